This is an optimization exercise on Yosys and OpenROAD, whose aim is small area and few clock cycles, not a production implementation. Where RTL was checked, it was by simulation tests only, not by an equivalence proof against the original. The runs stand in the order in which they began. Some may have run side by side, so a run need not build on the results above it, and the first need not be the original design. Not every run is shown, and edits may drop behaviour that the tests do not exercise. For runs 3 to 8, 11, 12 and 19, only the layout was checked, not whether the RTL still works. Power is estimated from default activity; no workload was simulated.

<file path="design/flow/run.sh">
#!/bin/bash
# synth_recipe.tcl (not shown) runs the flow's synth.tcl, then flattens the netlist and writes it again
# the make line also repeats each setting of config.mk as NAME=value (left out here)
make -C /OpenROAD-flow-scripts/flow DESIGN_CONFIG=/design/flow/config.mk WORK_HOME=/design/flow/orfs CLKGATE_MAP_FILE= SYNTH_SCRIPT=/design/flow/synth_recipe.tcl finish
</file>
<file path="design/flow/constraint.sdc">
create_clock -name core_clock -period 20.0 [get_ports {clk}]
set_input_delay 4.0000 -clock core_clock [delete_from_list [all_inputs] [get_ports {clk}]]
set_output_delay 4.0000 -clock core_clock [all_outputs]
set_load 0.01 [all_outputs]
</file>
<file path="design/flow/config.mk">
export PLATFORM = sky130hd
export DESIGN_NAME = eppe_page_engine
export DESIGN_NICKNAME = eppe_page_engine
export VERILOG_FILES = /design/flow/design.v
export SDC_FILE = /design/flow/constraint.sdc
export NUM_CORES = 4
export LEC_CHECK = 0
export CAP_MARGIN = 20
export CORE_MARGIN = 2
export CORE_UTILIZATION = 40
export SLEW_MARGIN = 40
</file>
<file path="design/flow/design.v">
module eppe_pixel_xform #(
    parameter integer W = 64,
    parameter integer H = 45
) (
    input  wire [1:0]  rot,
    input  wire        mirror,
    input  wire        phys,       
    input  wire [15:0] x_in,       
    input  wire [15:0] y_in,       
    output reg         in_range,
    output reg  [15:0] px,         
    output reg  [15:0] py          
);
    reg signed [19:0] x, y, lw, lh, mx, tx, ty;
    always @* begin
        x  = {{4{x_in[15]}}, x_in};
        y  = {{4{y_in[15]}}, y_in};
        lw = rot[0] ? H : W;
        lh = rot[0] ? W : H;
        mx = x;
        if (phys) begin
            in_range = (x >= 0) && (x < W) && (y >= 0) && (y < H);
            tx = x;
            ty = y;
        end else begin
            in_range = (x >= 0) && (x < lw) && (y >= 0) && (y < lh);
            mx = mirror ? (lw - 1 - x) : x;
            case (rot)
                2'd0: begin tx = mx;         ty = y;         end
                2'd1: begin tx = W - 1 - y;  ty = mx;        end
                2'd2: begin tx = W - 1 - mx; ty = H - 1 - y; end
                default: begin tx = y;       ty = H - 1 - mx; end
            endcase
        end
        px = tx[15:0];
        py = ty[15:0];
    end
endmodule
module eppe_win_clip #(
    parameter integer W = 64,
    parameter integer H = 45
) (
    input  wire [1:0]  rot,
    input  wire        mirror,
    input  wire [15:0] x_in,    
    input  wire [15:0] y_in,    
    input  wire [15:0] w_in,    
    input  wire [15:0] h_in,    
    output reg  [15:0] xa,
    output reg  [15:0] ya,
    output reg  [15:0] wa,
    output reg  [15:0] ha
);
    reg signed [19:0] x, y, w, h, lw, mx;
    reg signed [19:0] x1, y1, w1, h1;
    reg signed [19:0] w2, h2, x3s, y3s;
    reg        [7:0]  x3, y3, w4, h4, xe, xal, xend;    
    always @* begin
        x  = {{4{x_in[15]}}, x_in};
        y  = {{4{y_in[15]}}, y_in};
        w  = {{4{w_in[15]}}, w_in};
        h  = {{4{h_in[15]}}, h_in};
        lw = rot[0] ? H : W;
        mx = mirror ? (lw - x - w) : x;
        case (rot)
            2'd0: begin x1 = mx;         y1 = y;          w1 = w; h1 = h; end
            2'd1: begin x1 = W - y - h;  y1 = mx;         w1 = h; h1 = w; end
            2'd2: begin x1 = W - mx - w; y1 = H - y - h;  w1 = w; h1 = h; end
            default: begin x1 = y;       y1 = H - mx - w; w1 = h; h1 = w; end
        endcase
        w2 = (w1 < 0) ? 20'sd0 : w1;
        h2 = (h1 < 0) ? 20'sd0 : h1;
        x3s = (x1 < 0) ? 20'sd0 : ((x1 > W) ? W : x1);
        y3s = (y1 < 0) ? 20'sd0 : ((y1 > H) ? H : y1);
        x3  = x3s[7:0];
        y3  = y3s[7:0];
        w4 = (w2 > (W - x3s)) ? (W - x3) : w2[7:0];
        h4 = (h2 > (H - y3s)) ? (H - y3) : h2[7:0];
        xal  = x3 - (x3 % 8);
        xe   = x3 + w4 + 8'd7;
        xend = xe - (xe % 8);
        xa = {8'd0, xal};
        ya = {8'd0, y3};
        wa = (w4 == 0) ? 16'd0 : {8'd0, xend - xal};
        ha = {8'd0, h4};
    end
endmodule
module eppe_page_engine (
    input  wire        clk,
    input  wire        rst,
    input  wire        cmd_valid,
    output wire        cmd_ready,
    input  wire [2:0]  cmd_op,
    input  wire [2:0]  cmd_arg,
    input  wire [15:0] cmd_x,
    input  wire [15:0] cmd_y,
    input  wire [15:0] cmd_w,
    input  wire [15:0] cmd_h,
    output wire        out_valid,
    input  wire        out_ready,
    output reg  [7:0]  out_data,
    output wire [15:0] page,
    output wire [1:0]  rot,
    output wire        mirror,
    output wire        win_part,
    output wire [15:0] win_x,
    output wire [15:0] win_y,
    output wire [15:0] win_w,
    output wire [15:0] win_h,
    output wire [1:0]  diag
);
    localparam integer W   = 64;
    localparam integer H   = 45;
    localparam integer BPR = W / 8;
    localparam integer CAP = 40;
    localparam integer PH  = CAP / BPR;
    localparam integer PC  = (H + PH - 1) / PH;
    localparam [3:0] NIB_BLACK  = 4'h0;
    localparam [3:0] NIB_WHITE  = 4'h3;
    localparam [3:0] NIB_ACCENT = 4'h4;
    localparam [2:0] OP_SET_ROTATION  = 3'd0;
    localparam [2:0] OP_SET_FULL_WIN  = 3'd1;
    localparam [2:0] OP_SET_PART_WIN  = 3'd2;
    localparam [2:0] OP_FILL          = 3'd3;
    localparam [2:0] OP_SET_PIXEL     = 3'd4;
    localparam [2:0] OP_SET_PIXEL_PHY = 3'd5;
    localparam [2:0] OP_BEGIN_FRAME   = 3'd6;
    localparam [2:0] OP_ADVANCE_PAGE  = 3'd7;
    localparam [1:0] C_WHITE  = 2'd0;
    localparam [1:0] C_BLACK  = 2'd1;
    localparam [1:0] C_ACCENT = 2'd2;
    reg  [1:0]  s_rot;
    reg         s_mirror;
    reg         s_win_part;
    reg  [15:0] s_win_x, s_win_y, s_win_w, s_win_h;
    reg  [15:0] pass_x, pass_y, pass_w, pass_h;
    reg  signed [15:0] s_cursor;           
    reg         diag_badcmd, diag_passlock;
    reg  [CAP*8-1:0] fb0;                  
    reg  [CAP*8-1:0] fb1;                  
    reg         streaming;
    reg  [15:0] st_y, st_yend;             
    reg  [15:0] st_c, st_c0, st_cend;      
    reg  [1:0]  st_j;                      
    wire accept = cmd_valid && cmd_ready;
    wire active = (s_cursor != -16'sd1);
    assign cmd_ready = !streaming;
    assign out_valid = streaming;
    assign page     = s_cursor;
    assign rot      = s_rot;
    assign mirror   = s_mirror;
    assign win_part = s_win_part;
    assign win_x    = s_win_part ? s_win_x : 16'd0;
    assign win_y    = s_win_part ? s_win_y : 16'd0;
    assign win_w    = s_win_part ? s_win_w : W;
    assign win_h    = s_win_part ? s_win_h : H;
    assign diag     = {diag_passlock, diag_badcmd};
    wire        pix_in_range;
    wire [15:0] pix_x, pix_y;
    eppe_pixel_xform #(.W(W), .H(H)) u_xform (
        .rot(s_rot), .mirror(s_mirror),
        .phys(cmd_op == OP_SET_PIXEL_PHY),
        .x_in(cmd_x), .y_in(cmd_y),
        .in_range(pix_in_range), .px(pix_x), .py(pix_y)
    );
    wire [15:0] clip_x, clip_y, clip_w, clip_h;
    eppe_win_clip #(.W(W), .H(H)) u_clip (
        .rot(s_rot), .mirror(s_mirror),
        .x_in(cmd_x), .y_in(cmd_y), .w_in(cmd_w), .h_in(cmd_h),
        .xa(clip_x), .ya(clip_y), .wa(clip_w), .ha(clip_h)
    );
    wire signed [19:0] cur       = s_cursor;
    wire signed [19:0] pg_start  = cur * PH;
    wire signed [19:0] pg_end    = (pg_start + PH > H) ? H : pg_start + PH;
    wire signed [19:0] pix_row   = active ? ({4'd0, pix_y} - pg_start) : {4'd0, pix_y};
    wire               row_ok    = active ? (pix_row >= 0 && pix_row < PH)
                                          : (pix_row >= 0 && pix_row < ((PH < H) ? PH : H));
    wire [19:0]        pix_bit   = (pix_row * BPR + pix_x / 8) * 8 + (7 - pix_x % 8);
    wire signed [19:0] pr_y0     = ($signed({4'd0, pass_y}) > pg_start) ? {4'd0, pass_y} : pg_start;
    wire signed [19:0] pr_ytop   = {4'd0, pass_y} + {4'd0, pass_h};
    wire signed [19:0] pr_y1     = (pr_ytop < pg_end) ? pr_ytop : pg_end;
    wire               pr_empty  = (pass_w == 0) || (pr_y1 <= pr_y0);
    wire signed [19:0] st_row    = {4'd0, st_y} - pg_start;
    wire [19:0]        st_idx    = st_row * BPR + st_c;
    wire [7:0]         ink_b     = fb0[st_idx*8 +: 8];
    wire [7:0]         ink_a     = fb1[st_idx*8 +: 8];
    function [3:0] nib_code(input bk, input ak);
        nib_code = bk ? NIB_BLACK : (ak ? NIB_ACCENT : NIB_WHITE);
    endfunction
    always @* begin
        case (st_j)
            2'd0: out_data = {nib_code(ink_b[7], ink_a[7]), nib_code(ink_b[6], ink_a[6])};
            2'd1: out_data = {nib_code(ink_b[5], ink_a[5]), nib_code(ink_b[4], ink_a[4])};
            2'd2: out_data = {nib_code(ink_b[3], ink_a[3]), nib_code(ink_b[2], ink_a[2])};
            default: out_data = {nib_code(ink_b[1], ink_a[1]), nib_code(ink_b[0], ink_a[0])};
        endcase
    end
    wire st_last = (st_j == 2'd3) && (st_c + 1 >= st_cend) && (st_y + 1 >= st_yend);
    wire signed [15:0] next_cursor = (s_cursor + 1 < PC) ? s_cursor + 16'sd1 : -16'sd1;
    always @(posedge clk) begin
        if (rst) begin
            s_rot         <= 2'd0;
            s_mirror      <= 1'b0;
            s_win_part    <= 1'b0;
            s_win_x       <= 16'd0;
            s_win_y       <= 16'd0;
            s_win_w       <= 16'd0;
            s_win_h       <= 16'd0;
            pass_x        <= 16'd0;
            pass_y        <= 16'd0;
            pass_w        <= 16'd0;
            pass_h        <= 16'd0;
            s_cursor      <= -16'sd1;
            diag_badcmd   <= 1'b0;
            diag_passlock <= 1'b0;
            streaming     <= 1'b0;
            st_y          <= 16'd0;
            st_yend       <= 16'd0;
            st_c          <= 16'd0;
            st_c0         <= 16'd0;
            st_cend       <= 16'd0;
            st_j          <= 2'd0;
        end else if (streaming) begin
            if (out_ready) begin
                if (st_last) begin
                    streaming <= 1'b0;
                    s_cursor  <= next_cursor;
                end
                st_j <= st_j + 2'd1;
                if (st_j == 2'd3) begin
                    if (st_c + 1 < st_cend) begin
                        st_c <= st_c + 16'd1;
                    end else begin
                        st_c <= st_c0;
                        st_y <= st_y + 16'd1;
                    end
                end
            end
        end else if (accept) begin
            case (cmd_op)
                OP_SET_ROTATION: begin
                    s_rot    <= cmd_arg[1:0];
                    s_mirror <= cmd_arg[2];
                end
                OP_SET_FULL_WIN: begin
                    if (active) diag_passlock <= 1'b1;
                    else        s_win_part    <= 1'b0;
                end
                OP_SET_PART_WIN: begin
                    if (active) begin
                        diag_passlock <= 1'b1;
                    end else begin
                        s_win_part <= 1'b1;
                        s_win_x    <= clip_x;
                        s_win_y    <= clip_y;
                        s_win_w    <= clip_w;
                        s_win_h    <= clip_h;
                    end
                end
                OP_FILL, OP_SET_PIXEL, OP_SET_PIXEL_PHY: begin
                    if (cmd_arg[1:0] == 2'd3) diag_badcmd <= 1'b1;
                end
                OP_BEGIN_FRAME: begin
                    pass_x   <= s_win_part ? s_win_x : 16'd0;
                    pass_y   <= s_win_part ? s_win_y : 16'd0;
                    pass_w   <= s_win_part ? s_win_w : W;
                    pass_h   <= s_win_part ? s_win_h : H;
                    s_cursor <= 16'sd0;
                end
                OP_ADVANCE_PAGE: begin
                    if (active) begin
                        if (pr_empty) begin
                            s_cursor <= next_cursor;
                        end else begin
                            streaming <= 1'b1;
                            st_y      <= pr_y0[15:0];
                            st_yend   <= pr_y1[15:0];
                            st_c      <= pass_x / 8;
                            st_c0     <= pass_x / 8;
                            st_cend   <= (pass_x + pass_w) / 8;
                            st_j      <= 2'd0;
                        end
                    end
                end
                default: ;
            endcase
        end
    end
    wire adv_done = (streaming && out_ready && st_last) ||
                    (!streaming && accept && cmd_op == OP_ADVANCE_PAGE && active && pr_empty);
    always @(posedge clk) begin
        if (!rst) begin
            if (!streaming && accept && cmd_op == OP_BEGIN_FRAME) begin
                fb0 <= {CAP*8{1'b0}};
                fb1 <= {CAP*8{1'b0}};
            end else if (adv_done && next_cursor != -16'sd1) begin
                fb0 <= {CAP*8{1'b0}};
                fb1 <= {CAP*8{1'b0}};
            end else if (!streaming && accept && cmd_op == OP_FILL) begin
                case (cmd_arg[1:0])
                    C_WHITE:  begin fb0 <= {CAP*8{1'b0}}; fb1 <= {CAP*8{1'b0}}; end
                    C_BLACK:  begin fb0 <= {CAP*8{1'b1}}; fb1 <= {CAP*8{1'b0}}; end
                    C_ACCENT: begin fb0 <= {CAP*8{1'b0}}; fb1 <= {CAP*8{1'b1}}; end
                    default: ;
                endcase
            end else if (!streaming && accept &&
                         (cmd_op == OP_SET_PIXEL || cmd_op == OP_SET_PIXEL_PHY) &&
                         pix_in_range && row_ok) begin
                case (cmd_arg[1:0])
                    C_WHITE:  begin fb0[pix_bit] <= 1'b0; fb1[pix_bit] <= 1'b0; end
                    C_BLACK:  begin fb0[pix_bit] <= 1'b1; fb1[pix_bit] <= 1'b0; end
                    C_ACCENT: begin fb0[pix_bit] <= 1'b0; fb1[pix_bit] <= 1'b1; end
                    default: ;
                endcase
            end
        end
    end
endmodule
</file>
==> flow_metrics.tcl, run 1 <==
set metrics [dict create \
    ys_seq_area_share_pct 37.5 \
    reg2reg_depth 59 \
    synth_cell_types 103 \
    die-area_mm2 0.149 \
    synth_top_cell_area_share_pct 32.9 \
    syn_inst 6281 \
    clk-insertion-delay-late_ps 720 \
    io_buffers 129 \
    dp.cells 7994 \
    gr-total-overflow 0 \
    status "complete, no violations" \
    wl_um 198000 \
    grtUsageTotal_pct 25.9 \
    cts_max_path_buffers 3 \
    via_per_inst 6.24 \
    die_height_um 386 \
    reg2reg_from "s_rot[0]" \
    crit_path_end "s_win_w[7]" \
    fin_tns_setup_ps 0 \
    first_global_vias 48100 \
    worstMarginPinSlew_ps 910 \
    final_nets 6575 \
    cts_num_sinks 776 \
    critPathMostFrequentCell "ha_1" \
    ys_warn_count 3 \
    fill_cells 14000 \
    hold_class "reg -> reg" \
    start_kind "primary input" \
    slew_violations 0 \
    placeableCoreArea_mm2 0.145 \
    min_period_over_period_pct 85.1 \
    cp_max_fo 14 \
    dp_hpwl_um 139000 \
    hold_viol_final 0 \
    post-cts-setup-buffers 0 \
    r2r_setup_slack_ps 6110 \
    cp.required_ps 20630 \
    skew_ps 69.7 \
    rsz0062_at_grt "false" \
    drtIter0Drc 5920 \
    drcViolationCount 0 \
    critPathLaunch "cmd_x[3]" \
    vdd_ir_drop_max_mv 0.0833 \
    reg2reg_to "s_win_w[7]" \
    syn_area_mm2 0.0585 \
    critical_path_class "in -> reg" \
    crit_slowest_cell "clkdlybuf4s50_1" \
    cts_tree "done" \
    max_stage_delay_ps 630 \
    clk_pin_slew_ps 60 \
    root_buffer "clkbuf_16" \
    postRouteAntennaNets 0 \
    wl_per_cell_um 24.3 \
    grt_max_degree 190 \
    layout.cells.most_common "edfxtp_1" \
    antenna_found_initial 11 \
    arrival_ps 17650 \
    maxCapViolations 0 \
    syn_avg_cell_area_um2 9.31 \
    setup_viol 0 \
    syn_to_final_growth_pct 10.1 \
    synth_seq_cells 776 \
    pwr-share-comb_pct 35.8 \
    pin_count 170 \
    seq_power_share_pct 34.3 \
    std_cell_rows 140 \
    async_flop_share_pct 0 \
    synth.largest_area_cell "edfxtp_1" \
    finalCriticalPeriod_ps 17020 \
    synth_edf_count 640 \
    gp_congestion 0.947 \
    switching_power_w 0.00204 \
    p_leak_nw 22.5 \
    internal-power_w 0.00346 \
    power.density_mw_per_mm2 85.5 \
    sw_frac_of_total_pct 37.1 \
    grt_pass1_wl_um 301000 \
    synthFlopType "edfxtp_1" \
    hold_buffers 0 \
    slew_headroom_pct 37.6 \
    final_cells 8163 \
    fmax_mhz 58.7 \
    cp-end-kind "flop" \
    layout_common_cells "edfxtp_1, nor2_1, nand2_1, a21oi_1, nand3_1" \
    p_clk_share_pct 30.0 \
    cts_buffers 88 \
    synth.area.top_cells "edfxtp_1, mux4_2, ha_1" \
    ctsResizeCount 0 \
    start_util_pct 40.2 \
    cts_max_level 3 \
    die_w_um 386 \
    vias 51000 \
    drive_gt1_share_pct 8.40 \
    drt-pass1-iter-count 11 \
]
flip-flops by register name (all words and copies together), names as in the netlist, 2 cells and up:
register  cells
s_win_w       5
st_y         16
s_cursor     16
s_win_y       8
fb0         320
pass_x        5
st_cend       6
st_c0         5
pass_y        8
s_win_x       5
st_yend      16
pass_h        8
s_rot         2
fb1         320
st_j          2
st_c         16
s_win_h       8
pass_w        5
metrics by stage:
step	power [W]	setup slack, ps	utilization, %	instance area, µm²	hold WS, ps
CTS	0.00548	3040	44.2	64200	447
global route	0.00577	1960	44.3	64400	471
floorplan	0.00329	4010	-	58700	417
detailed placement	0.00383	2310	42.2	61400	438
finish	0.00550	2980	44.3	64400	446
global placement	0.00380	2580	42.1	61200	433
power groups by stage:
stage               Combinational (W)  Clock [W]  Sequential [W]
floorplan                     0.00136          0         0.00192
global placement              0.00188          0         0.00192
detailed placement            0.00192          0         0.00192
CTS                           0.00193    0.00167         0.00188
global route                  0.00214    0.00173         0.00189
finish                        0.00197    0.00165         0.00189
cells by family after synthesis:
logic type                 synth area share (%)
DFF                                        37.5
adders and majority gates                  7.23
muxes                                      9.62
buffers and inverters                      4.83
other                                    0.0128
and+or+nand+nor                            17.1
AOI/OAI and AO/OA                          20.5
xor gates and xnor gates                   3.23
cells in the mapped netlist (47+ instances only):
cell	n
nor3_1	120
inv_1	214
edfxtp_1	640
xnor2_1	132
and2_1	75
a21o_1	69
nand3_1	408
mux2i_1	101
nand2_1	569
dfxtp_1	136
nor2b_1	50
o21ai_1	334
nand2b_1	52
mux4_2	201
clkbuf_1	350
a32o_1	159
or3_1	48
o21ai_0	172
nor2_1	625
xor2_1	82
o22ai_1	47
nand4_1	48
o2bb2ai_1	165
a21oi_1	443
ha_1	319
a31oi_1	58
buf_4	50
worst min path at each step:
stage,from,to,slack [ps],depth (start not counted)
after floorplan,s_win_y[3],s_win_y[3],420,2
after detailed placement,s_win_y[3],s_win_y[3],440,2
after global placement,s_win_y[6],s_win_y[6],430,1
after CTS,s_win_h[7],s_win_h[7],450,2
after global routing,s_win_x[5],s_win_x[5],470,2
final,s_win_h[7],s_win_h[7],450,2
layout make-up:
class | instances | area (µm²) | area share [%]
clock buffer | 103 | 2270 | 3.52
inverter | 218 | 818 | 1.27
tap | 1917 | 2400 | 3.73
clock inverter | 58 | 597 | 0.927
antenna | 5 | 12.5 | 0.0194
timing repair buffer | 224 | 2210 | 3.43
multi-input combinational | 4862 | 34100 | 53.0
sequential | 776 | 22000 | 34.1
metal layers:
metal / global-route usage [%] / routed length [µm] / up-vias
met5: 0 / 57 / -
met4: 6.59 / 4550 / 8
met3: 4.25 / 16100 / 275
met2: 40.2 / 89000 / 2190
met1: 37.5 / 88300 / 24900
li1: - / - / 23600
worst max-delay path, delay by kind of cell:
kind | cells | cell delay, ps
fa+ha+maj | 10 | 3520
buf+inv | 4 | 970
simple gates | 15 | 3650
xor+xnor | 6 | 910
compound gates | 21 | 4240
mux | 1 | 320
Testbench counts, summed over its fixed seeds: cycles 23,338.
==> inputs of run 2 (changes only) <==
==> design/flow/design.v (replaced) <==
module eppe_pixel_xform (
    input  wire [1:0]  rot,
    input  wire        mirror,
    input  wire        phys,       
    input  wire [15:0] x_in,       
    input  wire [15:0] y_in,       
    output wire        in_range,
    output wire [5:0]  px,         
    output wire [5:0]  py          
);
    wire [5:0] xl = x_in[5:0];
    wire [5:0] yl = y_in[5:0];
    wire       xz = (x_in[15:6] == 10'd0);
    wire       yz = (y_in[15:6] == 10'd0);
    wire       x45 = xz && (xl < 6'd45);
    wire       y45 = yz && (yl < 6'd45);
    wire       swap = rot[0] && !phys;
    assign in_range = swap ? (x45 && yz) : (xz && y45);
    wire       fx = !phys && (rot[0] ? !rot[1] : (mirror ^ rot[1]));
    wire       fy = !phys && (rot[0] ? (mirror ^ rot[1]) : rot[1]);
    wire [5:0] u  = swap ? yl : xl;
    wire [5:0] v  = swap ? xl : yl;
    assign px = u ^ {6{fx}};
    assign py = fy ? (6'd44 - v) : v;
endmodule
module eppe_clip_axis (
    input  wire [15:0] s_in,    
    input  wire [15:0] l_in,    
    input  wire        flip,
    input  wire        d64,     
    output wire [6:0]  s3,
    output wire [6:0]  l4
);
    wire [6:0]  d   = d64 ? 7'd64 : 7'd45;
    wire [16:0] t   = {s_in[15], s_in} + {l_in[15], l_in};
    wire [16:0] v   = flip ? t : {s_in[15], s_in};
    wire        neg = v[16];
    wire        big = !v[16] && ((v[15:7] != 9'd0) || (v[6:0] > d));
    wire [6:0]  vc  = neg ? 7'd0 : (big ? d : v[6:0]);
    assign s3 = flip ? (d - vc) : vc;
    wire [6:0]  rem = d - s3;
    wire        lneg = l_in[15];
    wire        lbig = !lneg && ((l_in[14:7] != 8'd0) || (l_in[6:0] > rem));
    assign l4 = lneg ? 7'd0 : (lbig ? rem : l_in[6:0]);
endmodule
module eppe_win_clip (
    input  wire [1:0]  rot,
    input  wire        mirror,
    input  wire [15:0] x_in,    
    input  wire [15:0] y_in,    
    input  wire [15:0] w_in,    
    input  wire [15:0] h_in,    
    output wire [3:0]  xa8,     
    output wire [3:0]  xe8,     
    output wire [5:0]  ya,      
    output wire [5:0]  ha       
);
    wire [6:0] sa, la, sb, lb;
    eppe_clip_axis u_a (.s_in(x_in), .l_in(w_in), .flip(rot[1] ^ mirror),
                        .d64(!rot[0]), .s3(sa), .l4(la));
    eppe_clip_axis u_b (.s_in(y_in), .l_in(h_in), .flip(rot[1] ^ rot[0]),
                        .d64(rot[0]), .s3(sb), .l4(lb));
    wire [6:0] x3 = rot[0] ? sb : sa;
    wire [6:0] w4 = rot[0] ? lb : la;
    wire [6:0] y3 = rot[0] ? sa : sb;
    wire [6:0] h4 = rot[0] ? la : lb;
    wire [6:0] xe = x3 + w4 + 7'd7;
    assign xa8 = x3[6:3];
    assign xe8 = (w4 == 7'd0) ? x3[6:3] : xe[6:3];
    assign ya  = y3[5:0];
    assign ha  = h4[5:0];
endmodule
module eppe_page_engine (
    input  wire        clk,
    input  wire        rst,
    input  wire        cmd_valid,
    output wire        cmd_ready,
    input  wire [2:0]  cmd_op,
    input  wire [2:0]  cmd_arg,
    input  wire [15:0] cmd_x,
    input  wire [15:0] cmd_y,
    input  wire [15:0] cmd_w,
    input  wire [15:0] cmd_h,
    output wire        out_valid,
    input  wire        out_ready,
    output wire [7:0]  out_data,
    output wire [15:0] page,
    output wire [1:0]  rot,
    output wire        mirror,
    output wire        win_part,
    output wire [15:0] win_x,
    output wire [15:0] win_y,
    output wire [15:0] win_w,
    output wire [15:0] win_h,
    output wire [1:0]  diag
);
    localparam [2:0] OP_SET_ROTATION  = 3'd0;
    localparam [2:0] OP_SET_FULL_WIN  = 3'd1;
    localparam [2:0] OP_SET_PART_WIN  = 3'd2;
    localparam [2:0] OP_FILL          = 3'd3;
    localparam [2:0] OP_SET_PIXEL     = 3'd4;
    localparam [2:0] OP_SET_PIXEL_PHY = 3'd5;
    localparam [2:0] OP_BEGIN_FRAME   = 3'd6;
    localparam [2:0] OP_ADVANCE_PAGE  = 3'd7;
    reg  [1:0]  s_rot;
    reg         s_mirror;
    reg         s_win_part;
    reg  [3:0]  s_wx8, s_we8;              
    reg  [5:0]  s_wy, s_wh;
    reg  [3:0]  p_c0, p_c1;                
    reg  [5:0]  p_y0, p_y1;                
    reg  [3:0]  s_cur;                     
    reg         diag_badcmd, diag_passlock;
    reg  [1:0]  ph;                        
    reg  [2:0]  cw;                        
    reg         cw_all;                    
    reg         cv0, cv1;                  
    reg         streaming;
    reg  [2:0]  st_r, st_r0, st_rl;        
    reg  [2:0]  st_c, st_c0, st_cl;        
    reg  [1:0]  st_j;                      
    wire active = !(s_cur[3] && s_cur[0]);
    assign page     = active ? {12'd0, s_cur} : 16'hFFFF;
    assign rot      = s_rot;
    assign mirror   = s_mirror;
    assign win_part = s_win_part;
    assign win_x    = s_win_part ? {9'd0, s_wx8, 3'd0} : 16'd0;
    assign win_y    = s_win_part ? {10'd0, s_wy} : 16'd0;
    assign win_w    = s_win_part ? {9'd0, s_we8 - s_wx8, 3'd0} : 16'd64;
    assign win_h    = s_win_part ? {10'd0, s_wh} : 16'd45;
    assign diag     = {diag_passlock, diag_badcmd};
    wire       pix_in_range;
    wire [5:0] pix_x, pix_y;
    eppe_pixel_xform u_xform (
        .rot(s_rot), .mirror(s_mirror), .phys(cmd_op[0]),
        .x_in(cmd_x), .y_in(cmd_y),
        .in_range(pix_in_range), .px(pix_x), .py(pix_y)
    );
    wire [3:0] clip_x8, clip_e8;
    wire [5:0] clip_y, clip_h;
    eppe_win_clip u_clip (
        .rot(s_rot), .mirror(s_mirror),
        .x_in(cmd_x), .y_in(cmd_y), .w_in(cmd_w), .h_in(cmd_h),
        .xa8(clip_x8), .xe8(clip_e8), .ya(clip_y), .ha(clip_h)
    );
    wire [5:0] pg_start = {s_cur, 2'b00} + {2'b00, s_cur};    
    wire [5:0] pix_dr   = pix_y - pg_start;
    wire       row_ok   = (pix_y >= pg_start) && (pix_dr < 6'd5);
    wire [2:0] pix_r    = pix_dr[2:0];
    wire [2:0] pix_c    = pix_x[5:3];
    wire [1:0] pix_q    = pix_x[2:1];                         
    wire       pix_lo   = pix_x[0];                           
    wire [6:0] d0 = {1'b0, p_y0} - {1'b0, pg_start};
    wire [6:0] d1 = {1'b0, p_y1} - {1'b0, pg_start};
    wire [2:0] pr_r0 = d0[6] ? 3'd0 : d0[2:0];
    wire [2:0] pr_r1 = (!d1[6] && d1[5:0] > 6'd5) ? 3'd5 : d1[2:0];
    wire       rows_ok = !d1[6] && (d1 != 7'd0) && (d0[6] || d0[5:0] < 6'd5) &&
                         (d0[6] || d1[6:0] > d0[6:0]);
    wire       pr_empty = (p_c1 <= p_c0) || !rows_ok;
    wire st_lastc = (st_c == st_cl);
    wire st_lastr = (st_r == st_rl);
    wire st_vld   = streaming && (ph == st_j);
    wire st_take  = st_vld && out_ready;
    wire st_rd    = st_take && (st_j == 2'd3);            
    wire st_end   = st_rd && st_lastc && st_lastr;
    wire [1:0] head_b, head_a;                            
    function [3:0] nib_code(input bk, input ak);
        nib_code = bk ? 4'h0 : (ak ? 4'h4 : 4'h3);
    endfunction
    assign out_data  = {nib_code(head_b[1], head_a[1]), nib_code(head_b[0], head_a[0])};
    assign out_valid = st_vld;
    wire pend_col = (pix_c >= st_c0) && (pix_c <= st_cl);
    wire pend_row = ((pix_r == st_r) && (pix_c >= st_c)) ||
                    ((pix_r > st_r) && (pix_r <= st_rl));
    wire pix_pend = streaming && pend_col && pend_row;
    wire is_pix   = (cmd_op == OP_SET_PIXEL) || (cmd_op == OP_SET_PIXEL_PHY);
    wire col3     = (cmd_arg[1:0] == 2'd3);
    wire pix_do   = is_pix && !col3 && active && pix_in_range && row_ok;
    wire busy     = streaming && !st_end;
    wire cw_on    = (cw != 3'd0);
    reg stall;
    always @* begin
        case (cmd_op)
            OP_FILL:          stall = streaming && active && !col3;
            OP_SET_PIXEL,
            OP_SET_PIXEL_PHY: stall = pix_do && (pix_pend || ph != pix_q);
            OP_BEGIN_FRAME:   stall = streaming && active;
            OP_ADVANCE_PAGE:  stall = active && (busy || cw_on);
            default:          stall = 1'b0;
        endcase
    end
    assign cmd_ready = !stall;
    wire accept = cmd_valid && !stall;
    wire [3:0] next_cur = (s_cur == 4'd8) ? 4'hF : s_cur + 4'd1;
    always @(posedge clk) begin
        if (rst) begin
            s_rot         <= 2'd0;
            s_mirror      <= 1'b0;
            s_win_part    <= 1'b0;
            s_cur         <= 4'hF;
            diag_badcmd   <= 1'b0;
            diag_passlock <= 1'b0;
            streaming     <= 1'b0;
            ph            <= 2'd0;
            cw            <= 3'd0;
        end else begin
            ph <= ph + 2'd1;
            if (cw_on) cw <= cw - 3'd1;
            if (st_take) st_j <= st_j + 2'd1;
            if (st_rd) begin
                if (st_lastc) begin
                    st_c <= st_c0;
                    st_r <= st_r + 3'd1;
                end else begin
                    st_c <= st_c + 3'd1;
                end
            end
            if (st_end) streaming <= 1'b0;
            if (accept) begin
                case (cmd_op)
                    OP_SET_ROTATION: begin
                        s_rot    <= cmd_arg[1:0];
                        s_mirror <= cmd_arg[2];
                    end
                    OP_SET_FULL_WIN: begin
                        if (active) diag_passlock <= 1'b1;
                        else        s_win_part    <= 1'b0;
                    end
                    OP_SET_PART_WIN: begin
                        if (active) begin
                            diag_passlock <= 1'b1;
                        end else begin
                            s_win_part <= 1'b1;
                            s_wx8      <= clip_x8;
                            s_we8      <= clip_e8;
                            s_wy       <= clip_y;
                            s_wh       <= clip_h;
                        end
                    end
                    OP_FILL: begin
                        if (col3) begin
                            diag_badcmd <= 1'b1;
                        end else if (active) begin
                            cw     <= 3'd4;
                            cw_all <= 1'b1;
                            cv0    <= (cmd_arg[1:0] == 2'd1);
                            cv1    <= (cmd_arg[1:0] == 2'd2);
                        end
                    end
                    OP_SET_PIXEL, OP_SET_PIXEL_PHY: begin
                        if (col3) diag_badcmd <= 1'b1;
                    end
                    OP_BEGIN_FRAME: begin
                        p_c0  <= s_win_part ? s_wx8 : 4'd0;
                        p_c1  <= s_win_part ? s_we8 : 4'd8;
                        p_y0  <= s_win_part ? s_wy : 6'd0;
                        p_y1  <= s_win_part ? s_wy + s_wh : 6'd45;
                        s_cur <= 4'd0;
                        if (!streaming) begin
                            cw     <= 3'd4;
                            cw_all <= 1'b1;
                            cv0    <= 1'b0;
                            cv1    <= 1'b0;
                        end
                    end
                    OP_ADVANCE_PAGE: begin
                        if (active) begin
                            s_cur  <= next_cur;
                            cw     <= 3'd4;
                            cw_all <= pr_empty;
                            cv0    <= 1'b0;
                            cv1    <= 1'b0;
                            if (!pr_empty) begin
                                streaming <= 1'b1;
                                st_r  <= pr_r0;
                                st_r0 <= pr_r0;
                                st_rl <= pr_r1 - 3'd1;
                                st_c  <= p_c0[2:0];
                                st_c0 <= p_c0[2:0];
                                st_cl <= p_c1[2:0] - 3'd1;
                                st_j  <= 2'd0;
                            end
                        end
                    end
                    default: ;
                endcase
            end
        end
    end
    wire pix_wr = accept && pix_do;
    wire col0   = (cmd_arg[1:0] == 2'd1);
    wire col1   = (cmd_arg[1:0] == 2'd2);
    wire [79:0] heads_b, heads_a;           
    reg  [4:0] row_clr, row_rd, row_wr;
    reg  [7:0] col_clr, col_rd, col_hi, col_lo;
    integer i;
    always @* begin
        for (i = 0; i < 5; i = i + 1) begin
            row_clr[i] = cw_on && (cw_all || i < st_r0 || i > st_rl);
            row_rd[i]  = st_take && (st_r == i);
            row_wr[i]  = pix_wr && (pix_r == i);
        end
        for (i = 0; i < 8; i = i + 1) begin
            col_clr[i] = cw_on && (cw_all || i < st_c0 || i > st_cl);
            col_rd[i]  = (st_c == i);
            col_hi[i]  = (pix_c == i) && !pix_lo;
            col_lo[i]  = (pix_c == i) && pix_lo;
        end
    end
    genvar gr, gc;
    generate
        for (gr = 0; gr < 5; gr = gr + 1) begin : g_row
            for (gc = 0; gc < 8; gc = gc + 1) begin : g_col
                reg  [1:0] b0, b1, b2, b3;            
                reg  [1:0] a0, a1, a2, a3;            
                wire clr    = row_clr[gr] || col_clr[gc] || (row_rd[gr] && col_rd[gc]);
                wire wr_hi  = row_wr[gr] && col_hi[gc];
                wire wr_lo  = row_wr[gr] && col_lo[gc];
                wire [1:0] nb, na;
                assign nb[1] = wr_hi ? col0 : (clr ? cv0 : b0[1]);
                assign nb[0] = wr_lo ? col0 : (clr ? cv0 : b0[0]);
                assign na[1] = wr_hi ? col1 : (clr ? cv1 : a0[1]);
                assign na[0] = wr_lo ? col1 : (clr ? cv1 : a0[0]);
                always @(posedge clk) begin
                    b0 <= b1; b1 <= b2; b2 <= b3; b3 <= nb;
                    a0 <= a1; a1 <= a2; a2 <= a3; a3 <= na;
                end
                assign heads_b[(gr*8+gc)*2 +: 2] = b0;
                assign heads_a[(gr*8+gc)*2 +: 2] = a0;
            end
        end
    endgenerate
    assign head_b = heads_b[{st_r, st_c, 1'b0} +: 2];
    assign head_a = heads_a[{st_r, st_c, 1'b0} +: 2];
endmodule
==> flow_metrics.tcl, run 2 <==
set metrics [dict create \
    status "complete, no violations" \
    fill_cells 6697 \
    hold_viol_final 0 \
    ys_top_cells_by_count "dfxtp_1, a21oi_1, nor2_1" \
    arrival_ps 15380 \
    postRouteAntennaNets 0 \
    wl_per_cell_um 20.8 \
    setup_viol 0 \
    clk-insertion-delay-late_ps 620 \
    cts_buffers 72 \
    cts_num_sinks 719 \
    ys_seq_area_share_pct 51.4 \
    synth_most_common_cell "dfxtp_1" \
    fmax_mhz 66.6 \
    clk_pin_slew_ps 60 \
    ys_warn_count 1 \
    cts_tree "done" \
    synth_cell_types 88 \
    synth.area.top_cells "dfxtp_1, ha_1, edfxtp_1" \
    critical_path_class "in -> reg" \
    maxCapViolations 0 \
    slew_violations 0 \
    root_buffer "clkbuf_16" \
    via_per_inst 5.34 \
    pin_count 170 \
    cts_max_path_buffers 3 \
    power.density_mw_per_mm2 143 \
    grtUsageTotal_pct 21.1 \
    grt_max_degree 63 \
    drive_gt1_share_pct 9.87 \
    synth_seq_cells 719 \
    final_nets 3084 \
    cts_max_level 3 \
    syn_avg_cell_area_um2 10.7 \
    min_period_over_period_pct 75.1 \
    synth_top_cell_area_share_pct 45.0 \
    crit_slowest_cell "a2111oi_0" \
    wl_um 80100 \
    vias 20600 \
    syn_to_final_growth_pct 16.0 \
    syn_inst 2730 \
    antenna_found_initial 1 \
    n_antenna_cell 0 \
    io_buffers 123 \
    cp.required_ps 20360 \
    std_cell_rows 99 \
    syn_area_mm2 0.0292 \
    slew_headroom_pct 41.8 \
    worstMarginPinSlew_ps 873 \
    gr-total-overflow 0 \
    max_stage_delay_ps 590 \
    drtIter0Drc 1404 \
    hold_class "reg -> reg" \
    synthFlopType "dfxtp_1" \
    finalCriticalPeriod_ps 15020 \
    layout.cells.most_common "dfxtp_1" \
    fin_total_pwr_w 0.00484 \
    multi_input_area_mm2 0.0133 \
    seqCellArea_mm2 0.0150 \
    grt_pass1_wl_um 122000 \
    fin_area_mm2 0.0339 \
    layout_common_cells "dfxtp_1, a21oi_1, nor2_1, nand2_1, ha_1" \
    post-cts-setup-buffers 0 \
    p_leak_nw 14.0 \
    async_flop_share_pct 0 \
    gp_congestion 0.927 \
    drcViolationCount 0 \
    skew_ps 34.6 \
    drt-pass1-iter-count 6 \
    synth_edf_count 63 \
    placeableCoreArea_mm2 0.0726 \
    cp-end-kind "flop" \
    critPathMostFrequentCell "ha_1" \
    ctsResizeCount 0 \
    start_util_pct 40.2 \
    die_height_um 274 \
    start_kind "primary input" \
    rsz0062_at_grt "false" \
    cp_max_fo 14 \
    fin_tns_setup_ps 0 \
    vdd_ir_drop_max_mv 0.0876 \
    die-area_mm2 0.0752 \
    first_global_vias 20600 \
    dp_hpwl_um 59500 \
    hold_buffers 0 \
    die_w_um 274 \
    synth.largest_area_cell "dfxtp_1" \
    place_area_mm2 0.0313 \
]
[run 2: cell types whose count changed in the layout (fill, tap and decap cells not counted), sizes merged, moves of 163 or more]
cell	delta
o21ai	-431
a21oi	-215
dfxtp	+520
edfxtp	-577
nand2	-399
o2bb2ai	-163
nand3	-375
nor2	-396
[run 2: through the flow]
stage	std cells	setup slack (ps)	util, %	hold WS [ps]
3_3_place_gp	3724	4830	42.9	309
4_1_cts	3858	5170	46.6	316
2_1_floorplan	2775	6410	-	310
3_5_place_dp	3727	4550	43.1	312
5_1_grt	3858	4110	46.7	313
6_report	3858	4980	46.7	314
[run 2: cell type report]
| class | instances | share of cell area [%] |
|---|---|---|
| sequential | 719 | 44.4 |
| multi-input combinational | 1796 | 39.2 |
| clock buffer | 105 | 6.34 |
| timing repair buffer | 153 | 4.30 |
| tap | 959 | 3.54 |
| clock inverter | 26 | 1.14 |
| inverter | 100 | 1.11 |
[run 2: worst paths after layout]
path / from / end / slack (ps) / cells past startpoint
max: cmd_h[0] / s_we8[3] / 4980 / 50
min: g_row[0].g_col[7].a2[0] / g_row[0].g_col[7].a1[0] / 310 / 0
max reg2reg: s_rot[0] / s_we8[3] / 9220 / 42
min reg2reg: g_row[0].g_col[7].a2[0] / g_row[0].g_col[7].a1[0] / 310 / 0
[run 2: kinds of logic (layout without fill, tap and decap cells)]
kind of cell,after synthesis,count (layout),synth area share (%)
buffers and inverters,260,384,4.22
xor gates and xnor gates,83,83,2.59
and+or+nand+nor,673,673,11.0
AOI/OAI and AO/OA,587,587,13.0
muxes,239,239,10.4
adders and majority gates,168,168,7.40
DFF,719,719,51.4
other,1,46,0.0128
[run 2: worst max-delay path, delay by kind of cell]
kind,cells,cell delay (ps)
xor gates and xnor gates,2,380
buffers and inverters,4,910
muxes,1,190
and+or+nand+nor,17,3240
adders and majority gates,9,2530
AOI/OAI and AO/OA,17,4160
[run 2: metal layers]
layer / vias to the layer above / wire (µm) / GRT usage [%]
met5: - / 8 / 0
met3: 162 / 3650 / 3.11
met2: 595 / 39300 / 36.6
li1: 9886 / - / -
met4: 2 / 3230 / 9.14
met1: 9969 / 33900 / 26.0
[run 2: where the power goes]
| part | switching, W | internal [W] |
|---|---|---|
| clock | 0.000558 | 0.000845 |
| sequential | 0.000231 | 0.00215 |
| combinational | 0.000592 | 0.000465 |
Testbench counts for the RTL of run 2, summed over its fixed seeds: cycles 22,086.
==> inputs of run 3 (changes only) <==
--- a/design/flow/design.v
+++ b/design/flow/design.v
@@ -37,39 +37,13 @@
     wire        neg = v[16];
     wire        big = !v[16] && ((v[15:7] != 9'd0) || (v[6:0] > d));
     wire [6:0]  vc  = neg ? 7'd0 : (big ? d : v[6:0]);
-    assign s3 = flip ? (d - vc) : vc;
-    wire [6:0]  rem = d - s3;
+    wire [6:0]  dm  = d - vc;
+    assign s3 = flip ? dm : vc;
+    wire [6:0]  rem = flip ? vc : dm;
     wire        lneg = l_in[15];
     wire        lbig = !lneg && ((l_in[14:7] != 8'd0) || (l_in[6:0] > rem));
     assign l4 = lneg ? 7'd0 : (lbig ? rem : l_in[6:0]);
 endmodule
-module eppe_win_clip (
-    input  wire [1:0]  rot,
-    input  wire        mirror,
-    input  wire [15:0] x_in,    
-    input  wire [15:0] y_in,    
-    input  wire [15:0] w_in,    
-    input  wire [15:0] h_in,    
-    output wire [3:0]  xa8,     
-    output wire [3:0]  xe8,     
-    output wire [5:0]  ya,      
-    output wire [5:0]  ha       
-);
-    wire [6:0] sa, la, sb, lb;
-    eppe_clip_axis u_a (.s_in(x_in), .l_in(w_in), .flip(rot[1] ^ mirror),
-                        .d64(!rot[0]), .s3(sa), .l4(la));
-    eppe_clip_axis u_b (.s_in(y_in), .l_in(h_in), .flip(rot[1] ^ rot[0]),
-                        .d64(rot[0]), .s3(sb), .l4(lb));
-    wire [6:0] x3 = rot[0] ? sb : sa;
-    wire [6:0] w4 = rot[0] ? lb : la;
-    wire [6:0] y3 = rot[0] ? sa : sb;
-    wire [6:0] h4 = rot[0] ? la : lb;
-    wire [6:0] xe = x3 + w4 + 7'd7;
-    assign xa8 = x3[6:3];
-    assign xe8 = (w4 == 7'd0) ? x3[6:3] : xe[6:3];
-    assign ya  = y3[5:0];
-    assign ha  = h4[5:0];
-endmodule
 module eppe_page_engine (
     input  wire        clk,
     input  wire        rst,
@@ -136,13 +110,18 @@
         .x_in(cmd_x), .y_in(cmd_y),
         .in_range(pix_in_range), .px(pix_x), .py(pix_y)
     );
-    wire [3:0] clip_x8, clip_e8;
-    wire [5:0] clip_y, clip_h;
-    eppe_win_clip u_clip (
-        .rot(s_rot), .mirror(s_mirror),
-        .x_in(cmd_x), .y_in(cmd_y), .w_in(cmd_w), .h_in(cmd_h),
-        .xa8(clip_x8), .xe8(clip_e8), .ya(clip_y), .ha(clip_h)
+    reg        clip_step;                  
+    wire       clip_sw = s_rot[0] ^ clip_step;      
+    wire [6:0] ax_s3, ax_l4;
+    eppe_clip_axis u_axis (
+        .s_in(clip_sw ? cmd_y : cmd_x), .l_in(clip_sw ? cmd_h : cmd_w),
+        .flip(clip_step ? (s_rot[0] ? (s_rot[1] ^ s_mirror) : s_rot[1])
+                        : (s_rot[0] ? !s_rot[1] : (s_rot[1] ^ s_mirror))),
+        .d64(!clip_step), .s3(ax_s3), .l4(ax_l4)
     );
+    wire [6:0] ax_xe  = ax_s3 + ax_l4 + 7'd7;
+    wire [3:0] clip_x8 = ax_s3[6:3];
+    wire [3:0] clip_e8 = (ax_l4 == 7'd0) ? ax_s3[6:3] : ax_xe[6:3];
     wire [5:0] pg_start = {s_cur, 2'b00} + {2'b00, s_cur};    
     wire [5:0] pix_dr   = pix_y - pg_start;
     wire       row_ok   = (pix_y >= pg_start) && (pix_dr < 6'd5);
@@ -186,6 +165,7 @@
             OP_SET_PIXEL_PHY: stall = pix_do && (pix_pend || ph != pix_q);
             OP_BEGIN_FRAME:   stall = streaming && active;
             OP_ADVANCE_PAGE:  stall = active && (busy || cw_on);
+            OP_SET_PART_WIN:  stall = !active && !clip_step;
             default:          stall = 1'b0;
         endcase
     end
@@ -203,7 +183,13 @@
             streaming     <= 1'b0;
             ph            <= 2'd0;
             cw            <= 3'd0;
+            clip_step     <= 1'b0;
         end else begin
+            if (cmd_valid && cmd_op == OP_SET_PART_WIN && !active && !clip_step) begin
+                clip_step <= 1'b1;
+                p_c0      <= clip_x8;
+                p_c1      <= clip_e8;
+            end
             ph <= ph + 2'd1;
             if (cw_on) cw <= cw - 3'd1;
             if (st_take) st_j <= st_j + 2'd1;
@@ -231,10 +217,11 @@
                             diag_passlock <= 1'b1;
                         end else begin
                             s_win_part <= 1'b1;
-                            s_wx8      <= clip_x8;
-                            s_we8      <= clip_e8;
-                            s_wy       <= clip_y;
-                            s_wh       <= clip_h;
+                            clip_step  <= 1'b0;
+                            s_wx8      <= p_c0;
+                            s_we8      <= p_c1;
+                            s_wy       <= ax_s3[5:0];
+                            s_wh       <= ax_l4[5:0];
                         end
                     end
                     OP_FILL: begin
@@ -311,20 +298,15 @@
     generate
         for (gr = 0; gr < 5; gr = gr + 1) begin : g_row
             for (gc = 0; gc < 8; gc = gc + 1) begin : g_col
-                reg  [1:0] b0, b1, b2, b3;            
-                reg  [1:0] a0, a1, a2, a3;            
                 wire clr    = row_clr[gr] || col_clr[gc] || (row_rd[gr] && col_rd[gc]);
                 wire wr_hi  = row_wr[gr] && col_hi[gc];
                 wire wr_lo  = row_wr[gr] && col_lo[gc];
-                wire [1:0] nb, na;
-                assign nb[1] = wr_hi ? col0 : (clr ? cv0 : b0[1]);
-                assign nb[0] = wr_lo ? col0 : (clr ? cv0 : b0[0]);
-                assign na[1] = wr_hi ? col1 : (clr ? cv1 : a0[1]);
-                assign na[0] = wr_lo ? col1 : (clr ? cv1 : a0[0]);
-                always @(posedge clk) begin
-                    b0 <= b1; b1 <= b2; b2 <= b3; b3 <= nb;
-                    a0 <= a1; a1 <= a2; a2 <= a3; a3 <= na;
-                end
+                wire [1:0] b0, a0;
+                eppe_ring u_ring (
+                    .clk(clk), .clr(clr), .wr_hi(wr_hi), .wr_lo(wr_lo),
+                    .col0(col0), .col1(col1), .cv0(cv0), .cv1(cv1),
+                    .head_b(b0), .head_a(a0)
+                );
                 assign heads_b[(gr*8+gc)*2 +: 2] = b0;
                 assign heads_a[(gr*8+gc)*2 +: 2] = a0;
             end
@@ -333,3 +315,27 @@
     assign head_b = heads_b[{st_r, st_c, 1'b0} +: 2];
     assign head_a = heads_a[{st_r, st_c, 1'b0} +: 2];
 endmodule
+module eppe_ring (
+    input  wire       clk,
+    input  wire       clr,
+    input  wire       wr_hi,
+    input  wire       wr_lo,
+    input  wire       col0, col1,      
+    input  wire       cv0, cv1,        
+    output wire [1:0] head_b,
+    output wire [1:0] head_a
+);
+    reg  [1:0] b0, b1, b2, b3;         
+    reg  [1:0] a0, a1, a2, a3;         
+    wire [1:0] nb, na;
+    assign nb[1] = wr_hi ? col0 : (clr ? cv0 : b0[1]);
+    assign nb[0] = wr_lo ? col0 : (clr ? cv0 : b0[0]);
+    assign na[1] = wr_hi ? col1 : (clr ? cv1 : a0[1]);
+    assign na[0] = wr_lo ? col1 : (clr ? cv1 : a0[0]);
+    always @(posedge clk) begin
+        b0 <= b1; b1 <= b2; b2 <= b3; b3 <= nb;
+        a0 <= a1; a1 <= a2; a2 <= a3; a3 <= na;
+    end
+    assign head_b = b0;
+    assign head_a = a0;
+endmodule
--- a/design/flow/config.mk
+++ b/design/flow/config.mk
@@ -8,4 +8,6 @@
 export CAP_MARGIN = 20
 export CORE_MARGIN = 2
 export CORE_UTILIZATION = 40
+export CTS_BUF_LIST = sky130_fd_sc_hd__clkbuf_8
+export CTS_CLUSTER_SIZE = 30
 export SLEW_MARGIN = 40
==> flow_metrics.tcl, run 3 <==
set metrics [dict create \
    status "complete, no violations" \
    finalCriticalPeriod_ps 13990 \
    maxCapViolations 0 \
    syn_avg_cell_area_um2 11.0 \
    clk_pin_slew_ps 70 \
    via_per_inst 5.18 \
    grt_pass1_wl_um 110000 \
    p_leak_nw 13.6 \
    worstMarginPinSlew_ps 851 \
    syn_to_final_growth_pct 15.3 \
    placeableCoreArea_mm2 0.0686 \
    grt_max_degree 66 \
    hold_class "reg -> reg" \
    cp-end-kind "flop" \
    crit_family "compound AO/OA/AOI/OAI gates" \
    cts_tree "done" \
    cp_max_fo 10 \
    final_nets 2853 \
    cts_num_sinks 720 \
    ys_seq_area_share_pct 54.2 \
    dp_hpwl_um 51400 \
    critPathMostFrequentCell "ha_1" \
    synth_cell_types 87 \
    hold_viol_final 0 \
    clk-insertion-delay-late_ps 710 \
    max_stage_delay_ps 620 \
    ys_warn_count 2 \
    layout_common_cells "dfxtp_1, a21oi_1, nor2_1, nand2_1, mux2i_1" \
    wl_per_cell_um 19.5 \
    cts_max_path_buffers 3 \
    synth_top_cell_area_share_pct 47.4 \
    crit_buf_inv 3 \
    io_buffers 123 \
    cts_buffers 107 \
    cts_max_level 3 \
    hold_buffers 0 \
    syn_area_mm2 0.0277 \
    synthFlopType "dfxtp_1" \
    setup_viol 0 \
    drcViolationCount 0 \
    min_period_over_period_pct 69.9 \
    seqCellArea_mm2 0.0150 \
    fill_cells 6329 \
    wl_um 71700 \
    drtIter0Drc 1365 \
    antenna_found_initial 6 \
    root_buffer "clkbuf_8" \
    crit_slowest_cell "nor3_1" \
    post-cts-setup-buffers 0 \
    fin_tns_setup_ps 0 \
    drive_gt1_share_pct 11.3 \
    postRouteAntennaNets 0 \
    vias 19000 \
    drt-pass1-iter-count 7 \
    vdd_ir_drop_max_mv 0.0606 \
    synth_most_common_cell "dfxtp_1" \
    gr-total-overflow 0 \
    synth.largest_area_cell "dfxtp_1" \
    slew_headroom_pct 43.3 \
    power.density_mw_per_mm2 148 \
    syn_inst 2524 \
    cp.required_ps 20460 \
    skew_ps 36.8 \
    std_cell_rows 96 \
    synth.area.top_cells "dfxtp_1, edfxtp_1, mux2i_1" \
    fin_area_mm2 0.0320 \
    fmax_mhz 71.5 \
    synth_edf_count 63 \
    gp_congestion 0.876 \
    pin_count 170 \
    layout.cells.most_common "dfxtp_1" \
    grtUsageTotal_pct 19.9 \
    die_w_um 267 \
    synth_seq_cells 720 \
    die_height_um 267 \
    start_kind "primary input" \
    ctsResizeCount 0 \
    place_area_mm2 0.0298 \
    slew_violations 0 \
    first_global_vias 19400 \
    die-area_mm2 0.0715 \
    start_util_pct 40.4 \
    multi_input_area_mm2 0.0119 \
    critical_path_class "in -> reg" \
    async_flop_share_pct 0 \
    ys_top_cells_by_count "dfxtp_1, a21oi_1, nor2_1" \
    rsz0062_at_grt "false" \
    arrival_ps 14450 \
]
[run 3: changes by cell type in the layout (fill, tap and decap cells not counted), moves of 27 or more]
| cell | previous run | this run |
|---|---|---|
| clkbuf_8 | 16 | 138 |
| inv_1 | 97 | 128 |
| clkbuf_16 | 75 | 0 |
| a21oi_1 | 229 | 187 |
| o21ai_0 | 76 | 49 |
| nor2_1 | 227 | 185 |
| ha_1 | 160 | 113 |
[run 3: stage by stage]
| step | hold slack [ps] | total power, W | util [%] | std cells | setup WS [ps] |
|---|---|---|---|---|---|
| after detailed placement | 312 | 0.00357 | 43.4 | 3479 | 5560 |
| after global routing | 313 | 0.00499 | 46.6 | 3673 | 5500 |
| after floorplan | 310 | 0.00313 | - | 2569 | 7420 |
| after CTS | 296 | 0.00476 | 46.6 | 3669 | 6310 |
| after global placement | 310 | 0.00350 | 43.2 | 3479 | 5980 |
| final | 295 | 0.00474 | 46.6 | 3675 | 6010 |
[run 3: path summary, 6_finish.rpt]
| path | depth (start not counted) | end | from | slack (ps) |
|---|---|---|---|---|
| min reg2reg | 0 | g_row[3].g_col[2].u_ring.b2[0] | g_row[3].g_col[2].u_ring.b3[0] | 290 |
| max reg2reg | 46 | p_c1[3] | s_rot[0] | 8360 |
| min | 0 | g_row[3].g_col[2].u_ring.b2[0] | g_row[3].g_col[2].u_ring.b3[0] | 290 |
| max | 44 | p_c1[3] | cmd_y[0] | 6010 |
[run 3: per-layer routing]
metal	GRT usage [%]	vias up	part of all wire [%]
met5	0	-	0.038
met4	8.15	4	3.0
met2	33.4	596	47
met3	4.40	140	6.1
met1	24.8	9187	43
li1	-	9109	-
[run 3: where the power goes]
group	total, W	internal [W]	switching, W
Clock	0.00117	0.000619	0.000546
Sequential	0.00239	0.00216	0.000232
Combinational	0.00118	0.000521	0.000663
[run 3: cells by family (layout without fill, tap and decap cells)]
family                   Yosys count  after routing  share of synthesized area (%)
other                              1             50                         0.0135
flip-flops                       720            720                           54.2
XOR/XNOR                          70             70                           2.24
multiplexers                     256            256                           11.6
AO/OA/AOI/OAI                    496            496                           11.7
adder cells (fa/ha/maj)          120            120                           5.60
buffers and inverters            257            428                           4.36
AND/OR/NAND/NOR                  604            604                           10.2
[run 3: worst reg2reg max path: cells and delay by family, from the launching register on]
kind                     cells  cell delay (ps)
AO/OA/AOI/OAI               18             3820
multiplexers                 2              530
adder cells (fa/ha/maj)      7             1930
AND/OR/NAND/NOR             12             3030
buffers and inverters        4              930
XOR/XNOR                     3              580
flip-flops                   1              580
[run 3: layout make-up]
cell class,instances,area share [%]
Timing Repair Buffer,142,4.35
Multi-Input combinational cell,1592,37.1
Clock inverter,52,0.802
Antenna cell,4,0.0313
Tap cell,931,3.64
Inverter,96,1.13
Clock buffer,138,5.94
Sequential cell,720,47.0
==> inputs of run 4 (changes only) <==
--- a/design/flow/config.mk
+++ b/design/flow/config.mk
@@ -8,6 +8,5 @@
 export CAP_MARGIN = 20
 export CORE_MARGIN = 2
 export CORE_UTILIZATION = 40
-export CTS_BUF_LIST = sky130_fd_sc_hd__clkbuf_8
-export CTS_CLUSTER_SIZE = 30
+export CTS_BUF_LIST = sky130_fd_sc_hd__clkbuf_4
 export SLEW_MARGIN = 40
==> flow_metrics.tcl, run 4 <==
set metrics [dict create \
    async_flop_share_pct 0 \
    synthFlopType "dfxtp_1" \
    worstMarginPinSlew_ps 841 \
    synth_cell_types 87 \
    cts_max_level 4 \
    syn_to_final_growth_pct 15.7 \
    hold_class "reg -> reg" \
    wl_um 72300 \
    max_stage_delay_ps 610 \
    dp.cells 3479 \
    setup_viol 0 \
    fmax_mhz 73.0 \
    maxCapViolations 0 \
    drt-pass1-iter-count 6 \
    fin_total_pwr_w 0.00474 \
    status "complete, no violations" \
    std_cell_rows 96 \
    wl_per_cell_um 19.0 \
    placeableCoreArea_mm2 0.0686 \
    arrival_ps 14460 \
    root_buffer "clkbuf_4" \
    met1_usage_pct 24.4 \
    slew_headroom_pct 43.9 \
    die_w_um 267 \
    layout_common_cells "dfxtp_1, clkbuf_4, a21oi_1, nor2_1, nand2_1" \
    skew_ps 74.2 \
    min_period_over_period_pct 68.5 \
    place_ws_ps 5560 \
    cp_max_fo 10 \
    synth.largest_area_cell "dfxtp_1" \
    use_met3_pct 5.79 \
    grt_max_degree 66 \
    pin_count 170 \
    cts_num_sinks 720 \
    power.density_mw_per_mm2 148 \
    synth_seq_cells 720 \
    grt_pass1_wl_um 111000 \
    busiest_layer "met2" \
    ys_warn_count 2 \
    clk_pin_slew_ps 60 \
    final_cells 3800 \
    synth_most_common_cell "dfxtp_1" \
    drive_gt1_share_pct 15.0 \
    rsz0062_at_grt "false" \
    hold_viol_final 0 \
    layout.cells.most_common "dfxtp_1" \
    critPathMostFrequentCell "ha_1" \
    syn_inst 2524 \
    ys_seq_area_share_pct 54.2 \
    die_height_um 267 \
    synth_top_cell_area_share_pct 47.4 \
    met2_usage_pct 33.8 \
    first_global_vias 20000 \
    via_per_inst 5.15 \
    antenna_found_initial 7 \
    vias 19600 \
    ctsResizeCount 0 \
    drcViolationCount 0 \
    hold_buffers 0 \
    slew_violations 0 \
    start_util_pct 40.4 \
    synth_edf_count 63 \
    cts_tree "done" \
    setup_slack_ps 6300 \
    cts_buffers 177 \
    die-area_mm2 0.0715 \
    crit_slowest_cell "nor3_1" \
    clk-insertion-delay-late_ps 1010 \
    postRouteAntennaNets 0 \
    hold_ws_ps 280 \
    synth.area.top_cells "dfxtp_1, edfxtp_1, mux2i_1" \
    gp_congestion 0.876 \
    syn_avg_cell_area_um2 11.0 \
    ys_top_cells_by_count "dfxtp_1, a21oi_1, nor2_1" \
    dp_hpwl_um 51400 \
    finalCriticalPeriod_ps 13700 \
    io_buffers 123 \
    p_leak_nw 13.7 \
    syn_area_mm2 0.0277 \
    fin_tns_setup_ps 0 \
    start_kind "primary input" \
    final_nets 2924 \
    cp.required_ps 20760 \
    vdd_ir_drop_max_mv 0.0582 \
    drtIter0Drc 1458 \
    cp-end-kind "flop" \
    gr-total-overflow 0 \
    post-cts-setup-buffers 0 \
    critical_path_class "in -> reg" \
    grtUsageTotal_pct 20.2 \
    cts_max_path_buffers 3 \
]
[run 4: cell counts after synthesis]
No cell type changed its count.
[run 4: cell families after synthesis]
family	after synthesis	share of synthesized area [%]
DFF	720	54.2
and+or+nand+nor	604	10.2
AOI/OAI and AO/OA	496	11.7
buffers and inverters	257	4.36
muxes	256	11.6
adders and majority gates	120	5.60
xor gates and xnor gates	70	2.24
other	1	0.0135
[run 4: critical path: cells and delay by family]
kind	cells	cell delay [ps]
AO/OA/AOI/OAI	17	3570
multiplexers	2	540
AND/OR/NAND/NOR	13	3150
buffers and inverters	3	700
adder cells (fa/ha/maj)	7	2100
XOR/XNOR	2	400
[run 4: report_power, final]
part	internal, W	switching (W)	total [W]
combinational	0.000521	0.000661	0.00118
sequential	0.00215	0.000234	0.00239
clock	0.000605	0.000567	0.00117
[run 4: per-stage QoR]
stage | area, µm² | util (%)
after CTS | 32000 | 46.7
final | 32100 | 46.8
after detailed placement | 29800 | 43.4
after global routing | 32100 | 46.8
after floorplan | 27900 | -
after global placement | 29600 | 43.2
[run 4: layout make-up]
type,instances,area [µm²]
fillers,6369,36500
diodes,5,12.5
multi-input cells,1592,11900
well taps,931,1160
flip-flops and latches,720,15000
clock buffers,249,1870
repair buffers,143,1400
clock inverters,64,357
inverters,96,360
[run 4: path summary, 6_finish.rpt]
| kind | startpoint | end | slack (ps) | cells after the start |
|---|---|---|---|---|
| hold reg to reg | g_row[2].g_col[6].u_ring.a1[0] | g_row[2].g_col[6].u_ring.a0[0] | 280 | 0 |
| hold / removal | g_row[2].g_col[6].u_ring.a1[0] | g_row[2].g_col[6].u_ring.a0[0] | 280 | 0 |
| setup reg to reg | s_rot[0] | p_c1[3] | 8350 | 46 |
| setup / recovery | cmd_y[0] | p_c1[3] | 6300 | 44 |
[run 4: per-layer routing]
metal	routed length, µm	vias to the layer above
li1	-	9357
met1	31200	9392
met2	34500	655
met3	4530	156
met4	2090	4
met5	27	-
==> inputs of run 5 (changes only) <==
--- a/design/flow/design.v
+++ b/design/flow/design.v
@@ -76,20 +76,43 @@
     localparam [2:0] OP_SET_PIXEL_PHY = 3'd5;
     localparam [2:0] OP_BEGIN_FRAME   = 3'd6;
     localparam [2:0] OP_ADVANCE_PAGE  = 3'd7;
+    function [7:0] ge_mask(input [2:0] a);
+        ge_mask = 8'hFF << a;
+    endfunction
+    function [7:0] le_mask(input [2:0] a);
+        le_mask = ~(8'hFE << a);
+    endfunction
+    function [5:0] times5(input [3:0] p);
+        case (p)
+            4'd0: times5 = 6'd0;   4'd1: times5 = 6'd5;   4'd2: times5 = 6'd10;
+            4'd3: times5 = 6'd15;  4'd4: times5 = 6'd20;  4'd5: times5 = 6'd25;
+            4'd6: times5 = 6'd30;  4'd7: times5 = 6'd35;  default: times5 = 6'd40;
+        endcase
+    endfunction
+    function [6:0] divmod5(input [5:0] v);
+        integer i, q, r;
+        begin
+            divmod5 = 7'd0;
+            for (i = 0; i < 45; i = i + 1) begin
+                q = i / 5;
+                r = i % 5;
+                if (v == i) divmod5 = {q[3:0], r[2:0]};
+            end
+        end
+    endfunction
     reg  [1:0]  s_rot;
     reg         s_mirror;
     reg         s_win_part;
     reg  [3:0]  s_wx8, s_we8;              
     reg  [5:0]  s_wy, s_wh;
-    reg  [3:0]  p_c0, p_c1;                
-    reg  [5:0]  p_y0, p_y1;                
     reg  [3:0]  s_cur;                     
     reg         diag_badcmd, diag_passlock;
+    reg  [1:0]  bg;                        
     reg  [1:0]  ph;                        
     reg  [2:0]  cw;                        
     reg         cw_all;                    
-    reg         cv0, cv1;                  
     reg         streaming;
+    reg  [1:0]  st_bg;                     
     reg  [2:0]  st_r, st_r0, st_rl;        
     reg  [2:0]  st_c, st_c0, st_cl;        
     reg  [1:0]  st_j;                      
@@ -111,6 +134,7 @@
         .in_range(pix_in_range), .px(pix_x), .py(pix_y)
     );
     reg        clip_step;                  
+    reg  [3:0] clip_x8, clip_e8;
     wire       clip_sw = s_rot[0] ^ clip_step;      
     wire [6:0] ax_s3, ax_l4;
     eppe_clip_axis u_axis (
@@ -119,39 +143,51 @@
                         : (s_rot[0] ? !s_rot[1] : (s_rot[1] ^ s_mirror))),
         .d64(!clip_step), .s3(ax_s3), .l4(ax_l4)
     );
-    wire [6:0] ax_xe  = ax_s3 + ax_l4 + 7'd7;
-    wire [3:0] clip_x8 = ax_s3[6:3];
-    wire [3:0] clip_e8 = (ax_l4 == 7'd0) ? ax_s3[6:3] : ax_xe[6:3];
-    wire [5:0] pg_start = {s_cur, 2'b00} + {2'b00, s_cur};    
-    wire [5:0] pix_dr   = pix_y - pg_start;
-    wire       row_ok   = (pix_y >= pg_start) && (pix_dr < 6'd5);
-    wire [2:0] pix_r    = pix_dr[2:0];
-    wire [2:0] pix_c    = pix_x[5:3];
-    wire [1:0] pix_q    = pix_x[2:1];                         
-    wire       pix_lo   = pix_x[0];                           
-    wire [6:0] d0 = {1'b0, p_y0} - {1'b0, pg_start};
-    wire [6:0] d1 = {1'b0, p_y1} - {1'b0, pg_start};
+    wire [6:0] ax_xe = ax_s3 + ax_l4 + 7'd7;
+    always @(posedge clk) begin
+        clip_x8 <= ax_s3[6:3];
+        clip_e8 <= (ax_l4 == 7'd0) ? ax_s3[6:3] : ax_xe[6:3];
+    end
+    wire [5:0] pg_start = times5(s_cur);
+    wire [6:0] pix_dm  = divmod5(pix_y);
+    wire       row_ok  = (pix_dm[6:3] == s_cur);
+    wire [2:0] pix_r   = pix_dm[2:0];
+    wire [2:0] pix_c   = pix_x[5:3];
+    wire [1:0] pix_q   = pix_x[2:1];                          
+    wire       pix_lo  = pix_x[0];                            
+    wire [3:0] pw_c0 = s_win_part ? s_wx8 : 4'd0;
+    wire [3:0] pw_c1 = s_win_part ? s_we8 : 4'd8;
+    wire [5:0] pw_y0 = s_win_part ? s_wy : 6'd0;
+    wire [5:0] pw_y1 = s_win_part ? s_wy + s_wh : 6'd45;
+    wire [6:0] d0 = {1'b0, pw_y0} - {1'b0, pg_start};
+    wire [6:0] d1 = {1'b0, pw_y1} - {1'b0, pg_start};
     wire [2:0] pr_r0 = d0[6] ? 3'd0 : d0[2:0];
     wire [2:0] pr_r1 = (!d1[6] && d1[5:0] > 6'd5) ? 3'd5 : d1[2:0];
     wire       rows_ok = !d1[6] && (d1 != 7'd0) && (d0[6] || d0[5:0] < 6'd5) &&
                          (d0[6] || d1[6:0] > d0[6:0]);
-    wire       pr_empty = (p_c1 <= p_c0) || !rows_ok;
+    wire       pr_empty = (pw_c1 == pw_c0) || !rows_ok;
     wire st_lastc = (st_c == st_cl);
     wire st_lastr = (st_r == st_rl);
     wire st_vld   = streaming && (ph == st_j);
     wire st_take  = st_vld && out_ready;
     wire st_rd    = st_take && (st_j == 2'd3);            
     wire st_end   = st_rd && st_lastc && st_lastr;
-    wire [1:0] head_b, head_a;                            
-    function [3:0] nib_code(input bk, input ak);
-        nib_code = bk ? 4'h0 : (ak ? 4'h4 : 4'h3);
+    wire [1:0] head_h, head_l;                            
+    function [3:0] nib(input [1:0] code, input [1:0] bgc);
+        reg [1:0] c;
+        begin
+            c = (code == 2'd0) ? bgc : code - 2'd1;       
+            nib = (c == 2'd1) ? 4'h0 : ((c == 2'd2) ? 4'h4 : 4'h3);
+        end
     endfunction
-    assign out_data  = {nib_code(head_b[1], head_a[1]), nib_code(head_b[0], head_a[0])};
+    assign out_data  = {nib({head_h[1], head_l[1]}, st_bg), nib({head_h[0], head_l[0]}, st_bg)};
     assign out_valid = st_vld;
-    wire pend_col = (pix_c >= st_c0) && (pix_c <= st_cl);
-    wire pend_row = ((pix_r == st_r) && (pix_c >= st_c)) ||
-                    ((pix_r > st_r) && (pix_r <= st_rl));
-    wire pix_pend = streaming && pend_col && pend_row;
+    wire [7:0] reg_cols  = ge_mask(st_c0) & le_mask(st_cl);
+    wire [7:0] reg_rows  = ge_mask(st_r0) & le_mask(st_rl);
+    wire [7:0] rows_next = (8'hFE << st_r) & le_mask(st_rl);
+    wire [7:0] cols_left = ge_mask(st_c);
+    wire pix_pend = streaming && reg_cols[pix_c] &&
+                    (rows_next[pix_r] || (pix_r == st_r && cols_left[pix_c]));
     wire is_pix   = (cmd_op == OP_SET_PIXEL) || (cmd_op == OP_SET_PIXEL_PHY);
     wire col3     = (cmd_arg[1:0] == 2'd3);
     wire pix_do   = is_pix && !col3 && active && pix_in_range && row_ok;
@@ -160,12 +196,12 @@
     reg stall;
     always @* begin
         case (cmd_op)
+            OP_SET_PART_WIN:  stall = !active && !clip_step;
             OP_FILL:          stall = streaming && active && !col3;
             OP_SET_PIXEL,
             OP_SET_PIXEL_PHY: stall = pix_do && (pix_pend || ph != pix_q);
             OP_BEGIN_FRAME:   stall = streaming && active;
             OP_ADVANCE_PAGE:  stall = active && (busy || cw_on);
-            OP_SET_PART_WIN:  stall = !active && !clip_step;
             default:          stall = 1'b0;
         endcase
     end
@@ -185,11 +221,6 @@
             cw            <= 3'd0;
             clip_step     <= 1'b0;
         end else begin
-            if (cmd_valid && cmd_op == OP_SET_PART_WIN && !active && !clip_step) begin
-                clip_step <= 1'b1;
-                p_c0      <= clip_x8;
-                p_c1      <= clip_e8;
-            end
             ph <= ph + 2'd1;
             if (cw_on) cw <= cw - 3'd1;
             if (st_take) st_j <= st_j + 2'd1;
@@ -202,6 +233,8 @@
                 end
             end
             if (st_end) streaming <= 1'b0;
+            if (cmd_valid && cmd_op == OP_SET_PART_WIN && !active && !clip_step)
+                clip_step <= 1'b1;
             if (accept) begin
                 case (cmd_op)
                     OP_SET_ROTATION: begin
@@ -218,8 +251,8 @@
                         end else begin
                             s_win_part <= 1'b1;
                             clip_step  <= 1'b0;
-                            s_wx8      <= p_c0;
-                            s_we8      <= p_c1;
+                            s_wx8      <= clip_x8;
+                            s_we8      <= clip_e8;
                             s_wy       <= ax_s3[5:0];
                             s_wh       <= ax_l4[5:0];
                         end
@@ -230,41 +263,35 @@
                         end else if (active) begin
                             cw     <= 3'd4;
                             cw_all <= 1'b1;
-                            cv0    <= (cmd_arg[1:0] == 2'd1);
-                            cv1    <= (cmd_arg[1:0] == 2'd2);
+                            bg     <= cmd_arg[1:0];
                         end
                     end
                     OP_SET_PIXEL, OP_SET_PIXEL_PHY: begin
                         if (col3) diag_badcmd <= 1'b1;
                     end
                     OP_BEGIN_FRAME: begin
-                        p_c0  <= s_win_part ? s_wx8 : 4'd0;
-                        p_c1  <= s_win_part ? s_we8 : 4'd8;
-                        p_y0  <= s_win_part ? s_wy : 6'd0;
-                        p_y1  <= s_win_part ? s_wy + s_wh : 6'd45;
                         s_cur <= 4'd0;
+                        bg    <= 2'd0;
                         if (!streaming) begin
                             cw     <= 3'd4;
                             cw_all <= 1'b1;
-                            cv0    <= 1'b0;
-                            cv1    <= 1'b0;
                         end
                     end
                     OP_ADVANCE_PAGE: begin
                         if (active) begin
                             s_cur  <= next_cur;
+                            bg     <= 2'd0;
                             cw     <= 3'd4;
                             cw_all <= pr_empty;
-                            cv0    <= 1'b0;
-                            cv1    <= 1'b0;
                             if (!pr_empty) begin
                                 streaming <= 1'b1;
+                                st_bg <= bg;
                                 st_r  <= pr_r0;
                                 st_r0 <= pr_r0;
                                 st_rl <= pr_r1 - 3'd1;
-                                st_c  <= p_c0[2:0];
-                                st_c0 <= p_c0[2:0];
-                                st_cl <= p_c1[2:0] - 3'd1;
+                                st_c  <= pw_c0[2:0];
+                                st_c0 <= pw_c0[2:0];
+                                st_cl <= pw_c1[2:0] - 3'd1;
                                 st_j  <= 2'd0;
                             end
                         end
@@ -274,68 +301,58 @@
             end
         end
     end
-    wire pix_wr = accept && pix_do;
-    wire col0   = (cmd_arg[1:0] == 2'd1);
-    wire col1   = (cmd_arg[1:0] == 2'd2);
-    wire [79:0] heads_b, heads_a;           
-    reg  [4:0] row_clr, row_rd, row_wr;
-    reg  [7:0] col_clr, col_rd, col_hi, col_lo;
-    integer i;
-    always @* begin
-        for (i = 0; i < 5; i = i + 1) begin
-            row_clr[i] = cw_on && (cw_all || i < st_r0 || i > st_rl);
-            row_rd[i]  = st_take && (st_r == i);
-            row_wr[i]  = pix_wr && (pix_r == i);
-        end
-        for (i = 0; i < 8; i = i + 1) begin
-            col_clr[i] = cw_on && (cw_all || i < st_c0 || i > st_cl);
-            col_rd[i]  = (st_c == i);
-            col_hi[i]  = (pix_c == i) && !pix_lo;
-            col_lo[i]  = (pix_c == i) && pix_lo;
-        end
-    end
+    wire       pix_wr = accept && pix_do;
+    wire [1:0] code   = cmd_arg[1:0] + 2'd1;                
+    wire [4:0] row_clr = {5{cw_on}} & ({5{cw_all}} | ~reg_rows[4:0]);
+    wire [7:0] col_clr = {8{cw_on}} & ({8{cw_all}} | ~reg_cols);
+    wire [4:0] row_rd  = {5{st_take}} & (5'd1 << st_r);
+    wire [7:0] col_rd  = 8'd1 << st_c;
+    wire [4:0] row_wr  = {5{pix_wr}} & (5'd1 << pix_r);
+    wire [7:0] col_hi  = {8{!pix_lo}} & (8'd1 << pix_c);
+    wire [7:0] col_lo  = {8{pix_lo}} & (8'd1 << pix_c);
+    wire [79:0] heads_h, heads_l;           
     genvar gr, gc;
     generate
         for (gr = 0; gr < 5; gr = gr + 1) begin : g_row
             for (gc = 0; gc < 8; gc = gc + 1) begin : g_col
-                wire clr    = row_clr[gr] || col_clr[gc] || (row_rd[gr] && col_rd[gc]);
-                wire wr_hi  = row_wr[gr] && col_hi[gc];
-                wire wr_lo  = row_wr[gr] && col_lo[gc];
-                wire [1:0] b0, a0;
+                wire clr   = row_clr[gr] || col_clr[gc] || (row_rd[gr] && col_rd[gc]);
+                wire wr_hi = row_wr[gr] && col_hi[gc];
+                wire wr_lo = row_wr[gr] && col_lo[gc];
+                wire [1:0] h0, l0;
                 eppe_ring u_ring (
                     .clk(clk), .clr(clr), .wr_hi(wr_hi), .wr_lo(wr_lo),
-                    .col0(col0), .col1(col1), .cv0(cv0), .cv1(cv1),
-                    .head_b(b0), .head_a(a0)
+                    .code(code), .head_h(h0), .head_l(l0)
                 );
-                assign heads_b[(gr*8+gc)*2 +: 2] = b0;
-                assign heads_a[(gr*8+gc)*2 +: 2] = a0;
+                assign heads_h[(gr*8+gc)*2 +: 2] = h0;
+                assign heads_l[(gr*8+gc)*2 +: 2] = l0;
             end
         end
     endgenerate
-    assign head_b = heads_b[{st_r, st_c, 1'b0} +: 2];
-    assign head_a = heads_a[{st_r, st_c, 1'b0} +: 2];
+    assign head_h = heads_h[{st_r, st_c, 1'b0} +: 2];
+    assign head_l = heads_l[{st_r, st_c, 1'b0} +: 2];
 endmodule
 module eppe_ring (
     input  wire       clk,
     input  wire       clr,
     input  wire       wr_hi,
     input  wire       wr_lo,
-    input  wire       col0, col1,      
-    input  wire       cv0, cv1,        
-    output wire [1:0] head_b,
-    output wire [1:0] head_a
+    input  wire [1:0] code,
+    output wire [1:0] head_h,
+    output wire [1:0] head_l
 );
-    reg  [1:0] b0, b1, b2, b3;         
-    reg  [1:0] a0, a1, a2, a3;         
-    wire [1:0] nb, na;
-    assign nb[1] = wr_hi ? col0 : (clr ? cv0 : b0[1]);
-    assign nb[0] = wr_lo ? col0 : (clr ? cv0 : b0[0]);
-    assign na[1] = wr_hi ? col1 : (clr ? cv1 : a0[1]);
-    assign na[0] = wr_lo ? col1 : (clr ? cv1 : a0[0]);
+    reg  [1:0] h0, h1, h2, h3;
+    reg  [1:0] l0, l1, l2, l3;
+    wire       keep_hi = !(wr_hi || clr);
+    wire       keep_lo = !(wr_lo || clr);
+    wire [1:0] nh, nl;
+    assign nh[1] = (keep_hi && h0[1]) || (wr_hi && code[1]);
+    assign nh[0] = (keep_lo && h0[0]) || (wr_lo && code[1]);
+    assign nl[1] = (keep_hi && l0[1]) || (wr_hi && code[0]);
+    assign nl[0] = (keep_lo && l0[0]) || (wr_lo && code[0]);
     always @(posedge clk) begin
-        b0 <= b1; b1 <= b2; b2 <= b3; b3 <= nb;
-        a0 <= a1; a1 <= a2; a2 <= a3; a3 <= na;
+        h0 <= h1; h1 <= h2; h2 <= h3; h3 <= nh;
+        l0 <= l1; l1 <= l2; l2 <= l3; l3 <= nl;
     end
-    assign head_b = b0;
-    assign head_a = a0;
+    assign head_h = h0;
+    assign head_l = l0;
 endmodule
--- a/design/flow/config.mk
+++ b/design/flow/config.mk
@@ -8,5 +8,6 @@
 export CAP_MARGIN = 20
 export CORE_MARGIN = 2
 export CORE_UTILIZATION = 40
-export CTS_BUF_LIST = sky130_fd_sc_hd__clkbuf_4
 export SLEW_MARGIN = 40
+export SYNTH_HIERARCHICAL = 1
+export SYNTH_MINIMUM_KEEP_SIZE = 0
==> flow_metrics.tcl, run 5 <==
set metrics [dict create \
    io_buffers 123 \
    postRouteAntennaNets 0 \
    max_stage_delay_ps 550 \
    die_w_um 262 \
    slew_headroom_pct 40.4 \
    async_flop_share_pct 0 \
    fin_tns_setup_ps 0 \
    grtUsageTotal_pct 19.9 \
    dp.cells 3251 \
    cp-end-kind "flop" \
    drtIter0Drc 1405 \
    clk_pin_slew_ps 60 \
    reg2reg_to "clip_e8[3]" \
    rsz0062_at_grt "false" \
    cp_max_fo 14 \
    status "complete, no violations" \
    n_antenna_cell 0 \
    cts_buffers 69 \
    drive_gt1_share_pct 11.4 \
    drt-pass1-iter-count 5 \
    pin_count 170 \
    synth.area.top_cells "dfxtp_1, a22o_1, edfxtp_1" \
    syn_area_mm2 0.0267 \
    wl_per_cell_um 20.5 \
    syn_to_final_growth_pct 16.0 \
    crit_slowest_cell "clkdlybuf4s50_1" \
    final_cells 3372 \
    root_buffer "clkbuf_16" \
    antenna_found_initial 1 \
    synth_top_cell_area_share_pct 50.4 \
    hold_class "reg -> reg" \
    setup_viol 0 \
    maxCapViolations 0 \
    post-cts-setup-buffers 0 \
    start_util_pct 40.5 \
    synthFlopType "dfxtp_1" \
    hold_ws_ps 313 \
    gp_congestion 0.909 \
    ctsResizeCount 0 \
    worstMarginPinSlew_ps 891 \
    reg2reg_depth 50 \
    clk-insertion-delay-late_ps 600 \
    synth.largest_area_cell "dfxtp_1" \
    drcViolationCount 0 \
    die-area_mm2 0.0687 \
    gr-total-overflow 0 \
    final_nets 2634 \
    dp_hpwl_um 48500 \
    crit_path_end "clip_e8[3]" \
    min_period_over_period_pct 71.3 \
    start_kind "primary input" \
    fmax_mhz 70.1 \
    ys_warn_count 8 \
    ys_seq_area_share_pct 55.5 \
    die_height_um 262 \
    finalCriticalPeriod_ps 14260 \
    hold_viol_final 0 \
    vdd_ir_drop_max_mv 0.0721 \
    synth_cell_types 97 \
    synth_edf_count 45 \
    cts_tree "done" \
    std_cell_rows 94 \
    synth_most_common_cell "dfxtp_1" \
    ys_top_cells_by_count "dfxtp_1, nor2_1, a22o_1" \
    layout_common_cells "dfxtp_1, a22o_1, nor2_1, nand2_1, clkdlybuf4s50_1" \
    via_per_inst 5.41 \
    syn_avg_cell_area_um2 11.3 \
    cts_num_sinks 716 \
    first_global_vias 17700 \
    p_leak_nw 11.9 \
    slew_violations 0 \
    cts_max_path_buffers 3 \
    skew_ps 21.4 \
    hold-path-cell-count 0 \
    wl_um 69100 \
    critical_path_class "in -> reg" \
    arrival_ps 14710 \
    hold_buffers 0 \
    grt_pass1_wl_um 105000 \
    layout.cells.most_common "dfxtp_1" \
    utilization_pct 46.9 \
    r2r_setup_slack_ps 8470 \
    critPathLaunch "cmd_y[0]" \
    grt_max_degree 81 \
    synth_seq_cells 716 \
    critPathMostFrequentCell "ha_1" \
    vias 18200 \
    power.density_mw_per_mm2 107 \
    placeableCoreArea_mm2 0.0659 \
    cp.required_ps 20460 \
    reg2reg_from "s_rot[0]" \
    cts_max_level 3 \
    syn_inst 2361 \
]
==> run 5: through the flow <==
step / power (W) / area, µm² / setup WS (ps)
after global placement: 0.00199 / 28400 / 5630
final: 0.00331 / 30900 / 5740
after detailed placement: 0.00200 / 28500 / 5320
after floorplan: 0.00182 / 26800 / 7030
after CTS: 0.00333 / 30800 / 5890
after global routing: 0.00344 / 30900 / 5000
==> run 5: area by class of cell <==
type	count	area, µm²
fillers	6019	35000
flip-flops and latches	716	14800
multi-input cells	1446	11000
clock buffers	95	2020
repair buffers	149	1450
well taps	864	1080
clock inverters	23	325
inverters	79	297
==> run 5: kinds of logic (layout without fill, tap and decap cells) <==
family / count (synthesis) / after routing / share of synthesized area (%)
XOR/XNOR: 69 / 69 / 2.27
flip-flops: 716 / 716 / 55.5
buffers and inverters: 244 / 346 / 4.69
multiplexers: 133 / 133 / 7.49
AND/OR/NAND/NOR: 659 / 659 / 12.4
AO/OA/AOI/OAI: 437 / 437 / 12.7
other: 1 / 46 / 0.0141
adder cells (fa/ha/maj): 102 / 102 / 4.90
==> run 5: how the worst min path moves through the flow <==
| stage | startpoint | end | slack, ps |
|---|---|---|---|
| after floorplan | g_row[0].g_col[0].u_ring.h1[0] | g_row[0].g_col[0].u_ring.h0[0] | 310 |
| after global placement | g_row[0].g_col[1].u_ring.h2[0] | g_row[0].g_col[1].u_ring.h1[0] | 310 |
| after detailed placement | g_row[1].g_col[1].u_ring.l1[0] | g_row[1].g_col[1].u_ring.l0[0] | 310 |
| after CTS | g_row[4].g_col[6].u_ring.l2[0] | g_row[4].g_col[6].u_ring.l1[0] | 310 |
| after global routing | g_row[4].g_col[6].u_ring.l2[0] | g_row[4].g_col[6].u_ring.l1[0] | 320 |
| final | g_row[3].g_col[6].u_ring.l1[0] | g_row[3].g_col[6].u_ring.l0[0] | 310 |
==> run 5: layer usage <==
metal / wire length (µm) / up-vias / global-route usage, %
met4: 1910 / 2 / 6.04
met2: 31900 / 672 / 32.4
met3: 4310 / 140 / 3.68
met5: 12 / - / 0
met1: 31000 / 8773 / 26.9
li1: - / 8650 / -
==> run 5: modules after synthesis (local to each module, per instance) <==
module	cells inside	area (µm²)	times used
eppe_page_engine	1115	9470	1
eppe_clip_axis	309	2210	1
eppe_pixel_xform	57	453	1
eppe_ring	22	363	40
==> run 5: power by group <==
part	internal [W]	leakage, nW	switching, W
clock network	0.000788	1.15	0.000542
logic	0.000160	4.91	0.000365
registers	0.00145	5.81	0.00000738
total	0.00240	11.9	0.000914
==> run 5: critical path: cells and delay by family <==
family | cells | cell delay [ps]
adders and majority gates | 8 | 2200
xor gates and xnor gates | 3 | 360
muxes | 3 | 850
and+or+nand+nor | 14 | 2090
AOI/OAI and AO/OA | 17 | 4070
buffers and inverters | 6 | 1100
==> inputs of run 6 (changes only) <==
--- a/design/flow/config.mk
+++ b/design/flow/config.mk
@@ -8,6 +8,8 @@
 export CAP_MARGIN = 20
 export CORE_MARGIN = 2
 export CORE_UTILIZATION = 40
+export CTS_CLUSTER_DIAMETER = 84
+export CTS_CLUSTER_SIZE = 28
 export SLEW_MARGIN = 40
 export SYNTH_HIERARCHICAL = 1
 export SYNTH_MINIMUM_KEEP_SIZE = 0
==> flow_metrics.tcl, run 6 <==
set metrics [dict create \
    status "complete, no violations" \
    std_cell_rows 94 \
    slew_violations 0 \
    gr-total-overflow 0 \
    vias 17900 \
    cts_num_sinks 716 \
    p_leak_nw 11.2 \
    drcViolationCount 0 \
    rsz0062_at_grt "false" \
    die_height_um 262 \
    via_per_inst 5.43 \
    syn_inst 2361 \
    synth_most_common_cell "dfxtp_1" \
    die_w_um 262 \
    setup_viol 0 \
    root_buffer "clkbuf_16" \
    worstMarginPinSlew_ps 869 \
    drive_gt1_share_pct 8.93 \
    layout_common_cells "dfxtp_1, a22o_1, nor2_1, nand2_1, clkdlybuf4s50_1" \
    synth.area.top_cells "dfxtp_1, a22o_1, edfxtp_1" \
    cts_buffers 31 \
    post-cts-setup-buffers 0 \
    cp_max_fo 14 \
    cts_max_level 1 \
    drtIter0Drc 1479 \
    hold_viol_final 0 \
    pin_count 170 \
    synth.largest_area_cell "dfxtp_1" \
    crit_buf_inv 6 \
    placeableCoreArea_mm2 0.0659 \
    seq_power_share_pct 53.9 \
    slew_headroom_pct 42.1 \
    min_period_over_period_pct 71.2 \
    wl_um 67600 \
    skew_ps 31.4 \
    crit_family "compound AO/OA/AOI/OAI gates" \
    layout.cells.most_common "dfxtp_1" \
    clk-insertion-delay-late_ps 640 \
    sw_frac_of_total_pct 29.8 \
    critPathMostFrequentCell "ha_1" \
    r2r_setup_slack_ps 8430 \
    io_buffers 123 \
    crit_slowest_cell "clkdlybuf4s50_1" \
    clk_pin_slew_ps 100 \
    synthFlopType "dfxtp_1" \
    grtUsageTotal_pct 19.3 \
    start_kind "primary input" \
    ys_warn_count 8 \
    ys_seq_area_share_pct 55.5 \
    final_nets 2595 \
    die-area_mm2 0.0687 \
    synth_seq_cells 716 \
    p_clk_share_pct 26.8 \
    cts_tree "done" \
    cts_max_path_buffers 3 \
    cp.required_ps 20510 \
    critical_path_class "in -> reg" \
    fin_tns_setup_ps 0 \
    vdd_ir_drop_max_mv 0.0593 \
    hold_buffers 0 \
    synth_cell_types 97 \
    first_global_vias 17400 \
    antenna_found_initial 0 \
    arrival_ps 14750 \
    finalCriticalPeriod_ps 14240 \
    wl_per_cell_um 20.5 \
    drt-pass1-iter-count 7 \
    ys_top_cells_by_count "dfxtp_1, nor2_1, a22o_1" \
    grt_max_degree 81 \
    grt_pass1_wl_um 103000 \
    utilization_pct 44.7 \
    syn_avg_cell_area_um2 11.3 \
    async_flop_share_pct 0 \
    place_ws_ps 5320 \
    n_antenna_cell 0 \
    synth_edf_count 45 \
    fmax_mhz 70.2 \
    syn_area_mm2 0.0267 \
    start_util_pct 40.5 \
    ctsResizeCount 0 \
    power.density_mw_per_mm2 91.9 \
    max_stage_delay_ps 550 \
    internal-power_w 0.00190 \
    postRouteAntennaNets 0 \
    synth_top_cell_area_share_pct 50.4 \
    switching_power_w 0.000805 \
    dp_hpwl_um 48500 \
    maxCapViolations 0 \
    gp_congestion 0.909 \
    pwr-share-comb_pct 19.3 \
    hold_class "reg -> reg" \
    setup_slack_ps 5760 \
    cp-end-kind "flop" \
    syn_to_final_growth_pct 10.5 \
]
==> run 6: changes by cell type in the layout (fill, tap and decap cells not counted) <==
cell        change
clkinvlp_4      -3
buf_6           -1
clkinv_2        -8
clkbuf_1        -9
bufinv_16       -6
inv_8           +1
clkinv_8        -1
inv_12          +1
clkbuf_8       -11
inv_6           -1
clkbuf_16      -42
inv_16          +1
==> run 6: path summary, 6_finish.rpt <==
path,cells past startpoint,endpoint,start
hold / removal,0,g_row[4].g_col[3].u_ring.h1[0],g_row[4].g_col[3].u_ring.h2[0]
setup / recovery,49,clip_e8[3],cmd_y[0]
setup reg to reg,48,clip_e8[3],s_rot[0]
hold reg to reg,0,g_row[4].g_col[3].u_ring.h1[0],g_row[4].g_col[3].u_ring.h2[0]
==> run 6: per-module statistics from Yosys (local to each module, per instance) <==
module,cells inside,cell area [µm²],copies in the design
eppe_page_engine,1115,9470,1
eppe_clip_axis,309,2210,1
eppe_pixel_xform,57,453,1
eppe_ring,22,363,40
==> run 6: cell families (layout without fill, tap and decap cells) <==
| logic type | count (synthesis) | after routing | synth area share (%) |
|---|---|---|---|
| buf+inv | 244 | 267 | 4.69 |
| other cells | 1 | 46 | 0.0141 |
| mux | 133 | 133 | 7.49 |
| flops | 716 | 716 | 55.5 |
| compound gates | 437 | 437 | 12.7 |
| simple gates | 659 | 659 | 12.4 |
| xor+xnor | 69 | 69 | 2.27 |
| fa+ha+maj | 102 | 102 | 4.90 |
==> run 6: power groups by stage <==
stage          combinational (W)  sequential, W  clock [W]
2_1_floorplan           0.000337        0.00149          0
3_3_place_gp            0.000501        0.00149          0
3_5_place_dp            0.000514        0.00149          0
4_1_cts                 0.000516        0.00146   0.000740
5_1_grt                 0.000568        0.00146   0.000791
6_report                0.000523        0.00146   0.000725
==> run 6: layout make-up <==
class	instances	area (µm²)
Sequential cell	716	14800
Tap cell	864	1080
Fill cell	6159	36400
Timing Repair Buffer	148	1440
Clock buffer	33	783
Clock inverter	7	105
Multi-Input combinational cell	1446	11000
Inverter	79	297
==> run 6: metrics by stage <==
stage | area (µm²) | total power, W | std cells | hold slack, ps
6_report | 29400 | 0.00270 | 3293 | 312
5_1_grt | 29400 | 0.00282 | 3293 | 315
4_1_cts | 29400 | 0.00271 | 3291 | 312
3_5_place_dp | 28500 | 0.00200 | 3251 | 312
3_3_place_gp | 28400 | 0.00199 | 3250 | 310
2_1_floorplan | 26800 | 0.00182 | 2406 | 310
==> run 6: metal layers <==
layer	global-route usage (%)	up-vias	wire length, µm	share of wire (%)
met3	2.71	111	3780	5.6
met5	0	-	0	0
met1	26.5	8665	30700	45
met2	32.0	589	31300	46
li1	-	8525	-	-
met4	5.12	0	1850	2.7
==> inputs of run 7 (changes only) <==
==> design/flow/flow/run.sh (new file) <==
#!/bin/bash
# The standard layout, with two changes:
#  - input and output ports get the smallest buffer (buf_1);
#  - clock tree synthesis uses no dummy loads and larger sink clusters.
set -euo pipefail
export BUFFER_PORTS_ARGS="-buffer_cell sky130_fd_sc_hd__buf_1"
export CTS_ARGS="-sink_clustering_enable -repair_clock_nets -dont_use_dummy_load -sink_clustering_size 28 -sink_clustering_max_diameter 84"
bash standard.sh > make_flow.log 2>&1
==> design/flow/standard.sh (new file) <==
#!/bin/bash
# synth_recipe.tcl (not shown) runs the flow's synth.tcl, then flattens the netlist and writes it again
# the make line also repeats each setting of config.mk as NAME=value (left out here)
make -C /OpenROAD-flow-scripts/flow DESIGN_CONFIG=/design/flow/config.mk WORK_HOME=/design/flow/orfs CLKGATE_MAP_FILE= SYNTH_SCRIPT=/design/flow/synth_recipe.tcl "${@:-finish}"
--- a/design/flow/config.mk
+++ b/design/flow/config.mk
@@ -8,8 +8,6 @@
 export CAP_MARGIN = 20
 export CORE_MARGIN = 2
 export CORE_UTILIZATION = 40
-export CTS_CLUSTER_DIAMETER = 84
-export CTS_CLUSTER_SIZE = 28
 export SLEW_MARGIN = 40
 export SYNTH_HIERARCHICAL = 1
 export SYNTH_MINIMUM_KEEP_SIZE = 0
removed: design/flow/run.sh
==> flow_metrics.tcl, run 7 <==
set metrics [dict create \
    whs_endpoint "g_row[0].g_col[6].u_ring.h0[1]" \
    hold_class "reg -> reg" \
    clk-insertion-delay-late_ps 640 \
    vias 17800 \
    drt-pass1-iter-count 6 \
    crit_slowest_cell "or4b_1" \
    arrival_ps 14200 \
    layout_common_cells "dfxtp_1, a22o_1, nor2_1, nand2_1, buf_1" \
    std_cell_rows 94 \
    first_global_vias 17200 \
    fin_tns_setup_ps 0 \
    root_buffer "clkbuf_16" \
    start_kind "primary input" \
    syn_avg_cell_area_um2 11.3 \
    postRouteAntennaNets 0 \
    p_leak_nw 10.7 \
    fmax_mhz 72.7 \
    ys_top_cells_by_count "dfxtp_1, nor2_1, a22o_1" \
    cts_tree "done" \
    critical_path_class "in -> reg" \
    vdd_ir_drop_max_mv 0.0593 \
    rsz0062_at_grt "false" \
    hold_ws_ps 265 \
    crit_family "compound AO/OA/AOI/OAI gates" \
    cts_num_sinks 716 \
    n_antenna_cell 0 \
    io_buffers 123 \
    dp_hpwl_um 47800 \
    power.density_mw_per_mm2 92.4 \
    drive_gt1_share_pct 8.63 \
    via_per_inst 5.42 \
    cp-end-kind "flop" \
    synth_edf_count 45 \
    cp_max_fo 14 \
    cts_buffers 30 \
    use_met3_pct 3.11 \
    cts_max_level 1 \
    min_period_over_period_pct 68.8 \
    grt_pass1_wl_um 101000 \
    synth_most_common_cell "dfxtp_1" \
    reg2reg_to "clip_e8[3]" \
    reg2reg_from "s_rot[0]" \
    finalCriticalPeriod_ps 13760 \
    critPathMostFrequentCell "ha_1" \
    clk_pin_slew_ps 110 \
    slew_violations 0 \
    grt_max_degree 82 \
    r2r_setup_slack_ps 8620 \
    place_ws_ps 5710 \
    busiest_layer "met2" \
    ys_seq_area_share_pct 55.5 \
    cts_max_path_buffers 3 \
    start_util_pct 40.5 \
    fill_cells 6217 \
    drtIter0Drc 1451 \
    hold_start "g_row[0].g_col[6].u_ring.h1[1]" \
    met1_usage_pct 26.2 \
    hold_buffers 0 \
    post-cts-setup-buffers 0 \
    die-area_mm2 0.0687 \
    slew_headroom_pct 40.6 \
    synthFlopType "dfxtp_1" \
    wl_per_cell_um 20.2 \
    hold_viol_final 0 \
    placeableCoreArea_mm2 0.0659 \
    final_nets 2596 \
    layout.cells.most_common "dfxtp_1" \
    synth.area.top_cells "dfxtp_1, a22o_1, edfxtp_1" \
    worstMarginPinSlew_ps 886 \
    synth_seq_cells 716 \
    maxCapViolations 0 \
    ctsResizeCount 0 \
    grtUsageTotal_pct 19.0 \
    crit_buf_inv 6 \
    gp_congestion 0.868 \
    setup_viol 0 \
    skew_ps 92.0 \
    hold-path-cell-count 0 \
    synth_cell_types 97 \
    max_stage_delay_ps 480 \
    reg2reg_depth 48 \
    syn_area_mm2 0.0267 \
    ys_warn_count 8 \
    syn_inst 2361 \
    antenna_found_initial 0 \
    die_height_um 262 \
    die_w_um 262 \
    pin_count 170 \
    setup_slack_ps 6240 \
    async_flop_share_pct 0 \
    synth_top_cell_area_share_pct 50.4 \
    synth.largest_area_cell "dfxtp_1" \
    status "complete, no violations" \
    wl_um 66400 \
    syn_to_final_growth_pct 6.98 \
    met2_usage_pct 30.7 \
    drcViolationCount 0 \
    cp.required_ps 20450 \
    gr-total-overflow 0 \
]
[run 7: cell count changes in the layout (fill, tap and decap cells not counted), moves of 2 or more]
| cell | previous run | this run |
|---|---|---|
| clkbuf_1 | 2 | 0 |
| xnor2_2 | 5 | 3 |
| buf_1 | 0 | 123 |
| buf_4 | 19 | 22 |
| nor3_4 | 3 | 1 |
| xnor2_1 | 44 | 46 |
| clkdlybuf4s50_1 | 123 | 0 |
[run 7: per-stage QoR]
| step | cell area, µm² | total power [W] | utilization [%] | std cells |
|---|---|---|---|---|
| final | 28500 | 0.00264 | 43.3 | 3285 |
| after global routing | 28500 | 0.00275 | 43.3 | 3285 |
| after CTS | 28500 | 0.00265 | 43.2 | 3285 |
| after detailed placement | 27700 | 0.00199 | 42.1 | 3255 |
| after global placement | 27700 | 0.00198 | 42.0 | 3254 |
| after floorplan | 26800 | 0.00182 | - | 2406 |
[run 7: final cells by class]
class	count	area, µm²	area share [%]
flip-flops and latches	716	14800	51.9
multi-input cells	1446	10900	38.3
well taps	864	1080	3.79
clock buffers	30	751	2.63
repair buffers	150	677	2.37
inverters	79	297	1.04
[run 7: worst max-delay path by stage]
| stage | start | end | slack, ps | depth (start not counted) |
|---|---|---|---|---|
| after floorplan | cmd_x[4] | clip_e8[3] | 7030 | 48 |
| after global placement | cmd_y[0] | clip_e8[3] | 5990 | 48 |
| after detailed placement | cmd_y[0] | clip_e8[3] | 5710 | 49 |
| after CTS | cmd_y[0] | clip_e8[3] | 6290 | 49 |
| after global routing | cmd_x[0] | clip_e8[3] | 5300 | 51 |
| final | cmd_x[0] | clip_e8[3] | 6240 | 49 |
[run 7: Yosys stat by module (local to each module, per instance)]
module | cells | copies in the design
eppe_clip_axis | 309 | 1
eppe_page_engine | 1115 | 1
eppe_pixel_xform | 57 | 1
eppe_ring | 22 | 40
[run 7: logic make-up (layout without fill, tap and decap cells)]
logic type,count (synthesis),count (layout),share of synthesized area (%)
adder cells (fa/ha/maj),102,102,4.90
AO/OA/AOI/OAI,437,437,12.7
buffers and inverters,244,259,4.69
multiplexers,133,133,7.49
flip-flops,716,716,55.5
other,1,46,0.0141
XOR/XNOR,69,69,2.27
AND/OR/NAND/NOR,659,659,12.4
[run 7: metal layers]
layer / up-vias / share of wire, %
met2: 629 / 46
met1: 8533 / 45
met3: 130 / 6.1
met4: 0 / 3.4
met5: - / 0
li1: 8522 / -
[run 7: where the power goes]
group	internal [W]	leakage [nW]	total, W	switching, W
Sequential	0.00145	5.81	0.00146	0.00000870
Clock	0.000268	0.370	0.000673	0.000405
Combinational	0.000146	4.56	0.000504	0.000358
Total	0.00186	10.7	0.00264	0.000772
==> inputs of run 8 (changes only) <==
==> design/flow/run.sh (new file) <==
#!/bin/bash
# synth_recipe.tcl (not shown) runs the flow's synth.tcl, then flattens the netlist and writes it again
# the make line also repeats each setting of config.mk as NAME=value (left out here)
make -C /OpenROAD-flow-scripts/flow DESIGN_CONFIG=/design/flow/config.mk WORK_HOME=/design/flow/orfs CLKGATE_MAP_FILE= SYNTH_SCRIPT=/design/flow/synth_recipe.tcl finish
--- a/design/flow/config.mk
+++ b/design/flow/config.mk
@@ -8,6 +8,8 @@
 export CAP_MARGIN = 20
 export CORE_MARGIN = 2
 export CORE_UTILIZATION = 40
+export CTS_CLUSTER_DIAMETER = 72
+export CTS_CLUSTER_SIZE = 24
 export SLEW_MARGIN = 40
 export SYNTH_HIERARCHICAL = 1
 export SYNTH_MINIMUM_KEEP_SIZE = 0
removed: design/flow/flow/run.sh
removed: design/flow/standard.sh
==> flow_metrics.tcl, run 8 <==
set metrics [dict create \
    clk_pin_slew_ps 90 \
    min_period_over_period_pct 71.6 \
    drcViolationCount 0 \
    via_per_inst 5.42 \
    synth_edf_count 45 \
    fin_tns_setup_ps 0 \
    hold_start "g_row[4].g_col[3].u_ring.h2[0]" \
    reg2reg_to "clip_e8[3]" \
    hold_buffers 0 \
    syn_area_mm2 0.0267 \
    synth_most_common_cell "dfxtp_1" \
    vias 17900 \
    grt_pass1_wl_um 104000 \
    crit_family "compound AO/OA/AOI/OAI gates" \
    ys_warn_count 8 \
    hold_viol_final 0 \
    setup_viol 0 \
    sw_frac_of_total_pct 29.6 \
    cts_tree "done" \
    r2r_setup_slack_ps 8410 \
    gr-total-overflow 0 \
    gp_congestion 0.909 \
    synth.area.top_cells "dfxtp_1, a22o_1, edfxtp_1" \
    layout.cells.most_common "dfxtp_1" \
    slew_headroom_pct 41.2 \
    cts_max_level 2 \
    power.density_mw_per_mm2 94.6 \
    critical_path_class "in -> reg" \
    multi_input_area_mm2 0.0110 \
    die-area_mm2 0.0687 \
    cts_max_path_buffers 3 \
    fill_cells 6140 \
    p_leak_nw 11.3 \
    synth_top_cell_area_share_pct 50.4 \
    syn_avg_cell_area_um2 11.3 \
    cts_buffers 38 \
    synth_seq_cells 716 \
    ctsResizeCount 0 \
    synth.largest_area_cell "dfxtp_1" \
    rsz0062_at_grt "false" \
    root_buffer "clkbuf_16" \
    final_nets 2602 \
    dp_hpwl_um 48500 \
    switching_power_w 0.000829 \
    arrival_ps 14770 \
    status "complete, no violations" \
    skew_ps 30.3 \
    hold_ws_ps 307 \
    crit_buf_inv 6 \
    antenna_found_initial 0 \
    cp.required_ps 20460 \
    cp-end-kind "flop" \
    die_height_um 262 \
    maxCapViolations 0 \
    worstMarginPinSlew_ps 879 \
    wl_per_cell_um 20.6 \
    pwr-share-comb_pct 18.6 \
    post-cts-setup-buffers 0 \
    max_stage_delay_ps 550 \
    slew_violations 0 \
    p_clk_share_pct 29.4 \
    async_flop_share_pct 0 \
    postRouteAntennaNets 0 \
    io_buffers 123 \
    first_global_vias 17500 \
    cts_num_sinks 716 \
    synthFlopType "dfxtp_1" \
    seqCellArea_mm2 0.0148 \
    ys_top_cells_by_count "dfxtp_1, nor2_1, a22o_1" \
    reg2reg_from "s_rot[0]" \
    syn_to_final_growth_pct 11.3 \
    pin_count 170 \
    ys_seq_area_share_pct 55.5 \
    hold-path-cell-count 0 \
    fmax_mhz 69.9 \
    std_cell_rows 94 \
    internal-power_w 0.00198 \
    vdd_ir_drop_max_mv 0.0514 \
    reg2reg_depth 50 \
    synth_cell_types 97 \
    grtUsageTotal_pct 19.6 \
    finalCriticalPeriod_ps 14310 \
    crit_slowest_cell "clkdlybuf4s50_1" \
    cp_max_fo 14 \
    start_kind "primary input" \
    start_util_pct 40.5 \
    placeableCoreArea_mm2 0.0659 \
    drive_gt1_share_pct 9.35 \
    critPathMostFrequentCell "ha_1" \
    drtIter0Drc 1426 \
    syn_inst 2361 \
    layout_common_cells "dfxtp_1, a22o_1, nor2_1, nand2_1, clkdlybuf4s50_1" \
    hold_class "reg -> reg" \
    seq_power_share_pct 51.9 \
    die_w_um 262 \
    drt-pass1-iter-count 5 \
    clk-insertion-delay-late_ps 600 \
    whs_endpoint "g_row[4].g_col[3].u_ring.h1[0]" \
    wl_um 68100 \
    grt_max_degree 81 \
]
[run 8: cell count changes in the layout (fill, tap and decap cells not counted), sizes merged]
cell / change
inv: +7
buf: -124
clkbuf: +12
diode: +1
clkdlybuf4s50: +122
clkinv: +1
[run 8: final cells by class]
| type | count | area share (%) |
|---|---|---|
| antenna | 1 | 0.00844 |
| clock buffer | 42 | 3.34 |
| clock inverter | 8 | 0.397 |
| inverter | 79 | 1.00 |
| multi-input combinational | 1446 | 36.9 |
| sequential | 716 | 49.8 |
| tap | 864 | 3.64 |
| timing repair buffer | 148 | 4.83 |
[run 8: kinds of logic (layout without fill, tap and decap cells)]
family                   count (synthesis)  after routing  synth area share, %
AO/OA/AOI/OAI                          437            437                 12.7
XOR/XNOR                                69             69                 2.27
adder cells (fa/ha/maj)                102            102                 4.90
buffers and inverters                  244            277                 4.69
flip-flops                             716            716                 55.5
multiplexers                           133            133                 7.49
other                                    1             47               0.0141
AND/OR/NAND/NOR                        659            659                 12.4
[run 8: power by group through the flow]
stage	sequential [W]	clock [W]	combinational [W]
6_report	0.00146	0.000825	0.000523
5_1_grt	0.00146	0.000898	0.000567
4_1_cts	0.00146	0.000847	0.000516
3_5_place_dp	0.00149	0	0.000514
3_3_place_gp	0.00149	0	0.000501
2_1_floorplan	0.00149	0	0.000337
[run 8: routing by layer]
metal	vias up	GRT usage, %	part of all wire [%]
met3	112	3.26	5.7
met4	0	5.30	2.6
met1	8665	26.6	45
met2	591	32.3	47
li1	8552	-	-
met5	-	0	0
[run 8: worst max-delay path by stage]
stage / from / endpoint / slack (ps) / depth (start not counted)
after detailed placement: cmd_x[0] / clip_e8[3] / 5320 / 51
final: cmd_y[0] / clip_e8[3] / 5690 / 51
after CTS: cmd_x[0] / clip_e8[3] / 5890 / 51
after global placement: cmd_x[0] / clip_e8[3] / 5630 / 48
after global routing: cmd_y[0] / clip_e8[3] / 5000 / 51
after floorplan: cmd_x[4] / clip_e8[3] / 7030 / 48
[run 8: stage by stage]
step                      utilization, %  instances  power, W  setup WS [ps]  instance area, µm²
final                               45.0       3304   0.00281           5690               29700
after floorplan                        -       2406   0.00182           7030               26800
after global routing                45.0       3303   0.00292           5000               29700
after detailed placement            43.3       3251   0.00200           5320               28500
after CTS                           45.0       3301   0.00282           5890               29600
after global placement              43.1       3250   0.00199           5630               28400
[run 8: modules after synthesis, one instance, submodules excluded]
module | flops+latches | times used | cells | area (µm²)
eppe_ring | 16 | 40 | 22 | 363
eppe_pixel_xform | 0 | 1 | 57 | 453
eppe_clip_axis | 0 | 1 | 309 | 2210
eppe_page_engine | 76 | 1 | 1115 | 9470
==> inputs of run 9 (changes only) <==
--- a/design/flow/design.v
+++ b/design/flow/design.v
@@ -328,8 +328,32 @@
             end
         end
     endgenerate
-    assign head_h = heads_h[{st_r, st_c, 1'b0} +: 2];
-    assign head_l = heads_l[{st_r, st_c, 1'b0} +: 2];
+    reg [3:0] row_head [0:4];
+    reg [3:0] rd_head;
+    integer k;
+    always @* begin
+        for (k = 0; k < 5; k = k + 1) begin
+            case (st_c)
+                3'd0: row_head[k] = {heads_h[k*16+0  +: 2], heads_l[k*16+0  +: 2]};
+                3'd1: row_head[k] = {heads_h[k*16+2  +: 2], heads_l[k*16+2  +: 2]};
+                3'd2: row_head[k] = {heads_h[k*16+4  +: 2], heads_l[k*16+4  +: 2]};
+                3'd3: row_head[k] = {heads_h[k*16+6  +: 2], heads_l[k*16+6  +: 2]};
+                3'd4: row_head[k] = {heads_h[k*16+8  +: 2], heads_l[k*16+8  +: 2]};
+                3'd5: row_head[k] = {heads_h[k*16+10 +: 2], heads_l[k*16+10 +: 2]};
+                3'd6: row_head[k] = {heads_h[k*16+12 +: 2], heads_l[k*16+12 +: 2]};
+                default: row_head[k] = {heads_h[k*16+14 +: 2], heads_l[k*16+14 +: 2]};
+            endcase
+        end
+        case (st_r)
+            3'd0: rd_head = row_head[0];
+            3'd1: rd_head = row_head[1];
+            3'd2: rd_head = row_head[2];
+            3'd3: rd_head = row_head[3];
+            default: rd_head = row_head[4];
+        endcase
+    end
+    assign head_h = rd_head[3:2];
+    assign head_l = rd_head[1:0];
 endmodule
 module eppe_ring (
     input  wire       clk,
==> design/flow/flow/run.sh (new file) <==
#!/bin/bash
# The standard layout, with two changes:
#  - input and output ports get the smallest buffer (buf_1);
#  - clock tree synthesis uses no dummy loads and larger sink clusters.
set -euo pipefail
export BUFFER_PORTS_ARGS="-buffer_cell sky130_fd_sc_hd__buf_1"
export CTS_ARGS="-sink_clustering_enable -repair_clock_nets -dont_use_dummy_load -sink_clustering_size 28 -sink_clustering_max_diameter 84"
bash standard.sh > make_flow.log 2>&1
==> design/flow/standard.sh (new file) <==
#!/bin/bash
# synth_recipe.tcl (not shown) runs the flow's synth.tcl, then flattens the netlist and writes it again
# the make line also repeats each setting of config.mk as NAME=value (left out here)
make -C /OpenROAD-flow-scripts/flow DESIGN_CONFIG=/design/flow/config.mk WORK_HOME=/design/flow/orfs CLKGATE_MAP_FILE= SYNTH_SCRIPT=/design/flow/synth_recipe.tcl "${@:-finish}"
--- a/design/flow/config.mk
+++ b/design/flow/config.mk
@@ -8,8 +8,6 @@
 export CAP_MARGIN = 20
 export CORE_MARGIN = 2
 export CORE_UTILIZATION = 40
-export CTS_CLUSTER_DIAMETER = 72
-export CTS_CLUSTER_SIZE = 24
 export SLEW_MARGIN = 40
 export SYNTH_HIERARCHICAL = 1
 export SYNTH_MINIMUM_KEEP_SIZE = 0
removed: design/flow/run.sh
==> flow_metrics.tcl, run 9 <==
set metrics [dict create \
    drcViolationCount 0 \
    drt-pass1-iter-count 6 \
    antenna_found_initial 3 \
    ys_seq_area_share_pct 56.6 \
    cp.required_ps 20440 \
    max_stage_delay_ps 490 \
    cp_max_fo 14 \
    synth_most_common_cell "dfxtp_1" \
    worstMarginPinSlew_ps 826 \
    place_ws_ps 5780 \
    async_flop_share_pct 0 \
    internal-power_w 0.00190 \
    std_cell_rows 93 \
    status "complete, no violations" \
    rsz0062_at_grt "false" \
    hold_viol_final 0 \
    arrival_ps 14270 \
    hold_start "g_row[4].g_col[0].u_ring.l2[1]" \
    die_w_um 259 \
    placeableCoreArea_mm2 0.0645 \
    seq_power_share_pct 54.6 \
    layout_common_cells "dfxtp_1, nor2_1, a22o_1, buf_1, nand2_1" \
    sw_frac_of_total_pct 28.9 \
    synth_top_cell_area_share_pct 51.5 \
    grt_pass1_wl_um 100000 \
    syn_area_mm2 0.0261 \
    ys_warn_count 9 \
    start_kind "primary input" \
    io_buffers 123 \
    cts_max_level 2 \
    reg2reg_to "clip_e8[3]" \
    layout.cells.most_common "dfxtp_1" \
    fmax_mhz 72.3 \
    min_period_over_period_pct 69.2 \
    hold_class "reg -> reg" \
    wl_per_cell_um 19.8 \
    fill_cells 6119 \
    drtIter0Drc 1614 \
    wl_um 65400 \
    vias 17900 \
    clk-insertion-delay-late_ps 590 \
    setup_slack_ps 6160 \
    hold_buffers 0 \
    first_global_vias 17200 \
    skew_ps 83.4 \
    reg2reg_from "s_rot[0]" \
    synth_edf_count 45 \
    fin_tns_setup_ps 0 \
    clk_pin_slew_ps 100 \
    finalCriticalPeriod_ps 13840 \
    slew_headroom_pct 44.9 \
    critical_path_class "in -> reg" \
    die-area_mm2 0.0673 \
    grtUsageTotal_pct 19.0 \
    grt_max_degree 81 \
    crit_slowest_cell "or4b_1" \
    ctsResizeCount 0 \
    post-cts-setup-buffers 0 \
    final_nets 2620 \
    crit_family "compound AO/OA/AOI/OAI gates" \
    pin_count 170 \
    hold-path-cell-count 0 \
    switching_power_w 0.000770 \
    synth.area.top_cells "dfxtp_1, a22o_1, edfxtp_1" \
    syn_avg_cell_area_um2 11.0 \
    dp_hpwl_um 47200 \
    r2r_setup_slack_ps 8640 \
    cp-end-kind "flop" \
    gr-total-overflow 0 \
    cts_tree "done" \
    synth_seq_cells 716 \
    cts_buffers 34 \
    reg2reg_depth 53 \
    die_height_um 259 \
    start_util_pct 40.5 \
    vdd_ir_drop_max_mv 0.0474 \
    cts_num_sinks 716 \
    drive_gt1_share_pct 7.03 \
    synth_cell_types 107 \
    critPathMostFrequentCell "ha_1" \
    setup_viol 0 \
    cts_max_path_buffers 3 \
    ys_top_cells_by_count "dfxtp_1, nor2_1, a22o_1" \
    pwr-share-comb_pct 18.5 \
    crit_buf_inv 6 \
    utilization_pct 43.6 \
    synthFlopType "dfxtp_1" \
    slew_violations 0 \
    root_buffer "clkbuf_16" \
    via_per_inst 5.43 \
    syn_inst 2364 \
    power.density_mw_per_mm2 95.1 \
    whs_endpoint "g_row[4].g_col[0].u_ring.l1[1]" \
    gp_congestion 0.929 \
    p_clk_share_pct 26.9 \
    postRouteAntennaNets 0 \
    syn_to_final_growth_pct 7.54 \
    maxCapViolations 0 \
    synth.largest_area_cell "dfxtp_1" \
    p_leak_nw 10.8 \
]
-- run 9: worst max-delay path by stage --
stage,start,endpoint,slack (ps),cells past startpoint
3_3_place_gp,cmd_x[0],clip_e8[3],5910,48
2_1_floorplan,cmd_x[4],clip_e8[3],6930,48
3_5_place_dp,cmd_y[0],clip_e8[3],5780,51
5_1_grt,cmd_y[0],clip_e8[3],5330,51
4_1_cts,cmd_y[0],clip_e8[3],6300,51
6_report,cmd_y[0],clip_e8[3],6160,51
-- run 9: cells by family (layout without fill, tap and decap cells) --
logic type / Yosys count / count (layout) / synth area share, %
flip-flops: 716 / 716 / 56.6
AND/OR/NAND/NOR: 618 / 618 / 11.7
AO/OA/AOI/OAI: 553 / 553 / 16.6
buffers and inverters: 228 / 264 / 4.48
adder cells (fa/ha/maj): 102 / 102 / 5.00
multiplexers: 80 / 80 / 3.29
XOR/XNOR: 66 / 66 / 2.21
other: 1 / 48 / 0.0144
-- run 9: power groups by stage --
stage | Combinational, W | Sequential (W) | Clock, W
after floorplan | 0.000327 | 0.00149 | 0
after global placement | 0.000469 | 0.00149 | 0
after CTS | 0.000484 | 0.00146 | 0.000740
final | 0.000493 | 0.00146 | 0.000718
after global routing | 0.000534 | 0.00146 | 0.000790
after detailed placement | 0.000481 | 0.00149 | 0
-- run 9: area by class of cell --
type / count / area [µm²] / share of cell area (%)
Sequential cell: 716 / 14800 / 52.7
Multi-Input combinational cell: 1465 / 10400 / 37.0
Tap cell: 855 / 1070 / 3.81
Clock buffer: 34 / 851 / 3.03
Timing Repair Buffer: 150 / 663 / 2.36
Inverter: 80 / 303 / 1.08
Antenna cell: 2 / 5.00 / 0.0178
-- run 9: per-module statistics from Yosys (local to each module, per instance) --
module,cells inside,cell area (µm²),times used
eppe_clip_axis,309,2210,1
eppe_page_engine,1092,8810,1
eppe_ring,22,363,40
eppe_pixel_xform,83,568,1
-- run 9: worst reg2reg max path, delay by kind of cell (launching register included) --
| family | cells | cell delay [ps] |
|---|---|---|
| adder cells (fa/ha/maj) | 8 | 2030 |
| AND/OR/NAND/NOR | 15 | 2200 |
| XOR/XNOR | 4 | 560 |
| buffers and inverters | 7 | 1210 |
| AO/OA/AOI/OAI | 16 | 3940 |
| flip-flops | 1 | 300 |
| multiplexers | 3 | 1060 |
-- run 9: through the flow --
stage	hold slack (ps)	std cells	instance area [µm²]	power, W
after floorplan	310	2409	26300	0.00181
after global placement	310	3264	27200	0.00196
after detailed placement	312	3265	27200	0.00197
after CTS	261	3299	28000	0.00268
after global routing	257	3302	28100	0.00278
final	260	3302	28100	0.00267
-- run 9: per-layer routing --
layer / up-vias / track usage [%] / wire, µm
met5: - / 0 / 16
met2: 609 / 29.4 / 28500
met3: 123 / 2.93 / 4150
li1: 8556 / - / -
met1: 8640 / 26.8 / 30500
met4: 2 / 6.72 / 2120
Testbench counts for the RTL of run 9, summed over its fixed seeds: cycles 22,098.
==> inputs of run 10 (changes only) <==
==> design/flow/run.sh (new file) <==
#!/bin/bash
# synth_recipe.tcl (not shown) runs the flow's synth.tcl, then flattens the netlist and writes it again
# the make line also repeats each setting of config.mk as NAME=value (left out here)
make -C /OpenROAD-flow-scripts/flow DESIGN_CONFIG=/design/flow/config.mk WORK_HOME=/design/flow/orfs CLKGATE_MAP_FILE= SYNTH_SCRIPT=/design/flow/synth_recipe.tcl finish
--- a/design/flow/config.mk
+++ b/design/flow/config.mk
@@ -8,6 +8,8 @@
 export CAP_MARGIN = 20
 export CORE_MARGIN = 2
 export CORE_UTILIZATION = 40
+export CTS_CLUSTER_DIAMETER = 78
+export CTS_CLUSTER_SIZE = 26
 export SLEW_MARGIN = 40
 export SYNTH_HIERARCHICAL = 1
 export SYNTH_MINIMUM_KEEP_SIZE = 0
removed: design/flow/flow/run.sh
removed: design/flow/standard.sh
==> flow_metrics.tcl, run 10 <==
set metrics [dict create \
    synthFlopType "dfxtp_1" \
    final_nets 2620 \
    p_clk_share_pct 29.0 \
    die-area_mm2 0.0673 \
    antenna_found_initial 6 \
    hold_buffers 0 \
    grt_max_degree 81 \
    fin_area_mm2 0.0290 \
    power.density_mw_per_mm2 95.2 \
    dp_hpwl_um 47700 \
    clk_pin_slew_ps 100 \
    cp-end-kind "flop" \
    cts_tree "done" \
    wl_per_cell_um 20.0 \
    syn_to_final_growth_pct 11.3 \
    syn_inst 2364 \
    ys_warn_count 9 \
    ctsResizeCount 0 \
    hold_viol_final 0 \
    vdd_ir_drop_max_mv 0.0514 \
    synth.area.top_cells "dfxtp_1, a22o_1, edfxtp_1" \
    seq_power_share_pct 52.7 \
    switching_power_w 0.000810 \
    fmax_mhz 70.3 \
    multi_input_area_mm2 0.0104 \
    placeableCoreArea_mm2 0.0645 \
    grt_pass1_wl_um 101000 \
    root_buffer "clkbuf_16" \
    wl_met1_um 31100 \
    cp.required_ps 20470 \
    postRouteAntennaNets 0 \
    start_kind "primary input" \
    vias 17900 \
    slew_violations 0 \
    skew_ps 34.3 \
    slew_headroom_pct 41.9 \
    sw_frac_of_total_pct 29.3 \
    internal-power_w 0.00195 \
    cts_max_path_buffers 3 \
    synth_top_cell_area_share_pct 51.5 \
    reg2reg_from "clip_step" \
    critPathMostFrequentCell "ha_1" \
    maxCapViolations 0 \
    drive_gt1_share_pct 7.37 \
    arrival_ps 14690 \
    drt-pass1-iter-count 6 \
    ys_top_cells_by_count "dfxtp_1, nor2_1, a22o_1" \
    reg2reg_depth 49 \
    via_per_inst 5.41 \
    synth_edf_count 45 \
    min_period_over_period_pct 71.1 \
    cts_max_level 2 \
    dr_wl_met2_um 29100 \
    async_flop_share_pct 0 \
    critPathLaunch "cmd_x[0]" \
    finalCriticalPeriod_ps 14220 \
    pwr-share-comb_pct 18.3 \
    clk-insertion-delay-late_ps 590 \
    rsz0062_at_grt "false" \
    critical_path_class "in -> reg" \
    place_area_mm2 0.0279 \
    syn_area_mm2 0.0261 \
    pin_count 170 \
    std_cell_rows 93 \
    highest_layer "met5" \
    first_global_vias 17200 \
    layout_common_cells "dfxtp_1, nor2_1, a22o_1, clkdlybuf4s50_1, nand2_1" \
    hold_class "reg -> reg" \
    drcViolationCount 0 \
    fin_tns_setup_ps 0 \
    gp_congestion 0.913 \
    cts_buffers 36 \
    start_util_pct 40.5 \
    seqCellArea_mm2 0.0148 \
    cts_num_sinks 716 \
    die_height_um 259 \
    syn_avg_cell_area_um2 11.0 \
    max_stage_delay_ps 570 \
    synth.largest_area_cell "dfxtp_1" \
    hold_start "g_row[0].g_col[6].u_ring.h3[1]" \
    fill_cells 6011 \
    setup_viol 0 \
    dr_wl_met3_um 4200 \
    gr-total-overflow 0 \
    status "complete, no violations" \
    grtUsageTotal_pct 19.3 \
    drtIter0Drc 1474 \
    post-cts-setup-buffers 0 \
    layout.cells.most_common "dfxtp_1" \
    synth_cell_types 107 \
    hold-path-cell-count 0 \
    die_w_um 259 \
    io_buffers 123 \
    synth_seq_cells 716 \
    wl_um 66300 \
    crit_slowest_cell "clkdlybuf4s50_1" \
    p_leak_nw 11.2 \
    cp_max_fo 14 \
    synth_most_common_cell "dfxtp_1" \
    ys_seq_area_share_pct 56.6 \
    worstMarginPinSlew_ps 865 \
]
==> run 10: cell count changes in the layout (fill, tap and decap cells not counted), sizes merged <==
cell,before,now
buf,150,25
clkdlybuf4s50,0,123
clkbuf,34,39
inv,79,83
clkinv,1,4
clkinvlp,0,1
diode,2,3
==> run 10: cell families after synthesis <==
family,Yosys count,synth area share (%)
AO/OA/AOI/OAI,553,16.6
XOR/XNOR,66,2.21
other,1,0.0144
buffers and inverters,228,4.48
multiplexers,80,3.29
adder cells (fa/ha/maj),102,5.00
AND/OR/NAND/NOR,618,11.7
flip-flops,716,56.6
==> run 10: layout make-up <==
type | count | area share (%)
inverters | 80 | 1.04
multi-input cells | 1465 | 35.8
clock inverters | 8 | 0.526
flip-flops and latches | 716 | 50.9
well taps | 855 | 3.68
repair buffers | 148 | 4.88
diodes | 3 | 0.0258
clock buffers | 39 | 3.17
==> run 10: stage by stage <==
step                total power [W]  setup slack [ps]  utilization, %  std cells  hold slack (ps)
floorplan                   0.00181              6930               -       2409              310
finish                      0.00276              5780            45.1       3314              313
global route                0.00289              5010            45.1       3313              320
detailed placement          0.00199              5290            43.3       3263              312
global placement            0.00197              5550            43.3       3262              310
CTS                         0.00278              5850            45.0       3310              318
==> run 10: routing by layer <==
| metal | vias to the layer above | global-route usage (%) |
|---|---|---|
| met5 | - | 0 |
| met4 | 6 | 6.66 |
| met3 | 119 | 3.30 |
| met2 | 605 | 29.5 |
| met1 | 8641 | 27.4 |
| li1 | 8573 | - |
==> run 10: per-module statistics from Yosys (local to each module, per instance) <==
module,area [µm²],flip-flops and latches,cells
eppe_clip_axis,2210,0,309
eppe_page_engine,8810,76,1092
eppe_pixel_xform,568,0,83
eppe_ring,363,16,22
==> run 10: final timing paths <==
check                                   end  slack (ps)
max                              clip_e8[3]        5780
min          g_row[0].g_col[6].u_ring.h2[1]         310
max reg2reg                      clip_e8[3]        8420
min reg2reg  g_row[0].g_col[6].u_ring.h2[1]         310
==> run 10: worst max-delay path, delay by kind of cell <==
family / cells / cell delay [ps]
AO/OA/AOI/OAI: 17 / 4180
adder cells (fa/ha/maj): 8 / 2260
buffers and inverters: 4 / 970
AND/OR/NAND/NOR: 13 / 2030
multiplexers: 3 / 860
XOR/XNOR: 3 / 340
==> run 10: power by group through the flow <==
stage / clock network [W] / logic, W / registers, W
after floorplan: 0 / 0.000327 / 0.00149
after global placement: 0 / 0.000484 / 0.00149
after detailed placement: 0 / 0.000496 / 0.00149
after CTS: 0.000825 / 0.000499 / 0.00146
after global routing: 0.000879 / 0.000551 / 0.00146
final: 0.000801 / 0.000506 / 0.00146
==> inputs of run 11 (changes only) <==
--- a/design/flow/design.v
+++ b/design/flow/design.v
@@ -32,16 +32,16 @@
     output wire [6:0]  l4
 );
     wire [6:0]  d   = d64 ? 7'd64 : 7'd45;
-    wire [16:0] t   = {s_in[15], s_in} + {l_in[15], l_in};
-    wire [16:0] v   = flip ? t : {s_in[15], s_in};
+    wire [15:0] la  = l_in & {16{flip}};
+    wire [16:0] v   = {s_in[15], s_in} + {la[15], la};      
     wire        neg = v[16];
-    wire        big = !v[16] && ((v[15:7] != 9'd0) || (v[6:0] > d));
+    wire        big = !neg && ((v[15:7] != 9'd0) || v[6] || (!d64 && v[5:0] > 6'd45));
     wire [6:0]  vc  = neg ? 7'd0 : (big ? d : v[6:0]);
     wire [6:0]  dm  = d - vc;
     assign s3 = flip ? dm : vc;
-    wire [6:0]  rem = flip ? vc : dm;
+    wire [6:0]  rem  = flip ? vc : dm;                    
     wire        lneg = l_in[15];
-    wire        lbig = !lneg && ((l_in[14:7] != 8'd0) || (l_in[6:0] > rem));
+    wire        lbig = (l_in[14:7] != 8'd0) || (l_in[6:0] > rem);
     assign l4 = lneg ? 7'd0 : (lbig ? rem : l_in[6:0]);
 endmodule
 module eppe_page_engine (
==> design/flow/flow/run.sh (new file) <==
#!/bin/bash
# The standard layout, with two changes:
#  - input and output ports get the smallest buffer (buf_1);
#  - clock tree synthesis uses no dummy loads and larger sink clusters.
set -euo pipefail
export BUFFER_PORTS_ARGS="-buffer_cell sky130_fd_sc_hd__buf_1"
export CTS_ARGS="-sink_clustering_enable -repair_clock_nets -dont_use_dummy_load -sink_clustering_size 28 -sink_clustering_max_diameter 84"
bash standard.sh > make_flow.log 2>&1
==> design/flow/standard.sh (new file) <==
#!/bin/bash
# synth_recipe.tcl (not shown) runs the flow's synth.tcl, then flattens the netlist and writes it again
# the make line also repeats each setting of config.mk as NAME=value (left out here)
make -C /OpenROAD-flow-scripts/flow DESIGN_CONFIG=/design/flow/config.mk WORK_HOME=/design/flow/orfs CLKGATE_MAP_FILE= SYNTH_SCRIPT=/design/flow/synth_recipe.tcl "${@:-finish}"
==> design/flow/config.mk (replaced) <==
export PLATFORM = sky130hd
export DESIGN_NAME = eppe_page_engine
export DESIGN_NICKNAME = eppe_page_engine
export VERILOG_FILES = /design/flow/design.v
export SDC_FILE = /design/flow/constraint.sdc
export NUM_CORES = 4
export LEC_CHECK = 0
export CAP_MARGIN = 10
export CORE_MARGIN = 2
export CORE_UTILIZATION = 55
export SLEW_MARGIN = 10
export SYNTH_HIERARCHICAL = 1
export SYNTH_MINIMUM_KEEP_SIZE = 0
removed: design/flow/run.sh
==> flow_metrics.tcl, run 11 <==
set metrics [dict create \
    io_buffers 123 \
    skew_ps 106 \
    async_flop_share_pct 0 \
    postRouteAntennaNets 0 \
    wl_um 64400 \
    max_stage_delay_ps 970 \
    crit_slowest_cell "mux2i_1" \
    p_clk_share_pct 27.1 \
    post-cts-setup-buffers 0 \
    finalCriticalPeriod_ps 12680 \
    grt_max_degree 81 \
    cp_max_fo 14 \
    pwr-share-comb_pct 17.6 \
    cp.required_ps 16000 \
    start_util_pct 55.5 \
    placeableCoreArea_mm2 0.0465 \
    min_period_over_period_pct 63.4 \
    drive_gt1_share_pct 6.69 \
    fill_cells 3951 \
    synth.largest_area_cell "dfxtp_1" \
    fmax_mhz 78.8 \
    ys_warn_count 9 \
    final_nets 2578 \
    power.density_mw_per_mm2 96.2 \
    drt-pass1-iter-count 6 \
    synth_edf_count 45 \
    clk_pin_slew_ps 100 \
    worstMarginPinSlew_ps 1230 \
    grt_pass1_wl_um 97200 \
    cp-end-kind "output port" \
    syn_inst 2323 \
    synthFlopType "dfxtp_1" \
    hold_viol_final 0 \
    setup_slack_ps 7320 \
    ctsResizeCount 0 \
    cts_num_sinks 716 \
    syn_avg_cell_area_um2 11.1 \
    cp_cell_sequence "buf_1, o211a_1, a2111oi_0, xnor2_1, mux2i_1, nor2b_1, and3_1, o21ai_1, o211ai_1, nand4b_1, a311oi_2, o22ai_4, nor2_1, nor2_1, buf_1" \
    synth_seq_cells 716 \
    layout.cells.most_common "dfxtp_1" \
    drtIter0Drc 1593 \
    seq_power_share_pct 55.2 \
    r2r_setup_slack_ps 9810 \
    hold_buffers 0 \
    rsz0062_at_grt "false" \
    ys_seq_area_share_pct 57.3 \
    synth_most_common_cell "dfxtp_1" \
    grtUsageTotal_pct 26.3 \
    switching_power_w 0.000755 \
    dp_hpwl_um 46400 \
    critical_path_class "in -> out" \
    clk-insertion-delay-late_ps 590 \
    sw_frac_of_total_pct 28.6 \
    ys_top_cells_by_count "dfxtp_1, nor2_1, a22o_1" \
    place_ws_ps 7150 \
    die_height_um 221 \
    synth.area.top_cells "dfxtp_1, a22o_1, edfxtp_1" \
    cts_buffers 34 \
    die-area_mm2 0.0487 \
    p_leak_nw 10.7 \
    slew_headroom_pct 15.5 \
    synth_top_cell_area_share_pct 52.1 \
    internal-power_w 0.00188 \
    status "complete, no violations" \
    vdd_ir_drop_max_mv 0.112 \
    start_kind "primary input" \
    gr-total-overflow 0 \
    layout_common_cells "dfxtp_1, nor2_1, a22o_1, buf_1, nand2_1" \
    maxCapViolations 0 \
    arrival_ps 8680 \
    first_global_vias 16700 \
    hold_class "reg -> reg" \
    multi_input_area_mm2 0.0101 \
    cts_tree "done" \
    syn_to_final_growth_pct 6.36 \
    die_w_um 221 \
    cts_max_level 2 \
    via_per_inst 5.80 \
    cts_max_path_buffers 3 \
    wl_per_cell_um 21.3 \
    fin_tns_setup_ps 0 \
    slew_violations 0 \
    syn_area_mm2 0.0258 \
    setup_viol 0 \
    synth_cell_types 104 \
    drcViolationCount 0 \
    antenna_found_initial 2 \
    vias 17500 \
    pin_count 170 \
    std_cell_rows 79 \
    seqCellArea_mm2 0.0148 \
    root_buffer "clkbuf_16" \
    gp_congestion 0.888 \
]
[run 11: logic make-up after synthesis]
group | count (synthesis) | synth area share [%]
DFF | 716 | 57.3
and+or+nand+nor | 617 | 12.0
AOI/OAI and AO/OA | 540 | 16.4
buffers and inverters | 215 | 4.23
adders and majority gates | 97 | 4.82
muxes | 72 | 3.04
xor gates and xnor gates | 65 | 2.21
other | 1 | 0.0145
[run 11: path summary, 6_finish.rpt]
kind,endpoint,cells after the start,start
setup / recovery,cmd_ready,15,cmd_x[1]
hold / removal,g_row[4].g_col[6].u_ring.h0[1],0,g_row[4].g_col[6].u_ring.h1[1]
setup reg to reg,clip_e8[3],46,clip_step
hold reg to reg,g_row[4].g_col[6].u_ring.h0[1],0,g_row[4].g_col[6].u_ring.h1[1]
[run 11: cell type report]
class,count,area share (%)
inverter,75,1.03
multi-input combinational,1437,36.9
clock buffer,34,3.10
timing repair buffer,146,2.31
sequential,716,53.9
tap,607,2.77
antenna,1,0.00912
[run 11: critical path, delay by kind of cell]
| kind | cells | cell delay (ps) |
|---|---|---|
| AOI/OAI and AO/OA | 6 | 1830 |
| xor gates and xnor gates | 1 | 130 |
| buffers and inverters | 2 | 350 |
| and+or+nand+nor | 5 | 1400 |
| muxes | 1 | 970 |
[run 11: Yosys stat by module, one instance, submodules excluded]
module,cells,times used,area [µm²]
eppe_clip_axis,268,1,1910
eppe_page_engine,1092,1,8810
eppe_pixel_xform,83,1,568
eppe_ring,22,40,363
[run 11: stage by stage]
stage | power, W | hold slack (ps) | instance area, µm² | utilization, % | cells
global route | 0.00274 | 290 | 27400 | 59.1 | 3015
CTS | 0.00265 | 281 | 27400 | 59.1 | 3015
floorplan | 0.00179 | 310 | 26000 | - | 2368
finish | 0.00264 | 278 | 27400 | 59.1 | 3016
global placement | 0.00194 | 310 | 26600 | 57.2 | 2981
detailed placement | 0.00195 | 312 | 26600 | 57.2 | 2981
[run 11: per-layer routing]
metal,GRT usage (%),vias to the layer above,wire [µm]
li1,-,8404,-
met1,34.6,8433,28200
met2,44.6,559,30400
met3,3.13,104,3470
met4,9.78,2,2200
met5,0,-,10
[run 11: power groups by stage]
stage	sequential [W]	combinational [W]	clock, W
finish	0.00146	0.000466	0.000716
CTS	0.00146	0.000459	0.000736
global route	0.00146	0.000501	0.000784
floorplan	0.00149	0.000304	0
detailed placement	0.00149	0.000457	0
global placement	0.00149	0.000451	0
==> inputs of run 12 (changes only) <==
==> design/flow/config.mk (replaced) <==
export PLATFORM = sky130hd
export DESIGN_NAME = eppe_page_engine
export DESIGN_NICKNAME = eppe_page_engine
export VERILOG_FILES = /design/flow/design.v
export SDC_FILE = /design/flow/constraint.sdc
export NUM_CORES = 4
export LEC_CHECK = 0
export CAP_MARGIN = 20
export CORE_MARGIN = 2
export CORE_UTILIZATION = 40
export SLEW_MARGIN = 40
export SYNTH_HIERARCHICAL = 1
export SYNTH_MINIMUM_KEEP_SIZE = 0
==> flow_metrics.tcl, run 12 <==
set metrics [dict create \
    wl_um 63900 \
    grtUsageTotal_pct 18.7 \
    layout.cells.most_common "dfxtp_1" \
    vdd_ir_drop_max_mv 0.0544 \
    worstMarginPinSlew_ps 862 \
    cp.required_ps 16000 \
    utilization_pct 43.4 \
    std_cell_rows 93 \
    final_nets 2577 \
    grt_max_degree 82 \
    start_kind "primary input" \
    antenna_found_initial 2 \
    synth.largest_area_cell "dfxtp_1" \
    gr-total-overflow 0 \
    drive_gt1_share_pct 7.15 \
    hold_buffers 0 \
    synth_edf_count 45 \
    critical_path_class "in -> out" \
    post-cts-setup-buffers 0 \
    cp_max_fo 27 \
    layout_common_cells "dfxtp_1, nor2_1, a22o_1, buf_1, nand2_1" \
    cts_buffers 34 \
    synth_top_cell_area_share_pct 52.1 \
    die_height_um 258 \
    busiest_layer "met2" \
    status "complete, no violations" \
    via_per_inst 5.37 \
    synthFlopType "dfxtp_1" \
    pin_count 170 \
    hold_class "reg -> reg" \
    syn_to_final_growth_pct 7.83 \
    use_met3_pct 3.72 \
    start_util_pct 40.2 \
    hold_viol_final 0 \
    maxCapViolations 0 \
    first_global_vias 16900 \
    io_buffers 123 \
    grt_pass1_wl_um 98000 \
    synth_cell_types 104 \
    cp-end-kind "output port" \
    synth.area.top_cells "dfxtp_1, a22o_1, edfxtp_1" \
    setup_viol 0 \
    dp_hpwl_um 46000 \
    arrival_ps 8610 \
    power.density_mw_per_mm2 95.0 \
    die_w_um 258 \
    fin_tns_setup_ps 0 \
    drcViolationCount 0 \
    ctsResizeCount 0 \
    syn_area_mm2 0.0258 \
    met1_usage_pct 25.8 \
    syn_avg_cell_area_um2 11.1 \
    cts_num_sinks 716 \
    postRouteAntennaNets 0 \
    ys_top_cells_by_count "dfxtp_1, nor2_1, a22o_1" \
    ys_warn_count 9 \
    clk_pin_slew_ps 100 \
    min_period_over_period_pct 63.1 \
    fmax_mhz 79.3 \
    cts_max_path_buffers 3 \
    slew_violations 0 \
    n_antenna_cell 0 \
    slew_headroom_pct 42.5 \
    drt-pass1-iter-count 5 \
    placeableCoreArea_mm2 0.0641 \
    fin_total_pwr_w 0.00264 \
    cts_max_level 2 \
    p_leak_nw 10.7 \
    async_flop_share_pct 0 \
    synth_most_common_cell "dfxtp_1" \
    vias 17500 \
    fill_cells 6052 \
    clk-insertion-delay-late_ps 590 \
    finalCriticalPeriod_ps 12610 \
    rsz0062_at_grt "false" \
    syn_inst 2323 \
    ys_seq_area_share_pct 57.3 \
    drtIter0Drc 1540 \
    gp_congestion 0.905 \
    synth_seq_cells 716 \
    root_buffer "clkbuf_16" \
    met2_usage_pct 29.8 \
    skew_ps 94.8 \
    wl_per_cell_um 19.6 \
    cts_tree "done" \
    die-area_mm2 0.0666 \
]
==> run 12: path summary, 6_finish.rpt <==
| check | startpoint | endpoint | slack, ps | depth (start not counted) |
|---|---|---|---|---|
| max reg2reg | clip_step | clip_e8[3] | 9940 | 48 |
| max | cmd_op[0] | cmd_ready | 7390 | 17 |
| min reg2reg | g_row[4].g_col[1].u_ring.h1[1] | g_row[4].g_col[1].u_ring.h0[1] | 240 | 0 |
| min | g_row[4].g_col[1].u_ring.h1[1] | g_row[4].g_col[1].u_ring.h0[1] | 240 | 0 |
==> run 12: routing by layer <==
| layer | vias to the layer above | share of wire, % | routed length (µm) |
|---|---|---|---|
| met2 | 546 | 45 | 28800 |
| met3 | 113 | 6.0 | 3860 |
| met1 | 8441 | 46 | 29400 |
| met4 | 4 | 2.8 | 1790 |
| met5 | - | 0.044 | 28 |
| li1 | 8404 | - | - |
==> run 12: cells by family (layout without fill, tap and decap cells) <==
family / count (synthesis) / after routing / synth area share [%]
buffers and inverters: 215 / 254 / 4.23
xor gates and xnor gates: 65 / 65 / 2.21
adders and majority gates: 97 / 97 / 4.82
other: 1 / 46 / 0.0145
DFF: 716 / 716 / 57.3
and+or+nand+nor: 617 / 617 / 12.0
muxes: 72 / 72 / 3.04
AOI/OAI and AO/OA: 540 / 540 / 16.4
==> run 12: critical path: stages <==
cell and delay, ps:
buf_1 60, buf_4 280, nand2b_1 390, mux2i_1 350
ha_1 220, nand2_1 90, xor2_2 650, and3b_1 300
a211o_1 290, a211oi_2 320, a21oi_2 160, or4_1 540
a311oi_2 340, o22ai_4 220, nor2_1 150, nor2_1 90
buf_1 150
==> run 12: where the power goes <==
part / internal (W) / switching (W)
logic: 0.000131 / 0.000332
clock network: 0.000306 / 0.000417
registers: 0.00145 / 0.00000718
==> run 12: per-stage QoR <==
stage | worst slack, ps | hold WS, ps | instance area, µm² | cells
2_1_floorplan | 8450 | 310 | 26000 | 2368
3_3_place_gp | 7290 | 309 | 26900 | 3226
3_5_place_dp | 7340 | 312 | 26900 | 3227
6_report | 7390 | 243 | 27800 | 3262
5_1_grt | 7040 | 247 | 27800 | 3262
4_1_cts | 7350 | 246 | 27800 | 3261
==> run 12: area by class of cell <==
| class | instances | area [µm²] | area share (%) |
|---|---|---|---|
| tap | 855 | 1070 | 3.84 |
| clock buffer | 34 | 851 | 3.06 |
| sequential | 716 | 14800 | 53.1 |
| timing repair buffer | 145 | 641 | 2.30 |
| inverter | 75 | 282 | 1.01 |
| multi-input combinational | 1437 | 10200 | 36.6 |
==> run 12: Yosys stat by module, one instance, submodules excluded <==
| module | cells | copies in the design |
|---|---|---|
| eppe_clip_axis | 268 | 1 |
| eppe_pixel_xform | 83 | 1 |
| eppe_page_engine | 1092 | 1 |
| eppe_ring | 22 | 40 |
==> inputs of run 13 (changes only) <==
--- a/design/flow/design.v
+++ b/design/flow/design.v
@@ -113,7 +113,7 @@
     reg         cw_all;                    
     reg         streaming;
     reg  [1:0]  st_bg;                     
-    reg  [2:0]  st_r, st_r0, st_rl;        
+    reg  [2:0]  st_r, st_rl;               
     reg  [2:0]  st_c, st_c0, st_cl;        
     reg  [1:0]  st_j;                      
     wire active = !(s_cur[3] && s_cur[0]);
@@ -183,7 +183,7 @@
     assign out_data  = {nib({head_h[1], head_l[1]}, st_bg), nib({head_h[0], head_l[0]}, st_bg)};
     assign out_valid = st_vld;
     wire [7:0] reg_cols  = ge_mask(st_c0) & le_mask(st_cl);
-    wire [7:0] reg_rows  = ge_mask(st_r0) & le_mask(st_rl);
+    wire [7:0] reg_rows  = ge_mask(st_r) & le_mask(st_rl);
     wire [7:0] rows_next = (8'hFE << st_r) & le_mask(st_rl);
     wire [7:0] cols_left = ge_mask(st_c);
     wire pix_pend = streaming && reg_cols[pix_c] &&
@@ -287,7 +287,6 @@
                                 streaming <= 1'b1;
                                 st_bg <= bg;
                                 st_r  <= pr_r0;
-                                st_r0 <= pr_r0;
                                 st_rl <= pr_r1 - 3'd1;
                                 st_c  <= pw_c0[2:0];
                                 st_c0 <= pw_c0[2:0];
==> design/flow/config.mk (replaced) <==
export PLATFORM = sky130hd
export DESIGN_NAME = eppe_page_engine
export DESIGN_NICKNAME = eppe_page_engine
export VERILOG_FILES = /design/flow/design.v
export SDC_FILE = /design/flow/constraint.sdc
export NUM_CORES = 4
export LEC_CHECK = 0
export CAP_MARGIN = 10
export CORE_MARGIN = 2
export CORE_UTILIZATION = 55
export SLEW_MARGIN = 10
export SYNTH_HIERARCHICAL = 1
export SYNTH_MINIMUM_KEEP_SIZE = 0
==> flow_metrics.tcl, run 13 <==
set metrics [dict create \
    status "complete, no violations" \
    postRouteAntennaNets 0 \
    ys_top_cells_by_count "dfxtp_1, nor2_1, a22o_1" \
    hold-path-cell-count 0 \
    wl_um 66700 \
    grt_pass1_wl_um 100000 \
    placeableCoreArea_mm2 0.0465 \
    drive_gt1_share_pct 6.10 \
    root_buffer "clkbuf_16" \
    synth_most_common_cell "dfxtp_1" \
    gp_congestion 0.926 \
    cp_cell_sequence "buf_1, buf_4, nand2b_1, mux2i_1, ha_1, nor2_1, a21oi_1, inv_1, a221oi_1, a211oi_1, and2_1, xnor2_1, or4_4, a31oi_2, or2_2, inv_1, buf_1" \
    antenna_found_initial 1 \
    gr-total-overflow 0 \
    drtIter0Drc 1539 \
    maxCapViolations 0 \
    power.density_mw_per_mm2 100 \
    syn_area_mm2 0.0258 \
    die-area_mm2 0.0487 \
    dp_hpwl_um 46600 \
    cts_tree "done" \
    cp_max_fo 29 \
    cp.required_ps 16000 \
    max_stage_delay_ps 720 \
    die_height_um 221 \
    pwr-share-comb_pct 21.1 \
    dr_wl_met2_um 31700 \
    hold_class "reg -> reg" \
    drcViolationCount 0 \
    cts_buffers 34 \
    syn_to_final_growth_pct 6.26 \
    reg2reg_depth 48 \
    syn_avg_cell_area_um2 11.1 \
    wl_per_cell_um 22.1 \
    final_nets 2581 \
    drt-pass1-iter-count 7 \
    io_buffers 123 \
    arrival_ps 8760 \
    skew_ps 67.4 \
    synthFlopType "dfxtp_1" \
    clk-insertion-delay-late_ps 580 \
    synth.area.top_cells "dfxtp_1, a22o_1, edfxtp_1" \
    cp-end-kind "output port" \
    grtUsageTotal_pct 27.1 \
    die_w_um 221 \
    slew_violations 0 \
    rsz0062_at_grt "false" \
    cts_max_path_buffers 3 \
    layout_common_cells "dfxtp_1, nor2_1, a22o_1, buf_1, nand2_1" \
    worstMarginPinSlew_ps 1070 \
    via_per_inst 5.94 \
    pin_count 170 \
    wl_met1_um 28800 \
    ys_warn_count 9 \
    syn_inst 2333 \
    seq_power_share_pct 52.8 \
    grt_max_degree 81 \
    fin_tns_setup_ps 0 \
    synth_seq_cells 713 \
    n_antenna_cell 0 \
    dr_wl_met3_um 3790 \
    ys_seq_area_share_pct 56.9 \
    finalCriticalPeriod_ps 12760 \
    switching_power_w 0.000837 \
    start_kind "primary input" \
    synth_cell_types 100 \
    critical_path_class "in -> out" \
    hold_viol_final 0 \
    layout.cells.most_common "dfxtp_1" \
    async_flop_share_pct 0 \
    p_leak_nw 10.6 \
    min_period_over_period_pct 63.8 \
    utilization_pct 59.0 \
    fmax_mhz 78.4 \
    crit_slowest_cell "a21oi_1" \
    p_clk_share_pct 26.1 \
    synth_top_cell_area_share_pct 52.0 \
    synth_edf_count 42 \
    slew_headroom_pct 28.1 \
    highest_layer "met4" \
    setup_viol 0 \
    cts_num_sinks 713 \
    first_global_vias 17200 \
    internal-power_w 0.00191 \
    clk_pin_slew_ps 100 \
    post-cts-setup-buffers 0 \
    hold_buffers 0 \
    start_util_pct 55.6 \
    ctsResizeCount 0 \
    synth.largest_area_cell "dfxtp_1" \
    sw_frac_of_total_pct 30.4 \
    std_cell_rows 79 \
    vdd_ir_drop_max_mv 0.0957 \
    cts_max_level 2 \
    vias 17900 \
]
-- run 13: cell count changes in the layout (fill, tap and decap cells not counted), moves of 6 or more --
| cell | change |
|---|---|
| nor2_2 | -11 |
| a22oi_1 | -6 |
| nand3_1 | -9 |
| nor3_1 | +46 |
| a221oi_1 | +6 |
| nor2b_1 | -7 |
| nor2_1 | -64 |
| buf_4 | +7 |
| nor4_1 | +33 |
| nand3b_1 | +9 |
-- run 13: logic make-up after synthesis --
group	Yosys count	synth area share [%]
xor+xnor	68	2.31
fa+ha+maj	97	4.82
other cells	1	0.0145
flops	713	56.9
compound gates	553	16.7
buf+inv	230	4.46
simple gates	601	11.8
mux	70	2.95
-- run 13: Yosys stat by module (local to each module, per instance) --
module,flip-flops and latches,cell area (µm²),cells inside,times used
eppe_page_engine,73,8820,1102,1
eppe_ring,16,363,22,40
eppe_clip_axis,0,1910,268,1
eppe_pixel_xform,0,568,83,1
-- run 13: worst paths after layout --
check | from | end | slack, ps
setup / recovery | cmd_op[0] | cmd_ready | 7240
hold / removal | g_row[2].g_col[5].u_ring.l1[0] | g_row[2].g_col[5].u_ring.l0[0] | 290
setup reg to reg | clip_step | clip_e8[3] | 9720
hold reg to reg | g_row[2].g_col[5].u_ring.l1[0] | g_row[2].g_col[5].u_ring.l0[0] | 290
-- run 13: power by group through the flow --
stage / Combinational, W / Sequential (W) / Clock (W)
after floorplan: 0.000377 / 0.00148 / 0
after global placement: 0.000559 / 0.00148 / 0
after detailed placement: 0.000569 / 0.00149 / 0
after CTS: 0.000572 / 0.00145 / 0.000733
after global routing: 0.000625 / 0.00145 / 0.000781
final: 0.000582 / 0.00145 / 0.000716
-- run 13: area by class of cell --
| type | count | area (µm²) |
|---|---|---|
| Timing Repair Buffer | 149 | 657 |
| Tap cell | 607 | 759 |
| Multi-Input combinational cell | 1435 | 10200 |
| Sequential cell | 713 | 14700 |
| Inverter | 80 | 300 |
| Clock buffer | 34 | 851 |
| Fill cell | 3994 | 19000 |
-- run 13: routing by layer --
metal  up-vias  global-route usage [%]
met5         -                       0
met4         0                    9.60
met3       128                    3.57
met2       622                    46.8
met1      8660                    35.0
li1       8517                       -
-- run 13: critical path: cells and delay by family --
| kind | cells | cell delay (ps) |
|---|---|---|
| adders and majority gates | 1 | 290 |
| xor gates and xnor gates | 1 | 250 |
| muxes | 1 | 170 |
| buffers and inverters | 5 | 800 |
| and+or+nand+nor | 5 | 1690 |
| AOI/OAI and AO/OA | 4 | 1530 |
-- run 13: stage by stage --
step	std cells	power [W]	setup slack [ps]	hold WS, ps	cell area (µm²)
floorplan	2378	0.00186	8450	310	26000
finish	3018	0.00275	7240	286	27400
global route	3018	0.00286	6940	288	27400
global placement	2984	0.00204	7420	310	26600
CTS	3018	0.00276	7340	285	27400
detailed placement	2984	0.00205	7240	312	26600
Testbench counts for the RTL of run 13, summed over its fixed seeds: cycles 22,098.
==> inputs of run 14 (changes only) <==
==> design/flow/config.mk (replaced) <==
export PLATFORM = sky130hd
export DESIGN_NAME = eppe_page_engine
export DESIGN_NICKNAME = eppe_page_engine
export VERILOG_FILES = /design/flow/design.v
export SDC_FILE = /design/flow/constraint.sdc
export NUM_CORES = 4
export LEC_CHECK = 0
export CAP_MARGIN = 0
export CORE_MARGIN = 2
export CORE_UTILIZATION = 70
export SLEW_MARGIN = 0
export SYNTH_HIERARCHICAL = 1
export SYNTH_MINIMUM_KEEP_SIZE = 0
==> flow_metrics.tcl, run 14 <==
set metrics [dict create \
    gr-total-overflow 0 \
    hold-path-cell-count 0 \
    hold_buffers 0 \
    hold_class "reg -> reg" \
    reg2reg_from "s_rot[0]" \
    hold_viol_final 0 \
    cp-end-kind "output port" \
    maxCapViolations 0 \
    arrival_ps 8980 \
    std_cell_rows 70 \
    multi_input_area_mm2 0.0102 \
    drive_gt1_share_pct 5.94 \
    syn_to_final_growth_pct 5.27 \
    grt_pass1_wl_um 101000 \
    p_leak_nw 10.6 \
    drtIter0Drc 1746 \
    via_per_inst 6.41 \
    grt_max_degree 82 \
    gp_congestion 0.951 \
    cts_num_sinks 713 \
    synth.area.top_cells "dfxtp_1, a22o_1, edfxtp_1" \
    worstMarginPinSlew_ps 1310 \
    cts_buffers 31 \
    reg2reg_depth 46 \
    antenna_found_initial 1 \
    whs_endpoint "g_row[4].g_col[7].u_ring.l1[1]" \
    ys_seq_area_share_pct 56.9 \
    start_util_pct 70.8 \
    fin_tns_setup_ps 0 \
    ys_warn_count 9 \
    layout_common_cells "dfxtp_1, nor2_1, a22o_1, buf_1, nand2_1" \
    seqCellArea_mm2 0.0147 \
    start_kind "primary input" \
    drcViolationCount 0 \
    vdd_ir_drop_max_mv 0.0775 \
    cts_max_path_buffers 3 \
    wl_per_cell_um 22.8 \
    synthFlopType "dfxtp_1" \
    drt-pass1-iter-count 7 \
    pin_count 170 \
    setup_viol 0 \
    cp.required_ps 16000 \
    critical_path_class "in -> out" \
    first_global_vias 18200 \
    synth_seq_cells 713 \
    hold_ws_ps 273 \
    async_flop_share_pct 0 \
    hold_start "g_row[4].g_col[7].u_ring.l2[1]" \
    syn_avg_cell_area_um2 11.1 \
    vias 18400 \
    r2r_setup_slack_ps 9730 \
    slew_violations 0 \
    fmax_mhz 77.0 \
    clk-insertion-delay-late_ps 620 \
    synth_cell_types 100 \
    die_height_um 196 \
    cts_tree "done" \
    io_buffers 123 \
    grtUsageTotal_pct 33.6 \
    synth_edf_count 42 \
    dp_hpwl_um 45800 \
    layout.cells.most_common "dfxtp_1" \
    root_buffer "clkbuf_16" \
    synth.largest_area_cell "dfxtp_1" \
    postRouteAntennaNets 0 \
    status "complete, no violations" \
    rsz0062_at_grt "false" \
    cp_max_fo 19 \
    wl_um 65600 \
    synth_most_common_cell "dfxtp_1" \
    skew_ps 64.4 \
    fill_cells 2462 \
    clk_pin_slew_ps 100 \
    power.density_mw_per_mm2 99.9 \
    die_w_um 196 \
    placeableCoreArea_mm2 0.0364 \
    ys_top_cells_by_count "dfxtp_1, nor2_1, a22o_1" \
    die-area_mm2 0.0384 \
    post-cts-setup-buffers 0 \
    reg2reg_to "clip_e8[3]" \
    min_period_over_period_pct 64.9 \
    finalCriticalPeriod_ps 12980 \
    synth_top_cell_area_share_pct 52.0 \
    final_nets 2577 \
    syn_inst 2333 \
    n_antenna_cell 0 \
    ctsResizeCount 0 \
    syn_area_mm2 0.0258 \
    cts_max_level 1 \
    slew_headroom_pct 10.2 \
]
-- run 14: cell counts after synthesis --
No cell type changed its count.
-- run 14: final cells by class --
cell class                 count  share of cell area [%]
sequential                   713                    54.1
timing repair buffer         148                    2.39
inverter                      80                    1.11
tap                          468                    2.16
clock buffer                  31                    2.86
multi-input combinational   1435                    37.4
-- run 14: cell families after synthesis --
kind of cell | after synthesis | share of synthesized area [%]
other cells | 1 | 0.0145
compound gates | 553 | 16.7
fa+ha+maj | 97 | 4.82
xor+xnor | 68 | 2.31
buf+inv | 230 | 4.46
mux | 70 | 2.95
flops | 713 | 56.9
simple gates | 601 | 11.8
-- run 14: how the worst max path moves through the flow --
stage                     startpoint          to  slack, ps  depth (start not counted)
after floorplan             cmd_w[4]  clip_e8[3]       8450                         42
after global placement      cmd_x[1]   cmd_ready       7330                         15
after detailed placement    cmd_x[1]   cmd_ready       7080                         15
after CTS                   cmd_x[1]   cmd_ready       7070                         15
after global routing        cmd_x[0]   cmd_ready       6730                         14
final                       cmd_x[1]   cmd_ready       7020                         15
-- run 14: power by group --
group	switching (W)	internal, W
clock	0.000402	0.000276
sequential	0.00000843	0.00144
combinational	0.000419	0.000164
total	0.000830	0.00188
-- run 14: modules after synthesis (local to each module, per instance) --
module	cells inside	cell area (µm²)	flops+latches	copies in the design
eppe_page_engine	1102	8820	73	1
eppe_clip_axis	268	1910	0	1
eppe_pixel_xform	83	568	0	1
eppe_ring	22	363	16	40
-- run 14: critical path, cell delays in order --
cell and delay (ps):
buf_1 150, o211a_1 260, a2111oi_0 530, xnor2_1 130
mux2i_1 1020, nand2b_1 240, o22ai_1 100, a211oi_1 260
and2_1 770, xnor2_1 160, or4_4 580, a31oi_2 380
or2_2 220, inv_1 40, buf_1 120
-- run 14: routing by layer --
layer  part of all wire, %  global-route usage, %  wire [µm]
met4                   5.2                   16.2       3430
met1                    40                   42.2      26200
met2                    48                   57.8      31500
met3                   6.8                   4.16       4440
met5                 0.020                      0         13
-- run 14: per-stage QoR --
step	utilization, %	instances	total power, W	area [µm²]	setup slack (ps)
6_report	74.6	2875	0.00271	27200	7020
5_1_grt	74.6	2875	0.00280	27200	6730
4_1_cts	74.6	2875	0.00270	27200	7070
3_5_place_dp	72.4	2844	0.00204	26400	7080
3_3_place_gp	72.4	2844	0.00203	26400	7330
2_1_floorplan	-	2378	0.00186	26000	8450
==> inputs of run 15 (changes only) <==
--- a/design/flow/config.mk
+++ b/design/flow/config.mk
@@ -5,9 +5,9 @@
 export SDC_FILE = /design/flow/constraint.sdc
 export NUM_CORES = 4
 export LEC_CHECK = 0
-export CAP_MARGIN = 0
+export CAP_MARGIN = 10
 export CORE_MARGIN = 2
 export CORE_UTILIZATION = 70
-export SLEW_MARGIN = 0
+export SLEW_MARGIN = 10
 export SYNTH_HIERARCHICAL = 1
 export SYNTH_MINIMUM_KEEP_SIZE = 0
==> flow_metrics.tcl, run 15 <==
set metrics [dict create \
    pin_count 170 \
    p_leak_nw 10.6 \
    rsz0062_at_grt "false" \
    clk-insertion-delay-late_ps 620 \
    die_w_um 196 \
    hold_class "reg -> reg" \
    synth_top_cell_area_share_pct 52.0 \
    maxCapViolations 0 \
    critical_path_class "in -> out" \
    postRouteAntennaNets 0 \
    async_flop_share_pct 0 \
    cts_num_sinks 713 \
    wl_um 65700 \
    cp-end-kind "output port" \
    setup_viol 0 \
    die_height_um 196 \
    synth_compound_area_share_pct 16.7 \
    fin_total_pwr_w 0.00271 \
    drcViolationCount 0 \
    synth_most_common_cell "dfxtp_1" \
    syn_area_mm2 0.0258 \
    synth-xor-area-share_pct 2.31 \
    ctsResizeCount 0 \
    arrival_ps 8810 \
    vias 18400 \
    max_stage_delay_ps 750 \
    synth.area.top_cells "dfxtp_1, a22o_1, edfxtp_1" \
    fin_area_mm2 0.0272 \
    fill_cells 2462 \
    cts_max_path_buffers 3 \
    multi_input_area_mm2 0.0102 \
    fin_tns_setup_ps 0 \
    hold-path-cell-count 0 \
    cts_tree "done" \
    seqCellArea_mm2 0.0147 \
    dp.cells 2844 \
    wl_per_cell_um 22.8 \
    layout_common_cells "dfxtp_1, nor2_1, a22o_1, buf_1, nand2_1" \
    syn_to_final_growth_pct 5.28 \
    crit_slowest_cell "a21oi_1" \
    seq_power_share_pct 53.5 \
    switching_power_w 0.000829 \
    reg2reg_depth 47 \
    grt_pass1_wl_um 101000 \
    synth_seq_cells 713 \
    synthMuxAreaShare_pct 2.95 \
    worstMarginPinSlew_ps 1140 \
    first_global_vias 18200 \
    final_cells 2875 \
    synth-adder-area-share_pct 4.82 \
    p_clk_share_pct 24.9 \
    grt_max_degree 82 \
    gp_congestion 0.951 \
    synth_cell_types 100 \
    synth.largest_area_cell "dfxtp_1" \
    cp.required_ps 16000 \
    ys_warn_count 9 \
    setup_slack_ps 7190 \
    grtUsageTotal_pct 33.6 \
    cp_cell_sequence "buf_1, buf_4, nand2b_1, mux2i_1, ha_1, nor2_1, a21oi_1, inv_1, a221oi_1, a211oi_1, and2_1, xnor2_1, or4_4, a31oi_2, or2_2, inv_1, buf_1" \
    drive_gt1_share_pct 5.98 \
    cp_max_fo 29 \
    final_nets 2577 \
    internal-power_w 0.00188 \
    root_buffer "clkbuf_16" \
    die-area_mm2 0.0384 \
    n_antenna_cell 0 \
    min_period_over_period_pct 64.1 \
    synth_edf_count 42 \
    drtIter0Drc 1860 \
    skew_ps 62.3 \
    finalCriticalPeriod_ps 12810 \
    slew_headroom_pct 23.0 \
    ys_seq_area_share_pct 56.9 \
    hold_buffers 0 \
    power.density_mw_per_mm2 99.8 \
    synthFlopType "dfxtp_1" \
    pwr-share-comb_pct 21.6 \
    antenna_found_initial 1 \
    place_area_mm2 0.0264 \
    drt-pass1-iter-count 8 \
    gr-total-overflow 0 \
    sw_frac_of_total_pct 30.5 \
    status "complete, no violations" \
    clk_pin_slew_ps 100 \
    start_util_pct 70.8 \
    via_per_inst 6.41 \
    post-cts-setup-buffers 0 \
    cts_buffers 31 \
    vdd_ir_drop_max_mv 0.0776 \
    fmax_mhz 78.1 \
    io_buffers 123 \
    placeableCoreArea_mm2 0.0364 \
    syn_inst 2333 \
    synth-simple-area-share_pct 11.8 \
    syn_avg_cell_area_um2 11.1 \
    std_cell_rows 70 \
    layout.cells.most_common "dfxtp_1" \
    place_ws_ps 7080 \
    slew_violations 0 \
    dp_hpwl_um 45800 \
    cts_max_level 1 \
    hold_viol_final 0 \
    ys_top_cells_by_count "dfxtp_1, nor2_1, a22o_1" \
    start_kind "primary input" \
    synth_comb_area_leader "compound AO/OA/AOI/OAI gates" \
]
[run 15: power by group through the flow]
| stage | clock network [W] | registers (W) | logic (W) |
|---|---|---|---|
| 2_1_floorplan | 0 | 0.00148 | 0.000377 |
| 3_3_place_gp | 0 | 0.00149 | 0.000540 |
| 3_5_place_dp | 0 | 0.00149 | 0.000560 |
| 4_1_cts | 0.000683 | 0.00145 | 0.000567 |
| 5_1_grt | 0.000731 | 0.00145 | 0.000620 |
| 6_report | 0.000676 | 0.00145 | 0.000585 |
[run 15: final cells by class]
type | count | share of cell area [%]
timing repair buffer | 148 | 2.39
multi-input combinational | 1435 | 37.4
inverter | 80 | 1.11
tap | 468 | 2.15
sequential | 713 | 54.1
clock buffer | 31 | 2.85
[run 15: cells by family (layout without fill, tap and decap cells)]
group | count (synthesis) | in the layout
flops | 713 | 713
simple gates | 601 | 601
compound gates | 553 | 553
buf+inv | 230 | 259
fa+ha+maj | 97 | 97
mux | 70 | 70
xor+xnor | 68 | 68
other cells | 1 | 46
[run 15: metal layers]
layer | share of wire, % | up-vias | GRT usage, %
li1 | - | 8515 | -
met1 | 40 | 8815 | 42.2
met2 | 48 | 882 | 57.8
met3 | 7.2 | 213 | 4.16
met4 | 5.3 | 2 | 16.2
met5 | 0.020 | - | 0
[run 15: worst max-delay path, delay by kind of cell]
| kind | cells | cell delay [ps] |
|---|---|---|
| and+or+nand+nor | 5 | 1700 |
| AOI/OAI and AO/OA | 4 | 1540 |
| buffers and inverters | 5 | 830 |
| adders and majority gates | 1 | 300 |
| xor gates and xnor gates | 1 | 250 |
| muxes | 1 | 170 |
[run 15: metrics by stage]
stage / hold WS, ps / utilization (%)
detailed placement: 312 / 72.4
finish: 272 / 74.6
global placement: 310 / 72.4
CTS: 276 / 74.6
floorplan: 310 / -
global route: 272 / 74.6
[run 15: worst paths after layout]
kind | startpoint | slack [ps] | end
hold reg to reg | g_row[4].g_col[7].u_ring.l2[1] | 270 | g_row[4].g_col[7].u_ring.l1[1]
setup reg to reg | s_rot[0] | 9700 | clip_e8[3]
setup / recovery | cmd_op[0] | 7190 | cmd_ready
hold / removal | g_row[4].g_col[7].u_ring.l2[1] | 270 | g_row[4].g_col[7].u_ring.l1[1]
[run 15: modules after synthesis, one instance, submodules excluded]
module / cell area (µm²) / times used
eppe_ring: 363 / 40
eppe_page_engine: 8820 / 1
eppe_clip_axis: 1910 / 1
eppe_pixel_xform: 568 / 1
==> inputs of run 16 (changes only) <==
==> design/flow/flow/run.sh (replaced) <==
#!/bin/bash
# The standard layout, with two changes:
#  - input and output ports get the smallest buffer (buf_1);
#  - clock tree synthesis uses no dummy loads and larger sink clusters.
set -euo pipefail
export BUFFER_PORTS_ARGS="-buffer_cell sky130_fd_sc_hd__buf_1"
export CTS_ARGS="-sink_clustering_enable -repair_clock_nets -dont_use_dummy_load -buf_list {sky130_fd_sc_hd__clkbuf_8 sky130_fd_sc_hd__clkbuf_16} -sink_clustering_size 16 -sink_clustering_max_diameter 60"
bash standard.sh > make_flow.log 2>&1
==> flow_metrics.tcl, run 16 <==
set metrics [dict create \
    status "complete, no violations" \
    fmax_mhz 78.0 \
    wl_per_cell_um 23.7 \
    cp-end-kind "output port" \
    hold_buffers 0 \
    syn_inst 2333 \
    layout.cells.most_common "dfxtp_1" \
    cts_num_sinks 713 \
    die-area_mm2 0.0384 \
    place_ws_ps 7080 \
    reg2reg_from "s_rot[0]" \
    reg2reg_to "clip_e8[3]" \
    p_leak_nw 10.9 \
    drt-pass1-iter-count 7 \
    finalCriticalPeriod_ps 12820 \
    ys_seq_area_share_pct 56.9 \
    layout_common_cells "dfxtp_1, nor2_1, a22o_1, buf_1, nand2_1" \
    min_period_over_period_pct 64.1 \
    synth_most_common_cell "dfxtp_1" \
    antenna_found_initial 1 \
    via_per_inst 6.48 \
    synth.area.top_cells "dfxtp_1, a22o_1, edfxtp_1" \
    pin_count 170 \
    gp_congestion 0.951 \
    slew_headroom_pct 20.3 \
    async_flop_share_pct 0 \
    syn_to_final_growth_pct 7.42 \
    post-cts-setup-buffers 0 \
    io_buffers 123 \
    vdd_ir_drop_max_mv 0.0867 \
    synth_seq_cells 713 \
    setup_viol 0 \
    syn_avg_cell_area_um2 11.1 \
    synth.largest_area_cell "dfxtp_1" \
    critical_path_class "in -> out" \
    cts_max_level 2 \
    crit_path_end "cmd_ready" \
    hold_class "reg -> reg" \
    cts_max_path_buffers 3 \
    synth_cell_types 100 \
    slew_violations 0 \
    root_buffer "clkbuf_16" \
    synthFlopType "dfxtp_1" \
    synth_top_cell_area_share_pct 52.0 \
    power.density_mw_per_mm2 107 \
    syn_area_mm2 0.0258 \
    dp_hpwl_um 45800 \
    r2r_setup_slack_ps 9710 \
    start_kind "primary input" \
    placeableCoreArea_mm2 0.0364 \
    clk-insertion-delay-late_ps 620 \
    fin_area_mm2 0.0277 \
    reg2reg_depth 47 \
    grt_pass1_wl_um 105000 \
    n_antenna_cell 0 \
    start_util_pct 70.8 \
    critPathLaunch "cmd_op[0]" \
    cts_buffers 53 \
    cp.required_ps 16000 \
    drcViolationCount 0 \
    place_area_mm2 0.0264 \
    vias 18800 \
    cp_max_fo 29 \
    die_w_um 196 \
    maxCapViolations 0 \
    rsz0062_at_grt "false" \
    fin_tns_setup_ps 0 \
    wl_um 68600 \
    worstMarginPinSlew_ps 1180 \
    hold_ws_ps 276 \
    grtUsageTotal_pct 35.3 \
    final_nets 2599 \
    std_cell_rows 70 \
    drtIter0Drc 1929 \
    arrival_ps 8820 \
    die_height_um 196 \
    drive_gt1_share_pct 6.83 \
    skew_ps 87.3 \
    setup_slack_ps 7180 \
    ys_top_cells_by_count "dfxtp_1, nor2_1, a22o_1" \
    first_global_vias 18700 \
    synth_edf_count 42 \
    ys_warn_count 9 \
    postRouteAntennaNets 0 \
    cts_tree "done" \
    grt_max_degree 82 \
    gr-total-overflow 0 \
    clk_pin_slew_ps 70 \
    ctsResizeCount 0 \
    hold_viol_final 0 \
]
-- run 16: cell types whose count changed in the layout (fill, tap and decap cells not counted), sizes merged --
cell    before  now
clkbuf      31   53
-- run 16: worst min path at each step --
stage,startpoint,end,slack [ps],cells after the start
after detailed placement,g_row[2].g_col[6].u_ring.h1[0],g_row[2].g_col[6].u_ring.h0[0],310,0
after CTS,g_row[4].g_col[0].u_ring.h3[1],g_row[4].g_col[0].u_ring.h2[1],280,0
final,g_row[4].g_col[5].u_ring.l3[1],g_row[4].g_col[5].u_ring.l2[1],280,0
after global routing,g_row[4].g_col[0].u_ring.h3[1],g_row[4].g_col[0].u_ring.h2[1],290,0
after floorplan,g_row[0].g_col[0].u_ring.h1[0],g_row[0].g_col[0].u_ring.h0[0],310,0
after global placement,g_row[2].g_col[2].u_ring.l3[1],g_row[2].g_col[2].u_ring.l2[1],310,0
-- run 16: routing by layer --
layer	GRT usage [%]	part of all wire, %	vias up
met1	43.4	38	8958
met5	0	0.019	-
met4	18.5	5.4	2
met3	5.29	8.0	223
li1	-	-	8569
met2	60.5	48	1027
-- run 16: through the flow --
| stage | utilization (%) | total power [W] | std cells |
|---|---|---|---|
| floorplan | - | 0.00186 | 2378 |
| global placement | 72.4 | 0.00203 | 2844 |
| detailed placement | 72.4 | 0.00204 | 2844 |
| CTS | 76.1 | 0.00295 | 2897 |
| global route | 76.1 | 0.00305 | 2897 |
| finish | 76.1 | 0.00296 | 2897 |
-- run 16: cell families (layout without fill, tap and decap cells) --
kind of cell	Yosys count	after routing	synth area share (%)
buffers and inverters	230	281	4.46
adder cells (fa/ha/maj)	97	97	4.82
multiplexers	70	70	2.95
flip-flops	713	713	56.9
AND/OR/NAND/NOR	601	601	11.8
other	1	46	0.0145
XOR/XNOR	68	68	2.31
AO/OA/AOI/OAI	553	553	16.7
-- run 16: area by class of cell --
type,count,area [µm²]
Multi-Input combinational cell,1435,10200
Clock buffer,53,1330
Timing Repair Buffer,148,649
Tap cell,468,586
Inverter,80,300
Fill cell,2345,8710
Sequential cell,713,14700
-- run 16: power by group --
part	internal, W	leakage [nW]	switching [W]
clock network	0.000465	0.653	0.000454
logic	0.000164	4.40	0.000426
registers	0.00144	5.80	0.00000844
-- run 16: Yosys stat by module (local to each module, per instance) --
| module | flip-flops and latches | cells | times used | cell area, µm² |
|---|---|---|---|---|
| eppe_pixel_xform | 0 | 83 | 1 | 568 |
| eppe_clip_axis | 0 | 268 | 1 | 1910 |
| eppe_ring | 16 | 22 | 40 | 363 |
| eppe_page_engine | 73 | 1102 | 1 | 8820 |
-- run 16: critical path, stage by stage --
cell and delay (ps):
buf_1 60, buf_4 290, nand2b_1 380, mux2i_1 170
ha_1 300, nor2_1 40, a21oi_1 710, inv_1 310
a221oi_1 340, a211oi_1 90, and2_1 500, xnor2_1 260
or4_4 590, a31oi_2 370, or2_2 220, inv_1 40
buf_1 120
==> inputs of run 17 (changes only) <==
--- a/design/flow/design.v
+++ b/design/flow/design.v
@@ -116,6 +116,8 @@
     reg  [2:0]  st_r, st_rl;               
     reg  [2:0]  st_c, st_c0, st_cl;        
     reg  [1:0]  st_j;                      
+    reg         st_held;                   
+    reg  [3:0]  st_hold;                   
     wire active = !(s_cur[3] && s_cur[0]);
     assign page     = active ? {12'd0, s_cur} : 16'hFFFF;
     assign rot      = s_rot;
@@ -168,8 +170,8 @@
     wire       pr_empty = (pw_c1 == pw_c0) || !rows_ok;
     wire st_lastc = (st_c == st_cl);
     wire st_lastr = (st_r == st_rl);
-    wire st_vld   = streaming && (ph == st_j);
-    wire st_take  = st_vld && out_ready;
+    wire st_head  = streaming && !st_held && (ph == st_j);    
+    wire st_take  = (st_head || st_held) && out_ready;
     wire st_rd    = st_take && (st_j == 2'd3);            
     wire st_end   = st_rd && st_lastc && st_lastr;
     wire [1:0] head_h, head_l;                            
@@ -180,8 +182,9 @@
             nib = (c == 2'd1) ? 4'h0 : ((c == 2'd2) ? 4'h4 : 4'h3);
         end
     endfunction
-    assign out_data  = {nib({head_h[1], head_l[1]}, st_bg), nib({head_h[0], head_l[0]}, st_bg)};
-    assign out_valid = st_vld;
+    wire [3:0] pair = st_held ? st_hold : {head_h, head_l};
+    assign out_data  = {nib({pair[3], pair[1]}, st_bg), nib({pair[2], pair[0]}, st_bg)};
+    assign out_valid = st_head || st_held;
     wire [7:0] reg_cols  = ge_mask(st_c0) & le_mask(st_cl);
     wire [7:0] reg_rows  = ge_mask(st_r) & le_mask(st_rl);
     wire [7:0] rows_next = (8'hFE << st_r) & le_mask(st_rl);
@@ -217,6 +220,7 @@
             diag_badcmd   <= 1'b0;
             diag_passlock <= 1'b0;
             streaming     <= 1'b0;
+            st_held       <= 1'b0;
             ph            <= 2'd0;
             cw            <= 3'd0;
             clip_step     <= 1'b0;
@@ -224,6 +228,11 @@
             ph <= ph + 2'd1;
             if (cw_on) cw <= cw - 3'd1;
             if (st_take) st_j <= st_j + 2'd1;
+            if (st_head && !out_ready) begin
+                st_held <= 1'b1;
+                st_hold <= {head_h, head_l};
+            end
+            if (st_held && out_ready) st_held <= 1'b0;
             if (st_rd) begin
                 if (st_lastc) begin
                     st_c <= st_c0;
@@ -304,7 +313,7 @@
     wire [1:0] code   = cmd_arg[1:0] + 2'd1;                
     wire [4:0] row_clr = {5{cw_on}} & ({5{cw_all}} | ~reg_rows[4:0]);
     wire [7:0] col_clr = {8{cw_on}} & ({8{cw_all}} | ~reg_cols);
-    wire [4:0] row_rd  = {5{st_take}} & (5'd1 << st_r);
+    wire [4:0] row_rd  = {5{st_head}} & (5'd1 << st_r);
     wire [7:0] col_rd  = 8'd1 << st_c;
     wire [4:0] row_wr  = {5{pix_wr}} & (5'd1 << pix_r);
     wire [7:0] col_hi  = {8{!pix_lo}} & (8'd1 << pix_c);
==> design/flow/flow/run.sh (replaced) <==
#!/bin/bash
# The standard layout, with two changes:
#  - input and output ports get the smallest buffer (buf_1);
#  - clock tree synthesis uses no dummy loads and larger sink clusters.
set -euo pipefail
export BUFFER_PORTS_ARGS="-buffer_cell sky130_fd_sc_hd__buf_1"
export CTS_ARGS="-sink_clustering_enable -repair_clock_nets -dont_use_dummy_load -sink_clustering_size 28 -sink_clustering_max_diameter 84"
bash standard.sh > make_flow.log 2>&1
==> flow_metrics.tcl, run 17 <==
set metrics [dict create \
    critPathMostFrequentCell "ha_1" \
    syn_avg_cell_area_um2 11.1 \
    fill_cells 2510 \
    gp_congestion 0.977 \
    start_kind "primary input" \
    hold_buffers 0 \
    ys_top_cells_by_count "dfxtp_1, nor2_1, a22o_1" \
    ctsResizeCount 0 \
    n_antenna_cell 0 \
    async_flop_share_pct 0 \
    layout_common_cells "dfxtp_1, nor2_1, a22o_1, buf_1, nand2_1" \
    via_per_inst 6.26 \
    die_w_um 196 \
    critical_path_class "in -> reg" \
    clk_pin_slew_ps 110 \
    internal-power_w 0.00186 \
    drtIter0Drc 1714 \
    dp_hpwl_um 44100 \
    wl_um 62400 \
    utilization_pct 74.5 \
    syn_to_final_growth_pct 5.24 \
    synth.largest_area_cell "dfxtp_1" \
    cp_max_fo 9 \
    reg2reg_from "s_rot[0]" \
    syn_area_mm2 0.0258 \
    rsz0062_at_grt "false" \
    cts_num_sinks 718 \
    slew_headroom_pct 19.7 \
    die-area_mm2 0.0384 \
    cts_buffers 30 \
    arrival_ps 12540 \
    grt_max_degree 82 \
    final_nets 2569 \
    cts_max_level 1 \
    switching_power_w 0.000748 \
    setup_viol 0 \
    finalCriticalPeriod_ps 12070 \
    placeableCoreArea_mm2 0.0364 \
    crit_path_end "clip_e8[3]" \
    synth_seq_cells 718 \
    clk-insertion-delay-late_ps 600 \
    first_global_vias 17300 \
    seqCellArea_mm2 0.0148 \
    synthFlopType "dfxtp_1" \
    post-cts-setup-buffers 0 \
    max_stage_delay_ps 500 \
    min_period_over_period_pct 60.3 \
    hold_ws_ps 273 \
    io_buffers 123 \
    cts_tree "done" \
    cp.required_ps 20480 \
    synth_cell_types 96 \
    vias 17900 \
    p_clk_share_pct 25.5 \
    synth_edf_count 46 \
    drt-pass1-iter-count 6 \
    reg2reg_depth 47 \
    fin_tns_setup_ps 0 \
    sw_frac_of_total_pct 28.6 \
    synth_top_cell_area_share_pct 52.1 \
    hold_class "reg -> reg" \
    wl_per_cell_um 21.8 \
    ys_warn_count 9 \
    drcViolationCount 0 \
    hold_viol_final 0 \
    std_cell_rows 70 \
    vdd_ir_drop_max_mv 0.0748 \
    skew_ps 43.7 \
    synth_most_common_cell "dfxtp_1" \
    crit_slowest_cell "a31oi_1" \
    grtUsageTotal_pct 32.4 \
    postRouteAntennaNets 0 \
    fmax_mhz 82.9 \
    seq_power_share_pct 56.1 \
    worstMarginPinSlew_ps 1190 \
    maxCapViolations 0 \
    status "complete, no violations" \
    drive_gt1_share_pct 5.67 \
    start_util_pct 70.8 \
    p_leak_nw 10.7 \
    synth.area.top_cells "dfxtp_1, a22o_1, edfxtp_1" \
    root_buffer "clkbuf_16" \
    slew_violations 0 \
    antenna_found_initial 0 \
    critPathLaunch "cmd_h[4]" \
    multi_input_area_mm2 0.0100 \
    cts_max_path_buffers 3 \
    pin_count 170 \
    pwr-share-comb_pct 18.4 \
    grt_pass1_wl_um 97300 \
    syn_inst 2320 \
    die_height_um 196 \
    layout.cells.most_common "dfxtp_1" \
    power.density_mw_per_mm2 96.2 \
    ys_seq_area_share_pct 57.5 \
    r2r_setup_slack_ps 9660 \
    gr-total-overflow 0 \
    reg2reg_to "clip_e8[3]" \
    cp-end-kind "flop" \
]
==> run 17: cell count changes after synthesis, sizes merged, moves of 11 or more <==
cell / before / now
nor2: 166 / 240
nor3: 85 / 30
nor4: 49 / 15
o211ai: 38 / 54
nand2: 116 / 103
a21oi: 75 / 64
clkbuf: 64 / 53
==> run 17: worst max-delay path, delay by kind of cell <==
kind | cells | cell delay, ps
fa+ha+maj | 6 | 1530
buf+inv | 5 | 380
simple gates | 16 | 2860
xor+xnor | 3 | 470
mux | 2 | 540
compound gates | 11 | 2730
==> run 17: modules after synthesis (local to each module, per instance) <==
module            cells inside  times used  area (µm²)
eppe_pixel_xform            83           1         568
eppe_ring                   22          40         363
eppe_page_engine          1089           1        8810
eppe_clip_axis             268           1        1910
==> run 17: worst min path at each step <==
stage	from	to	slack (ps)	cells after the start
2_1_floorplan	g_row[0].g_col[0].u_ring.h1[0]	g_row[0].g_col[0].u_ring.h0[0]	310	0
3_3_place_gp	g_row[1].g_col[7].u_ring.l2[1]	g_row[1].g_col[7].u_ring.l1[1]	310	0
3_5_place_dp	g_row[1].g_col[1].u_ring.h1[1]	g_row[1].g_col[1].u_ring.h0[1]	310	0
4_1_cts	g_row[0].g_col[4].u_ring.h1[0]	g_row[0].g_col[4].u_ring.h0[0]	280	0
5_1_grt	g_row[0].g_col[4].u_ring.h1[0]	g_row[0].g_col[4].u_ring.h0[0]	270	0
6_report	g_row[0].g_col[4].u_ring.h1[0]	g_row[0].g_col[4].u_ring.h0[0]	270	0
==> run 17: logic make-up (layout without fill, tap and decap cells) <==
| logic type | after synthesis | in the layout | synth area share [%] |
|---|---|---|---|
| other | 1 | 46 | 0.0145 |
| XOR/XNOR | 66 | 66 | 2.24 |
| AND/OR/NAND/NOR | 579 | 579 | 11.1 |
| buffers and inverters | 226 | 260 | 4.36 |
| AO/OA/AOI/OAI | 561 | 561 | 17.0 |
| multiplexers | 72 | 72 | 3.03 |
| flip-flops | 718 | 718 | 57.5 |
| adder cells (fa/ha/maj) | 97 | 97 | 4.82 |
==> run 17: power groups by stage <==
stage	clock network, W	registers [W]	logic (W)
finish	0.000666	0.00146	0.000480
global route	0.000725	0.00147	0.000519
CTS	0.000674	0.00146	0.000470
detailed placement	0	0.00150	0.000465
global placement	0	0.00150	0.000451
floorplan	0	0.00149	0.000324
==> run 17: per-stage QoR <==
stage	instance area, µm²	total power [W]	worst slack (ps)	instances
6_report	27200	0.00261	7930	2867
5_1_grt	27200	0.00271	7130	2867
4_1_cts	27200	0.00261	7930	2867
3_5_place_dp	26400	0.00196	7300	2837
3_3_place_gp	26400	0.00195	7600	2837
2_1_floorplan	26000	0.00182	8450	2365
==> run 17: area by class of cell <==
| type | instances | area share (%) |
|---|---|---|
| inverters | 85 | 1.17 |
| clock buffers | 30 | 2.76 |
| well taps | 468 | 2.16 |
| multi-input cells | 1421 | 37.0 |
| flip-flops and latches | 718 | 54.6 |
| repair buffers | 145 | 2.31 |
==> run 17: metal layers <==
| layer | up-vias | share of wire, % | track usage [%] | wire, µm |
|---|---|---|---|---|
| li1 | 8401 | - | - | - |
| met5 | - | 0 | 0 | 0 |
| met2 | 812 | 46 | 53.1 | 28700 |
| met4 | 0 | 4.4 | 13.4 | 2740 |
| met3 | 179 | 7.2 | 4.74 | 4510 |
| met1 | 8553 | 42 | 43.3 | 26400 |
Testbench counts for the RTL of run 17, summed over its fixed seeds: cycles 22,098.
==> inputs of run 18 (changes only) <==
==> design/flow/flow/run.sh (replaced) <==
#!/bin/bash
# The standard layout, with two changes:
#  - input and output ports get the smallest buffer (buf_1);
#  - clock tree synthesis uses no dummy loads and larger sink clusters.
set -euo pipefail
export BUFFER_PORTS_ARGS="-buffer_cell sky130_fd_sc_hd__buf_1"
export CTS_ARGS="-sink_clustering_enable -repair_clock_nets -dont_use_dummy_load -sink_clustering_size 30 -sink_clustering_max_diameter 80"
bash standard.sh > make_flow.log 2>&1
==> flow_metrics.tcl, run 18 <==
set metrics [dict create \
    status "complete, no violations" \
    grt_max_degree 82 \
    synth_most_common_cell "dfxtp_1" \
    vias 17900 \
    async_flop_share_pct 0 \
    fin_total_pwr_w 0.00261 \
    fin_area_mm2 0.0272 \
    syn_inst 2320 \
    cts_buffers 30 \
    placeableCoreArea_mm2 0.0364 \
    skew_ps 66.7 \
    pin_count 170 \
    layout.cells.most_common "dfxtp_1" \
    hold_viol_final 0 \
    dp_hpwl_um 44100 \
    arrival_ps 12530 \
    layout_common_cells "dfxtp_1, nor2_1, a22o_1, buf_1, nand2_1" \
    ctsResizeCount 0 \
    syn_avg_cell_area_um2 11.1 \
    synth.largest_area_cell "dfxtp_1" \
    hold_buffers 0 \
    post-cts-setup-buffers 0 \
    maxCapViolations 0 \
    final_nets 2569 \
    ys_warn_count 9 \
    gr-total-overflow 0 \
    antenna_found_initial 0 \
    vdd_ir_drop_max_mv 0.0705 \
    synth_cell_types 96 \
    setup_slack_ps 7960 \
    first_global_vias 17400 \
    drtIter0Drc 1833 \
    gp_congestion 0.977 \
    crit_slowest_cell "a31oi_1" \
    die_w_um 196 \
    drive_gt1_share_pct 5.67 \
    rsz0062_at_grt "false" \
    grt_pass1_wl_um 97000 \
    clk-insertion-delay-late_ps 610 \
    grtUsageTotal_pct 32.3 \
    postRouteAntennaNets 0 \
    finalCriticalPeriod_ps 12040 \
    ys_top_cells_by_count "dfxtp_1, nor2_1, a22o_1" \
    drcViolationCount 0 \
    start_util_pct 70.8 \
    slew_headroom_pct 13.4 \
    cts_tree "done" \
    syn_to_final_growth_pct 5.24 \
    synthFlopType "dfxtp_1" \
    critPathMostFrequentCell "ha_1" \
    slew_violations 0 \
    wl_um 62400 \
    setup_viol 0 \
    clk_pin_slew_ps 110 \
    die_height_um 196 \
    die-area_mm2 0.0384 \
    syn_area_mm2 0.0258 \
    start_kind "primary input" \
    drt-pass1-iter-count 7 \
    cp.required_ps 20490 \
    root_buffer "clkbuf_16" \
    std_cell_rows 70 \
    synth_seq_cells 718 \
    place_ws_ps 7300 \
    synth_top_cell_area_share_pct 52.1 \
    fmax_mhz 83.1 \
    cp_max_fo 9 \
    wl_per_cell_um 21.8 \
    hold_class "reg -> reg" \
    max_stage_delay_ps 490 \
    via_per_inst 6.26 \
    cts_max_path_buffers 3 \
    synth.area.top_cells "dfxtp_1, a22o_1, edfxtp_1" \
    cp-end-kind "flop" \
    synth_edf_count 46 \
    n_antenna_cell 0 \
    fin_tns_setup_ps 0 \
    final_cells 2867 \
    p_leak_nw 10.7 \
    critical_path_class "in -> reg" \
    cts_max_level 1 \
    worstMarginPinSlew_ps 1290 \
    power.density_mw_per_mm2 96.1 \
    dp.cells 2837 \
    ys_seq_area_share_pct 57.5 \
    cts_num_sinks 718 \
    place_area_mm2 0.0264 \
    io_buffers 123 \
    min_period_over_period_pct 60.2 \
]
## run 18: cell counts after synthesis
No cell type changed its count.
## run 18: cell families after synthesis
kind of cell               Yosys count  synth area share (%)
DFF                                718                  57.5
other                                1                0.0145
AOI/OAI and AO/OA                  561                  17.0
adders and majority gates           97                  4.82
muxes                               72                  3.03
and+or+nand+nor                    579                  11.1
buffers and inverters              226                  4.36
xor gates and xnor gates            66                  2.24
## run 18: Yosys stat by module, one instance, submodules excluded
| module | cells | times used | area [µm²] | flops+latches |
|---|---|---|---|---|
| eppe_clip_axis | 268 | 1 | 1910 | 0 |
| eppe_page_engine | 1089 | 1 | 8810 | 78 |
| eppe_pixel_xform | 83 | 1 | 568 | 0 |
| eppe_ring | 22 | 40 | 363 | 16 |
## run 18: worst paths after layout
check | endpoint | slack [ps] | startpoint | cells after the start
worst max-delay path | clip_e8[3] | 7960 | cmd_h[4] | 43
worst min-delay path | g_row[0].g_col[2].u_ring.h2[0] | 270 | g_row[0].g_col[2].u_ring.h3[0] | 0
worst max register to register | clip_e8[3] | 9670 | s_rot[0] | 47
worst min register to register | g_row[0].g_col[2].u_ring.h2[0] | 270 | g_row[0].g_col[2].u_ring.h3[0] | 0
## run 18: worst max-delay path: cells and delay by family
family                     cells  cell delay (ps)
and+or+nand+nor               17             3050
AOI/OAI and AO/OA             10             2460
adders and majority gates      6             1520
muxes                          2              630
xor gates and xnor gates       3              470
buffers and inverters          5              360
## run 18: final cells by class
type	count	area, µm²
Clock buffer	30	751
Fill cell	2515	9280
Inverter	85	319
Multi-Input combinational cell	1421	10000
Sequential cell	718	14800
Tap cell	468	586
Timing Repair Buffer	145	627
## run 18: per-stage QoR
stage | utilization [%] | hold WS, ps
2_1_floorplan | - | 310
3_5_place_dp | 72.5 | 312
4_1_cts | 74.5 | 273
3_3_place_gp | 72.5 | 310
5_1_grt | 74.5 | 272
6_report | 74.5 | 274
## run 18: power breakdown
group | switching (W) | leakage, nW | internal, W
registers | 0.00000955 | 5.83 | 0.00146
logic | 0.000341 | 4.45 | 0.000140
clock network | 0.000396 | 0.370 | 0.000268
total | 0.000747 | 10.7 | 0.00186
## run 18: routing by layer
| layer | part of all wire, % | global-route usage, % | vias to the layer above | routed length [µm] |
|---|---|---|---|---|
| li1 | - | - | 8392 | - |
| met1 | 42 | 43.2 | 8564 | 26200 |
| met2 | 46 | 52.3 | 832 | 28500 |
| met3 | 7.8 | 4.90 | 155 | 4890 |
| met4 | 4.6 | 14.6 | 0 | 2860 |
| met5 | 0 | 0 | - | 0 |
==> inputs of run 19 (changes only) <==
--- a/design/flow/design.v
+++ b/design/flow/design.v
@@ -189,8 +189,15 @@
     wire [7:0] reg_rows  = ge_mask(st_r) & le_mask(st_rl);
     wire [7:0] rows_next = (8'hFE << st_r) & le_mask(st_rl);
     wire [7:0] cols_left = ge_mask(st_c);
-    wire pix_pend = streaming && reg_cols[pix_c] &&
-                    (rows_next[pix_r] || (pix_r == st_r && cols_left[pix_c]));
+    reg        wb_v;
+    reg  [2:0] wb_r, wb_c;                 
+    reg  [1:0] wb_q;                       
+    reg        wb_lo;                      
+    reg  [1:0] wb_code;
+    wire wb_pend = streaming && reg_cols[wb_c] &&
+                   (rows_next[wb_r] || (wb_r == st_r && cols_left[wb_c]));
+    wire wb_fire = wb_v && (ph == wb_q) && !wb_pend;
+    wire wb_busy = wb_v && !wb_fire;       
     wire is_pix   = (cmd_op == OP_SET_PIXEL) || (cmd_op == OP_SET_PIXEL_PHY);
     wire col3     = (cmd_arg[1:0] == 2'd3);
     wire pix_do   = is_pix && !col3 && active && pix_in_range && row_ok;
@@ -202,9 +209,9 @@
             OP_SET_PART_WIN:  stall = !active && !clip_step;
             OP_FILL:          stall = streaming && active && !col3;
             OP_SET_PIXEL,
-            OP_SET_PIXEL_PHY: stall = pix_do && (pix_pend || ph != pix_q);
+            OP_SET_PIXEL_PHY: stall = pix_do && wb_busy;
             OP_BEGIN_FRAME:   stall = streaming && active;
-            OP_ADVANCE_PAGE:  stall = active && (busy || cw_on);
+            OP_ADVANCE_PAGE:  stall = active && (busy || cw_on || wb_busy);
             default:          stall = 1'b0;
         endcase
     end
@@ -224,7 +231,20 @@
             ph            <= 2'd0;
             cw            <= 3'd0;
             clip_step     <= 1'b0;
+            wb_v          <= 1'b0;
         end else begin
+            if (wb_fire) wb_v <= 1'b0;
+            if (accept && pix_do) begin
+                wb_v    <= 1'b1;
+                wb_r    <= pix_r;
+                wb_c    <= pix_c;
+                wb_q    <= pix_q;
+                wb_lo   <= pix_lo;
+                wb_code <= cmd_arg[1:0] + 2'd1;
+            end
+            if (accept && ((cmd_op == OP_FILL && active && !col3) ||
+                           cmd_op == OP_BEGIN_FRAME))
+                wb_v <= 1'b0;
             ph <= ph + 2'd1;
             if (cw_on) cw <= cw - 3'd1;
             if (st_take) st_j <= st_j + 2'd1;
@@ -309,15 +329,14 @@
             end
         end
     end
-    wire       pix_wr = accept && pix_do;
-    wire [1:0] code   = cmd_arg[1:0] + 2'd1;                
+    wire [1:0] code   = wb_code;
     wire [4:0] row_clr = {5{cw_on}} & ({5{cw_all}} | ~reg_rows[4:0]);
     wire [7:0] col_clr = {8{cw_on}} & ({8{cw_all}} | ~reg_cols);
     wire [4:0] row_rd  = {5{st_head}} & (5'd1 << st_r);
     wire [7:0] col_rd  = 8'd1 << st_c;
-    wire [4:0] row_wr  = {5{pix_wr}} & (5'd1 << pix_r);
-    wire [7:0] col_hi  = {8{!pix_lo}} & (8'd1 << pix_c);
-    wire [7:0] col_lo  = {8{pix_lo}} & (8'd1 << pix_c);
+    wire [4:0] row_wr  = {5{wb_fire}} & (5'd1 << wb_r);
+    wire [7:0] col_hi  = {8{!wb_lo}} & (8'd1 << wb_c);
+    wire [7:0] col_lo  = {8{wb_lo}} & (8'd1 << wb_c);
     wire [79:0] heads_h, heads_l;           
     genvar gr, gc;
     generate
==> design/flow/flow/run.sh (replaced) <==
#!/bin/bash
# The standard layout, with two changes:
#  - input and output ports get the smallest buffer (buf_1);
#  - clock tree synthesis uses no dummy loads and larger sink clusters.
set -euo pipefail
export BUFFER_PORTS_ARGS="-buffer_cell sky130_fd_sc_hd__buf_1"
export CTS_ARGS="-sink_clustering_enable -repair_clock_nets -dont_use_dummy_load -sink_clustering_size 28 -sink_clustering_max_diameter 84"
bash standard.sh > make_flow.log 2>&1
==> flow_metrics.tcl, run 19 <==
set metrics [dict create \
    status "complete, no violations" \
    syn_area_mm2 0.0262 \
    skew_ps 27.4 \
    clk_pin_slew_ps 100 \
    ys_seq_area_share_pct 57.9 \
    arrival_ps 8310 \
    fmax_mhz 81.2 \
    grtUsageTotal_pct 32.8 \
    async_flop_share_pct 0 \
    root_buffer "clkbuf_16" \
    gp_congestion 0.933 \
    synth_top_cell_area_share_pct 51.4 \
    first_global_vias 17700 \
    setup_viol 0 \
    finalCriticalPeriod_ps 12310 \
    hold_viol_final 0 \
    std_cell_rows 70 \
    cp.required_ps 16000 \
    drt-pass1-iter-count 7 \
    layout.cells.most_common "dfxtp_1" \
    synthFlopType "dfxtp_1" \
    ctsResizeCount 0 \
    pin_count 170 \
    maxCapViolations 0 \
    grt_pass1_wl_um 99000 \
    slew_violations 0 \
    io_buffers 123 \
    gr-total-overflow 0 \
    syn_avg_cell_area_um2 11.2 \
    drcViolationCount 0 \
    postRouteAntennaNets 0 \
    syn_to_final_growth_pct 5.24 \
    wl_um 64400 \
    clk-insertion-delay-late_ps 610 \
    synth.area.top_cells "dfxtp_1, edfxtp_1, a22o_1" \
    drtIter0Drc 1815 \
    via_per_inst 6.29 \
    cts_max_level 1 \
    ys_top_cells_by_count "dfxtp_1, nor2_1, a22o_1" \
    setup_slack_ps 7690 \
    max_stage_delay_ps 820 \
    post-cts-setup-buffers 0 \
    fill_cells 2512 \
    final_nets 2588 \
    slew_headroom_pct 26.4 \
    worstMarginPinSlew_ps 1080 \
    vdd_ir_drop_max_mv 0.0905 \
    fin_total_pwr_w 0.00266 \
    die_height_um 198 \
    cts_buffers 30 \
    cp_max_fo 17 \
    layout_common_cells "dfxtp_1, nor2_1, a22o_1, buf_1, nand2_1" \
    n_antenna_cell 0 \
    hold_class "reg -> reg" \
    synth.largest_area_cell "dfxtp_1" \
    drive_gt1_share_pct 5.21 \
    place_ws_ps 7470 \
    wl_per_cell_um 22.3 \
    cts_num_sinks 730 \
    cp-end-kind "output port" \
    dp_hpwl_um 44100 \
    min_period_over_period_pct 61.6 \
    cts_max_path_buffers 3 \
    placeableCoreArea_mm2 0.0368 \
    ys_warn_count 9 \
    die_w_um 198 \
    synth_cell_types 93 \
    crit_slowest_cell "xnor2_1" \
    p_leak_nw 10.8 \
    critical_path_class "in -> out" \
    cp_cell_sequence "buf_1, nand2b_4, mux2i_1, nand3b_1, xnor2_1, inv_1, or3_1, a21oi_1, a21oi_1, xnor2_1, nor3_1, a31oi_1, buf_1" \
    synth_seq_cells 730 \
    hold_buffers 0 \
    syn_inst 2340 \
    vias 18200 \
    synth_most_common_cell "dfxtp_1" \
    rsz0062_at_grt "false" \
    start_util_pct 71.3 \
    start_kind "primary input" \
    power.density_mw_per_mm2 96.3 \
    fin_tns_setup_ps 0 \
    die-area_mm2 0.0390 \
    cts_tree "done" \
    antenna_found_initial 0 \
    grt_max_degree 81 \
    synth_edf_count 57 \
]
==> run 19: cell types whose count changed after synthesis, moves of 10 or more <==
cell	delta
nand3b_1	+10
nand3_1	+20
inv_1	-15
o211ai_1	-11
edfxtp_1	+11
buf_2	-10
nor2b_1	+12
mux2i_1	+15
clkbuf_1	+14
==> run 19: report_power, final <==
part,switching [W],internal (W)
sequential,0.00000791,0.00148
clock,0.000408,0.000268
combinational,0.000343,0.000146
==> run 19: logic make-up (layout without fill, tap and decap cells) <==
group	count (synthesis)	in the layout	share of synthesized area, %
AO/OA/AOI/OAI	540	540	16.0
XOR/XNOR	70	70	2.34
adder cells (fa/ha/maj)	97	97	4.74
buffers and inverters	209	242	3.96
flip-flops	730	730	57.9
multiplexers	86	86	3.57
other	1	46	0.0143
AND/OR/NAND/NOR	607	607	11.4
==> run 19: final timing paths <==
path	start	end	slack, ps	depth (start not counted)
worst max-delay path	cmd_op[0]	cmd_ready	7690	13
worst min-delay path	g_row[1].g_col[1].u_ring.l2[1]	g_row[1].g_col[1].u_ring.l1[1]	310	0
worst max register to register	clip_step	clip_e8[3]	9940	48
worst min register to register	g_row[1].g_col[1].u_ring.l2[1]	g_row[1].g_col[1].u_ring.l1[1]	310	0
==> run 19: layout make-up <==
| type | count | area [µm²] | share of cell area [%] |
|---|---|---|---|
| Clock buffer | 30 | 751 | 2.72 |
| Timing Repair Buffer | 143 | 612 | 2.22 |
| Multi-Input combinational cell | 1446 | 10200 | 37.0 |
| Inverter | 69 | 259 | 0.939 |
| Tap cell | 468 | 586 | 2.12 |
| Sequential cell | 730 | 15200 | 55.0 |
==> run 19: stage by stage <==
step	cell area (µm²)	hold slack, ps	util, %	instances
after floorplan	26400	310	-	2385
after global placement	26800	310	72.9	2856
after detailed placement	26800	312	72.9	2856
after CTS	27600	315	75.0	2886
after global routing	27600	319	75.0	2886
final	27600	314	75.0	2886
==> run 19: metal layers <==
layer	global-route usage (%)	share of wire [%]	routed length [µm]
met4	12.1	3.7	2370
met5	0	0	0
met2	55.1	47	30300
met3	3.98	7.1	4590
met1	43.8	42	27100
==> run 19: Yosys stat by module, one instance, submodules excluded <==
module            area [µm²]  times used  flops+latches  cells inside
eppe_page_engine        9340           1             90          1135
eppe_ring                363          40             16            22
eppe_clip_axis          1910           1              0           268
eppe_pixel_xform         453           1              0            57
==> run 19: critical path, delay by kind of cell <==
family	cells	cell delay, ps
compound gates	3	470
simple gates	4	1390
mux	1	430
xor+xnor	2	950
buf+inv	3	1070
==> inputs of run 20 (changes only) <==
--- a/design/flow/design.v
+++ b/design/flow/design.v
@@ -108,6 +108,7 @@
     reg  [3:0]  s_cur;                     
     reg         diag_badcmd, diag_passlock;
     reg  [1:0]  bg;                        
+    reg         pg_wrote;
     reg  [1:0]  ph;                        
     reg  [2:0]  cw;                        
     reg         cw_all;                    
@@ -189,15 +190,8 @@
     wire [7:0] reg_rows  = ge_mask(st_r) & le_mask(st_rl);
     wire [7:0] rows_next = (8'hFE << st_r) & le_mask(st_rl);
     wire [7:0] cols_left = ge_mask(st_c);
-    reg        wb_v;
-    reg  [2:0] wb_r, wb_c;                 
-    reg  [1:0] wb_q;                       
-    reg        wb_lo;                      
-    reg  [1:0] wb_code;
-    wire wb_pend = streaming && reg_cols[wb_c] &&
-                   (rows_next[wb_r] || (wb_r == st_r && cols_left[wb_c]));
-    wire wb_fire = wb_v && (ph == wb_q) && !wb_pend;
-    wire wb_busy = wb_v && !wb_fire;       
+    wire pix_pend = streaming && reg_cols[pix_c] &&
+                    (rows_next[pix_r] || (pix_r == st_r && cols_left[pix_c]));
     wire is_pix   = (cmd_op == OP_SET_PIXEL) || (cmd_op == OP_SET_PIXEL_PHY);
     wire col3     = (cmd_arg[1:0] == 2'd3);
     wire pix_do   = is_pix && !col3 && active && pix_in_range && row_ok;
@@ -207,16 +201,17 @@
     always @* begin
         case (cmd_op)
             OP_SET_PART_WIN:  stall = !active && !clip_step;
-            OP_FILL:          stall = streaming && active && !col3;
+            OP_FILL:          stall = streaming && active && !col3 && pg_wrote;
             OP_SET_PIXEL,
-            OP_SET_PIXEL_PHY: stall = pix_do && wb_busy;
+            OP_SET_PIXEL_PHY: stall = pix_do && (pix_pend || ph != pix_q);
             OP_BEGIN_FRAME:   stall = streaming && active;
-            OP_ADVANCE_PAGE:  stall = active && (busy || cw_on || wb_busy);
+            OP_ADVANCE_PAGE:  stall = active && (busy || cw_on);
             default:          stall = 1'b0;
         endcase
     end
     assign cmd_ready = !stall;
     wire accept = cmd_valid && !stall;
+    wire pix_wr = accept && pix_do;
     wire [3:0] next_cur = (s_cur == 4'd8) ? 4'hF : s_cur + 4'd1;
     always @(posedge clk) begin
         if (rst) begin
@@ -231,20 +226,9 @@
             ph            <= 2'd0;
             cw            <= 3'd0;
             clip_step     <= 1'b0;
-            wb_v          <= 1'b0;
+            pg_wrote      <= 1'b0;
         end else begin
-            if (wb_fire) wb_v <= 1'b0;
-            if (accept && pix_do) begin
-                wb_v    <= 1'b1;
-                wb_r    <= pix_r;
-                wb_c    <= pix_c;
-                wb_q    <= pix_q;
-                wb_lo   <= pix_lo;
-                wb_code <= cmd_arg[1:0] + 2'd1;
-            end
-            if (accept && ((cmd_op == OP_FILL && active && !col3) ||
-                           cmd_op == OP_BEGIN_FRAME))
-                wb_v <= 1'b0;
+            if (pix_wr) pg_wrote <= 1'b1;
             ph <= ph + 2'd1;
             if (cw_on) cw <= cw - 3'd1;
             if (st_take) st_j <= st_j + 2'd1;
@@ -291,7 +275,7 @@
                             diag_badcmd <= 1'b1;
                         end else if (active) begin
                             cw     <= 3'd4;
-                            cw_all <= 1'b1;
+                            cw_all <= !streaming;
                             bg     <= cmd_arg[1:0];
                         end
                     end
@@ -308,6 +292,7 @@
                     end
                     OP_ADVANCE_PAGE: begin
                         if (active) begin
+                            pg_wrote <= 1'b0;
                             s_cur  <= next_cur;
                             bg     <= 2'd0;
                             cw     <= 3'd4;
@@ -329,14 +314,14 @@
             end
         end
     end
-    wire [1:0] code   = wb_code;
+    wire [1:0] code   = cmd_arg[1:0] + 2'd1;                
     wire [4:0] row_clr = {5{cw_on}} & ({5{cw_all}} | ~reg_rows[4:0]);
     wire [7:0] col_clr = {8{cw_on}} & ({8{cw_all}} | ~reg_cols);
     wire [4:0] row_rd  = {5{st_head}} & (5'd1 << st_r);
     wire [7:0] col_rd  = 8'd1 << st_c;
-    wire [4:0] row_wr  = {5{wb_fire}} & (5'd1 << wb_r);
-    wire [7:0] col_hi  = {8{!wb_lo}} & (8'd1 << wb_c);
-    wire [7:0] col_lo  = {8{wb_lo}} & (8'd1 << wb_c);
+    wire [4:0] row_wr  = {5{pix_wr}} & (5'd1 << pix_r);
+    wire [7:0] col_hi  = {8{!pix_lo}} & (8'd1 << pix_c);
+    wire [7:0] col_lo  = {8{pix_lo}} & (8'd1 << pix_c);
     wire [79:0] heads_h, heads_l;           
     genvar gr, gc;
     generate
==> flow_metrics.tcl, run 20 <==
set metrics [dict create \
    status "complete, no violations" \
    start_kind "primary input" \
    cp_max_fo 29 \
    hold_start "g_row[2].g_col[0].u_ring.l2[0]" \
    vias 18000 \
    arrival_ps 8740 \
    r2r_setup_slack_ps 9830 \
    cp_cell_sequence "buf_1, buf_4, nand2b_1, mux2i_1, ha_1, nor3_1, xnor2_1, nand3_1, o21a_1, a221o_1, o21ai_1, or4b_2, a31oi_1, o31a_1, o21ai_0, buf_1" \
    synth_top_cell_area_share_pct 52.5 \
    ys_top_cells_by_count "dfxtp_1, nor2_1, a22o_1" \
    synth_seq_cells 719 \
    cts_tree "done" \
    place_area_mm2 0.0263 \
    syn_to_final_growth_pct 5.40 \
    die_w_um 195 \
    fmax_mhz 78.5 \
    via_per_inst 6.29 \
    syn_avg_cell_area_um2 11.1 \
    drt-pass1-iter-count 6 \
    pin_count 170 \
    maxCapViolations 0 \
    drive_gt1_share_pct 5.26 \
    slew_headroom_pct 17.4 \
    std_cell_rows 70 \
    grtUsageTotal_pct 32.4 \
    vdd_ir_drop_max_mv 0.0739 \
    cts_max_path_buffers 3 \
    drcViolationCount 0 \
    hold_class "reg -> reg" \
    ctsResizeCount 0 \
    layout.cells.most_common "dfxtp_1" \
    power.density_mw_per_mm2 95.5 \
    min_period_over_period_pct 63.7 \
    worstMarginPinSlew_ps 1220 \
    hold_ws_ps 286 \
    start_util_pct 70.6 \
    critical_path_class "in -> out" \
    wl_per_cell_um 21.9 \
    grt_max_degree 82 \
    cts_num_sinks 719 \
    hold_viol_final 0 \
    synth_edf_count 46 \
    slew_violations 0 \
    postRouteAntennaNets 0 \
    cts_max_level 1 \
    root_buffer "clkbuf_16" \
    seqCellArea_mm2 0.0149 \
    clk_pin_slew_ps 100 \
    critPathMostFrequentCell "buf_1" \
    crit_slowest_cell "xnor2_1" \
    cp-end-kind "output port" \
    first_global_vias 17600 \
    fill_cells 2447 \
    n_antenna_cell 0 \
    io_buffers 123 \
    synth.largest_area_cell "dfxtp_1" \
    reg2reg_depth 49 \
    syn_area_mm2 0.0257 \
    gp_congestion 0.945 \
    whs_endpoint "g_row[2].g_col[0].u_ring.l1[0]" \
    synthFlopType "dfxtp_1" \
    wl_um 62700 \
    clk-insertion-delay-late_ps 630 \
    synth.area.top_cells "dfxtp_1, a22o_1, edfxtp_1" \
    rsz0062_at_grt "false" \
    grt_pass1_wl_um 96800 \
    gr-total-overflow 0 \
    ys_seq_area_share_pct 57.9 \
    async_flop_share_pct 0 \
    cp.required_ps 16000 \
    hold-path-cell-count 0 \
    reg2reg_to "clip_e8[3]" \
    final_nets 2565 \
    cts_buffers 31 \
    drtIter0Drc 1860 \
    multi_input_area_mm2 0.00993 \
    synth_cell_types 92 \
    fin_tns_setup_ps 0 \
    reg2reg_from "clip_step" \
    synth_most_common_cell "dfxtp_1" \
    setup_viol 0 \
    hold_buffers 0 \
    die-area_mm2 0.0382 \
    fin_area_mm2 0.0270 \
    syn_inst 2317 \
    p_leak_nw 10.6 \
    ys_warn_count 9 \
    placeableCoreArea_mm2 0.0363 \
    max_stage_delay_ps 820 \
    antenna_found_initial 0 \
    dp_hpwl_um 43900 \
    die_height_um 195 \
    post-cts-setup-buffers 0 \
    skew_ps 101 \
    finalCriticalPeriod_ps 12740 \
    layout_common_cells "dfxtp_1, nor2_1, a22o_1, buf_1, nand2_1" \
]
[run 20: cell count changes in the layout (fill, tap and decap cells not counted), moves of 8 or more]
cell and change:
inv_1 +8, xnor2_1 +9, nor2b_1 -15, xor2_1 -13
edfxtp_1 -11, mux2i_1 -17, nor3_1 +8, a222oi_1 +12
a22oi_1 -11, a21oi_1 +10, nor2_1 +13, o21ai_0 -9
[run 20: routing by layer]
layer	vias up	share of wire (%)	global-route usage [%]
met3	192	7.5	4.97
li1	8380	-	-
met2	873	47	55.4
met1	8555	40	41.3
met5	-	0	0
met4	0	4.8	13.6
[run 20: critical path, delay by kind of cell]
family / cells / cell delay, ps
multiplexers: 1 / 300
XOR/XNOR: 1 / 820
buffers and inverters: 3 / 550
AO/OA/AOI/OAI: 6 / 1550
AND/OR/NAND/NOR: 4 / 1310
adder cells (fa/ha/maj): 1 / 200
[run 20: worst max-delay path by stage]
stage / startpoint / cells after the start / slack [ps] / end
detailed placement: cmd_op[0] / 16 / 7200 / cmd_ready
global route: cmd_op[0] / 16 / 6870 / cmd_ready
finish: cmd_op[0] / 16 / 7260 / cmd_ready
CTS: cmd_op[0] / 16 / 7200 / cmd_ready
global placement: cmd_op[0] / 16 / 7420 / cmd_ready
floorplan: cmd_w[4] / 43 / 8430 / clip_e8[3]
[run 20: power breakdown]
| part | leakage [nW] | total, W | switching, W | internal (W) |
|---|---|---|---|---|
| Sequential | 5.84 | 0.00146 | 0.00000781 | 0.00145 |
| Clock | 0.382 | 0.000680 | 0.000404 | 0.000276 |
| Combinational | 4.42 | 0.000439 | 0.000313 | 0.000127 |
| Total | 10.6 | 0.00258 | 0.000725 | 0.00186 |
[run 20: logic make-up after synthesis]
kind of cell / Yosys count / synth area share [%]
multiplexers: 69 / 2.92
flip-flops: 719 / 57.9
AND/OR/NAND/NOR: 603 / 11.5
XOR/XNOR: 67 / 2.29
other: 1 / 0.0146
AO/OA/AOI/OAI: 543 / 16.3
buffers and inverters: 218 / 4.17
adder cells (fa/ha/maj): 97 / 4.85
[run 20: area by class of cell]
type / instances / area share (%)
clock buffers: 31 / 2.87
inverters: 77 / 1.07
multi-input cells: 1425 / 36.7
flip-flops and latches: 719 / 54.9
well taps: 468 / 2.17
repair buffers: 143 / 2.26
[run 20: modules after synthesis, one instance, submodules excluded]
module,cell area [µm²],cells inside,flip-flops and latches,times used
eppe_page_engine,8670,1086,79,1
eppe_ring,363,22,16,40
eppe_clip_axis,1910,268,0,1
eppe_pixel_xform,568,83,0,1
[run 20: per-stage QoR]
step | power, W | worst slack (ps) | instances | utilization (%)
2_1_floorplan | 0.00179 | 8430 | 2362 | -
3_3_place_gp | 0.00190 | 7420 | 2832 | 72.3
3_5_place_dp | 0.00192 | 7200 | 2832 | 72.3
4_1_cts | 0.00258 | 7200 | 2863 | 74.4
5_1_grt | 0.00267 | 6870 | 2863 | 74.4
6_report | 0.00258 | 7260 | 2863 | 74.4
Testbench counts for the RTL of run 20, summed over its fixed seeds: cycles 21,634.

[re-timing with driven ports]
How much do the figures lean on ideal ports? The routed layouts below were timed once more, with nothing changed but the port constraints. Step 1, drivers: a clkbuf_16 drives clk and a buf_2 each remaining input, both assumed. Step 2, shift: input delay + t, output delay - t, t = (earliest + latest rising clock arrival at the registers) / 2. This alone moves slack from input paths to output paths. Three values: ideal ports, drivers, drivers and shift; two values: the first two.
run | t (ns) | slack for setup (ns) | worst hold slack (ns) | worst setup path at the end | clock arrival spread, ns
run 1 | 0.758 | 2.979 / 3.028 / 2.271 | 0.446 / 0.446 / 0.446 | input to register | 0.071 / 0.071
run 2 | 0.659 | 4.976 / 5.011 / 4.352 | 0.314 / 0.314 / 0.314 | input to register | 0.036 / 0.035
run 3 | 0.754 | 6.011 / 6.042 / 5.288 | 0.295 / 0.295 / 0.295 | input to register | 0.038 / 0.038
run 4 | 1.030 | 6.300 / 6.333 / 5.303 | 0.280 / 0.280 / 0.280 | input to register | 0.089 / 0.089
run 5 | 0.651 | 5.745 / 5.780 / 5.130 | 0.313 / 0.313 / 0.313 | input to register | 0.021 / 0.021
run 6 | 0.678 | 5.759 / 5.792 / 5.114 | 0.312 / 0.312 / 0.312 | input to register | 0.032 / 0.033
run 7 | 0.651 | 6.245 / 6.279 / 5.628 | 0.265 / 0.265 / 0.265 | input to register | 0.092 / 0.092
run 8 | 0.637 | 5.688 / 5.722 / 5.085 | 0.307 / 0.307 / 0.307 | input to register | 0.038 / 0.038
run 9 | 0.600 | 6.165 / 6.196 / 5.596 | 0.260 / 0.260 / 0.260 | input to register | 0.090 / 0.090
run 10 | 0.638 | 5.778 / 5.815 / 5.177 | 0.313 / 0.313 / 0.313 | input to register | 0.036 / 0.036
run 11 | 0.597 | 7.316 / 7.264 / 7.189 | 0.278 / 0.278 / 0.278 | input to register | 0.106 / 0.106
run 12 | 0.605 | 7.389 / 7.353 / 7.329 | 0.243 / 0.243 / 0.243 | input to register | 0.095 / 0.095
run 13 | 0.603 | 7.243 / 7.220 / 7.096 | 0.286 / 0.286 / 0.286 | input to register | 0.075 / 0.075
run 14 | 0.649 | 7.020 / 6.997 / 6.997 | 0.273 / 0.273 / 0.273 | input to output | 0.064 / 0.064
run 15 | 0.649 | 7.188 / 7.167 / 7.167 | 0.272 / 0.272 / 0.272 | input to output | 0.062 / 0.063
run 16 | 0.641 | 7.180 / 7.158 / 7.158 | 0.276 / 0.276 / 0.276 | input to output | 0.087 / 0.088
run 17 | 0.638 | 7.935 / 7.956 / 7.318 | 0.273 / 0.273 / 0.273 | input to register | 0.043 / 0.044
run 18 | 0.638 | 7.964 / 7.995 / 7.357 | 0.274 / 0.274 / 0.274 | input to register | 0.068 / 0.068
run 19 | 0.656 | 7.685 / 7.660 / 7.414 | 0.314 / 0.314 / 0.314 | input to register | 0.031 / 0.030
run 20 | 0.637 | 7.256 / 7.233 / 7.233 | 0.286 / 0.286 / 0.286 | input to output | 0.101 / 0.101
After both steps every run listed still meets setup and hold. For run 4, which loses most, drivers alone change the setup slack by +0.033 ns; drivers and shift together by -0.997 ns.
